This is an optimization exercise on Yosys and OpenROAD, whose aim is small area, not a production implementation.
Function was checked by simulation only, so behaviour that the tests miss may differ from the original.
The runs stand in the order in which they began. Some may have run side by side, so a run need not build on the results above it, and the first need not be the original design.
Not every run is shown, and edits may drop behaviour that the tests do not exercise.
No activity file was given, so power comes from the tool's default toggle rates.

`design.v`:
```
module sd_filter_ch #(
    parameter SAMPLE_W  = 16,
    parameter FLOG2_MAX = 5
) (
    input  wire                       clk,
    input  wire                       rst,
    input  wire [2:0]                 flog2,    
    input  wire                       put,
    input  wire signed [SAMPLE_W-1:0] x,
    output wire signed [SAMPLE_W-1:0] get
);
    localparam DEPTH = 1 << FLOG2_MAX;
    localparam IDX_W = FLOG2_MAX;
    localparam SUM_W = SAMPLE_W + FLOG2_MAX;
    reg  [DEPTH*SAMPLE_W-1:0] hist;
    reg  [IDX_W-1:0]          widx;
    reg  signed [SUM_W-1:0]   sum;
    wire [IDX_W-1:0] mask = ({IDX_W{1'b1}} >> (FLOG2_MAX - flog2));
    wire signed [SAMPLE_W-1:0] old = hist[widx*SAMPLE_W +: SAMPLE_W];
    always @(posedge clk) begin
        if (rst) begin
            hist <= {DEPTH*SAMPLE_W{1'b0}};
            widx <= {IDX_W{1'b0}};
            sum  <= {SUM_W{1'b0}};
        end else if (put) begin
            hist[widx*SAMPLE_W +: SAMPLE_W] <= x;
            widx <= (widx + 1'b1) & mask;
            sum  <= sum - old + x;
        end
    end
    wire signed [SUM_W-1:0] mean = sum >>> flog2;
    assign get = mean[SAMPLE_W-1:0];
endmodule
module sd_demod (
    input  wire        clk,
    input  wire        rst,
    input  wire        feed,
    input  wire [31:0] mag,
    input  wire [31:0] thresh,
    input  wire [15:0] sps,
    input  wire [7:0]  minpre,
    input  wire [7:0]  maxerr,
    input  wire        policy,       
    output reg         delivered,
    output wire [79:0] pkt
);
    localparam NCHIPS = 160;
    localparam ST_SEARCH = 2'd0;
    localparam ST_LOCKED = 2'd1;
    localparam ST_DECODE = 2'd2;
    reg  [1:0]   stage;
    reg          gap;
    reg          armed;
    reg          prev;
    reg  [16:0]  cnt;
    reg  [7:0]   ptc;
    reg  [7:0]   nchips;
    reg  [NCHIPS-1:0] chipbuf;
    reg  [79:0]  hold;
    reg          hold_valid;
    wire        lvl  = (mag > thresh);
    wire        edge_seen = (lvl != prev);
    wire [16:0] e    = cnt + 17'd1;
    wire [16:0] lo   = {1'b0, sps} - {9'd0, maxerr};
    wire [16:0] hi   = {1'b0, sps} + {9'd0, maxerr};
    wire        on_cadence = (e >= lo) && (e <= hi);
    wire        timed_out  = (e > hi);
    wire        boundary   = (e >= {1'b0, sps});
    wire [7:0]  ptc_next   = ptc + 8'd1;
    wire [7:0]  nchips_next = nchips + 8'd1;
    wire [NCHIPS-1:0] chips = {lvl, chipbuf[NCHIPS-2:0]};
    reg        pairs_ok;
    reg [79:0] decoded;
    integer p;
    always @(*) begin
        pairs_ok = 1'b1;
        for (p = 0; p < 80; p = p + 1) begin
            if (chips[2*p] == chips[2*p+1])
                pairs_ok = 1'b0;
            decoded[79-p] = chips[2*p];
        end
    end
    assign pkt = decoded;
    wire last_chip = (stage == ST_DECODE) && boundary && (nchips_next == NCHIPS);
    wire valid_pkt = feed && last_chip && pairs_ok;
    always @(*) begin
        delivered = 1'b0;
        if (valid_pkt) begin
            if (!policy)
                delivered = 1'b1;
            else if (hold_valid && hold == decoded)
                delivered = 1'b1;
        end
    end
    always @(posedge clk) begin
        if (rst) begin
            stage      <= ST_SEARCH;
            gap        <= 1'b0;
            armed      <= 1'b0;
            prev       <= 1'b0;
            cnt        <= 17'd0;
            ptc        <= 8'd0;
            nchips     <= 8'd0;
            chipbuf    <= {NCHIPS{1'b0}};
            hold       <= 80'd0;
            hold_valid <= 1'b0;
        end else if (feed) begin
            case (stage)
            ST_SEARCH: begin
                if (!armed) begin
                    if (edge_seen) begin
                        armed <= 1'b1;
                        cnt   <= 17'd0;
                    end
                end else if (edge_seen) begin
                    cnt <= 17'd0;
                    if (on_cadence) begin
                        ptc <= ptc_next;
                        if (ptc_next == minpre) begin
                            stage <= ST_LOCKED;
                            gap   <= 1'b0;
                        end
                    end else begin
                        ptc <= 8'd0;
                    end
                end else if (timed_out) begin
                    ptc   <= 8'd0;
                    armed <= 1'b0;
                    cnt   <= 17'd0;
                end else begin
                    cnt <= e;
                end
            end
            ST_LOCKED: begin
                if (!gap) begin
                    if (edge_seen) begin
                        cnt <= 17'd0;
                        if (!on_cadence) begin
                            stage <= ST_SEARCH;
                            ptc   <= 8'd0;
                            armed <= 1'b1;
                        end
                    end else if (timed_out) begin
                        if (!lvl) begin
                            gap <= 1'b1;
                            cnt <= e - {1'b0, sps};
                        end else begin
                            stage <= ST_SEARCH;
                            ptc   <= 8'd0;
                            armed <= 1'b0;
                            cnt   <= 17'd0;
                        end
                    end else begin
                        cnt <= e;
                    end
                end else begin
                    if (boundary) begin
                        stage      <= ST_DECODE;
                        gap        <= 1'b0;
                        cnt        <= 17'd0;
                        chipbuf[0] <= lvl;
                        nchips     <= 8'd1;
                    end else begin
                        cnt <= e;
                    end
                end
            end
            default: begin   
                if (boundary) begin
                    cnt <= 17'd0;
                    chipbuf[nchips] <= lvl;
                    if (nchips_next == NCHIPS) begin
                        if (pairs_ok && policy) begin
                            if (hold_valid && hold == decoded) begin
                                hold_valid <= 1'b0;
                            end else begin
                                hold       <= decoded;
                                hold_valid <= 1'b1;
                            end
                        end
                        stage  <= ST_SEARCH;
                        gap    <= 1'b0;
                        armed  <= 1'b0;
                        ptc    <= 8'd0;
                        nchips <= 8'd0;
                    end else begin
                        nchips <= nchips_next;
                    end
                end else begin
                    cnt <= e;
                end
            end
            endcase
            prev <= lvl;
        end
    end
endmodule
module sd_rx (
    input  wire        clk,
    input  wire        rst,           
    input  wire [2:0]  cfg_flog2,     
    input  wire [15:0] cfg_decim,     
    input  wire [15:0] cfg_sps,       
    input  wire [7:0]  cfg_minpre,    
    input  wire [7:0]  cfg_maxerr,    
    input  wire [31:0] cfg_thresh,    
    input  wire        cfg_policy,    
    input  wire        in_valid,
    input  wire [15:0] in_i,
    input  wire [15:0] in_q,
    output reg         mag_valid,
    output reg  [31:0] mag,
    output reg         pkt_valid,
    output reg  [79:0] pkt
);
    wire signed [15:0] get_i;
    wire signed [15:0] get_q;
    wire put = in_valid;
    sd_filter_ch #(.SAMPLE_W(16), .FLOG2_MAX(5)) u_fi (
        .clk(clk), .rst(rst), .flog2(cfg_flog2), .put(put), .x(in_i), .get(get_i)
    );
    sd_filter_ch #(.SAMPLE_W(16), .FLOG2_MAX(5)) u_fq (
        .clk(clk), .rst(rst), .flog2(cfg_flog2), .put(put), .x(in_q), .get(get_q)
    );
    reg  [15:0] dcnt;
    reg         feed_pend;
    wire [16:0] dcnt_inc = {1'b0, dcnt} + 17'd1;
    wire        dec_point = (dcnt_inc >= {1'b0, cfg_decim});
    always @(posedge clk) begin
        if (rst) begin
            dcnt      <= 16'd0;
            feed_pend <= 1'b0;
        end else begin
            feed_pend <= put && dec_point;
            if (put) begin
                if (dec_point)
                    dcnt <= 16'd0;
                else
                    dcnt <= dcnt_inc[15:0];
            end
        end
    end
    wire signed [31:0] sq_i = get_i * get_i;
    wire signed [31:0] sq_q = get_q * get_q;
    wire        [31:0] magsq = sq_i + sq_q;
    wire        delivered;
    wire [79:0] dec_pkt;
    sd_demod u_demod (
        .clk(clk), .rst(rst), .feed(feed_pend), .mag(magsq),
        .thresh(cfg_thresh), .sps(cfg_sps), .minpre(cfg_minpre),
        .maxerr(cfg_maxerr), .policy(cfg_policy),
        .delivered(delivered), .pkt(dec_pkt)
    );
    always @(posedge clk) begin
        if (rst) begin
            mag_valid <= 1'b0;
            pkt_valid <= 1'b0;
        end else begin
            mag_valid <= feed_pend;
            pkt_valid <= delivered;
        end
        if (feed_pend)
            mag <= magsq;
        if (delivered)
            pkt <= dec_pkt;
    end
endmodule
```
`constraint.sdc`:
```
create_clock -name core_clock -period 13.0 [get_ports {clk}]
set_input_delay 2.6000 -clock core_clock [delete_from_list [all_inputs] [get_ports {clk}]]
set_output_delay 2.6000 -clock core_clock [all_outputs]
set_load 0.01 [all_outputs]
```
`config.mk`:
```
export PLATFORM = sky130hd
export DESIGN_NAME = sd_rx
export DESIGN_NICKNAME = sd_rx
export VERILOG_FILES = /design/flow/design.v
export SDC_FILE = /design/flow/constraint.sdc
export NUM_CORES = 4
export LEC_CHECK = 0
export CAP_MARGIN = 20
export CORE_MARGIN = 2
export CORE_UTILIZATION = 40
export PLACE_DENSITY = 0.6
export SLEW_MARGIN = 20
```
`run.sh`:
```
#!/bin/bash
# synth_recipe.tcl (not shown) runs the flow's synth.tcl, then flattens the netlist and writes it again
# the make line also repeats each setting of config.mk as NAME=value (left out here)
make -C /OpenROAD-flow-scripts/flow DESIGN_CONFIG=/design/flow/config.mk WORK_HOME=/design/flow/orfs CLKGATE_MAP_FILE= SYNTH_SCRIPT=/design/flow/synth_recipe.tcl finish
```
==> results.txt, run 1 <==
- Outcome: timing/DRC/antenna clean
- Slew headroom: a little under a quarter
- FF+latch count, synth: ~1500
- Net count after synthesis: between 10000 and 15000
- Dpl hpwl: 190000 um
- YS warnings: 3
- Total Routing Usage GR: roughly a quarter
- Via/cell ratio: 5.53
- Final Cycle Share: 96.3%
- Synth cell types: 90
- Simple logic cell fraction of the synthesized area: 13.1%
- Reg area: 30900 um2
- CTS root buf: clkbuf_16
- R2R setup slack: between 2 and 2.5 ns
- Post-synthesis sequential area ratio: 34.9%
- Gp weighted congestion: about 0.96
- Number of synthesized flops with an enable pin: about 110
- Row count: between 150 and 200
- DIE HEIGHT: ~470 um
- Synth top area share: 31.1%
- Core Footprint: roughly 220000 um2
- Post-synthesis mux area share: 13.7%
- Multi-input gate area: about 52000 um2
- Detail Route Antenna Nets: 0
- Hold Path Class: flip-flop to flip-flop
- Highest Signal Layer: met5
- Final setup vio count: 0
- Mapped cell area: 88500 um2
- Slew Viols, Final: 0
- Largest family of logic cells by synthesized area: adder cells
- CP required: between 10 and 15 ns
- Syn-to-layout area delta: 14.6%
- First-pass DRT Iterations: 8
- Initial core utilization: about two fifths
- Worst Path Max Fanout: 19
- Crit-path slowest cell: fa_1
- Setup CP Type: input pin to flip-flop
- Met3 WL: 18700 um
- Routed via count: ~70000
- First-pass GRT wire length: approximately 420000 um
- MaxCap Viol Count: 0
- Xor/xnor share of the synthesized area: roughly 3%
- Final Hold Slack: about 0.45 ns
- Most used cell, CP: fa_1
- Crit-path leading delay family: adder cells
- Ratio of cells with drive above 1 in the final layout: between 10 and 15%
- Worst-path clk slew: roughly 0.060 ns
- Worst EP arrival: about 13 ns
- H-tree Lvls: 4
- Critical Path Max Stage Delay: 0.56 ns
- Biggest area consumer among synthesized cells: dfxtp_1
- Top Ports: ~230
- WP buf/inv: 12
- Final hold vios: 0
- # port buffers: between 200 and 250
- Met1 WL: 118000 um
- Clock Path Buffers: 3
- Mapped Avg Cell Area: 9.52 um2
- Post-synthesis adder-cell area fraction: approximately 17%
- Routed wire per std cell: around 22 um
- Cells after Synth: between 9000 and 10000
- Clk_skew: about 0.05 ns
- RSZ-0062 raised after global routing: no
- Worst setup SP type: input pin
- Drt drc: 0
- Worst-Skew Late Latency: between 0.8 and 0.9 ns
- Max Freq: between 70 and 80 MHz
- Total Wirelength: between 200000 and 300000 um
- DRT iter0 DRCs: approximately 6600
- Die width: 474 um
- CP Capture Type: flip-flop
- Pin count of the biggest net entering global routing: about 220
- Share of flip-flops with an asynchronous set or reset: 0%
- Met2 wire len: between 100000 and 150000 um
- Total grt overflow: 0
- Post-CTS Hold Buffers: 0
- Complex-gate fraction of the synthesized area: a little under an eighth
- Dominant cells by area after synthesis: dfxtp_1, fa_1, mux4_2
- Number of fill cells: 20700
- Die ar.: ~230000 um2
- Min Tclk post-route: around 13 ns
- Primary FF master, synth: dfxtp_1
- CTS tree: built
- Num CTS Buffers: ~150
- Final net count: 10500
- Least-Margin Pin Slew: 1.16 ns
- Initial antenna violation count: 11
- Clk sinks: between 1000 and 1500
- Number of global-route vias before repair: 69000
routing by layer:
| layer | global-route usage [%] | vias up |
|---|---|---|
| met2 | 38.4 | 2541 |
| met3 | 3.39 | 491 |
| met5 | 0 | - |
| met1 | 32.5 | 34600 |
| met4 | 8.51 | 8 |
| li1 | - | 32100 |
stage by stage:
stage               cell area, um2  instances  setup WS [ns]  utilization, %  TNS [ns]
global placement             96100      12300         -0.361            43.7    -51.76
finish                      101000      12600          0.477            46.2         0
detailed placement           96100      12300         -0.531            43.8    -91.67
floorplan                    88700       9294         -0.724               -    -57.88
global route                101000      12600        0.00746            46.2         0
CTS                         101000      12600          0.340            46.1         0
path summary, 6_finish.rpt:
path	start	to	depth (start not counted)
worst min register to register	u_fi.hist[391]	u_fi.hist[391]	2
worst min-delay path	u_fi.hist[391]	u_fi.hist[391]	2
worst max register to register	u_fi.sum[14]	u_demod.hold[39]	42
worst max-delay path	cfg_flog2[0]	u_demod.hold[39]	43
worst register-to-register path: cells and delay by family, from the launching register on:
kind | cells | cell delay (ns)
fa+ha+maj | 10 | 4.62
buf+inv | 12 | 1.77
compound gates | 10 | 1.74
simple gates | 6 | 1.03
mux | 2 | 0.77
flops | 1 | 0.49
xor+xnor | 2 | 0.28
registers in the layout, indices dropped and copies added (netlist names), 17 cells and up:
signal,cells
u_fi.hist,512
u_fq.hist,512
u_demod.chipbuf,159
pkt,80
u_demod.hold,80
mag,32
u_fi.sum,21
u_fq.sum,21
u_demod.cnt,17
layout make-up:
class	count	share of cell area [%]
flip-flops and latches	1485	30.4
clock inverters	48	0.613
diodes	4	0.00987
inverters	938	3.48
multi-input cells	6261	51.3
repair buffers	692	6.03
clock buffers	234	4.50
well taps	2958	3.65
kinds of logic (layout without fill, tap and decap cells):
| logic type | Yosys count | after routing |
|---|---|---|
| other | 0 | 4 |
| AOI/OAI and AO/OA | 1538 | 1538 |
| xor gates and xnor gates | 311 | 311 |
| adders and majority gates | 886 | 886 |
| buffers and inverters | 1548 | 1912 |
| muxes | 783 | 783 |
| DFF | 1485 | 1485 |
| and+or+nand+nor | 2743 | 2743 |
cells in the mapped netlist, types with 19 or more instances:
library cell / instances
a22o_1: 79
ha_1: 321
nor2b_1: 21
nor2_1: 1283
mux4_2: 339
mux2i_1: 431
buf_1: 56
xnor2_1: 216
nand2b_1: 42
a32o_1: 27
clkbuf_1: 499
nand3_1: 213
o21a_1: 26
dfxtp_1: 1373
and2_1: 27
nor3_1: 66
buf_2: 45
nand4_1: 56
o211ai_1: 107
xor2_1: 95
a211oi_1: 31
o21ai_0: 203
and3_1: 27
nand2_1: 864
a32oi_1: 34
edfxtp_1: 112
fa_1: 565
a22oi_1: 285
clkinv_1: 29
a21o_1: 40
nor4_1: 55
a21oi_1: 543
o21bai_1: 20
or2_2: 19
inv_1: 907
timing repair:
action,in CTS,in global routing
endpoints found under the hold margin,0,0
setup buffers,0,1
endpoints found under the setup margin,0,182
resized for setup,0,15
cell usage in the layout, fill, tap and decap left out, drive strengths merged, types with 220 or more instances in the layout:
cell,instances
o21ai,220
buf,463
inv,918
mux2i,431
clkbuf,236
a22oi,285
ha,321
dfxtp,1373
nand2,864
a21oi,543
clkdlybuf4s50,227
nor2,1283
mux4,339
fa,565
Power of run 1 is left out: the tool's default activity adds up to more than one toggle a clock period on the data nets, which glitch-free logic cannot reach.
==> run 2, diff against run 1 <==
==> design.v (replaced) <==
module sd_filter_ch (
    input  wire               clk,
    input  wire               rst,
    input  wire [2:0]         flog2,    
    input  wire               put,
    input  wire               old_ok,
    input  wire signed [15:0] x,
    output wire signed [15:0] get
);
    reg  [32*16-1:0]   hist;
    reg  [20:0]        sum;
    always @(posedge clk)
        if (put)
            hist <= {hist[31*16-1:0], x};
    reg [15:0] old;
    always @(*) begin
        case (flog2)
            3'd0:    old = hist[ 0*16 +: 16];
            3'd1:    old = hist[ 1*16 +: 16];
            3'd2:    old = hist[ 3*16 +: 16];
            3'd3:    old = hist[ 7*16 +: 16];
            3'd4:    old = hist[15*16 +: 16];
            default: old = hist[31*16 +: 16];
        endcase
        if (!old_ok)
            old = 16'd0;
    end
    wire [15:0] xa = {~x[15], x[14:0]};
    wire [15:0] ob = {old[15], ~old[14:0]};
    reg  [20:0] ps, pc;       
    reg  [20:0] nsum;
    reg         rc;
    integer b;
    always @(*) begin
        for (b = 0; b < 16; b = b + 1) begin
            ps[b] = sum[b] ^ xa[b] ^ ob[b];
            if (b < 15)
                pc[b+1] = (sum[b] & xa[b]) | (sum[b] & ob[b]) | (xa[b] & ob[b]);
        end
        pc[16] = (sum[15] & xa[15]) | (sum[15] & ob[15]) | (xa[15] & ob[15]);
        for (b = 16; b < 21; b = b + 1) begin
            ps[b] = ~sum[b];
            if (b < 20)
                pc[b+1] = sum[b];
        end
        pc[0] = 1'b1;
        rc = 1'b0;
        for (b = 0; b < 21; b = b + 1) begin
            nsum[b] = ps[b] ^ pc[b] ^ rc;
            rc      = (ps[b] & pc[b]) | (ps[b] & rc) | (pc[b] & rc);
        end
    end
    always @(posedge clk) begin
        if (rst)
            sum <= 21'd0;
        else if (put)
            sum <= nsum;
    end
    reg [15:0] mean;
    always @(*) begin
        case (flog2)
            3'd0:    mean = sum[15:0];
            3'd1:    mean = sum[16:1];
            3'd2:    mean = sum[17:2];
            3'd3:    mean = sum[18:3];
            3'd4:    mean = sum[19:4];
            default: mean = sum[20:5];
        endcase
    end
    assign get = mean;
endmodule
module sd_demod (
    input  wire        clk,
    input  wire        rst,
    input  wire        feed,
    input  wire [31:0] mag,
    input  wire [31:0] thresh,
    input  wire [15:0] sps,
    input  wire [7:0]  minpre,
    input  wire [7:0]  maxerr,
    input  wire        policy,       
    output wire        delivered,
    output wire [79:0] pkt
);
    localparam ST_SEARCH = 2'd0;
    localparam ST_LOCK0  = 2'd1;     
    localparam ST_LOCK1  = 2'd2;     
    localparam ST_DECODE = 2'd3;
    reg  [1:0]   st;
    reg          armed;
    reg          prev;
    reg  [16:0]  ec;         
    reg  [7:0]   cc;         
    reg  [79:0]  ra, rb;
    reg          ptr;        
    reg          hold_valid;
    reg          ok;         
    reg          match;      
    reg gt;
    integer gi;
    always @(*) begin
        gt = 1'b0;
        for (gi = 0; gi < 32; gi = gi + 1)
            gt = (mag[gi] & ~thresh[gi]) | ((mag[gi] | ~thresh[gi]) & gt);
    end
    wire        lvl       = gt;
    wire        edge_seen = (lvl != prev);
    wire [17:0] d        = {1'b0, ec} - {2'b00, sps};
    wire        boundary = !d[17];                                     
    wire        le_hi    = d[17] | ((d[16:8] == 9'd0) & (d[7:0] <= maxerr));
    wire        ge_lo    = !d[17] | ((&d[16:8]) & (~d[7:0] < maxerr));
    wire        on_cadence = ge_lo & le_hi;
    wire        timed_out  = !le_hi;
    wire [7:0]  cc_next  = cc + 8'd1;
    wire [16:0] ec_next  = ec + 17'd1;
    wire first     = (st == ST_LOCK1) && ge_lo;
    wire chip      = first || ((st == ST_DECODE) && boundary);
    wire even      = first || !cc[0];
    wire last      = (st == ST_DECODE) && (cc == 8'd159);
    wire new0      = ptr ? rb[0]  : ra[0];      
    wire held_top  = ptr ? ra[79] : rb[79];     
    wire valid_pkt = ok && (lvl != new0);
    wire shift     = feed && chip && even;
    assign delivered = feed && chip && last && valid_pkt &&
                       (!policy || (hold_valid && match));
    assign pkt = ra;
    always @(posedge clk) begin
        if (shift) begin
            ra <= {ra[78:0], ptr ? ra[79] : lvl};
            rb <= {rb[78:0], ptr ? lvl : rb[79]};
        end
    end
    always @(posedge clk) begin
        if (feed && chip) begin
            if (even) begin
                match <= (first || match) && (lvl == held_top);
                if (first)
                    ok <= 1'b1;
            end else begin
                ok <= ok && (lvl != new0);
            end
        end
    end
    always @(posedge clk) begin
        if (feed) begin
            case (st)
            ST_SEARCH:
                if (!armed || edge_seen)
                    ec <= 17'd1;
                else
                    ec <= ec_next;
            ST_LOCK0:
                if (edge_seen)
                    ec <= 17'd1;
                else if (timed_out)
                    ec <= 17'd2;
                else
                    ec <= ec_next;
            default:
                if (chip)
                    ec <= 17'd1;
                else
                    ec <= ec_next;
            endcase
        end
    end
    always @(posedge clk) begin
        if (rst) begin
            st         <= ST_SEARCH;
            armed      <= 1'b0;
            prev       <= 1'b0;
            cc         <= 8'd0;
            ptr        <= 1'b0;
            hold_valid <= 1'b0;
        end else if (feed) begin
            case (st)
            ST_SEARCH: begin
                if (!armed) begin
                    if (edge_seen)
                        armed <= 1'b1;
                end else if (edge_seen) begin
                    if (on_cadence) begin
                        cc <= cc_next;
                        if (cc_next == minpre)
                            st <= ST_LOCK0;
                    end else begin
                        cc <= 8'd0;
                    end
                end else if (timed_out) begin
                    cc    <= 8'd0;
                    armed <= 1'b0;
                end
            end
            ST_LOCK0: begin
                if (edge_seen) begin
                    if (!on_cadence) begin
                        st    <= ST_SEARCH;
                        cc    <= 8'd0;
                        armed <= 1'b1;
                    end
                end else if (timed_out) begin
                    if (!lvl) begin
                        st <= ST_LOCK1;
                    end else begin
                        st    <= ST_SEARCH;
                        cc    <= 8'd0;
                        armed <= 1'b0;
                    end
                end
            end
            ST_LOCK1: begin
                if (first) begin
                    st <= ST_DECODE;
                    cc <= 8'd1;
                end
            end
            default: begin   
                if (boundary) begin
                    if (last) begin
                        if (valid_pkt && policy) begin
                            if (hold_valid && match) begin
                                hold_valid <= 1'b0;
                            end else begin
                                hold_valid <= 1'b1;
                                ptr        <= !ptr;
                            end
                        end
                        st    <= ST_SEARCH;
                        armed <= 1'b0;
                        cc    <= 8'd0;
                    end else begin
                        cc <= cc_next;
                    end
                end
            end
            endcase
            prev <= lvl;
        end
    end
endmodule
module sd_rx (
    input  wire        clk,
    input  wire        rst,           
    input  wire [2:0]  cfg_flog2,     
    input  wire [15:0] cfg_decim,     
    input  wire [15:0] cfg_sps,       
    input  wire [7:0]  cfg_minpre,    
    input  wire [7:0]  cfg_maxerr,    
    input  wire [31:0] cfg_thresh,    
    input  wire        cfg_policy,    
    input  wire        in_valid,
    input  wire [15:0] in_i,
    input  wire [15:0] in_q,
    output reg         mag_valid,
    output reg  [31:0] mag,
    output wire        pkt_valid,
    output wire [79:0] pkt
);
    wire signed [15:0] get_i;
    wire signed [15:0] get_q;
    wire put = in_valid;
    reg  [2:0] flog2;
    always @(posedge clk)
        flog2 <= cfg_flog2;
    reg  [5:0] fill;
    always @(posedge clk) begin
        if (rst)
            fill <= 6'd0;
        else if (put && !fill[5])
            fill <= fill + 6'd1;
    end
    reg old_ok;
    always @(*) begin
        case (flog2)
            3'd0:    old_ok = |fill;
            3'd1:    old_ok = |fill[5:1];
            3'd2:    old_ok = |fill[5:2];
            3'd3:    old_ok = |fill[5:3];
            3'd4:    old_ok = |fill[5:4];
            default: old_ok = fill[5];
        endcase
    end
    sd_filter_ch u_fi (
        .clk(clk), .rst(rst), .flog2(flog2), .put(put), .old_ok(old_ok),
        .x(in_i), .get(get_i)
    );
    sd_filter_ch u_fq (
        .clk(clk), .rst(rst), .flog2(flog2), .put(put), .old_ok(old_ok),
        .x(in_q), .get(get_q)
    );
    reg  [15:0] dcnt;
    reg         feed_pend;
    wire [15:0] dcnt_inc  = dcnt + 16'd1;
    wire        dec_point = (dcnt_inc == cfg_decim);
    always @(posedge clk) begin
        if (rst) begin
            dcnt      <= 16'd0;
            feed_pend <= 1'b0;
            mag_valid <= 1'b0;
        end else begin
            feed_pend <= put && dec_point;
            mag_valid <= feed_pend;
            if (put) begin
                if (dec_point)
                    dcnt <= 16'd0;
                else
                    dcnt <= dcnt_inc;
            end
        end
    end
    wire [31:0] magsq;
    sd_magsq u_sq (.a(get_i), .b(get_q), .m(magsq));
    always @(posedge clk)
        mag <= magsq;
    sd_demod u_demod (
        .clk(clk), .rst(rst), .feed(mag_valid), .mag(mag),
        .thresh(cfg_thresh), .sps(cfg_sps), .minpre(cfg_minpre),
        .maxerr(cfg_maxerr), .policy(cfg_policy),
        .delivered(pkt_valid), .pkt(pkt)
    );
endmodule
module sd_magsq (
    input  wire [15:0] a,
    input  wire [15:0] b,
    output wire [31:0] m
);
    wire p1 = a[0] & a[1];
    wire p2 = a[0] & a[2];
    wire p3 = a[0] & a[3];
    wire p4 = a[0] & a[4];
    wire p5 = a[0] & a[5];
    wire p6 = a[0] & a[6];
    wire p7 = a[0] & a[7];
    wire p8 = a[0] & a[8];
    wire p9 = a[0] & a[9];
    wire p10 = a[0] & a[10];
    wire p11 = a[0] & a[11];
    wire p12 = a[0] & a[12];
    wire p13 = a[0] & a[13];
    wire p14 = a[0] & a[14];
    wire p15 = a[1] & a[2];
    wire p16 = a[1] & a[3];
    wire p17 = a[1] & a[4];
    wire p18 = a[1] & a[5];
    wire p19 = a[1] & a[6];
    wire p20 = a[1] & a[7];
    wire p21 = a[1] & a[8];
    wire p22 = a[1] & a[9];
    wire p23 = a[1] & a[10];
    wire p24 = a[1] & a[11];
    wire p25 = a[1] & a[12];
    wire p26 = a[1] & a[13];
    wire p27 = a[1] & a[14];
    wire p28 = a[2] & a[3];
    wire p29 = a[2] & a[4];
    wire p30 = a[2] & a[5];
    wire p31 = a[2] & a[6];
    wire p32 = a[2] & a[7];
    wire p33 = a[2] & a[8];
    wire p34 = a[2] & a[9];
    wire p35 = a[2] & a[10];
    wire p36 = a[2] & a[11];
    wire p37 = a[2] & a[12];
    wire p38 = a[2] & a[13];
    wire p39 = a[2] & a[14];
    wire p40 = a[3] & a[4];
    wire p41 = a[3] & a[5];
    wire p42 = a[3] & a[6];
    wire p43 = a[3] & a[7];
    wire p44 = a[3] & a[8];
    wire p45 = a[3] & a[9];
    wire p46 = a[3] & a[10];
    wire p47 = a[3] & a[11];
    wire p48 = a[3] & a[12];
    wire p49 = a[3] & a[13];
    wire p50 = a[3] & a[14];
    wire p51 = a[4] & a[5];
    wire p52 = a[4] & a[6];
    wire p53 = a[4] & a[7];
    wire p54 = a[4] & a[8];
    wire p55 = a[4] & a[9];
    wire p56 = a[4] & a[10];
    wire p57 = a[4] & a[11];
    wire p58 = a[4] & a[12];
    wire p59 = a[4] & a[13];
    wire p60 = a[4] & a[14];
    wire p61 = a[5] & a[6];
    wire p62 = a[5] & a[7];
    wire p63 = a[5] & a[8];
    wire p64 = a[5] & a[9];
    wire p65 = a[5] & a[10];
    wire p66 = a[5] & a[11];
    wire p67 = a[5] & a[12];
    wire p68 = a[5] & a[13];
    wire p69 = a[5] & a[14];
    wire p70 = a[6] & a[7];
    wire p71 = a[6] & a[8];
    wire p72 = a[6] & a[9];
    wire p73 = a[6] & a[10];
    wire p74 = a[6] & a[11];
    wire p75 = a[6] & a[12];
    wire p76 = a[6] & a[13];
    wire p77 = a[6] & a[14];
    wire p78 = a[7] & a[8];
    wire p79 = a[7] & a[9];
    wire p80 = a[7] & a[10];
    wire p81 = a[7] & a[11];
    wire p82 = a[7] & a[12];
    wire p83 = a[7] & a[13];
    wire p84 = a[7] & a[14];
    wire p85 = a[8] & a[9];
    wire p86 = a[8] & a[10];
    wire p87 = a[8] & a[11];
    wire p88 = a[8] & a[12];
    wire p89 = a[8] & a[13];
    wire p90 = a[8] & a[14];
    wire p91 = a[9] & a[10];
    wire p92 = a[9] & a[11];
    wire p93 = a[9] & a[12];
    wire p94 = a[9] & a[13];
    wire p95 = a[9] & a[14];
    wire p96 = a[10] & a[11];
    wire p97 = a[10] & a[12];
    wire p98 = a[10] & a[13];
    wire p99 = a[10] & a[14];
    wire p100 = a[11] & a[12];
    wire p101 = a[11] & a[13];
    wire p102 = a[11] & a[14];
    wire p103 = a[12] & a[13];
    wire p104 = a[12] & a[14];
    wire p105 = a[13] & a[14];
    wire n106 = ~(a[15] & a[0]);
    wire n107 = ~(a[15] & a[1]);
    wire n108 = ~(a[15] & a[2]);
    wire n109 = ~(a[15] & a[3]);
    wire n110 = ~(a[15] & a[4]);
    wire n111 = ~(a[15] & a[5]);
    wire n112 = ~(a[15] & a[6]);
    wire n113 = ~(a[15] & a[7]);
    wire n114 = ~(a[15] & a[8]);
    wire n115 = ~(a[15] & a[9]);
    wire n116 = ~(a[15] & a[10]);
    wire n117 = ~(a[15] & a[11]);
    wire n118 = ~(a[15] & a[12]);
    wire n119 = ~(a[15] & a[13]);
    wire n120 = ~(a[15] & a[14]);
    wire p121 = b[0] & b[1];
    wire p122 = b[0] & b[2];
    wire p123 = b[0] & b[3];
    wire p124 = b[0] & b[4];
    wire p125 = b[0] & b[5];
    wire p126 = b[0] & b[6];
    wire p127 = b[0] & b[7];
    wire p128 = b[0] & b[8];
    wire p129 = b[0] & b[9];
    wire p130 = b[0] & b[10];
    wire p131 = b[0] & b[11];
    wire p132 = b[0] & b[12];
    wire p133 = b[0] & b[13];
    wire p134 = b[0] & b[14];
    wire p135 = b[1] & b[2];
    wire p136 = b[1] & b[3];
    wire p137 = b[1] & b[4];
    wire p138 = b[1] & b[5];
    wire p139 = b[1] & b[6];
    wire p140 = b[1] & b[7];
    wire p141 = b[1] & b[8];
    wire p142 = b[1] & b[9];
    wire p143 = b[1] & b[10];
    wire p144 = b[1] & b[11];
    wire p145 = b[1] & b[12];
    wire p146 = b[1] & b[13];
    wire p147 = b[1] & b[14];
    wire p148 = b[2] & b[3];
    wire p149 = b[2] & b[4];
    wire p150 = b[2] & b[5];
    wire p151 = b[2] & b[6];
    wire p152 = b[2] & b[7];
    wire p153 = b[2] & b[8];
    wire p154 = b[2] & b[9];
    wire p155 = b[2] & b[10];
    wire p156 = b[2] & b[11];
    wire p157 = b[2] & b[12];
    wire p158 = b[2] & b[13];
    wire p159 = b[2] & b[14];
    wire p160 = b[3] & b[4];
    wire p161 = b[3] & b[5];
    wire p162 = b[3] & b[6];
    wire p163 = b[3] & b[7];
    wire p164 = b[3] & b[8];
    wire p165 = b[3] & b[9];
    wire p166 = b[3] & b[10];
    wire p167 = b[3] & b[11];
    wire p168 = b[3] & b[12];
    wire p169 = b[3] & b[13];
    wire p170 = b[3] & b[14];
    wire p171 = b[4] & b[5];
    wire p172 = b[4] & b[6];
    wire p173 = b[4] & b[7];
    wire p174 = b[4] & b[8];
    wire p175 = b[4] & b[9];
    wire p176 = b[4] & b[10];
    wire p177 = b[4] & b[11];
    wire p178 = b[4] & b[12];
    wire p179 = b[4] & b[13];
    wire p180 = b[4] & b[14];
    wire p181 = b[5] & b[6];
    wire p182 = b[5] & b[7];
    wire p183 = b[5] & b[8];
    wire p184 = b[5] & b[9];
    wire p185 = b[5] & b[10];
    wire p186 = b[5] & b[11];
    wire p187 = b[5] & b[12];
    wire p188 = b[5] & b[13];
    wire p189 = b[5] & b[14];
    wire p190 = b[6] & b[7];
    wire p191 = b[6] & b[8];
    wire p192 = b[6] & b[9];
    wire p193 = b[6] & b[10];
    wire p194 = b[6] & b[11];
    wire p195 = b[6] & b[12];
    wire p196 = b[6] & b[13];
    wire p197 = b[6] & b[14];
    wire p198 = b[7] & b[8];
    wire p199 = b[7] & b[9];
    wire p200 = b[7] & b[10];
    wire p201 = b[7] & b[11];
    wire p202 = b[7] & b[12];
    wire p203 = b[7] & b[13];
    wire p204 = b[7] & b[14];
    wire p205 = b[8] & b[9];
    wire p206 = b[8] & b[10];
    wire p207 = b[8] & b[11];
    wire p208 = b[8] & b[12];
    wire p209 = b[8] & b[13];
    wire p210 = b[8] & b[14];
    wire p211 = b[9] & b[10];
    wire p212 = b[9] & b[11];
    wire p213 = b[9] & b[12];
    wire p214 = b[9] & b[13];
    wire p215 = b[9] & b[14];
    wire p216 = b[10] & b[11];
    wire p217 = b[10] & b[12];
    wire p218 = b[10] & b[13];
    wire p219 = b[10] & b[14];
    wire p220 = b[11] & b[12];
    wire p221 = b[11] & b[13];
    wire p222 = b[11] & b[14];
    wire p223 = b[12] & b[13];
    wire p224 = b[12] & b[14];
    wire p225 = b[13] & b[14];
    wire n226 = ~(b[15] & b[0]);
    wire n227 = ~(b[15] & b[1]);
    wire n228 = ~(b[15] & b[2]);
    wire n229 = ~(b[15] & b[3]);
    wire n230 = ~(b[15] & b[4]);
    wire n231 = ~(b[15] & b[5]);
    wire n232 = ~(b[15] & b[6]);
    wire n233 = ~(b[15] & b[7]);
    wire n234 = ~(b[15] & b[8]);
    wire n235 = ~(b[15] & b[9]);
    wire n236 = ~(b[15] & b[10]);
    wire n237 = ~(b[15] & b[11]);
    wire n238 = ~(b[15] & b[12]);
    wire n239 = ~(b[15] & b[13]);
    wire n240 = ~(b[15] & b[14]);
    wire s241, c242;
    assign s241 = a[6] ^ p11;
    assign c242 = a[6] & p11;
    wire s243, c244;
    assign s243 = a[7] ^ p13 ^ p25;
    assign c244 = (a[7] & p13) | (a[7] & p25) | (p13 & p25);
    wire s245, c246;
    assign s245 = p36 ^ p46;
    assign c246 = p36 & p46;
    wire s247, c248;
    assign s247 = p14 ^ p26 ^ p37;
    assign c248 = (p14 & p26) | (p14 & p37) | (p26 & p37);
    wire s249, c250;
    assign s249 = p47 ^ p56;
    assign c250 = p47 & p56;
    wire s251, c252;
    assign s251 = a[8] ^ p27 ^ p38;
    assign c252 = (a[8] & p27) | (a[8] & p38) | (p27 & p38);
    wire s253, c254;
    assign s253 = p48 ^ p57 ^ p65;
    assign c254 = (p48 & p57) | (p48 & p65) | (p57 & p65);
    wire s255, c256;
    assign s255 = p72 ^ p78 ^ n106;
    assign c256 = (p72 & p78) | (p72 & n106) | (p78 & n106);
    wire s257, c258;
    assign s257 = b[8] ^ p147;
    assign c258 = b[8] & p147;
    wire s259, c260;
    assign s259 = p39 ^ p49 ^ p58;
    assign c260 = (p39 & p49) | (p39 & p58) | (p49 & p58);
    wire s261, c262;
    assign s261 = p66 ^ p73 ^ p79;
    assign c262 = (p66 & p73) | (p66 & p79) | (p73 & p79);
    wire s263, c264;
    assign s263 = n107 ^ p159 ^ p169;
    assign c264 = (n107 & p159) | (n107 & p169) | (p159 & p169);
    wire s265, c266;
    assign s265 = a[9] ^ p50 ^ p59;
    assign c266 = (a[9] & p50) | (a[9] & p59) | (p50 & p59);
    wire s267, c268;
    assign s267 = p67 ^ p74 ^ p80;
    assign c268 = (p67 & p74) | (p67 & p80) | (p74 & p80);
    wire s269, c270;
    assign s269 = p85 ^ n108 ^ b[9];
    assign c270 = (p85 & n108) | (p85 & b[9]) | (n108 & b[9]);
    wire s271, c272;
    assign s271 = p60 ^ p68 ^ p75;
    assign c272 = (p60 & p68) | (p60 & p75) | (p68 & p75);
    wire s273, c274;
    assign s273 = a[10] ^ p69 ^ p76;
    assign c274 = (a[10] & p69) | (a[10] & p76) | (p69 & p76);
    wire s275, c276;
    assign s275 = a[4] ^ p7;
    assign c276 = a[4] & p7;
    wire s277, c278;
    assign s277 = a[5] ^ p9 ^ p21;
    assign c278 = (a[5] & p9) | (a[5] & p21) | (p9 & p21);
    wire s279, c280;
    assign s279 = p32 ^ p42;
    assign c280 = p32 & p42;
    wire s281, c282;
    assign s281 = p10 ^ p22 ^ p33;
    assign c282 = (p10 & p22) | (p10 & p33) | (p22 & p33);
    wire s283, c284;
    assign s283 = p43 ^ p52;
    assign c284 = p43 & p52;
    wire s285, c286;
    assign s285 = p23 ^ p34 ^ p44;
    assign c286 = (p23 & p34) | (p23 & p44) | (p34 & p44);
    wire s287, c288;
    assign s287 = p53 ^ p61 ^ b[6];
    assign c288 = (p53 & p61) | (p53 & b[6]) | (p61 & b[6]);
    wire s289, c290;
    assign s289 = p131 ^ p143 ^ p154;
    assign c290 = (p131 & p143) | (p131 & p154) | (p143 & p154);
    wire s291, c292;
    assign s291 = p12 ^ p24 ^ p35;
    assign c292 = (p12 & p24) | (p12 & p35) | (p24 & p35);
    wire s293, c294;
    assign s293 = p45 ^ p54 ^ p62;
    assign c294 = (p45 & p54) | (p45 & p62) | (p54 & p62);
    wire s295, c296;
    assign s295 = p132 ^ p144 ^ p155;
    assign c296 = (p132 & p144) | (p132 & p155) | (p144 & p155);
    wire s297, c298;
    assign s297 = p165 ^ p174;
    assign c298 = p165 & p174;
    wire s299, c300;
    assign s299 = p55 ^ p63 ^ p70;
    assign c300 = (p55 & p63) | (p55 & p70) | (p63 & p70);
    wire s301, c302;
    assign s301 = b[7] ^ p133 ^ p145;
    assign c302 = (b[7] & p133) | (b[7] & p145) | (p133 & p145);
    wire s303, c304;
    assign s303 = p156 ^ p166 ^ p175;
    assign c304 = (p156 & p166) | (p156 & p175) | (p166 & p175);
    wire s305, c306;
    assign s305 = p183 ^ p190 ^ s243;
    assign c306 = (p183 & p190) | (p183 & s243) | (p190 & s243);
    wire s307, c308;
    assign s307 = p64 ^ p71 ^ p134;
    assign c308 = (p64 & p71) | (p64 & p134) | (p71 & p134);
    wire s309, c310;
    assign s309 = p146 ^ p157 ^ p167;
    assign c310 = (p146 & p157) | (p146 & p167) | (p157 & p167);
    wire s311, c312;
    assign s311 = p176 ^ p184 ^ p191;
    assign c312 = (p176 & p184) | (p176 & p191) | (p184 & p191);
    wire s313, c314;
    assign s313 = s247 ^ s249 ^ c244;
    assign c314 = (s247 & s249) | (s247 & c244) | (s249 & c244);
    wire s315, c316;
    assign s315 = p158 ^ p168 ^ p177;
    assign c316 = (p158 & p168) | (p158 & p177) | (p168 & p177);
    wire s317, c318;
    assign s317 = p185 ^ p192 ^ p198;
    assign c318 = (p185 & p192) | (p185 & p198) | (p192 & p198);
    wire s319, c320;
    assign s319 = n226 ^ s251 ^ s253;
    assign c320 = (n226 & s251) | (n226 & s253) | (s251 & s253);
    wire s321, c322;
    assign s321 = s255 ^ s257 ^ c248;
    assign c322 = (s255 & s257) | (s255 & c248) | (s257 & c248);
    wire s323, c324;
    assign s323 = p178 ^ p186 ^ p193;
    assign c324 = (p178 & p186) | (p178 & p193) | (p186 & p193);
    wire s325, c326;
    assign s325 = p199 ^ n227 ^ 1'b1;
    assign c326 = (p199 & n227) | (p199 & 1'b1) | (n227 & 1'b1);
    wire s327, c328;
    assign s327 = s259 ^ s261 ^ s263;
    assign c328 = (s259 & s261) | (s259 & s263) | (s261 & s263);
    wire s329, c330;
    assign s329 = c252 ^ c254 ^ c256;
    assign c330 = (c252 & c254) | (c252 & c256) | (c254 & c256);
    wire s331, c332;
    assign s331 = p170 ^ p179 ^ p187;
    assign c332 = (p170 & p179) | (p170 & p187) | (p179 & p187);
    wire s333, c334;
    assign s333 = p194 ^ p200 ^ p205;
    assign c334 = (p194 & p200) | (p194 & p205) | (p200 & p205);
    wire s335, c336;
    assign s335 = n228 ^ s265 ^ s267;
    assign c336 = (n228 & s265) | (n228 & s267) | (s265 & s267);
    wire s337, c338;
    assign s337 = s269 ^ c260 ^ c262;
    assign c338 = (s269 & c260) | (s269 & c262) | (c260 & c262);
    wire s339, c340;
    assign s339 = p81 ^ p86 ^ n109;
    assign c340 = (p81 & p86) | (p81 & n109) | (p86 & n109);
    wire s341, c342;
    assign s341 = p180 ^ p188 ^ p195;
    assign c342 = (p180 & p188) | (p180 & p195) | (p188 & p195);
    wire s343, c344;
    assign s343 = p201 ^ p206 ^ n229;
    assign c344 = (p201 & p206) | (p201 & n229) | (p206 & n229);
    wire s345, c346;
    assign s345 = s271 ^ c266 ^ c268;
    assign c346 = (s271 & c266) | (s271 & c268) | (c266 & c268);
    wire s347, c348;
    assign s347 = p82 ^ p87 ^ p91;
    assign c348 = (p82 & p87) | (p82 & p91) | (p87 & p91);
    wire s349, c350;
    assign s349 = n110 ^ b[10] ^ p189;
    assign c350 = (n110 & b[10]) | (n110 & p189) | (b[10] & p189);
    wire s351, c352;
    assign s351 = p196 ^ p202 ^ p207;
    assign c352 = (p196 & p202) | (p196 & p207) | (p202 & p207);
    wire s353, c354;
    assign s353 = p211 ^ n230 ^ s273;
    assign c354 = (p211 & n230) | (p211 & s273) | (n230 & s273);
    wire s355, c356;
    assign s355 = p77 ^ p83 ^ p88;
    assign c356 = (p77 & p83) | (p77 & p88) | (p83 & p88);
    wire s357, c358;
    assign s357 = p92 ^ n111 ^ p197;
    assign c358 = (p92 & n111) | (p92 & p197) | (n111 & p197);
    wire s359, c360;
    assign s359 = p203 ^ p208 ^ p212;
    assign c360 = (p203 & p208) | (p203 & p212) | (p208 & p212);
    wire s361, c362;
    assign s361 = a[11] ^ p84 ^ p89;
    assign c362 = (a[11] & p84) | (a[11] & p89) | (p84 & p89);
    wire s363, c364;
    assign s363 = p93 ^ p96 ^ n112;
    assign c364 = (p93 & p96) | (p93 & n112) | (p96 & n112);
    wire s365, c366;
    assign s365 = b[11] ^ p204 ^ p209;
    assign c366 = (b[11] & p204) | (b[11] & p209) | (p204 & p209);
    wire s367, c368;
    assign s367 = p90 ^ p94 ^ p97;
    assign c368 = (p90 & p94) | (p90 & p97) | (p94 & p97);
    wire s369, c370;
    assign s369 = a[12] ^ p95 ^ p98;
    assign c370 = (a[12] & p95) | (a[12] & p98) | (p95 & p98);
    wire s371, c372;
    assign s371 = a[3] ^ p5 ^ p17;
    assign c372 = (a[3] & p5) | (a[3] & p17) | (p5 & p17);
    wire s373, c374;
    assign s373 = p6 ^ p18;
    assign c374 = p6 & p18;
    wire s375, c376;
    assign s375 = p19 ^ p30 ^ p40;
    assign c376 = (p19 & p30) | (p19 & p40) | (p30 & p40);
    wire s377, c378;
    assign s377 = b[4] ^ p127 ^ p139;
    assign c378 = (b[4] & p127) | (b[4] & p139) | (p127 & p139);
    wire s379, c380;
    assign s379 = p8 ^ p20 ^ p31;
    assign c380 = (p8 & p20) | (p8 & p31) | (p20 & p31);
    wire s381, c382;
    assign s381 = p41 ^ p128 ^ p140;
    assign c382 = (p41 & p128) | (p41 & p140) | (p128 & p140);
    wire s383, c384;
    assign s383 = p151 ^ p161;
    assign c384 = p151 & p161;
    wire s385, c386;
    assign s385 = p51 ^ b[5] ^ p129;
    assign c386 = (p51 & b[5]) | (p51 & p129) | (b[5] & p129);
    wire s387, c388;
    assign s387 = p141 ^ p152 ^ p162;
    assign c388 = (p141 & p152) | (p141 & p162) | (p152 & p162);
    wire s389, c390;
    assign s389 = p171 ^ s277 ^ s279;
    assign c390 = (p171 & s277) | (p171 & s279) | (s277 & s279);
    wire s391, c392;
    assign s391 = p130 ^ p142 ^ p153;
    assign c392 = (p130 & p142) | (p130 & p153) | (p142 & p153);
    wire s393, c394;
    assign s393 = p163 ^ p172 ^ s281;
    assign c394 = (p163 & p172) | (p163 & s281) | (p172 & s281);
    wire s395, c396;
    assign s395 = s283 ^ c278 ^ c280;
    assign c396 = (s283 & c278) | (s283 & c280) | (c278 & c280);
    wire s397, c398;
    assign s397 = p164 ^ p173 ^ p181;
    assign c398 = (p164 & p173) | (p164 & p181) | (p173 & p181);
    wire s399, c400;
    assign s399 = s241 ^ s285 ^ s287;
    assign c400 = (s241 & s285) | (s241 & s287) | (s285 & s287);
    wire s401, c402;
    assign s401 = s289 ^ c282 ^ c284;
    assign c402 = (s289 & c282) | (s289 & c284) | (c282 & c284);
    wire s403, c404;
    assign s403 = p182 ^ c242 ^ s291;
    assign c404 = (p182 & c242) | (p182 & s291) | (c242 & s291);
    wire s405, c406;
    assign s405 = s293 ^ s295 ^ s297;
    assign c406 = (s293 & s295) | (s293 & s297) | (s295 & s297);
    wire s407, c408;
    assign s407 = c286 ^ c288 ^ c290;
    assign c408 = (c286 & c288) | (c286 & c290) | (c288 & c290);
    wire s409, c410;
    assign s409 = s245 ^ s299 ^ s301;
    assign c410 = (s245 & s299) | (s245 & s301) | (s299 & s301);
    wire s411, c412;
    assign s411 = s303 ^ s305 ^ c292;
    assign c412 = (s303 & s305) | (s303 & c292) | (s305 & c292);
    wire s413, c414;
    assign s413 = c294 ^ c296 ^ c298;
    assign c414 = (c294 & c296) | (c294 & c298) | (c296 & c298);
    wire s415, c416;
    assign s415 = c246 ^ s307 ^ s309;
    assign c416 = (c246 & s307) | (c246 & s309) | (s307 & s309);
    wire s417, c418;
    assign s417 = s311 ^ s313 ^ c300;
    assign c418 = (s311 & s313) | (s311 & c300) | (s313 & c300);
    wire s419, c420;
    assign s419 = c302 ^ c304 ^ c306;
    assign c420 = (c302 & c304) | (c302 & c306) | (c304 & c306);
    wire s421, c422;
    assign s421 = c250 ^ s315 ^ s317;
    assign c422 = (c250 & s315) | (c250 & s317) | (s315 & s317);
    wire s423, c424;
    assign s423 = s319 ^ s321 ^ c308;
    assign c424 = (s319 & s321) | (s319 & c308) | (s321 & c308);
    wire s425, c426;
    assign s425 = c310 ^ c312 ^ c314;
    assign c426 = (c310 & c312) | (c310 & c314) | (c312 & c314);
    wire s427, c428;
    assign s427 = c258 ^ s323 ^ s325;
    assign c428 = (c258 & s323) | (c258 & s325) | (s323 & s325);
    wire s429, c430;
    assign s429 = s327 ^ s329 ^ c316;
    assign c430 = (s327 & s329) | (s327 & c316) | (s329 & c316);
    wire s431, c432;
    assign s431 = c318 ^ c320 ^ c322;
    assign c432 = (c318 & c320) | (c318 & c322) | (c320 & c322);
    wire s433, c434;
    assign s433 = c264 ^ s331 ^ s333;
    assign c434 = (c264 & s331) | (c264 & s333) | (s331 & s333);
    wire s435, c436;
    assign s435 = s335 ^ s337 ^ c324;
    assign c436 = (s335 & s337) | (s335 & c324) | (s337 & c324);
    wire s437, c438;
    assign s437 = c326 ^ c328 ^ c330;
    assign c438 = (c326 & c328) | (c326 & c330) | (c328 & c330);
    wire s439, c440;
    assign s439 = c270 ^ s339 ^ s341;
    assign c440 = (c270 & s339) | (c270 & s341) | (s339 & s341);
    wire s441, c442;
    assign s441 = s343 ^ s345 ^ c332;
    assign c442 = (s343 & s345) | (s343 & c332) | (s345 & c332);
    wire s443, c444;
    assign s443 = c334 ^ c336 ^ c338;
    assign c444 = (c334 & c336) | (c334 & c338) | (c336 & c338);
    wire s445, c446;
    assign s445 = c272 ^ s347 ^ s349;
    assign c446 = (c272 & s347) | (c272 & s349) | (s347 & s349);
    wire s447, c448;
    assign s447 = s351 ^ s353 ^ c340;
    assign c448 = (s351 & s353) | (s351 & c340) | (s353 & c340);
    wire s449, c450;
    assign s449 = c342 ^ c344 ^ c346;
    assign c450 = (c342 & c344) | (c342 & c346) | (c344 & c346);
    wire s451, c452;
    assign s451 = n231 ^ c274 ^ s355;
    assign c452 = (n231 & c274) | (n231 & s355) | (c274 & s355);
    wire s453, c454;
    assign s453 = s357 ^ s359 ^ c348;
    assign c454 = (s357 & s359) | (s357 & c348) | (s359 & c348);
    wire s455, c456;
    assign s455 = c350 ^ c352 ^ c354;
    assign c456 = (c350 & c352) | (c350 & c354) | (c352 & c354);
    wire s457, c458;
    assign s457 = p213 ^ p216 ^ n232;
    assign c458 = (p213 & p216) | (p213 & n232) | (p216 & n232);
    wire s459, c460;
    assign s459 = s361 ^ s363 ^ s365;
    assign c460 = (s361 & s363) | (s361 & s365) | (s363 & s365);
    wire s461, c462;
    assign s461 = c356 ^ c358 ^ c360;
    assign c462 = (c356 & c358) | (c356 & c360) | (c358 & c360);
    wire s463, c464;
    assign s463 = n113 ^ p210 ^ p214;
    assign c464 = (n113 & p210) | (n113 & p214) | (p210 & p214);
    wire s465, c466;
    assign s465 = p217 ^ n233 ^ s367;
    assign c466 = (p217 & n233) | (p217 & s367) | (n233 & s367);
    wire s467, c468;
    assign s467 = c362 ^ c364 ^ c366;
    assign c468 = (c362 & c364) | (c362 & c366) | (c364 & c366);
    wire s469, c470;
    assign s469 = p100 ^ n114 ^ b[12];
    assign c470 = (p100 & n114) | (p100 & b[12]) | (n114 & b[12]);
    wire s471, c472;
    assign s471 = p215 ^ p218 ^ p220;
    assign c472 = (p215 & p218) | (p215 & p220) | (p218 & p220);
    wire s473, c474;
    assign s473 = n234 ^ s369 ^ c368;
    assign c474 = (n234 & s369) | (n234 & c368) | (s369 & c368);
    wire s475, c476;
    assign s475 = p99 ^ p101 ^ n115;
    assign c476 = (p99 & p101) | (p99 & n115) | (p101 & n115);
    wire s477, c478;
    assign s477 = p219 ^ p221 ^ n235;
    assign c478 = (p219 & p221) | (p219 & n235) | (p221 & n235);
    wire s479, c480;
    assign s479 = a[13] ^ p102 ^ p103;
    assign c480 = (a[13] & p102) | (a[13] & p103) | (p102 & p103);
    wire s481, c482;
    assign s481 = n116 ^ b[13] ^ p222;
    assign c482 = (n116 & b[13]) | (n116 & p222) | (b[13] & p222);
    wire s483, c484;
    assign s483 = a[2] ^ p3 ^ p15;
    assign c484 = (a[2] & p3) | (a[2] & p15) | (p3 & p15);
    wire s485, c486;
    assign s485 = p4 ^ p16;
    assign c486 = p4 & p16;
    wire s487, c488;
    assign s487 = p28 ^ b[3] ^ p125;
    assign c488 = (p28 & b[3]) | (p28 & p125) | (b[3] & p125);
    wire s489, c490;
    assign s489 = p137 ^ p148;
    assign c490 = p137 & p148;
    wire s491, c492;
    assign s491 = p29 ^ p126 ^ p138;
    assign c492 = (p29 & p126) | (p29 & p138) | (p126 & p138);
    wire s493, c494;
    assign s493 = p149 ^ s373 ^ c372;
    assign c494 = (p149 & s373) | (p149 & c372) | (s373 & c372);
    wire s495, c496;
    assign s495 = p150 ^ p160 ^ s275;
    assign c496 = (p150 & p160) | (p150 & s275) | (p160 & s275);
    wire s497, c498;
    assign s497 = s375 ^ s377 ^ c374;
    assign c498 = (s375 & s377) | (s375 & c374) | (s377 & c374);
    wire s499, c500;
    assign s499 = c276 ^ s379 ^ s381;
    assign c500 = (c276 & s379) | (c276 & s381) | (s379 & s381);
    wire s501, c502;
    assign s501 = s383 ^ c376 ^ c378;
    assign c502 = (s383 & c376) | (s383 & c378) | (c376 & c378);
    wire s503, c504;
    assign s503 = s385 ^ s387 ^ s389;
    assign c504 = (s385 & s387) | (s385 & s389) | (s387 & s389);
    wire s505, c506;
    assign s505 = c380 ^ c382 ^ c384;
    assign c506 = (c380 & c382) | (c380 & c384) | (c382 & c384);
    wire s507, c508;
    assign s507 = s391 ^ s393 ^ s395;
    assign c508 = (s391 & s393) | (s391 & s395) | (s393 & s395);
    wire s509, c510;
    assign s509 = c386 ^ c388 ^ c390;
    assign c510 = (c386 & c388) | (c386 & c390) | (c388 & c390);
    wire s511, c512;
    assign s511 = s397 ^ s399 ^ s401;
    assign c512 = (s397 & s399) | (s397 & s401) | (s399 & s401);
    wire s513, c514;
    assign s513 = c392 ^ c394 ^ c396;
    assign c514 = (c392 & c394) | (c392 & c396) | (c394 & c396);
    wire s515, c516;
    assign s515 = s403 ^ s405 ^ s407;
    assign c516 = (s403 & s405) | (s403 & s407) | (s405 & s407);
    wire s517, c518;
    assign s517 = c398 ^ c400 ^ c402;
    assign c518 = (c398 & c400) | (c398 & c402) | (c400 & c402);
    wire s519, c520;
    assign s519 = s409 ^ s411 ^ s413;
    assign c520 = (s409 & s411) | (s409 & s413) | (s411 & s413);
    wire s521, c522;
    assign s521 = c404 ^ c406 ^ c408;
    assign c522 = (c404 & c406) | (c404 & c408) | (c406 & c408);
    wire s523, c524;
    assign s523 = s415 ^ s417 ^ s419;
    assign c524 = (s415 & s417) | (s415 & s419) | (s417 & s419);
    wire s525, c526;
    assign s525 = c410 ^ c412 ^ c414;
    assign c526 = (c410 & c412) | (c410 & c414) | (c412 & c414);
    wire s527, c528;
    assign s527 = s421 ^ s423 ^ s425;
    assign c528 = (s421 & s423) | (s421 & s425) | (s423 & s425);
    wire s529, c530;
    assign s529 = c416 ^ c418 ^ c420;
    assign c530 = (c416 & c418) | (c416 & c420) | (c418 & c420);
    wire s531, c532;
    assign s531 = s427 ^ s429 ^ s431;
    assign c532 = (s427 & s429) | (s427 & s431) | (s429 & s431);
    wire s533, c534;
    assign s533 = c422 ^ c424 ^ c426;
    assign c534 = (c422 & c424) | (c422 & c426) | (c424 & c426);
    wire s535, c536;
    assign s535 = s433 ^ s435 ^ s437;
    assign c536 = (s433 & s435) | (s433 & s437) | (s435 & s437);
    wire s537, c538;
    assign s537 = c428 ^ c430 ^ c432;
    assign c538 = (c428 & c430) | (c428 & c432) | (c430 & c432);
    wire s539, c540;
    assign s539 = s439 ^ s441 ^ s443;
    assign c540 = (s439 & s441) | (s439 & s443) | (s441 & s443);
    wire s541, c542;
    assign s541 = c434 ^ c436 ^ c438;
    assign c542 = (c434 & c436) | (c434 & c438) | (c436 & c438);
    wire s543, c544;
    assign s543 = s445 ^ s447 ^ s449;
    assign c544 = (s445 & s447) | (s445 & s449) | (s447 & s449);
    wire s545, c546;
    assign s545 = c440 ^ c442 ^ c444;
    assign c546 = (c440 & c442) | (c440 & c444) | (c442 & c444);
    wire s547, c548;
    assign s547 = s451 ^ s453 ^ s455;
    assign c548 = (s451 & s453) | (s451 & s455) | (s453 & s455);
    wire s549, c550;
    assign s549 = c446 ^ c448 ^ c450;
    assign c550 = (c446 & c448) | (c446 & c450) | (c448 & c450);
    wire s551, c552;
    assign s551 = s457 ^ s459 ^ s461;
    assign c552 = (s457 & s459) | (s457 & s461) | (s459 & s461);
    wire s553, c554;
    assign s553 = c452 ^ c454 ^ c456;
    assign c554 = (c452 & c454) | (c452 & c456) | (c454 & c456);
    wire s555, c556;
    assign s555 = s463 ^ s465 ^ s467;
    assign c556 = (s463 & s465) | (s463 & s467) | (s465 & s467);
    wire s557, c558;
    assign s557 = c458 ^ c460 ^ c462;
    assign c558 = (c458 & c460) | (c458 & c462) | (c460 & c462);
    wire s559, c560;
    assign s559 = s469 ^ s471 ^ s473;
    assign c560 = (s469 & s471) | (s469 & s473) | (s471 & s473);
    wire s561, c562;
    assign s561 = c464 ^ c466 ^ c468;
    assign c562 = (c464 & c466) | (c464 & c468) | (c466 & c468);
    wire s563, c564;
    assign s563 = c370 ^ s475 ^ s477;
    assign c564 = (c370 & s475) | (c370 & s477) | (s475 & s477);
    wire s565, c566;
    assign s565 = c470 ^ c472 ^ c474;
    assign c566 = (c470 & c472) | (c470 & c474) | (c472 & c474);
    wire s567, c568;
    assign s567 = p223 ^ n236 ^ s479;
    assign c568 = (p223 & n236) | (p223 & s479) | (n236 & s479);
    wire s569, c570;
    assign s569 = s481 ^ c476 ^ c478;
    assign c570 = (s481 & c476) | (s481 & c478) | (c476 & c478);
    wire s571, c572;
    assign s571 = p104 ^ n117 ^ p224;
    assign c572 = (p104 & n117) | (p104 & p224) | (n117 & p224);
    wire s573, c574;
    assign s573 = n237 ^ c480 ^ c482;
    assign c574 = (n237 & c480) | (n237 & c482) | (c480 & c482);
    wire s575, c576;
    assign s575 = a[14] ^ p105 ^ n118;
    assign c576 = (a[14] & p105) | (a[14] & n118) | (p105 & n118);
    wire s577, c578;
    assign s577 = b[14] ^ p225 ^ n238;
    assign c578 = (b[14] & p225) | (b[14] & n238) | (p225 & n238);
    wire s579, c580;
    assign s579 = a[1] ^ p1;
    assign c580 = a[1] & p1;
    wire s581, c582;
    assign s581 = b[2] ^ p123;
    assign c582 = b[2] & p123;
    wire s583, c584;
    assign s583 = p124 ^ p136 ^ s485;
    assign c584 = (p124 & p136) | (p124 & s485) | (p136 & s485);
    wire s585, c586;
    assign s585 = s371 ^ s487 ^ s489;
    assign c586 = (s371 & s487) | (s371 & s489) | (s487 & s489);
    wire s587, c588;
    assign s587 = s491 ^ s493 ^ c488;
    assign c588 = (s491 & s493) | (s491 & c488) | (s493 & c488);
    wire s589, c590;
    assign s589 = s495 ^ s497 ^ c492;
    assign c590 = (s495 & s497) | (s495 & c492) | (s497 & c492);
    wire s591, c592;
    assign s591 = s499 ^ s501 ^ c496;
    assign c592 = (s499 & s501) | (s499 & c496) | (s501 & c496);
    wire s593, c594;
    assign s593 = s503 ^ s505 ^ c500;
    assign c594 = (s503 & s505) | (s503 & c500) | (s505 & c500);
    wire s595, c596;
    assign s595 = s507 ^ s509 ^ c504;
    assign c596 = (s507 & s509) | (s507 & c504) | (s509 & c504);
    wire s597, c598;
    assign s597 = s511 ^ s513 ^ c508;
    assign c598 = (s511 & s513) | (s511 & c508) | (s513 & c508);
    wire s599, c600;
    assign s599 = s515 ^ s517 ^ c512;
    assign c600 = (s515 & s517) | (s515 & c512) | (s517 & c512);
    wire s601, c602;
    assign s601 = s519 ^ s521 ^ c516;
    assign c602 = (s519 & s521) | (s519 & c516) | (s521 & c516);
    wire s603, c604;
    assign s603 = s523 ^ s525 ^ c520;
    assign c604 = (s523 & s525) | (s523 & c520) | (s525 & c520);
    wire s605, c606;
    assign s605 = s527 ^ s529 ^ c524;
    assign c606 = (s527 & s529) | (s527 & c524) | (s529 & c524);
    wire s607, c608;
    assign s607 = s531 ^ s533 ^ c528;
    assign c608 = (s531 & s533) | (s531 & c528) | (s533 & c528);
    wire s609, c610;
    assign s609 = s535 ^ s537 ^ c532;
    assign c610 = (s535 & s537) | (s535 & c532) | (s537 & c532);
    wire s611, c612;
    assign s611 = s539 ^ s541 ^ c536;
    assign c612 = (s539 & s541) | (s539 & c536) | (s541 & c536);
    wire s613, c614;
    assign s613 = s543 ^ s545 ^ c540;
    assign c614 = (s543 & s545) | (s543 & c540) | (s545 & c540);
    wire s615, c616;
    assign s615 = s547 ^ s549 ^ c544;
    assign c616 = (s547 & s549) | (s547 & c544) | (s549 & c544);
    wire s617, c618;
    assign s617 = s551 ^ s553 ^ c548;
    assign c618 = (s551 & s553) | (s551 & c548) | (s553 & c548);
    wire s619, c620;
    assign s619 = s555 ^ s557 ^ c552;
    assign c620 = (s555 & s557) | (s555 & c552) | (s557 & c552);
    wire s621, c622;
    assign s621 = s559 ^ s561 ^ c556;
    assign c622 = (s559 & s561) | (s559 & c556) | (s561 & c556);
    wire s623, c624;
    assign s623 = s563 ^ s565 ^ c560;
    assign c624 = (s563 & s565) | (s563 & c560) | (s565 & c560);
    wire s625, c626;
    assign s625 = s567 ^ s569 ^ c564;
    assign c626 = (s567 & s569) | (s567 & c564) | (s569 & c564);
    wire s627, c628;
    assign s627 = s571 ^ s573 ^ c568;
    assign c628 = (s571 & s573) | (s571 & c568) | (s573 & c568);
    wire s629, c630;
    assign s629 = s575 ^ s577 ^ c572;
    assign c630 = (s575 & s577) | (s575 & c572) | (s577 & c572);
    wire s631, c632;
    assign s631 = n119 ^ n239 ^ c576;
    assign c632 = (n119 & n239) | (n119 & c576) | (n239 & c576);
    wire s633, c634;
    assign s633 = a[15] ^ n120 ^ b[15];
    assign c634 = (a[15] & n120) | (a[15] & b[15]) | (n120 & b[15]);
    wire s635, c636;
    assign s635 = b[1] ^ p121;
    assign c636 = b[1] & p121;
    wire s637, c638;
    assign s637 = p2 ^ p122 ^ c580;
    assign c638 = (p2 & p122) | (p2 & c580) | (p122 & c580);
    wire s639, c640;
    assign s639 = p135 ^ s483 ^ s581;
    assign c640 = (p135 & s483) | (p135 & s581) | (s483 & s581);
    wire s641, c642;
    assign s641 = c484 ^ s583 ^ c582;
    assign c642 = (c484 & s583) | (c484 & c582) | (s583 & c582);
    wire s643, c644;
    assign s643 = c486 ^ s585 ^ c584;
    assign c644 = (c486 & s585) | (c486 & c584) | (s585 & c584);
    wire s645, c646;
    assign s645 = c490 ^ s587 ^ c586;
    assign c646 = (c490 & s587) | (c490 & c586) | (s587 & c586);
    wire s647, c648;
    assign s647 = c494 ^ s589 ^ c588;
    assign c648 = (c494 & s589) | (c494 & c588) | (s589 & c588);
    wire s649, c650;
    assign s649 = c498 ^ s591 ^ c590;
    assign c650 = (c498 & s591) | (c498 & c590) | (s591 & c590);
    wire s651, c652;
    assign s651 = c502 ^ s593 ^ c592;
    assign c652 = (c502 & s593) | (c502 & c592) | (s593 & c592);
    wire s653, c654;
    assign s653 = c506 ^ s595 ^ c594;
    assign c654 = (c506 & s595) | (c506 & c594) | (s595 & c594);
    wire s655, c656;
    assign s655 = c510 ^ s597 ^ c596;
    assign c656 = (c510 & s597) | (c510 & c596) | (s597 & c596);
    wire s657, c658;
    assign s657 = c514 ^ s599 ^ c598;
    assign c658 = (c514 & s599) | (c514 & c598) | (s599 & c598);
    wire s659, c660;
    assign s659 = c518 ^ s601 ^ c600;
    assign c660 = (c518 & s601) | (c518 & c600) | (s601 & c600);
    wire s661, c662;
    assign s661 = c522 ^ s603 ^ c602;
    assign c662 = (c522 & s603) | (c522 & c602) | (s603 & c602);
    wire s663, c664;
    assign s663 = c526 ^ s605 ^ c604;
    assign c664 = (c526 & s605) | (c526 & c604) | (s605 & c604);
    wire s665, c666;
    assign s665 = c530 ^ s607 ^ c606;
    assign c666 = (c530 & s607) | (c530 & c606) | (s607 & c606);
    wire s667, c668;
    assign s667 = c534 ^ s609 ^ c608;
    assign c668 = (c534 & s609) | (c534 & c608) | (s609 & c608);
    wire s669, c670;
    assign s669 = c538 ^ s611 ^ c610;
    assign c670 = (c538 & s611) | (c538 & c610) | (s611 & c610);
    wire s671, c672;
    assign s671 = c542 ^ s613 ^ c612;
    assign c672 = (c542 & s613) | (c542 & c612) | (s613 & c612);
    wire s673, c674;
    assign s673 = c546 ^ s615 ^ c614;
    assign c674 = (c546 & s615) | (c546 & c614) | (s615 & c614);
    wire s675, c676;
    assign s675 = c550 ^ s617 ^ c616;
    assign c676 = (c550 & s617) | (c550 & c616) | (s617 & c616);
    wire s677, c678;
    assign s677 = c554 ^ s619 ^ c618;
    assign c678 = (c554 & s619) | (c554 & c618) | (s619 & c618);
    wire s679, c680;
    assign s679 = c558 ^ s621 ^ c620;
    assign c680 = (c558 & s621) | (c558 & c620) | (s621 & c620);
    wire s681, c682;
    assign s681 = c562 ^ s623 ^ c622;
    assign c682 = (c562 & s623) | (c562 & c622) | (s623 & c622);
    wire s683, c684;
    assign s683 = c566 ^ s625 ^ c624;
    assign c684 = (c566 & s625) | (c566 & c624) | (s625 & c624);
    wire s685, c686;
    assign s685 = c570 ^ s627 ^ c626;
    assign c686 = (c570 & s627) | (c570 & c626) | (s627 & c626);
    wire s687, c688;
    assign s687 = c574 ^ s629 ^ c628;
    assign c688 = (c574 & s629) | (c574 & c628) | (s629 & c628);
    wire s689, c690;
    assign s689 = c578 ^ s631 ^ c630;
    assign c690 = (c578 & s631) | (c578 & c630) | (s631 & c630);
    wire s691, c692;
    assign s691 = n240 ^ s633 ^ c632;
    assign c692 = (n240 & s633) | (n240 & c632) | (s633 & c632);
    wire s693, c694;
    assign s693 = a[0] ^ b[0];
    assign c694 = a[0] & b[0];
    wire s695, c696;
    assign s695 = s579 ^ s635;
    assign c696 = s579 & s635;
    wire s697, c698;
    assign s697 = s637 ^ c636 ^ c696;
    assign c698 = (s637 & c636) | (s637 & c696) | (c636 & c696);
    wire s699, c700;
    assign s699 = s639 ^ c638 ^ c698;
    assign c700 = (s639 & c638) | (s639 & c698) | (c638 & c698);
    wire s701, c702;
    assign s701 = s641 ^ c640 ^ c700;
    assign c702 = (s641 & c640) | (s641 & c700) | (c640 & c700);
    wire s703, c704;
    assign s703 = s643 ^ c642 ^ c702;
    assign c704 = (s643 & c642) | (s643 & c702) | (c642 & c702);
    wire s705, c706;
    assign s705 = s645 ^ c644 ^ c704;
    assign c706 = (s645 & c644) | (s645 & c704) | (c644 & c704);
    wire s707, c708;
    assign s707 = s647 ^ c646 ^ c706;
    assign c708 = (s647 & c646) | (s647 & c706) | (c646 & c706);
    wire s709, c710;
    assign s709 = s649 ^ c648 ^ c708;
    assign c710 = (s649 & c648) | (s649 & c708) | (c648 & c708);
    wire s711, c712;
    assign s711 = s651 ^ c650 ^ c710;
    assign c712 = (s651 & c650) | (s651 & c710) | (c650 & c710);
    wire s713, c714;
    assign s713 = s653 ^ c652 ^ c712;
    assign c714 = (s653 & c652) | (s653 & c712) | (c652 & c712);
    wire s715, c716;
    assign s715 = s655 ^ c654 ^ c714;
    assign c716 = (s655 & c654) | (s655 & c714) | (c654 & c714);
    wire s717, c718;
    assign s717 = s657 ^ c656 ^ c716;
    assign c718 = (s657 & c656) | (s657 & c716) | (c656 & c716);
    wire s719, c720;
    assign s719 = s659 ^ c658 ^ c718;
    assign c720 = (s659 & c658) | (s659 & c718) | (c658 & c718);
    wire s721, c722;
    assign s721 = s661 ^ c660 ^ c720;
    assign c722 = (s661 & c660) | (s661 & c720) | (c660 & c720);
    wire s723, c724;
    assign s723 = s663 ^ c662 ^ c722;
    assign c724 = (s663 & c662) | (s663 & c722) | (c662 & c722);
    wire s725, c726;
    assign s725 = s665 ^ c664 ^ c724;
    assign c726 = (s665 & c664) | (s665 & c724) | (c664 & c724);
    wire s727, c728;
    assign s727 = s667 ^ c666 ^ c726;
    assign c728 = (s667 & c666) | (s667 & c726) | (c666 & c726);
    wire s729, c730;
    assign s729 = s669 ^ c668 ^ c728;
    assign c730 = (s669 & c668) | (s669 & c728) | (c668 & c728);
    wire s731, c732;
    assign s731 = s671 ^ c670 ^ c730;
    assign c732 = (s671 & c670) | (s671 & c730) | (c670 & c730);
    wire s733, c734;
    assign s733 = s673 ^ c672 ^ c732;
    assign c734 = (s673 & c672) | (s673 & c732) | (c672 & c732);
    wire s735, c736;
    assign s735 = s675 ^ c674 ^ c734;
    assign c736 = (s675 & c674) | (s675 & c734) | (c674 & c734);
    wire s737, c738;
    assign s737 = s677 ^ c676 ^ c736;
    assign c738 = (s677 & c676) | (s677 & c736) | (c676 & c736);
    wire s739, c740;
    assign s739 = s679 ^ c678 ^ c738;
    assign c740 = (s679 & c678) | (s679 & c738) | (c678 & c738);
    wire s741, c742;
    assign s741 = s681 ^ c680 ^ c740;
    assign c742 = (s681 & c680) | (s681 & c740) | (c680 & c740);
    wire s743, c744;
    assign s743 = s683 ^ c682 ^ c742;
    assign c744 = (s683 & c682) | (s683 & c742) | (c682 & c742);
    wire s745, c746;
    assign s745 = s685 ^ c684 ^ c744;
    assign c746 = (s685 & c684) | (s685 & c744) | (c684 & c744);
    wire s747, c748;
    assign s747 = s687 ^ c686 ^ c746;
    assign c748 = (s687 & c686) | (s687 & c746) | (c686 & c746);
    wire s749, c750;
    assign s749 = s689 ^ c688 ^ c748;
    assign c750 = (s689 & c688) | (s689 & c748) | (c688 & c748);
    wire s751, c752;
    assign s751 = s691 ^ c690 ^ c750;
    assign c752 = (s691 & c690) | (s691 & c750) | (c690 & c750);
    wire s753, c754;
    assign s753 = c634 ^ c692 ^ c752;
    assign c754 = (c634 & c692) | (c634 & c752) | (c692 & c752);
    assign m = {s753, s751, s749, s747, s745, s743, s741, s739, s737, s735, s733, s731, s729, s727, s725, s723, s721, s719, s717, s715, s713, s711, s709, s707, s705, s703, s701, s699, s697, s695, c694, s693};
endmodule
==> run 2 against run 1 <==
Still clean. Worst hold slack got worse by 0.070 ns. Sequential share of layout area rose by 29 points. Worst setup slack got worse by 0.039 ns. Maximum frequency fell by 0.31%. Non-clock buffer count shrank 387. Register-to-register slack worse by 1.7 ns. Wire length is 58% lower. Largest cell class is now registers. Highest routed layer unchanged.
==> results.txt, run 2 <==
- Outcome: timing/DRC/antenna clean
- Critical Path Max Stage Delay: 0.54 ns (-0.02 ns)
- Cell Pwr Density: between 200 and 250 nW/um2
- Clk_skew: 0.0545 ns (+0.00464 ns)
- Clock power frac: approximately 25%
- Via/cell ratio: 4.98 (-9.8%)
- Final net count: 4304 (-59%)
- Cells after Synth: 3493 (-62%)
- Dpl hpwl: 76400 um (-60%)
- Worst setup margin: 0.439 ns (-0.0386 ns)
- Pre-CTS setup slack: 0.272 ns (+0.803 ns)
- Sequential power share: between 30 and 40%
- Total power: around 15000 uW
- Final setup vio count: 0 (unchanged)
- Commonest non-fill, non-tap cell in the layout: edfxtp_1
- Worst-path clk slew: 0.06 ns (about the same)
- CTS tree: built
- Mapped cell area: 55300 um2 (-38%)
- Worst EP arrival: 13.19 ns (-0.02 ns)
- Detail Route Antenna Nets: 0 (unchanged)
- Hold Path Class: flip-flop to flip-flop
- Min Tclk post-route: 12.56 ns (+0.0386 ns)
- Top Ports: 233 (unchanged)
- Die ar.: 141000 um2 (-37%)
- Total grt overflow: 0 (unchanged)
- Switching Fraction: 35.5%
- Most common cell in the netlist: edfxtp_1
- Post-synthesis sequential area ratio: 69.6% (+35 points)
- YS warnings: 3 (unchanged)
- Synth top area share: 65.4% (+34 points)
- # port buffers: 232 (unchanged)
- Initial core utilization: 40.2% (-0.048 points)
- Leak: around 0.023 uW
- MaxCap Viol Count: 0 (unchanged)
- Total Wirelength: 115000 um (-58%)
- Pin count of the biggest net entering global routing: 192 (-12%)
- Number of synthesized flops with an enable pin: 1203 (+970%)
- Num CTS Buffers: 135 (-12%)
- DIE HEIGHT: 376 um (-21%)
- Worst Path Max Fanout: 12 (-7)
- DP Area: 60000 um2 (-38%)
- Final Instance Area: 64500 um2 (-36%)
- Slew headroom: 29.1% (+6.3 points)
- Gp weighted congestion: 0.876 (-8.3%)
- CP required: 13.63 ns (-0.05 ns)
- First-pass DRT Iterations: 5 (-3)
- Routed via count: 28500 (-59%)
- Least-Margin Pin Slew: 1.06 ns (-0.0942 ns)
- CP Capture Type: flip-flop
- Top flop regs: u_fi.hist (512), u_fq.hist (512)
- Worst-Skew Late Latency: 0.78 ns (-0.06 ns)
- H-tree Lvls: 4 (unchanged)
- Primary FF master, synth: edfxtp_1
- FF+latch count, synth: 1318 (-11%)
- Net count after synthesis: 3972 (-61%)
- First-pass GRT wire length: 175000 um (-58%)
- Final hold vios: 0 (unchanged)
- Routed wire per std cell: 20.1 um (-6.9%)
- Crit-path slowest cell: fa_1
- DRT iter0 DRCs: 2693 (-59%)
- Setup_tns: 0 ns (unchanged)
- Layout Cells excl Fill: 5728 (-55%)
- Post-CTS Hold Buffers: 0 (unchanged)
- Syn-to-layout area delta: 16.8%
- Clock Path Buffers: 3 (unchanged)
- Die width: 376 um (-21%)
- Most frequent cells in the layout: edfxtp_1, inv_1, nor2_1
- Most used cell, CP: fa_1
- Total Routing Usage GR: 16.4% (-7.4 points)
- Synth top cells by count: edfxtp_1, inv_1, nor2_1
- Slew Viols, Final: 0 (unchanged)
- Share of flip-flops with an asynchronous set or reset: 0% (unchanged)
- Ratio of cells with drive above 1 in the final layout: 9.46% (-2.6 points)
- Combinational share of power: roughly two fifths
- Max VDD drop: around 0.30 mV
- Dominant cells by area after synthesis: edfxtp_1, fa_1, dfxtp_1
- Core Footprint: 137000 um2 (-38%)
- CTS root buf: clkbuf_16
- Switching pwr: ~5500 uW
- Internal Pwr Total: roughly 10000 uW
- Row count: 136 (-21%)
- Placed Instances: 5477 (-56%)
- Setup CP Type: flip-flop to flip-flop
- Mapped Avg Cell Area: 15.8 um2 (+66%)
- Synth cell types: 78 (-13%)
- Drt drc: 0 (unchanged)
- Final Cycle Share: 96.6% (+0.30 points)
- Max Freq: 79.6 MHz (-0.31%)
- Initial antenna violation count: 7 (-4)
- Number of global-route vias before repair: 28500 (-59%)
- Biggest area consumer among synthesized cells: edfxtp_1
- Clk sinks: 1318 (-11%)
- Worst setup SP type: flip-flop
[run 2: stage by stage]
step	hold slack [ns]	utilization (%)
after detailed placement	0.405	43.7
after CTS	0.387	46.9
after global routing	0.388	47.0
final	0.382	47.0
after floorplan	0.400	-
after global placement	0.400	43.7
[run 2: layer usage]
layer | vias up | part of all wire [%] | GRT usage [%]
met1 | 14600 | 47 | 24.2
met2 | 688 | 46 | 24.8
met3 | 169 | 4.8 | 3.00
met5 | - | 0.024 | 0
met4 | 4 | 2.1 | 4.81
li1 | 13000 | - | -
[run 2: cell type report]
type                            count  area, um2
Sequential cell                  1318      38400
Clock buffer                      168       3530
Tap cell                         1794       2240
Antenna cell                        1       2.50
Clock inverter                     77        891
Inverter                          407       1530
Multi-Input combinational cell   1658      14900
Fill cell                       11700      72800
Timing Repair Buffer              305       2940
[run 2: kinds of logic after synthesis]
family / share of synthesized area, %
compound gates: 4.39
simple gates: 6.21
xor+xnor: 1.32
buf+inv: 3.53
fa+ha+maj: 12.4
flops: 69.6
mux: 2.63
[run 2: worst paths after layout]
kind / start / slack [ns] / to / cells after the start
worst max-delay path: flog2[1] / 0.44 / mag[31] / 39
worst min-delay path: u_fi.hist[335] / 0.38 / u_fi.hist[351] / 0
worst max register to register: flog2[1] / 0.44 / mag[31] / 39
worst min register to register: u_fi.hist[335] / 0.38 / u_fi.hist[351] / 0
[run 2: timing repair]
action / CTS / global route
resized for setup: 0 / 9
setup buffers: 0 / 5
setup endpoints to repair: 0 / 2
[run 2: power groups by stage]
| stage | registers [uW] | logic [uW] | clock network, uW |
|---|---|---|---|
| finish | 5310 | 6310 | 3820 |
| detailed placement | 5390 | 6510 | 0 |
| floorplan | 5310 | 4020 | 0 |
| CTS | 5310 | 6560 | 3950 |
| global route | 5340 | 7270 | 4110 |
| global placement | 5390 | 6430 | 0 |
[run 2: critical path: cells and delay by family, from the launching register on]
family / cells / cell delay, ns
compound gates: 2 / 0.29
xor+xnor: 2 / 0.30
fa+ha+maj: 28 / 10.29
buf+inv: 4 / 0.43
flops: 1 / 0.41
simple gates: 3 / 0.68
==> run 3, diff against run 2 <==
--- a/config.mk
+++ b/config.mk
@@ -7,6 +7,7 @@
 export LEC_CHECK = 0
 export CAP_MARGIN = 20
 export CORE_MARGIN = 2
-export CORE_UTILIZATION = 40
-export PLACE_DENSITY = 0.6
+export CORE_UTILIZATION = 65
+export CTS_BUF_LIST = sky130_fd_sc_hd__clkbuf_8
+export PLACE_DENSITY = 0.78
 export SLEW_MARGIN = 20
==> run 3 against run 2 <==
Via count grew 2.1%. Sequential cell count is the same. Wire length down 4.5%. Highest routed layer unchanged. First-iteration DRC count increased by 0.11%. Still clean on timing, DRC and antenna. Critical endpoint unchanged. Core utilization is 28 points higher. Non-clock buffer count is 2 higher.
==> results.txt, run 3 <==
- Outcome: timing/DRC/antenna clean
- R2R setup slack: 0.47 ns (+0.03 ns)
- Complex-gate fraction of the synthesized area: 4.39% (unchanged)
- Most frequent cells in the layout: edfxtp_1, inv_1, nor2_1
- Hold Path Class: flip-flop to flip-flop
- Worst-path clk slew: 0.06 ns (about the same)
- Initial core utilization: 65.8% (+26 points)
- RSZ-0062 raised after global routing: no
- Number of synthesized flops with an enable pin: 1203 (unchanged)
- Via/cell ratio: 5.62 (+13%)
- Most used cell, CP: fa_1
- Mapped Avg Cell Area: 15.8 um2 (unchanged)
- Primary FF master, synth: edfxtp_1
- Final Util: 75.2% (+28 points)
- Min Tclk post-route: 12.53 ns (-0.0325 ns)
- CTS root buf: clkbuf_8
- Ratio of cells with drive above 1 in the final layout: 10.8% (+1.3 points)
- MaxCap Viol Count: 0 (unchanged)
- Synth top area share: 65.4% (unchanged)
- Initial antenna violation count: 5 (-2)
- Worst setup SP type: flip-flop
- Total Routing Usage GR: 25.7% (+9.4 points)
- Syn-to-layout area delta: 14.2%
- Dominant cells by area after synthesis: edfxtp_1, fa_1, dfxtp_1
- Final net count: 4362 (+1.3%)
- Net count after synthesis: 3972 (unchanged)
- CTS tree: built
- Commonest non-fill, non-tap cell in the layout: edfxtp_1
- Xor/xnor share of the synthesized area: 1.32% (unchanged)
- Routed via count: 29100 (+2.1%)
- Die ar.: 87300 um2 (-38%)
- Synth cell types: 78 (unchanged)
- Max Freq: 79.8 MHz (+0.26%)
- Synth top cells by count: edfxtp_1, inv_1, nor2_1
- Gp weighted congestion: 0.912 (+4.1%)
- Share of flip-flops with an asynchronous set or reset: 0% (unchanged)
- Routed wire per std cell: 21.2 um (+5.6%)
- Number of global-route vias before repair: 29400 (+3.1%)
- Final setup vio count: 0 (unchanged)
- Critical Path Max Stage Delay: 0.55 ns (about the same)
- FF+latch count, synth: 1318 (unchanged)
- Final hold vios: 0 (unchanged)
- Post-synthesis sequential area ratio: 69.6% (unchanged)
- Crit-path slowest cell: fa_1
- H-tree Lvls: 4 (unchanged)
- Most common cell in the netlist: edfxtp_1
- Die width: 296 um (-21%)
- Worst-Skew Late Latency: 0.87 ns (+0.09 ns)
- DIE HEIGHT: 296 um (-21%)
- Final Hold Slack: 0.397 ns (+0.0144 ns)
- Total grt overflow: 0 (unchanged)
- Num CTS Buffers: 191 (+41%)
- Worst EP arrival: 13.26 ns (+0.07 ns)
- CP required: 13.73 ns (+0.10 ns)
- YS warnings: 3 (unchanged)
- Core Footprint: 84000 um2 (-39%)
- Top flop regs: u_fi.hist (512), u_fq.hist (512)
- Clk sinks: 1318 (unchanged)
- Largest family of logic cells by synthesized area: adder cells
- Layout Cells excl Fill: 5183 (-9.5%)
- Row count: 106 (-22%)
- Slew headroom: 24.0% (-5.1 points)
- Detail Route Antenna Nets: 0 (unchanged)
- CP Capture Type: flip-flop
- Mapped cell area: 55300 um2 (unchanged)
- Pin count of the biggest net entering global routing: 212 (+10%)
- Max VDD drop: 0.524 mV (+73%)
- Clock Path Buffers: 3 (unchanged)
- Biggest area consumer among synthesized cells: edfxtp_1
- Post-synthesis adder-cell area fraction: 12.4% (unchanged)
- Post-synthesis mux area share: 2.63% (unchanged)
- RR Endpoint: mag[31]
- Leak: 0.0229 uW (+0.19%)
- Worst reg-to-reg path cell count: 41 (+5.1%)
- DRT iter0 DRCs: 2696 (+0.11%)
- Setup CP Type: flip-flop to flip-flop
- # port buffers: 232 (unchanged)
- First-pass GRT wire length: 168000 um (-4.3%)
- Slew Viols, Final: 0 (unchanged)
- Setup_tns: 0 ns (unchanged)
- Clk_skew: 0.0350 ns (-0.0196 ns)
- Dpl hpwl: 72600 um (-5.1%)
- Simple logic cell fraction of the synthesized area: 6.21% (unchanged)
- R2r startpoint: flog2[0]
- Hold depth: 0 (unchanged)
- Worst Path Max Fanout: 16 (+4)
- First-pass DRT Iterations: 5 (unchanged)
- Placed Instances: 4817 (-12%)
- Total Wirelength: 110000 um (-4.5%)
- Cells after Synth: 3493 (unchanged)
- Hold endpoint: u_fq.hist[492]
- Cell Pwr Density: 234 nW/um2 (-2.2%)
- Final Cycle Share: 96.4% (-0.25 points)
- Least-Margin Pin Slew: 1.14 ns (+0.0769 ns)
- Worst hold start: u_fq.hist[476]
- Top Ports: 233 (unchanged)
- Drt drc: 0 (unchanged)
## run 3: cell counts after synthesis
Identical to the previous run, type by type.
## run 3: cell type report
class,instances,area (um2)
Sequential cell,1318,38400
Fill cell,4930,20800
Multi-Input combinational cell,1658,14900
Timing Repair Buffer,307,2930
Clock buffer,205,2820
Inverter,407,1530
Tap cell,1134,1420
Clock inverter,150,1040
Antenna cell,4,10.0
## run 3: how the worst max path moves through the flow
stage | start | end | slack, ns | cells after the start
finish | flog2[0] | mag[31] | 0.47 | 41
global route | flog2[0] | mag[31] | 0.005 | 41
CTS | flog2[0] | mag[31] | 0.26 | 41
detailed placement | flog2[0] | mag[31] | 0.28 | 41
global placement | flog2[0] | mag[31] | 0.53 | 36
floorplan | flog2[0] | mag[31] | 0.41 | 40
## run 3: routing by layer
| metal | vias up | GRT usage [%] | wire [um] |
|---|---|---|---|
| met5 | - | 0 | 13 |
| met3 | 210 | 5.37 | 6990 |
| met4 | 2 | 9.38 | 2980 |
| met2 | 1032 | 39.0 | 51700 |
| met1 | 14700 | 37.8 | 48000 |
| li1 | 13200 | - | - |
## run 3: what timing repair did
action,4_1_cts,5_1_grt
endpoints found under the setup margin,0,1
setup buffers,0,7
hold buffers,0,0
resized for setup,0,0
## run 3: critical path: cells and delay by family, from the launching register on
kind	cells	cell delay (ns)
simple gates	2	0.30
xor+xnor	2	0.31
buf+inv	7	0.99
compound gates	2	0.30
fa+ha+maj	28	10.10
flops	1	0.39
## run 3: kinds of logic after synthesis
| logic type | Yosys count |
|---|---|
| and+or+nand+nor | 748 |
| DFF | 1318 |
| xor gates and xnor gates | 83 |
| muxes | 105 |
| adders and majority gates | 365 |
| buffers and inverters | 517 |
| AOI/OAI and AO/OA | 357 |
## run 3: power breakdown
part           total (uW)  internal [uW]  leakage (uW)  switching [uW]
combinational        6190           2710       0.00845            3480
clock                3260           1680       0.00218            1580
sequential           5320           5080        0.0122             238
total               14800           9480        0.0229            5290
## run 3: stage by stage
step / setup slack, ns / power, uW / cell area [um2]
2_1_floorplan: 0.410 / 9320 / 55300
3_3_place_gp: 0.534 / 11600 / 59200
3_5_place_dp: 0.284 / 11700 / 59200
4_1_cts: 0.257 / 15000 / 63000
5_1_grt: 0.00544 / 16000 / 63100
6_report: 0.471 / 14800 / 63100
==> run 4, diff against run 3 <==
==> flow/run.sh (new file) <==
#!/bin/bash
# Own layout flow: the standard synthesis, then a netlist pass that
# removes inverters around full adders (flow/fa_polarity.py), then the standard flow's
# standard layout with smaller port buffers and a clock tree of clkbuf_8
# without dummy loads. Each tool's output goes to a log file here.
set -euo pipefail
here=$(pwd)
res=$here/orfs/results/$FLOW_PLATFORM/sd_rx/base

bash standard.sh synth > "$here/1_synth.log" 2>&1

python3 flow/fa_polarity.py "$res/1_2_yosys.v" "$res/1_2_yosys.pol.v" > "$here/1_fa_polarity.log" 2>&1
cp "$res/1_2_yosys.v" "$res/1_2_yosys.std.v"
mv "$res/1_2_yosys.pol.v" "$res/1_2_yosys.v"
rm -f "$res/1_synth.odb" "$res/1_synth.sdc"
bash standard.sh synth > "$here/1_synth_odb.log" 2>&1

bash standard.sh \
    "BUFFER_PORTS_ARGS=-buffer_cell sky130_fd_sc_hd__buf_1" \
    "CTS_ARGS=-sink_clustering_enable -repair_clock_nets -buf_list sky130_fd_sc_hd__clkbuf_8 -sink_clustering_size 16 -sink_clustering_max_diameter 60 -dont_use_dummy_load" \
    finish > "$here/2_layout.log" 2>&1
==> flow/fa_polarity.py (new file) <==
#!/usr/bin/env python3
"""Remove inverters around full adders in a Yosys gate netlist (sky130hd).

A full adder with all inputs and both outputs inverted is the same function:
FA(~a, ~b, ~c) = (~sum, ~cout). Yosys's extract_fa leaves many adders whose
inputs or outputs go through inverters; this picks, for each fa cell, whether
to use it in that inverted sense so that as few inverters as possible are
needed, then rebuilds the inverters: at most one per signal that some pin
needs inverted. Registers and all other cells are kept as they are.

usage: fa_polarity.py in.v out.v
"""
import re, sys, collections

src = open(sys.argv[1]).read()
m = re.search(r'^module\s+(\S+)\s*\(.*?\);', src, re.S | re.M)
head_end = m.end()
end = src.rindex('endmodule')
body = src[head_end:end]

inst_re = re.compile(r'^\s*(sky130_fd_sc_hd__\w+)\s+(\S+)\s*\((.*?)\);\s*$', re.S | re.M)
pin_re = re.compile(r'\.(\w+)\(\s*((?:\\\S+\s)|[^()\s]+)\s*\)')
OUTPINS = {'X', 'Y', 'SUM', 'COUT', 'Q', 'Q_N'}

insts = []
spans = []
for mm in inst_re.finditer(body):
    t, n, pins = mm.group(1), mm.group(2), mm.group(3)
    pl = [(p, v.strip()) for p, v in pin_re.findall(pins)]
    insts.append([t, n, pl])
    spans.append((mm.start(), mm.end()))
rest = []
last = 0
for s, e in spans:
    rest.append(body[last:s]); last = e
rest.append(body[last:])
rest = ''.join(rest)

fixed_nets = set()
for a in re.finditer(r'assign\s+(.*?);', rest, re.S):
    for tok in re.findall(r'\\\S+|[A-Za-z_][\w$]*(?:\[\d+\])?', a.group(1)):
        fixed_nets.add(tok.strip())
        fixed_nets.add(re.sub(r'\[\d+\]$', '', tok.strip()))
ports = set()
for pm in re.finditer(r'^\s*(input|output|inout)\s+(?:\[[^\]]*\]\s*)?(.*?);', src, re.M):
    for p in pm.group(2).split(','):
        ports.add(p.strip())
def is_fixed(net):
    b = re.sub(r'\[\d+\]$', '', net)
    return net in fixed_nets or b in ports or net in ports

def isinv(t):
    return re.match(r'sky130_fd_sc_hd__(clk)?inv_\d+$', t) is not None
def isfa(t):
    return re.match(r'sky130_fd_sc_hd__fa_\d+$', t) is not None

driver = {}
for i, (t, n, pl) in enumerate(insts):
    for p, v in pl:
        if p in OUTPINS:
            driver[v] = (i, p)

# inverters that are removable: output net not fixed
removable = set()
for i, (t, n, pl) in enumerate(insts):
    if isinv(t):
        d = dict(pl)
        if not is_fixed(d['Y']):
            removable.add(i)

def resolve(net):
    """(base net, polarity) of a net, through removable inverters."""
    pol = 0
    seen = 0
    while net in driver and driver[net][0] in removable:
        i = driver[net][0]
        net = dict(insts[i][2])['A']
        pol ^= 1
        seen += 1
        if seen > 100: break
    return net, pol

# consumers: (inst index, pin, base, pol)
cons = []
for i, (t, n, pl) in enumerate(insts):
    if i in removable: continue
    for p, v in pl:
        if p in OUTPINS: continue
        b, pol = resolve(v)
        cons.append((i, p, b, pol))
# nets used by assigns/ports that are outputs of removable inverters cannot exist (made fixed)

fa_ids = [i for i, (t, n, pl) in enumerate(insts) if isfa(t)]
flip = collections.defaultdict(int)
base_fa = {}   # base net -> fa index driving it
for i in fa_ids:
    for p, v in insts[i][2]:
        if p in ('SUM', 'COUT'):
            base_fa[v] = i
cons_by_base = collections.defaultdict(list)
cons_by_inst = collections.defaultdict(list)
for k, (i, p, b, pol) in enumerate(cons):
    cons_by_base[b].append(k)
    cons_by_inst[i].append(k)

def avail(b):
    i = base_fa.get(b)
    return flip[i] if i is not None else 0
def demand(k):
    i, p, b, pol = cons[k]
    return pol ^ (flip[i] if isfa(insts[i][0]) else 0)
def base_cost(b):
    a = avail(b)
    return 1 if any(demand(k) != a for k in cons_by_base[b]) else 0
def local_bases(i):
    bs = set(cons[k][2] for k in cons_by_inst[i])
    for p, v in insts[i][2]:
        if p in ('SUM', 'COUT'): bs.add(v)
    return bs

orig_inv = len(removable)
total0 = sum(base_cost(b) for b in cons_by_base)
improved = True
rounds = 0
while improved and rounds < 50:
    improved = False
    rounds += 1
    for i in fa_ids:
        bs = local_bases(i)
        before = sum(base_cost(b) for b in bs)
        flip[i] ^= 1
        after = sum(base_cost(b) for b in bs)
        if after < before:
            improved = True
        else:
            flip[i] ^= 1
total1 = sum(base_cost(b) for b in cons_by_base)

# rebuild
newinv = {}
decls = []
out_insts = []
cnt = 0
def inv_of(b):
    global cnt
    if b not in newinv:
        cnt += 1
        nn = f'_fapol_n{cnt}_'
        newinv[b] = nn
        decls.append(f'  wire {nn};')
        bb = b if not b.startswith('\\') else b + ' '
        out_insts.append(f'  sky130_fd_sc_hd__inv_1 _fapol_i{cnt}_ (\n    .A({bb}),\n    .Y({nn})\n  );')
    return newinv[b]
conn = {}
for k, (i, p, b, pol) in enumerate(cons):
    if demand(k) != avail(b):
        conn[(i, p)] = inv_of(b)
    else:
        conn[(i, p)] = b
def fmt(v):
    return v + ' ' if v.startswith('\\') else v
for i, (t, n, pl) in enumerate(insts):
    if i in removable: continue
    pins = []
    for p, v in pl:
        if p in OUTPINS:
            pins.append(f'    .{p}({fmt(v)})')
        else:
            pins.append(f'    .{p}({fmt(conn[(i, p)])})')
    out_insts.append(f'  {t} {n} (\n' + ',\n'.join(pins) + '\n  );')

out = src[:head_end] + '\n' + '\n'.join(decls) + '\n' + rest.rstrip() + '\n' + '\n'.join(out_insts) + '\n' + src[end:]
open(sys.argv[2], 'w').write(out)
sys.stderr.write(f'fa_polarity: {len(fa_ids)} fa cells, {sum(flip[i] for i in fa_ids)} flipped; '
                 f'inverters {orig_inv} -> {len(newinv)} (model {total0} -> {total1}), {rounds} rounds\n')
==> standard.sh (new file) <==
#!/bin/bash
# synth_recipe.tcl (not shown) runs the flow's synth.tcl, then flattens the netlist and writes it again
# the make line also repeats each setting of config.mk as NAME=value (left out here)
make -C /OpenROAD-flow-scripts/flow DESIGN_CONFIG=/design/flow/config.mk WORK_HOME=/design/flow/orfs CLKGATE_MAP_FILE= SYNTH_SCRIPT=/design/flow/synth_recipe.tcl "${@:-finish}"
--- a/config.mk
+++ b/config.mk
@@ -7,7 +7,6 @@
 export LEC_CHECK = 0
 export CAP_MARGIN = 20
 export CORE_MARGIN = 2
-export CORE_UTILIZATION = 65
-export CTS_BUF_LIST = sky130_fd_sc_hd__clkbuf_8
-export PLACE_DENSITY = 0.78
+export CORE_UTILIZATION = 40
+export PLACE_DENSITY = 0.6
 export SLEW_MARGIN = 20
removed: run.sh
==> run 4 against run 3 <==
Clock skew rose by 0.063 ns. Critical endpoint unchanged. Maximum frequency is 1.3% higher. Non-clock buffer count decreased by 11.
==> results.txt, run 4 <==
- Most frequent cells in the layout: edfxtp_1, nor2_1, fa_1
- DIE HEIGHT: 374 um (+27%)
- Routed via count: 27600 (-5.3%)
- Detail Route Antenna Nets: 0 (unchanged)
- First-pass DRT Iterations: 7 (+2)
- Core Footprint: 136000 um2 (+62%)
- Mapped Avg Cell Area: 16.3 um2 (+3.0%)
- Total grt overflow: 0 (unchanged)
- Dpl hpwl: 75600 um (+4.1%)
- Num CTS Buffers: 110 (-42%)
- Least-Margin Pin Slew: 1.02 ns (-0.124 ns)
- Final Cycle Share: 95.1% (-1.3 points)
- Clock Path Buffers: 3 (unchanged)
- WP buf/inv: 3 (-4)
- Leak: 0.0202 uW (-12%)
- Post-CTS Hold Buffers: 0 (unchanged)
- Die width: 374 um (+27%)
- CTS tree: built
- Final hold vios: 0 (unchanged)
- CTS root buf: clkbuf_8
- Top flop regs: u_fi.hist (512), u_fq.hist (512)
- Syn-to-layout area delta: 8.86%
- Total Wirelength: 111000 um (+1.1%)
- Clk_skew: 0.0982 ns (+0.0632 ns)
- First-pass GRT wire length: 169000 um (+0.63%)
- Via/cell ratio: 5.07 (-9.8%)
- Cells after Synth: 3361 (-3.8%)
- RSZ-0062 raised after global routing: no
- Slew Viols, Final: 0 (unchanged)
- Highest Signal Layer: met5
- Crit-path leading delay family: adder cells
- Drt drc: 0 (unchanged)
- Initial core utilization: 40.4% (-25 points)
- Total Routing Usage GR: 15.8% (-9.9 points)
- Mapped cell area: 54800 um2 (-0.90%)
- Gp weighted congestion: 0.900 (-1.4%)
- Setup_tns: 0 ns (unchanged)
- Ratio of cells with drive above 1 in the final layout: 7.68% (-3.1 points)
- Max VDD drop: 0.409 mV (-22%)
- Slew headroom: 32.2% (+8.2 points)
- YS warnings: 3 (unchanged)
- Min Tclk post-route: 12.36 ns (-0.165 ns)
- CP Capture Type: flip-flop
- Worst setup SP type: flip-flop
- Final Hold Slack: 0.363 ns (-0.0337 ns)
- Pin count of the biggest net entering global routing: 217 (+2.4%)
- Cell Pwr Density: 225 nW/um2 (-4.0%)
- Final net count: 4138 (-5.1%)
- DRT iter0 DRCs: 2526 (-6.3%)
- CP required: 13.66 ns (-0.07 ns)
- Commonest non-fill, non-tap cell in the layout: edfxtp_1
- Number of global-route vias before repair: 27500 (-6.4%)
- # port buffers: 232 (unchanged)
- Met3 WL: 5420 um (-22%)
- Worst Path Max Fanout: 46 (+30)
- Setup CP Type: flip-flop to flip-flop
- Post_cts resized: 0 (unchanged)
- Routed wire per std cell: 20.4 um (-3.7%)
- Max Freq: 80.9 MHz (+1.3%)
- Met2 wire len: 50200 um (-2.9%)
- Final setup vio count: 0 (unchanged)
- Clk sinks: 1318 (unchanged)
- Worst-Skew Late Latency: 0.85 ns (-0.02 ns)
- Final Util: 43.9% (-31 points)
- Hold Path Class: flip-flop to flip-flop
- Most used cell, CP: fa_1
- Net count after synthesis: 3840 (-3.3%)
- Critical Path Max Stage Delay: 0.72 ns (+0.17 ns)
- Row count: 135 (+27%)
- Die ar.: 140000 um2 (+60%)
- Top Ports: 233 (unchanged)
- MaxCap Viol Count: 0 (unchanged)
- H-tree Lvls: 3 (-1)
- Outcome: timing/DRC/antenna clean
- Crit-path slowest cell: dfxtp_4
- Worst-path clk slew: 0.09 ns (+0.03 ns)
- Worst EP arrival: 13.02 ns (-0.24 ns)
- Met1 WL: 51600 um (+7.5%)
- Initial antenna violation count: 14 (+9)
run 4: cell types whose count changed in the layout (fill, tap and decap cells not counted), moves of 3 or more:
cell,before,now
clkinv_8,4,0
buf_1,0,230
buf_16,0,3
buf_4,70,57
clkinvlp_4,3,0
clkinv_1,44,0
bufinv_16,10,0
clkdlybuf4s50_1,230,0
inv_8,4,0
inv_1,464,275
inv_6,3,0
clkinv_2,20,0
clkbuf_8,206,110
run 4: cell type report:
| type | count | area (um2) |
|---|---|---|
| Antenna cell | 4 | 10.0 |
| Clock buffer | 110 | 1510 |
| Fill cell | 11900 | 76000 |
| Inverter | 275 | 1030 |
| Multi-Input combinational cell | 1658 | 14900 |
| Sequential cell | 1318 | 38400 |
| Tap cell | 1781 | 2230 |
| Timing Repair Buffer | 296 | 1470 |
run 4: path summary, 6_finish.rpt:
path / startpoint / to / slack, ns / cells after the start
worst min register to register: u_fi.hist[343] / u_fi.hist[359] / 0.36 / 0
worst max register to register: flog2[1] / mag[31] / 0.64 / 38
worst max-delay path: flog2[1] / mag[31] / 0.64 / 38
worst min-delay path: u_fi.hist[343] / u_fi.hist[359] / 0.36 / 0
run 4: report_power, final:
part / total (uW) / switching (uW) / leakage [uW] / internal (uW)
registers: 5320 / 248 / 0.0122 / 5070
clock network: 1990 / 1240 / 0.000791 / 749
logic: 6090 / 3460 / 0.00716 / 2630
total: 13400 / 4950 / 0.0202 / 8450
run 4: metal layers:
layer	vias up	global-route usage, %
met5	-	0
met4	6	5.30
met3	206	2.62
met2	685	24.0
met1	14100	23.2
li1	12600	-
run 4: repair_timing:
| item | 4_1_cts | 5_1_grt |
|---|---|---|
| hold endpoints to repair | 0 | 0 |
| setup buffers | 0 | 1 |
| endpoints found under the setup margin | 0 | 1 |
run 4: metrics by stage:
step                      total power [uW]  instance area (um2)  setup slack [ns]  instances
final                                13400                59600             0.636       5442
after floorplan                       9330                54800             0.881       3361
after global placement               11800                58000             0.784       5325
after global routing                 14800                59600         0.0000213       5439
after CTS                            13900                59500             0.494       5435
after detailed placement             11700                58000             0.544       5325
==> run 5, diff against run 4 <==
--- a/design.v
+++ b/design.v
@@ -56,17 +56,9 @@
         else if (put)
             sum <= nsum;
     end
-    reg [15:0] mean;
-    always @(*) begin
-        case (flog2)
-            3'd0:    mean = sum[15:0];
-            3'd1:    mean = sum[16:1];
-            3'd2:    mean = sum[17:2];
-            3'd3:    mean = sum[18:3];
-            3'd4:    mean = sum[19:4];
-            default: mean = sum[20:5];
-        endcase
-    end
+    wire [18:0] sh4  = flog2[2] ? {{2{sum[20]}}, sum[20:4]} : sum[18:0];
+    wire [16:0] sh2  = flog2[1] ? sh4[18:2] : sh4[16:0];
+    wire [15:0] mean = flog2[0] ? sh2[16:1] : sh2[15:0];
     assign get = mean;
 endmodule
 module sd_demod (
@@ -288,13 +280,13 @@
         .clk(clk), .rst(rst), .flog2(flog2), .put(put), .old_ok(old_ok),
         .x(in_q), .get(get_q)
     );
-    reg  [15:0] dcnt;
+    reg  [15:0] rem;
     reg         feed_pend;
-    wire [15:0] dcnt_inc  = dcnt + 16'd1;
-    wire        dec_point = (dcnt_inc == cfg_decim);
+    wire [15:0] rem_load  = cfg_decim - 16'd1;
+    wire        dec_point = (rem == 16'd0);
     always @(posedge clk) begin
         if (rst) begin
-            dcnt      <= 16'd0;
+            rem       <= rem_load;
             feed_pend <= 1'b0;
             mag_valid <= 1'b0;
         end else begin
@@ -302,9 +294,9 @@
             mag_valid <= feed_pend;
             if (put) begin
                 if (dec_point)
-                    dcnt <= 16'd0;
+                    rem <= rem_load;
                 else
-                    dcnt <= dcnt_inc;
+                    rem <= rem - 16'd1;
             end
         end
     end
==> flow/fa_polarity.py (replaced) <==
#!/usr/bin/env python3
"""Cut inverters around full adders in a Yosys gate netlist (sky130hd).

A full adder with all inputs and both outputs inverted is the same function:
FA(~a, ~b, ~c) = (~sum, ~cout). Yosys's extract_fa leaves many adders whose
inputs or outputs go through inverters. This pass picks, for each fa cell,
whether to use it in that inverted sense, and for each simple gate that has
a complement cell (and2/nand2, or2/nor2, xor2/xnor2, a21o/a21oi, ...)
which of the two to use, so that the cells and inverters take the least
area; then it rebuilds the inverters, at most one per signal that some pin
needs inverted. The choice is made by simulated annealing with a fixed seed
(so the same netlist always gives the same result), then a greedy pass.
Registers keep their cells and names; no logic function at
a register or port changes.

usage: fa_polarity.py in.v out.v
"""
import re, sys, collections

import os
LIB = os.path.join(os.environ.get("FLOW_HOME", "/OpenROAD-flow-scripts/flow"),
                   "platforms/sky130hd/lib/sky130_fd_sc_hd__tt_025C_1v80.lib")
area = {}
cur = None
for line in open(LIB):
    m = re.match(r'\s*cell\s*\(\s*"?(\w+)"?\s*\)', line)
    if m: cur = m.group(1)
    m = re.match(r'\s*area\s*:\s*([\d.]+)', line)
    if m and cur: area[cur] = float(m.group(1)); cur = None
INV_AREA = area['sky130_fd_sc_hd__inv_1']

P = 'sky130_fd_sc_hd__'
# complement pairs with the same input pins (out pin X <-> Y)
PAIRS = [('and2', 'nand2'), ('or2', 'nor2'), ('and3', 'nand3'), ('or3', 'nor3'),
         ('and4', 'nand4'), ('or4', 'nor4'), ('xor2', 'xnor2'), ('xor3', 'xnor3'),
         ('a21o', 'a21oi'), ('o21a', 'o21ai'), ('a22o', 'a22oi'), ('o22a', 'o22ai'),
         ('a31o', 'a31oi'), ('o31a', 'o31ai'), ('a211o', 'a211oi'), ('o211a', 'o211ai'),
         ('a221o', 'a221oi'), ('o221a', 'o221ai'), ('a32o', 'a32oi'), ('o32a', 'o32ai')]
comp = {}
for a, b in PAIRS:
    for sz in ('0', '1', '2', '4'):
        ca, cb = f'{P}{a}_{sz}', f'{P}{b}_{sz}'
        if ca in area and cb in area:
            comp[ca] = cb; comp[cb] = ca
        elif ca in area and f'{P}{b}_1' in area and sz == '0':
            comp[ca] = f'{P}{b}_1'
        elif cb in area and f'{P}{a}_1' in area and sz == '0':
            comp[cb] = f'{P}{a}_1'
# output pin of each cell, from the library
outpins = {}
cur = None
pin = None
for line in open(LIB):
    m = re.match(r'\s*cell\s*\(\s*"?(\w+)"?\s*\)', line)
    if m: cur = m.group(1); continue
    m = re.match(r'\s*pin\s*\(\s*"?(\w+)"?\s*\)', line)
    if m: pin = m.group(1); continue
    if re.match(r'\s*direction\s*:\s*"?output', line) and cur and pin:
        outpins.setdefault(cur, pin)
def outpin(t):
    return outpins[t]

src = open(sys.argv[1]).read()
m = re.search(r'^module\s+(\S+)\s*\(.*?\);', src, re.S | re.M)
head_end = m.end()
end = src.rindex('endmodule')
body = src[head_end:end]

inst_re = re.compile(r'^\s*(sky130_fd_sc_hd__\w+)\s+(\S+)\s*\((.*?)\);\s*$', re.S | re.M)
pin_re = re.compile(r'\.(\w+)\(\s*((?:\\\S+\s)|[^()\s]+)\s*\)')
OUTPINS = {'X', 'Y', 'SUM', 'COUT', 'Q', 'Q_N'}

insts = []
spans = []
for mm in inst_re.finditer(body):
    t, n, pins = mm.group(1), mm.group(2), mm.group(3)
    pl = [(p, v.strip()) for p, v in pin_re.findall(pins)]
    insts.append([t, n, pl])
    spans.append((mm.start(), mm.end()))
rest = []
last = 0
for s, e in spans:
    rest.append(body[last:s]); last = e
rest.append(body[last:])
rest = ''.join(rest)

fixed_nets = set()
for a in re.finditer(r'assign\s+(.*?);', rest, re.S):
    for tok in re.findall(r'\\\S+|[A-Za-z_][\w$]*(?:\[\d+\])?', a.group(1)):
        fixed_nets.add(tok.strip())
        fixed_nets.add(re.sub(r'\[\d+\]$', '', tok.strip()))
ports = set()
for pm in re.finditer(r'^\s*(input|output|inout)\s+(?:\[[^\]]*\]\s*)?(.*?);', src, re.M):
    for p in pm.group(2).split(','):
        ports.add(p.strip())
def is_fixed(net):
    b = re.sub(r'\[\d+\]$', '', net)
    return net in fixed_nets or b in ports or net in ports

def isinv(t): return re.match(P + r'(clk)?inv_\d+$', t) is not None
def isfa(t): return re.match(P + r'fa_\d+$', t) is not None

driver = {}
for i, (t, n, pl) in enumerate(insts):
    for p, v in pl:
        if p in OUTPINS:
            driver[v] = (i, p)

removable = set()
for i, (t, n, pl) in enumerate(insts):
    if isinv(t) and not is_fixed(dict(pl)['Y']):
        removable.add(i)

def resolve(net):
    pol = 0
    k = 0
    while net in driver and driver[net][0] in removable and k < 100:
        net = dict(insts[driver[net][0]][2])['A']
        pol ^= 1
        k += 1
    return net, pol

cons = []
for i, (t, n, pl) in enumerate(insts):
    if i in removable: continue
    for p, v in pl:
        if p in OUTPINS: continue
        b, pol = resolve(v)
        cons.append((i, p, b, pol))

# flippable nodes: fa cells, and gates with a complement whose output net is not fixed
node_of_base = {}     # base net -> node index
flip = collections.defaultdict(int)
fa_ids = [i for i, (t, n, pl) in enumerate(insts) if isfa(t)]
gate_ids = []
for i, (t, n, pl) in enumerate(insts):
    if i in removable: continue
    if isfa(t):
        for p, v in pl:
            if p in ('SUM', 'COUT'): node_of_base[v] = i
    elif t in comp:
        outs = [v for p, v in pl if p in OUTPINS]
        o = outs[0]
        if len(outs) == 1 and not is_fixed(o):
            gate_ids.append(i)
            node_of_base[o] = i
gate_set = set(gate_ids)

cons_by_base = collections.defaultdict(list)
cons_by_inst = collections.defaultdict(list)
for k, (i, p, b, pol) in enumerate(cons):
    cons_by_base[b].append(k)
    cons_by_inst[i].append(k)

def avail(b):
    i = node_of_base.get(b)
    return flip[i] if i is not None else 0
def demand(k):
    i, p, b, pol = cons[k]
    return pol ^ (flip[i] if isfa(insts[i][0]) else 0)
def base_cost(b):
    a = avail(b)
    return INV_AREA if any(demand(k) != a for k in cons_by_base[b]) else 0.0
def node_area(i):
    t = insts[i][0]
    if i in gate_set and flip[i]: return area[comp[t]]
    return area.get(t, 0.0)
def out_bases(i):
    return [v for p, v in insts[i][2] if p in OUTPINS]
def in_bases(i):
    return set(cons[k][2] for k in cons_by_inst[i])
def local_cost(nodes):
    bs = set()
    for i in nodes:
        bs |= in_bases(i); bs.update(out_bases(i))
    return sum(base_cost(b) for b in bs) + sum(node_area(i) for i in nodes if i in gate_set)

def total_cost():
    return sum(base_cost(b) for b in cons_by_base) + sum(node_area(i) for i in gate_ids)

c0 = total_cost()
import random
rng = random.Random(1)
nodes_all = gate_ids + fa_ids
aff = {}
for i in nodes_all:
    bs = set(in_bases(i)); bs.update(out_bases(i))
    aff[i] = bs
def delta_flip(i):
    bs = aff[i]
    before = sum(base_cost(b) for b in bs) + (node_area(i) if i in gate_set else 0)
    flip[i] ^= 1
    after = sum(base_cost(b) for b in bs) + (node_area(i) if i in gate_set else 0)
    flip[i] ^= 1
    return after - before
cur = c0
best = c0
best_flip = dict(flip)
N = int(os.environ.get("FA_POL_MOVES", "1000000"))
T0, T1 = float(os.environ.get("FA_POL_T0", "6.0")), 0.05
rounds = N
for it in range(N):
    T = T0 * (T1 / T0) ** (it / N)
    i = nodes_all[rng.randrange(len(nodes_all))]
    d = delta_flip(i)
    if d <= 0 or rng.random() < pow(2.718281828, -d / T):
        flip[i] ^= 1
        cur += d
        if cur < best - 1e-9:
            best = cur
            best_flip = dict(flip)
flip.clear()
flip.update(best_flip)
# final greedy polish
improved = True
while improved:
    improved = False
    for i in nodes_all:
        if delta_flip(i) < -1e-9:
            flip[i] ^= 1
            improved = True
c1 = total_cost()

newinv = {}
decls = []
out_insts = []
cnt = 0
def fmt(v): return v + ' ' if v.startswith('\\') else v
def inv_of(b):
    global cnt
    if b not in newinv:
        cnt += 1
        nn = f'_fapol_n{cnt}_'
        newinv[b] = nn
        decls.append(f'  wire {nn};')
        out_insts.append(f'  {P}inv_1 _fapol_i{cnt}_ (\n    .A({fmt(b)}),\n    .Y({nn})\n  );')
    return newinv[b]
conn = {}
for k, (i, p, b, pol) in enumerate(cons):
    conn[(i, p)] = inv_of(b) if demand(k) != avail(b) else b
nflip_fa = sum(flip[i] for i in fa_ids)
nflip_g = sum(flip[i] for i in gate_ids)
for i, (t, n, pl) in enumerate(insts):
    if i in removable: continue
    nt = comp[t] if (i in gate_set and flip[i]) else t
    pins = []
    for p, v in pl:
        if p in OUTPINS:
            pp = outpin(nt) if (i in gate_set) else p
            pins.append(f'    .{pp}({fmt(v)})')
        else:
            pins.append(f'    .{p}({fmt(conn[(i, p)])})')
    out_insts.append(f'  {nt} {n} (\n' + ',\n'.join(pins) + '\n  );')

out = src[:head_end] + '\n' + '\n'.join(decls) + '\n' + rest.rstrip() + '\n' + '\n'.join(out_insts) + '\n' + src[end:]
open(sys.argv[2], 'w').write(out)
sys.stderr.write(f'fa_polarity: {len(fa_ids)} fa cells ({nflip_fa} flipped), {len(gate_ids)} gates with a complement '
                 f'({nflip_g} swapped); inverters {len(removable)} -> {len(newinv)}; '
                 f'area of the cells it may change {c0:.1f} -> {c1:.1f} um2, {rounds} rounds\n')
==> run 5 against run 4 <==
Combinational power decreased by 16%. Via count decreased by 5.7%. Clock skew increased by 0.023 ns. Wire length decreased by 5.6%. Maximum frequency decreased by 1.3%. Clock power about the same. Sequential share of layout area increased by 0.92 points. Worst hold slack improved by 0.010 ns. Power decreased by 7.8%. Global-route usage decreased by 0.43 points. Critical path type unchanged.
==> results.txt, run 5 <==
- Outcome: timing/DRC/antenna clean
- Drt drc: 0 (unchanged)
- DIE HEIGHT: 369 um (-1.2%)
- Core Footprint: 133000 um2 (-2.0%)
- Mapped cell area: 53400 um2 (-2.4%)
- H-tree Lvls: 3 (unchanged)
- Setup CP Type: flip-flop to flip-flop
- Final Cycle Share: 96.4% (+1.3 points)
- RSZ-0062 raised after global routing: no
- Worst EP arrival: 13.26 ns (+0.24 ns)
- Number of fill cells: 11700 (-1.9%)
- Initial antenna violation count: 17 (+3)
- Worst setup margin: 0.470 ns (-0.165 ns)
- Detail Route Antenna Nets: 0 (unchanged)
- Critical Path Max Stage Delay: 0.55 ns (-0.17 ns)
- Reg area: 38600 um2 (+0.40%)
- Ratio of cells with drive above 1 in the final layout: 9.85% (+2.2 points)
- Final Util: 44.4% (+0.43 points)
- Worst reg-to-reg path cell count: 36 (-5.3%)
- Die ar.: 137000 um2 (-2.4%)
- Slew headroom: 30.4% (-1.8 points)
- Final setup vio count: 0 (unchanged)
- Num CTS Buffers: 111 (+0.91%)
- Dpl hpwl: 70700 um (-6.4%)
- Worst-path clk slew: 0.09 ns (about the same)
- CTS tree: built
- Syn-to-layout area delta: 10.4%
- MaxCap Viol Count: 0 (unchanged)
- Final Instance Area: 59000 um2 (-1.0%)
- Initial core utilization: 40.2% (-0.18 points)
- First-pass GRT wire length: 159000 um (-5.7%)
- Setup_tns: 0 ns (unchanged)
- Final net count: 3925 (-5.1%)
- Multi-input gate area: 14100 um2 (-5.4%)
- Via/cell ratio: 4.99 (-1.7%)
- Cells after Synth: 3053 (-9.2%)
- Most frequent cells in the layout: edfxtp_1, nor2_1, fa_1
- Post-CTS Hold Buffers: 0 (unchanged)
- Final hold vios: 0 (unchanged)
- Least-Margin Pin Slew: 1.04 ns (+0.0267 ns)
- YS warnings: 3 (unchanged)
- Routed wire per std cell: 20.1 um (-1.5%)
- Total Routing Usage GR: 15.4% (-0.43 points)
- Number of global-route vias before repair: 26200 (-4.6%)
- Clk sinks: 1318 (unchanged)
- Total grt overflow: 0 (unchanged)
- Clock Path Buffers: 3 (unchanged)
- Worst-Skew Late Latency: 0.85 ns (about the same)
- Cell Pwr Density: 209 nW/um2 (-6.8%)
- Die width: 369 um (-1.2%)
- Crit-path slowest cell: mux4_2
- CP required: 13.73 ns (+0.07 ns)
- Mapped Avg Cell Area: 17.5 um2 (+7.4%)
- Hold Path Class: flip-flop to flip-flop
- Clk_skew: 0.122 ns (+0.0235 ns)
- Worst setup SP type: flip-flop
- Routed via count: 26000 (-5.7%)
- Top Ports: 233 (unchanged)
- Row count: 134 (-0.74%)
- # port buffers: 232 (unchanged)
- First-pass DRT Iterations: 5 (-2)
- Leak: 0.0204 uW (+1.2%)
- CP Capture Type: flip-flop
- DP Area: 57300 um2 (-1.1%)
- DRT iter0 DRCs: 2067 (-18%)
- Min Tclk post-route: 12.53 ns (+0.165 ns)
- Total Wirelength: 105000 um (-5.6%)
- CTS root buf: clkbuf_8
- Net count after synthesis: 3534 (-8.0%)
- Max Freq: 79.8 MHz (-1.3%)
- Max VDD drop: 0.393 mV (-3.9%)
- Worst Path Max Fanout: 6 (-87%)
- Top flop regs: u_fi.hist (512), u_fq.hist (512)
- Commonest non-fill, non-tap cell in the layout: edfxtp_1
- Pre-CTS setup slack: -0.455 ns (-0.999 ns)
- Gp weighted congestion: 0.881 (-2.0%)
- Most used cell, CP: fa_2
- Hold depth: 0 (unchanged)
- Slew Viols, Final: 0 (unchanged)
- Pin count of the biggest net entering global routing: 199 (-8.3%)
==> run 5: where the power goes <==
group | leakage, uW | switching, uW | internal, uW
clock network | 0.000798 | 1240 | 755
logic | 0.00738 | 2770 | 2350
registers | 0.0122 | 181 | 5050
==> run 5: metrics by stage <==
| step | hold slack [ns] | std cells | power (uW) |
|---|---|---|---|
| after floorplan | 0.400 | 3053 | 8620 |
| after CTS | 0.356 | 5207 | 12700 |
| after global routing | 0.365 | 5214 | 13500 |
| after detailed placement | 0.405 | 5096 | 10500 |
| after global placement | 0.400 | 5096 | 10500 |
| final | 0.373 | 5218 | 12400 |
==> run 5: per-layer routing <==
metal  up-vias  global-route usage (%)  part of all wire, %
li1      11900                       -                    -
met1     13400                    22.6                   47
met2       575                    23.6                   46
met3       160                    2.61                  5.2
met4         8                    4.27                  2.3
met5         -                       0                0.055
==> run 5: worst paths after layout <==
kind / start / endpoint / slack [ns]
setup / recovery: flog2[1] / mag[31] / 0.47
hold / removal: u_fq.hist[346] / u_fq.hist[362] / 0.37
setup reg to reg: flog2[1] / mag[31] / 0.47
hold reg to reg: u_fq.hist[346] / u_fq.hist[362] / 0.37
==> run 5: layout make-up <==
| class | count | share of cell area [%] |
|---|---|---|
| multi-input combinational | 1497 | 23.9 |
| sequential | 1318 | 65.4 |
| clock buffer | 111 | 2.59 |
| antenna | 8 | 0.0339 |
| inverter | 143 | 0.910 |
| timing repair buffer | 373 | 3.41 |
| tap | 1768 | 3.75 |
==> run 5: timing repair <==
action / 4_1_cts / 5_1_grt
gates resized for setup: 10 / 9
setup endpoints to repair: 2 / 2
pin swaps: 1 / 5
setup buffers: 0 / 2
==> run 5: worst max-delay path: cells and delay by family (launching register included) <==
kind	cells	cell delay (ns)
adder cells (fa/ha/maj)	29	10.72
multiplexers	2	0.68
flip-flops	1	0.39
buffers and inverters	2	0.32
XOR/XNOR	2	0.28
AND/OR/NAND/NOR	1	0.05
==> run 6, diff against run 5 <==
--- a/flow/run.sh
+++ b/flow/run.sh
@@ -2,7 +2,9 @@
 # Own layout flow: the standard synthesis, then a netlist pass that
 # removes inverters around full adders (flow/fa_polarity.py), then the standard flow's
 # standard layout with smaller port buffers and a clock tree of clkbuf_8
-# without dummy loads. Each tool's output goes to a log file here.
+# without dummy loads, and the global-route step's power recovery (which
+# downsizes cells off the critical paths). Each tool's output goes to a log
+# file here.
 set -euo pipefail
 here=$(pwd)
 res=$here/orfs/results/$FLOW_PLATFORM/sd_rx/base
@@ -17,5 +19,6 @@
 
 bash standard.sh \
     "BUFFER_PORTS_ARGS=-buffer_cell sky130_fd_sc_hd__buf_1" \
+    "RECOVER_POWER=100" \
     "CTS_ARGS=-sink_clustering_enable -repair_clock_nets -buf_list sky130_fd_sc_hd__clkbuf_8 -sink_clustering_size 16 -sink_clustering_max_diameter 60 -dont_use_dummy_load" \
     finish > "$here/2_layout.log" 2>&1
--- a/flow/fa_polarity.py
+++ b/flow/fa_polarity.py
@@ -35,7 +35,9 @@
          ('and4', 'nand4'), ('or4', 'nor4'), ('xor2', 'xnor2'), ('xor3', 'xnor3'),
          ('a21o', 'a21oi'), ('o21a', 'o21ai'), ('a22o', 'a22oi'), ('o22a', 'o22ai'),
          ('a31o', 'a31oi'), ('o31a', 'o31ai'), ('a211o', 'a211oi'), ('o211a', 'o211ai'),
-         ('a221o', 'a221oi'), ('o221a', 'o221ai'), ('a32o', 'a32oi'), ('o32a', 'o32ai')]
+         ('a221o', 'a221oi'), ('o221a', 'o221ai'), ('a32o', 'a32oi'), ('o32a', 'o32ai'),
+         ('mux2', 'mux2i'), ('and2b', 'nand2b'), ('or2b', 'nor2b'), ('a21bo', 'a21boi'),
+         ('o21ba', 'o21bai')]
 comp = {}
 for a, b in PAIRS:
     for sz in ('0', '1', '2', '4'):
==> run 6 against run 5 <==
Now fails the layout checks on capacitance limit, slew limit. Critical path depth unchanged. Worst setup slack worse by 0.076 ns. Maximum frequency is 0.60% lower. Clock-buffer cell count shrank 1. Area after synthesis barely moved. Sequential power about the same. Clock power about the same.
==> results.txt, run 6 <==
- Core Footprint: 133000 um2 (unchanged)
- First-pass DRT Iterations: 5 (unchanged)
- RSZ-0062 raised after global routing: no
- Final net count: 3921 (-0.10%)
- Commonest non-fill, non-tap cell in the layout: edfxtp_1
- Clk_skew: 0.106 ns (-0.0156 ns)
- Routed wire per std cell: 20.1 um (about the same)
- Hold Path Class: flip-flop to flip-flop
- Net count after synthesis: 3533 (-0.028%)
- Initial core utilization: 40.2% (about the same)
- Final Instance Area: 58800 um2 (-0.35%)
- DRT iter0 DRCs: 2262 (+9.4%)
- CP Capture Type: flip-flop
- CP required: 13.73 ns (about the same)
- Number of global-route vias before repair: 26200 (-0.30%)
- YS warnings: 3 (unchanged)
- Top flop regs: u_fi.hist (512), u_fq.hist (512)
- Max Freq: 79.3 MHz (-0.60%)
- Number of fill cells: 11600 (-0.37%)
- Cell Pwr Density: 211 nW/um2 (+1.0%)
- Setup_tns: 0 ns (unchanged)
- Mapped cell area: 53400 um2 (about the same)
- Worst setup SP type: flip-flop
- Num CTS Buffers: 110 (-0.90%)
- DP Area: 57300 um2 (about the same)
- Clock power frac: 16.0% (about the same)
- First-pass GRT wire length: 159000 um (-0.16%)
- Clock Path Buffers: 3 (unchanged)
- Final hold vios: 0 (unchanged)
- Pre-CTS setup slack: -0.439 ns (+0.0161 ns)
- Dpl hpwl: 70700 um (about the same)
- Min Tclk post-route: 12.61 ns (+0.0761 ns)
- Leak: 0.0203 uW (-0.55%)
- Via/cell ratio: 4.99 (+0.17%)
- Row count: 134 (unchanged)
- H-tree Lvls: 3 (unchanged)
- Most used cell, CP: fa_2
- Layout Cells excl Fill: 5208 (-0.19%)
- Sequential power share: 42.2% (-0.2 points)
- CTS tree: built
- Most frequent cells in the layout: edfxtp_1, nor2_1, fa_1
- Worst Path Max Fanout: 5 (-1)
- SO Viols: capacitance limit, slew limit
- Internal Pwr Total: 8190 uW (+0.37%)
- Top Ports: 233 (unchanged)
- Die width: 369 um (about the same)
- CTS root buf: clkbuf_8
- Setup CP Type: flip-flop to flip-flop
- Least-Margin Pin Slew: 6.69 ns (+5.65 ns)
- Switching pwr: 4240 uW (+1.2%)
- DIE HEIGHT: 369 um (about the same)
- Placed Instances: 5096 (unchanged)
- Detail Route Antenna Nets: 0 (unchanged)
- Worst hold start: u_fi.hist[441]
- Drt drc: 0 (unchanged)
- Final setup vio count: 0 (unchanged)
- Total Wirelength: 104000 um (-0.27%)
- MaxCap Viol Count: 12 (+12)
- Final Hold Slack: 0.366 ns (-0.00740 ns)
- R2R setup slack: 0.39 ns (-0.08 ns)
- Mapped Avg Cell Area: 17.5 um2 (about the same)
- RR Endpoint: mag[31]
- Clk sinks: 1318 (unchanged)
- Total Routing Usage GR: 15.4% (+0.021 points)
- Hold depth: 0 (unchanged)
- Critical Path Max Stage Delay: 0.55 ns (about the same)
- Total grt overflow: 0 (unchanged)
- Final Cycle Share: 97.0% (+0.59 points)
- Worst reg-to-reg path cell count: 36 (unchanged)
- Worst-path clk slew: 0.10 ns (about the same)
- Slew Viols, Final: 997 (+997)
- Combinational share of power: 41.8% (+0.3 points)
- Cells after Synth: 3052 (-0.033%)
- # port buffers: 232 (unchanged)
- Max VDD drop: 0.315 mV (-20%)
- Pin count of the biggest net entering global routing: 209 (+5.0%)
- Hold endpoint: u_fi.hist[457]
- Syn-to-layout area delta: 10.1%
- Worst setup margin: 0.394 ns (-0.0761 ns)
- Routed via count: 26000 (-0.019%)
- Switching Fraction: 34.1% (+0.19 points)
- Worst-Skew Late Latency: 0.84 ns (about the same)
- Outcome: finished with violations
- Crit-path slowest cell: mux4_2
- Initial antenna violation count: 9 (-8)
- R2r startpoint: flog2[1]
- Worst EP arrival: 13.34 ns (+0.08 ns)
- Gp weighted congestion: 0.887 (+0.66%)
- Ratio of cells with drive above 1 in the final layout: 9.22% (-0.63 points)
- Die ar.: 136000 um2 (about the same)
- Slew headroom: -346% (-380 points)
==> run 6: stage by stage <==
stage | util (%) | total power (uW)
2_1_floorplan | - | 8620
3_3_place_gp | 43.1 | 10600
3_5_place_dp | 43.1 | 10500
4_1_cts | 44.3 | 12800
5_1_grt | 44.2 | 13500
6_report | 44.2 | 12400
==> run 6: what timing repair did <==
item / in CTS / in global routing
resized for setup: 9 / 7
setup buffers: 0 / 0
hold endpoints to repair: 0 / 0
pin swaps: 1 / 3
setup endpoints to repair: 2 / 2
hold buffers: 0 / 0
==> run 6: power by group through the flow <==
stage	clock, uW	combinational (uW)	sequential, uW
detailed placement	0	5130	5330
finish	1990	5200	5250
CTS	2110	5410	5240
global placement	0	5230	5320
global route	2240	6010	5280
floorplan	0	3330	5280
==> run 6: final cells by class <==
class	instances	area, um2	area share (%)
flip-flops and latches	1318	38600	65.6
diodes	2	5.00	0.00851
inverters	142	533	0.906
repair buffers	371	1890	3.21
multi-input cells	1497	14100	23.9
well taps	1768	2210	3.76
clock buffers	110	1510	2.57
==> run 6: layer usage <==
layer	share of wire (%)	wire, um	vias to the layer above	global-route usage [%]
li1	-	-	11900	-
met1	46	47800	13400	22.2
met2	46	47800	608	23.3
met3	6.0	6290	159	3.27
met4	2.5	2570	6	4.91
met5	0.038	40	-	0
==> run 6: worst max path at each step <==
stage | from | endpoint
2_1_floorplan | flog2[1] | mag[31]
3_3_place_gp | flog2[1] | mag[31]
3_5_place_dp | flog2[1] | mag[31]
4_1_cts | flog2[1] | mag[31]
5_1_grt | flog2[1] | mag[31]
6_report | flog2[1] | mag[31]
==> run 6: worst max-delay path: cells and delay by family, from the launching register on <==
kind / cells / cell delay [ns]
and+or+nand+nor: 1 / 0.05
xor gates and xnor gates: 2 / 0.28
DFF: 1 / 0.39
adders and majority gates: 29 / 10.76
muxes: 2 / 0.72
buffers and inverters: 2 / 0.33
==> run 7, diff against run 6 <==
--- a/design.v
+++ b/design.v
@@ -1280,8 +1280,8 @@
     assign s721 = s661 ^ c660 ^ c720;
     assign c722 = (s661 & c660) | (s661 & c720) | (c660 & c720);
     wire s723, c724;
-    assign s723 = s663 ^ c662 ^ c722;
-    assign c724 = (s663 & c662) | (s663 & c722) | (c662 & c722);
+    assign s723 = s663 ^ c662;
+    assign c724 = s663 & c662;
     wire s725, c726;
     assign s725 = s665 ^ c664 ^ c724;
     assign c726 = (s665 & c664) | (s665 & c724) | (c664 & c724);
@@ -1327,5 +1327,36 @@
     wire s753, c754;
     assign s753 = c634 ^ c692 ^ c752;
     assign c754 = (c634 & c692) | (c634 & c752) | (c692 & c752);
-    assign m = {s753, s751, s749, s747, s745, s743, s741, s739, s737, s735, s733, s731, s729, s727, s725, s723, s721, s719, s717, s715, s713, s711, s709, s707, s705, s703, s701, s699, s697, s695, c694, s693};
+    wire i755 = s723 ^ c722;
+    wire r756 = s723 & c722;
+    wire i757 = s725 ^ r756;
+    wire r758 = s725 & r756;
+    wire i759 = s727 ^ r758;
+    wire r760 = s727 & r758;
+    wire i761 = s729 ^ r760;
+    wire r762 = s729 & r760;
+    wire i763 = s731 ^ r762;
+    wire r764 = s731 & r762;
+    wire i765 = s733 ^ r764;
+    wire r766 = s733 & r764;
+    wire i767 = s735 ^ r766;
+    wire r768 = s735 & r766;
+    wire i769 = s737 ^ r768;
+    wire r770 = s737 & r768;
+    wire i771 = s739 ^ r770;
+    wire r772 = s739 & r770;
+    wire i773 = s741 ^ r772;
+    wire r774 = s741 & r772;
+    wire i775 = s743 ^ r774;
+    wire r776 = s743 & r774;
+    wire i777 = s745 ^ r776;
+    wire r778 = s745 & r776;
+    wire i779 = s747 ^ r778;
+    wire r780 = s747 & r778;
+    wire i781 = s749 ^ r780;
+    wire r782 = s749 & r780;
+    wire i783 = s751 ^ r782;
+    wire r784 = s751 & r782;
+    wire i785 = s753 ^ r784;
+    assign m = {i785, i783, i781, i779, i777, i775, i773, i771, i769, i767, i765, i763, i761, i759, i757, i755, s721, s719, s717, s715, s713, s711, s709, s707, s705, s703, s701, s699, s697, s695, c694, s693};
 endmodule
--- a/flow/run.sh
+++ b/flow/run.sh
@@ -2,9 +2,7 @@
 # Own layout flow: the standard synthesis, then a netlist pass that
 # removes inverters around full adders (flow/fa_polarity.py), then the standard flow's
 # standard layout with smaller port buffers and a clock tree of clkbuf_8
-# without dummy loads, and the global-route step's power recovery (which
-# downsizes cells off the critical paths). Each tool's output goes to a log
-# file here.
+# without dummy loads. Each tool's output goes to a log file here.
 set -euo pipefail
 here=$(pwd)
 res=$here/orfs/results/$FLOW_PLATFORM/sd_rx/base
@@ -19,6 +17,5 @@
 
 bash standard.sh \
     "BUFFER_PORTS_ARGS=-buffer_cell sky130_fd_sc_hd__buf_1" \
-    "RECOVER_POWER=100" \
     "CTS_ARGS=-sink_clustering_enable -repair_clock_nets -buf_list sky130_fd_sc_hd__clkbuf_8 -sink_clustering_size 16 -sink_clustering_max_diameter 60 -dont_use_dummy_load" \
     finish > "$here/2_layout.log" 2>&1
==> run 7 against run 6 <==
Now clean on timing, DRC and antenna. Final cell count fell by 1.3%. Wire length about the same. Worst setup slack improved by 0.26 ns. Clock skew is 0.035 ns higher. Area after synthesis is 0.58% higher. Clock-buffer cell count fell by 6. First-iteration DRC count increased by 9.9%. Critical path type unchanged. Critical endpoint unchanged. Highest routed layer unchanged.
==> results.txt, run 7 <==
- Worst-path clk slew: 0.10 ns (about the same)
- Die ar.: 137000 um2 (+0.57%)
- CTS root buf: clkbuf_8
- Detail Route Antenna Nets: 0 (unchanged)
- Num CTS Buffers: 104 (-5.5%)
- Pin count of the biggest net entering global routing: 162 (-22%)
- Crit-path slowest cell: dfxtp_2
- Internal Pwr Total: 7710 uW (-5.9%)
- Drt drc: 0 (unchanged)
- Most used cell, CP: fa_1
- Max Freq: 81.0 MHz (+2.1%)
- Mapped cell area: 53700 um2 (+0.58%)
- CTS tree: built
- Die width: 371 um (+0.29%)
- Most frequent cells in the layout: edfxtp_1, fa_1, nor2_1
- CP required: 13.66 ns (-0.07 ns)
- MaxCap Viol Count: 0 (-12)
- Number of global-route vias before repair: 25700 (-1.9%)
- Setup CP Type: flip-flop to flip-flop
- DIE HEIGHT: 371 um (+0.29%)
- Worst EP arrival: 13.00 ns (-0.34 ns)
- Clk_skew: 0.141 ns (+0.0353 ns)
- Via/cell ratio: 5.07 (+1.5%)
- Outcome: timing/DRC/antenna clean
- Worst-Skew Late Latency: 0.84 ns (about the same)
- Syn-to-layout area delta: 8.86%
- Total power: 11600 uW (-6.4%)
- Max VDD drop: 0.362 mV (+15%)
- Worst Path Max Fanout: 24 (+19)
- Post-CTS setup repair buffer count: 0 (unchanged)
- Critical Path Max Stage Delay: 0.75 ns (+0.20 ns)
- Leak: 0.0204 uW (+0.32%)
- H-tree Lvls: 3 (unchanged)
- Initial core utilization: 40.3% (+0.081 points)
- DP Area: 57000 um2 (-0.52%)
- Clock power frac: 16.5% (+0.5 points)
- Final Cycle Share: 95.0% (-2.0 points)
- Setup_tns: 0 ns (unchanged)
- First-pass GRT wire length: 157000 um (-1.1%)
- # port buffers: 232 (unchanged)
- Switching Fraction: 33.7% (-0.36 points)
- Final net count: 3867 (-1.4%)
- Final hold vios: 0 (unchanged)
- Cell Pwr Density: 199 nW/um2 (-5.9%)
- Final setup vio count: 0 (unchanged)
- Initial antenna violation count: 15 (+6)
- Gp weighted congestion: 0.872 (-1.7%)
- Net count after synthesis: 3557 (+0.68%)
- Hold Path Class: flip-flop to flip-flop
- Final Instance Area: 58500 um2 (-0.52%)
- Ratio of cells with drive above 1 in the final layout: 7.30% (-1.9 points)
- CP Capture Type: flip-flop
- Dpl hpwl: 70600 um (-0.15%)
- Min Tclk post-route: 12.34 ns (-0.261 ns)
- Routed via count: 26000 (+0.14%)
- Slew Viols, Final: 0 (-100%)
- First-pass DRT Iterations: 5 (unchanged)
- Top flop regs: u_fi.hist (512), u_fq.hist (512)
- Least-Margin Pin Slew: 1.02 ns (-5.67 ns)
- RSZ-0062 raised after global routing: no
- Worst setup SP type: flip-flop
- Switching pwr: 3930 uW (-7.4%)
- Combinational share of power: 38.5% (-3.3 points)
- YS warnings: 3 (unchanged)
- Clock Path Buffers: 3 (unchanged)
- Cells after Synth: 3061 (+0.29%)
- DRT iter0 DRCs: 2487 (+9.9%)
- Number of fill cells: 11800 (+1.3%)
- Core Footprint: 133000 um2 (+0.38%)
- Slew headroom: 32.1% (+380 points)
- Post_cts resized: 0 (-9)
- Routed wire per std cell: 20.3 um (+1.4%)
- Total grt overflow: 0 (unchanged)
- Total Routing Usage GR: 15.0% (-0.35 points)
- Top Ports: 233 (unchanged)
- Commonest non-fill, non-tap cell in the layout: edfxtp_1
- Sequential power share: 45.0% (+2.8 points)
- Row count: 134 (unchanged)
- Mapped Avg Cell Area: 17.6 um2 (+0.29%)
- Total Wirelength: 105000 um (about the same)
- Clk sinks: 1318 (unchanged)
- Post-CTS Hold Buffers: 0 (unchanged)
## run 7: per-stage QoR
step                      util [%]  hold WS (ns)  std cells  setup WS [ns]
final                         43.8         0.332       5140          0.655
after CTS                     43.8         0.321       5136          0.627
after detailed placement      42.7         0.405       5032          0.827
after global placement        42.7         0.400       5032          0.894
after global routing          43.8         0.319       5138          0.163
after floorplan                  -         0.400       3061           1.37
## run 7: worst paths after layout
kind,to,depth (start not counted),slack [ns],from
setup / recovery,mag[31],29,0.66,flog2[1]
setup reg to reg,mag[31],29,0.66,flog2[1]
hold / removal,u_fq.hist[333],0,0.33,u_fq.hist[317]
hold reg to reg,u_fq.hist[333],0,0.33,u_fq.hist[317]
## run 7: layout make-up
type                       count  area [um2]  area share (%)
inverter                     150         563           0.963
timing repair buffer         302        1430            2.44
clock buffer                 104        1430            2.45
tap                         1768        2210            3.78
sequential                  1318       38600            66.0
multi-input combinational   1495       14300            24.4
antenna                        3        7.51          0.0128
## run 7: routing by layer
| layer | vias up | GRT usage, % | part of all wire, % |
|---|---|---|---|
| li1 | 11800 | - | - |
| met1 | 13500 | 22.5 | 47 |
| met2 | 580 | 22.5 | 45 |
| met3 | 159 | 2.81 | 5.1 |
| met4 | 8 | 4.24 | 2.3 |
| met5 | - | 0 | 0.046 |
## run 7: critical path, delay by kind of cell (launching register included)
family / cells / cell delay, ns
AND/OR/NAND/NOR: 1 / 0.14
buffers and inverters: 1 / 0.31
adder cells (fa/ha/maj): 22 / 9.36
flip-flops: 1 / 0.75
multiplexers: 2 / 1.12
XOR/XNOR: 3 / 0.48
## run 7: power groups by stage
stage	sequential [uW]	clock, uW	combinational, uW
2_1_floorplan	5240	0	3050
3_3_place_gp	5320	0	4590
3_5_place_dp	5330	0	4660
4_1_cts	5240	2040	4700
5_1_grt	5260	2170	5280
6_report	5230	1920	4480
==> run 8, diff against run 7 <==
--- a/config.mk
+++ b/config.mk
@@ -7,6 +7,6 @@
 export LEC_CHECK = 0
 export CAP_MARGIN = 20
 export CORE_MARGIN = 2
-export CORE_UTILIZATION = 40
-export PLACE_DENSITY = 0.6
+export CORE_UTILIZATION = 55
+export PLACE_DENSITY = 0.7
 export SLEW_MARGIN = 20
==> run 8 against run 7 <==
Final cell count shrank 9.7%. Non-clock buffer count is 9 lower. Area after synthesis is the same. Wire length is 2.2% higher. Largest power group unchanged. Power up 4.5%. Sequential cell count stayed put. Sequential share of layout area rose by 0.75 points. Clock skew down 0.014 ns.
==> results.txt, run 8 <==
- WP buf/inv: 0 (-1)
- Max VDD drop: 0.300 mV (-17%)
- Hold depth: 0 (unchanged)
- R2R setup slack: 0.82 ns (+0.16 ns)
- Core Footprint: 96700 um2 (-28%)
- Final Cycle Share: 93.7% (-1.3 points)
- Commonest non-fill, non-tap cell in the layout: edfxtp_1
- Hold Path Class: flip-flop to flip-flop
- Num CTS Buffers: 102 (-1.9%)
- Total grt overflow: 0 (unchanged)
- Pin count of the biggest net entering global routing: 216 (+33%)
- Slew Viols, Final: 0 (unchanged)
- Die ar.: 100000 um2 (-27%)
- Gp weighted congestion: 0.858 (-1.6%)
- Total power: 12200 uW (+4.5%)
- Clock Path Buffers: 3 (unchanged)
- Detail Route Antenna Nets: 0 (unchanged)
- Final Hold Slack: 0.345 ns (+0.0128 ns)
- CP Capture Type: flip-flop
- Worst setup SP type: flip-flop
- Final setup vio count: 0 (unchanged)
- Worst-Skew Late Latency: 0.77 ns (-0.07 ns)
- Total Routing Usage GR: 21.6% (+6.5 points)
- Row count: 114 (-15%)
- CTS root buf: clkbuf_8
- Via/cell ratio: 5.69 (+12%)
- Pre-CTS setup slack: 0.970 ns (+0.143 ns)
- Worst setup margin: 0.818 ns (+0.163 ns)
- DRT iter0 DRCs: 2249 (-9.6%)
- First-pass GRT wire length: 162000 um (+3.0%)
- Min Tclk post-route: 12.18 ns (-0.163 ns)
- Worst reg-to-reg path cell count: 31 (+6.9%)
- Cell Pwr Density: 210 nW/um2 (+5.7%)
- Worst Path Max Fanout: 29 (+21%)
- Net count after synthesis: 3557 (unchanged)
- Cells after Synth: 3061 (unchanged)
- Die width: 317 um (-15%)
- Dpl hpwl: 72600 um (+2.8%)
- Number of global-route vias before repair: 26900 (+4.8%)
- Stages on worst setup path: 31 (+6.9%)
- Crit-path leading delay family: adder cells
- Slew headroom: 24.5% (-7.6 points)
- Initial core utilization: 55.6% (+15 points)
- Max Freq: 82.1 MHz (+1.3%)
- Routed via count: 26400 (+1.4%)
- Least-Margin Pin Slew: 1.13 ns (+0.114 ns)
- Post-CTS setup repair buffer count: 0 (unchanged)
- Worst-path clk slew: 0.08 ns (-0.02 ns)
- Final net count: 3856 (-0.28%)
- # port buffers: 232 (unchanged)
- Critical Path Max Stage Delay: 0.82 ns (+0.07 ns)
- H-tree Lvls: 3 (unchanged)
- Worst EP arrival: 12.82 ns (-0.18 ns)
- Outcome: timing/DRC/antenna clean
- Crit-path slowest cell: dfxtp_2
- RSZ-0062 raised after global routing: no
- Top Ports: 233 (unchanged)
- CP required: 13.63 ns (-0.03 ns)
- DIE HEIGHT: 317 um (-15%)
- Most frequent cells in the layout: edfxtp_1, fa_1, nor2_1
- DP Area: 56400 um2 (-1.2%)
- Top flop regs: u_fi.hist (512), u_fq.hist (512)
- Post-CTS Hold Buffers: 0 (unchanged)
- Initial antenna violation count: 6 (-9)
- Setup_tns: 0 ns (unchanged)
- Syn-to-layout area delta: 7.64%
- Setup CP Type: flip-flop to flip-flop
- Mapped cell area: 53700 um2 (unchanged)
- Mapped Avg Cell Area: 17.6 um2 (unchanged)
- Clk sinks: 1318 (unchanged)
- Clk_skew: 0.127 ns (-0.0138 ns)
- YS warnings: 3 (unchanged)
- First-pass DRT Iterations: 5 (unchanged)
- Post_cts resized: 0 (unchanged)
- Ratio of cells with drive above 1 in the final layout: 6.91% (-0.39 points)
- Final Instance Area: 57800 um2 (-1.1%)
- Drt drc: 0 (unchanged)
- Leak: 0.0203 uW (-0.22%)
- Routed wire per std cell: 23.0 um (+13%)
- MaxCap Viol Count: 0 (unchanged)
- Final hold vios: 0 (unchanged)
- Most used cell, CP: fa_1
- CTS tree: built
- Total Wirelength: 107000 um (+2.2%)
[run 8: through the flow]
stage | instances | util (%)
after floorplan | 3061 | -
after global placement | 4530 | 58.3
after detailed placement | 4530 | 58.3
after CTS | 4632 | 59.7
after global routing | 4636 | 59.8
final | 4639 | 59.8
[run 8: area by class of cell]
class,count,area (um2)
Fill cell,7146,38900
Sequential cell,1318,38600
Multi-Input combinational cell,1495,14300
Tap cell,1276,1600
Timing Repair Buffer,293,1420
Clock buffer,102,1400
Inverter,150,563
Antenna cell,5,12.5
[run 8: final timing paths]
kind	from	endpoint
setup / recovery	flog2[1]	mag[31]
hold reg to reg	u_fq.hist[16]	u_fq.hist[32]
hold / removal	u_fq.hist[16]	u_fq.hist[32]
setup reg to reg	flog2[1]	mag[31]
[run 8: layer usage]
| metal | vias to the layer above | wire, um | track usage (%) |
|---|---|---|---|
| li1 | 11800 | - | - |
| met1 | 13700 | 49400 | 32.9 |
| met2 | 727 | 49500 | 32.9 |
| met3 | 154 | 5530 | 3.43 |
| met4 | 4 | 2380 | 5.55 |
| met5 | - | 27 | 0 |
[run 8: report_power, final]
part           internal, uW  switching (uW)
logic                  2150            2910
registers              5020             200
clock network           698            1180
total                  7870            4290
==> run 9, diff against run 8 <==
--- a/design.v
+++ b/design.v
@@ -74,12 +74,13 @@
     output wire        delivered,
     output wire [79:0] pkt
 );
-    localparam ST_SEARCH = 2'd0;
-    localparam ST_LOCK0  = 2'd1;     
-    localparam ST_LOCK1  = 2'd2;     
-    localparam ST_DECODE = 2'd3;
-    reg  [1:0]   st;
-    reg          armed;
+    localparam ST_SEARCH = 3'd0;     
+    localparam ST_ARMED  = 3'd4;     
+    localparam ST_LOCK0  = 3'd1;     
+    localparam ST_LOCK1  = 3'd2;     
+    localparam ST_DECODE = 3'd3;
+    reg  [2:0]   st;
+    wire         armed = st[2];
     reg          prev;
     reg  [16:0]  ec;         
     reg  [7:0]   cc;         
@@ -136,7 +137,7 @@
     always @(posedge clk) begin
         if (feed) begin
             case (st)
-            ST_SEARCH:
+            ST_SEARCH, ST_ARMED:
                 if (!armed || edge_seen)
                     ec <= 17'd1;
                 else
@@ -159,7 +160,6 @@
     always @(posedge clk) begin
         if (rst) begin
             st         <= ST_SEARCH;
-            armed      <= 1'b0;
             prev       <= 1'b0;
             cc         <= 8'd0;
             ptr        <= 1'b0;
@@ -167,10 +167,11 @@
         end else if (feed) begin
             case (st)
             ST_SEARCH: begin
-                if (!armed) begin
-                    if (edge_seen)
-                        armed <= 1'b1;
-                end else if (edge_seen) begin
+                if (edge_seen)
+                    st <= ST_ARMED;
+            end
+            ST_ARMED: begin
+                if (edge_seen) begin
                     if (on_cadence) begin
                         cc <= cc_next;
                         if (cc_next == minpre)
@@ -179,16 +180,15 @@
                         cc <= 8'd0;
                     end
                 end else if (timed_out) begin
-                    cc    <= 8'd0;
-                    armed <= 1'b0;
+                    cc <= 8'd0;
+                    st <= ST_SEARCH;
                 end
             end
             ST_LOCK0: begin
                 if (edge_seen) begin
                     if (!on_cadence) begin
-                        st    <= ST_SEARCH;
+                        st    <= ST_ARMED;
                         cc    <= 8'd0;
-                        armed <= 1'b1;
                     end
                 end else if (timed_out) begin
                     if (!lvl) begin
@@ -196,7 +196,6 @@
                     end else begin
                         st    <= ST_SEARCH;
                         cc    <= 8'd0;
-                        armed <= 1'b0;
                     end
                 end
             end
@@ -206,7 +205,7 @@
                     cc <= 8'd1;
                 end
             end
-            default: begin   
+            ST_DECODE: begin
                 if (boundary) begin
                     if (last) begin
                         if (valid_pkt && policy) begin
@@ -218,7 +217,6 @@
                             end
                         end
                         st    <= ST_SEARCH;
-                        armed <= 1'b0;
                         cc    <= 8'd0;
                     end else begin
                         cc <= cc_next;
==> run 9 against run 8 <==
Still clean on timing, DRC and antenna. Non-clock buffer count up 3. Maximum frequency up 1.0%. Design area about the same. Sequential cell count unchanged. Combinational power up 24%. Worst hold slack better by 0.0059 ns. Critical path type unchanged. Critical endpoint unchanged. Largest power group is now combinational logic.
==> results.txt, run 9 <==
- CP Capture Type: flip-flop
- Initial core utilization: 55.5% (about the same)
- Max VDD drop: 0.983 mV (+230%)
- Worst-path clk slew: 0.08 ns (about the same)
- Top flop regs: u_fi.hist (512), u_fq.hist (512)
- Die ar.: 100000 um2 (about the same)
- Total power: 13400 uW (+10%)
- Worst EP arrival: 12.73 ns (-0.09 ns)
- Final Hold Slack: 0.351 ns (+0.00592 ns)
- Final net count: 3826 (-0.78%)
- Routed wire per std cell: 22.6 um (-1.8%)
- Post_cts resized: 0 (unchanged)
- Mapped Avg Cell Area: 17.8 um2 (+1.2%)
- CTS tree: built
- Total Wirelength: 104000 um (-2.5%)
- Outcome: timing/DRC/antenna clean
- Most used cell, CP: fa_1
- CP required: 13.67 ns (+0.04 ns)
- RSZ-0062 raised after global routing: no
- Die width: 317 um (about the same)
- Number of global-route vias before repair: 26700 (-0.84%)
- Final Cycle Share: 92.7% (-0.97 points)
- Ratio of cells with drive above 1 in the final layout: 7.51% (+0.60 points)
- Max Freq: 82.9 MHz (+1.0%)
- DIE HEIGHT: 317 um (about the same)
- Commonest non-fill, non-tap cell in the layout: edfxtp_1
- Critical Path Max Stage Delay: 0.87 ns (+0.05 ns)
- Leak: 0.0206 uW (+1.1%)
- Clk_skew: 0.107 ns (-0.0204 ns)
- Final setup vio count: 0 (unchanged)
- Cell Pwr Density: 232 nW/um2 (+11%)
- Initial antenna violation count: 6 (unchanged)
- YS warnings: 3 (unchanged)
- MaxCap Viol Count: 0 (unchanged)
- Clock Path Buffers: 3 (unchanged)
- Crit-path slowest cell: dfxtp_1
- Hold Path Class: flip-flop to flip-flop
- Final Util: 59.7% (-0.12 points)
- Net count after synthesis: 3522 (-0.98%)
- First-pass DRT Iterations: 5 (unchanged)
- H-tree Lvls: 3 (unchanged)
- Top Ports: 233 (unchanged)
- Detail Route Antenna Nets: 0 (unchanged)
- Post-CTS Hold Buffers: 0 (unchanged)
- Syn-to-layout area delta: 7.53%
- Setup_tns: 0 ns (unchanged)
- Total Routing Usage GR: 21.1% (-0.47 points)
- Setup CP Type: flip-flop to flip-flop
- Total grt overflow: 0 (unchanged)
- Post-CTS setup repair buffer count: 0 (unchanged)
- First-pass GRT wire length: 159000 um (-1.8%)
- Gp weighted congestion: 0.892 (+4.0%)
- Row count: 114 (unchanged)
- Worst Path Max Fanout: 21 (-28%)
- Least-Margin Pin Slew: 1.04 ns (-0.0945 ns)
- # port buffers: 232 (unchanged)
- Core Footprint: 96900 um2 (+0.15%)
- Final hold vios: 0 (unchanged)
- Mapped cell area: 53800 um2 (about the same)
- Dpl hpwl: 70300 um (-3.1%)
- Most frequent cells in the layout: edfxtp_1, fa_1, nor2_1
- Slew headroom: 30.8% (+6.3 points)
- DRT iter0 DRCs: 2319 (+3.1%)
- CTS root buf: clkbuf_8
- Num CTS Buffers: 103 (+0.98%)
- Drt drc: 0 (unchanged)
- Min Tclk post-route: 12.06 ns (-0.126 ns)
- Worst-Skew Late Latency: 0.77 ns (about the same)
- Via/cell ratio: 5.66 (-0.52%)
- Slew Viols, Final: 0 (unchanged)
- Routed via count: 26100 (-1.2%)
- Clk sinks: 1318 (unchanged)
- Pin count of the biggest net entering global routing: 207 (-4.2%)
- Worst setup SP type: flip-flop
- Cells after Synth: 3026 (-1.1%)
==> run 9: power by group <==
group | switching (uW) | internal [uW] | leakage (uW)
registers | 228 | 5050 | 0.0126
clock network | 1180 | 705 | 0.000741
logic | 3650 | 2620 | 0.00719
==> run 9: path summary, 6_finish.rpt <==
path,start,endpoint,slack [ns],cells past startpoint
worst max-delay path,flog2[2],mag[31],0.94,31
worst min-delay path,u_demod.rb[7],u_demod.rb[8],0.35,0
worst max register to register,flog2[2],mag[31],0.94,31
worst min register to register,u_demod.rb[7],u_demod.rb[8],0.35,0
==> run 9: routing by layer <==
layer  GRT usage, %  routed length, um  vias to the layer above  part of all wire [%]
met1           32.3              48200                    13500                    46
li1               -                  -                    11700                     -
met2           32.3              48700                      720                    47
met4           6.02               2370                        4                   2.3
met5              0                 23                        -                 0.022
met3           2.86               5010                      155                   4.8
==> run 9: cell type report <==
class                      instances  area, um2
sequential                      1318      38600
timing repair buffer             296       1410
antenna                            1       2.50
inverter                         135        507
tap                             1276       1600
fill                            7013      39000
multi-input combinational       1476      14300
clock buffer                     103       1420
==> run 9: stage by stage <==
step,setup WS [ns],cells,area [um2]
finish,0.944,4605,57800
global route,0.469,4605,57800
CTS,0.892,4603,57800
detailed placement,0.859,4500,56300
global placement,1.02,4500,56300
floorplan,0.569,3026,53800
==> run 9: worst max-delay path: cells and delay by family (launching register included) <==
kind	cells	cell delay (ns)
adder cells (fa/ha/maj)	22	9.13
flip-flops	1	0.87
buffers and inverters	3	0.78
multiplexers	2	0.52
XOR/XNOR	3	0.45
AND/OR/NAND/NOR	1	0.20
==> run 10, diff against run 9 <==
--- a/config.mk
+++ b/config.mk
@@ -5,8 +5,8 @@
 export SDC_FILE = /design/flow/constraint.sdc
 export NUM_CORES = 4
 export LEC_CHECK = 0
-export CAP_MARGIN = 20
+export CAP_MARGIN = 10
 export CORE_MARGIN = 2
 export CORE_UTILIZATION = 55
 export PLACE_DENSITY = 0.7
-export SLEW_MARGIN = 20
+export SLEW_MARGIN = 10
==> run 10 against run 9 <==
Sequential power hardly changed. Clock power barely moved. Non-clock buffer count is 1 lower. Clock-buffer cell count down 1. First-iteration DRC count up 3.5%. Sequential share of layout area grew 0.056 points. Global-route usage about the same. Critical path type unchanged. Largest power group unchanged. Highest routed layer is now met4.
==> results.txt, run 10 <==
- Outcome: timing/DRC/antenna clean
- Routed wire per std cell: 22.7 um (+0.24%)
- Setup_tns: 0 ns (unchanged)
- DRT iter0 DRCs: 2401 (+3.5%)
- Die ar.: 100000 um2 (unchanged)
- Final Instance Area: 57800 um2 (about the same)
- Top Ports: 233 (unchanged)
- Syn-to-layout area delta: 7.44% (about the same)
- H-tree Lvls: 3 (unchanged)
- Met1 WL: 48100 um (-0.13%)
- Final net count: 3824 (-0.052%)
- Total power: 13400 uW (about the same)
- First-pass DRT Iterations: 5 (unchanged)
- Hold Path Class: flip-flop to flip-flop
- Clk_skew: 0.113 ns (+0.00569 ns)
- Critical Path Max Stage Delay: 0.85 ns (-0.02 ns)
- Worst-path clk slew: 0.10 ns (+0.02 ns)
- Most frequent cells in the layout: edfxtp_1, fa_1, nor2_1
- Core Footprint: 96900 um2 (unchanged)
- Slew headroom: 22.3% (-8.5 points)
- Setup CP Type: flip-flop to flip-flop
- CTS tree: built
- Min Tclk post-route: 12.06 ns (-0.000769 ns)
- Post_cts resized: 0 (unchanged)
- Placed Instances: 4500 (unchanged)
- Most used cell, CP: fa_1
- Max VDD drop: 0.964 mV (-2.0%)
- Slew Viols, Final: 0 (unchanged)
- Max Freq: 83.0 MHz (about the same)
- CP required: 13.68 ns (about the same)
- Die width: 317 um (unchanged)
- Total Wirelength: 104000 um (+0.26%)
- Post-CTS setup repair buffer count: 0 (unchanged)
- Row count: 114 (unchanged)
- Final Hold Slack: 0.365 ns (+0.0142 ns)
- CP Capture Type: flip-flop
- Clock Path Buffers: 3 (unchanged)
- YS warnings: 3 (unchanged)
- DP Area: 56300 um2 (about the same)
- Crit-path leading delay family: adder cells
- Mapped Avg Cell Area: 17.8 um2 (unchanged)
- Drt drc: 0 (unchanged)
- Final setup vio count: 0 (unchanged)
- Layout Cells excl Fill: 4606 (+0.022%)
- Dpl hpwl: 70400 um (+0.14%)
- Detail Route Antenna Nets: 0 (unchanged)
- Pin count of the biggest net entering global routing: 207 (unchanged)
- Commonest non-fill, non-tap cell in the layout: edfxtp_1
- Met3 WL: 5500 um (+9.7%)
- Mapped cell area: 53800 um2 (unchanged)
- Cells after Synth: 3026 (unchanged)
- Crit-path slowest cell: dfxtp_1
- # port buffers: 232 (unchanged)
- Routed via count: 26200 (+0.34%)
- Initial antenna violation count: 3 (-3)
- WP buf/inv: 3 (unchanged)
- Net count after synthesis: 3522 (unchanged)
- Total Routing Usage GR: 21.1% (about the same)
- Highest Signal Layer: met4
- Number of fill cells: 7054 (+0.58%)
- MaxCap Viol Count: 0 (unchanged)
- Leak: 0.0205 uW (-0.11%)
- Worst-Skew Late Latency: 0.79 ns (+0.02 ns)
- Gp weighted congestion: 0.892 (unchanged)
- Top flop regs: u_fi.hist (512), u_fq.hist (512)
- Ratio of cells with drive above 1 in the final layout: 7.46% (-0.056 points)
- Initial core utilization: 55.5% (unchanged)
- Met2 wire len: 48500 um (-0.35%)
- Least-Margin Pin Slew: 1.17 ns (+0.128 ns)
- Num CTS Buffers: 102 (-0.97%)
- Via/cell ratio: 5.68 (+0.32%)
- Worst setup SP type: flip-flop
- Worst EP arrival: 12.74 ns (about the same)
- Post-CTS Hold Buffers: 0 (unchanged)
- CTS root buf: clkbuf_8
- Final hold vios: 0 (unchanged)
- Total grt overflow: 0 (unchanged)
- Number of global-route vias before repair: 26500 (-0.73%)
- Clk sinks: 1318 (unchanged)
- Final Cycle Share: 92.7% (about the same)
- Worst Path Max Fanout: 21 (unchanged)
- Cell Pwr Density: 233 nW/um2 (+0.13%)
- DIE HEIGHT: 317 um (unchanged)
- First-pass GRT wire length: 158000 um (-0.20%)
- RSZ-0062 raised after global routing: no
-- run 10: cell count changes in the layout (fill, tap and decap cells not counted), sizes merged --
cell    before  now
clkbuf     105  104
buf        294  293
diode        1    4
-- run 10: metal layers --
metal	vias to the layer above	GRT usage, %
met5	-	0
met1	13600	32.3
met2	725	32.1
met4	0	5.86
li1	11700	-
met3	150	3.26
-- run 10: layout make-up --
type / instances / area (um2) / area share (%)
flip-flops and latches: 1318 / 38600 / 66.8
clock buffers: 102 / 1400 / 2.43
multi-input cells: 1476 / 14300 / 24.7
inverters: 135 / 507 / 0.877
diodes: 4 / 10.0 / 0.0173
repair buffers: 295 / 1380 / 2.39
well taps: 1276 / 1600 / 2.76
-- run 10: per-stage QoR --
stage	utilization (%)	setup slack, ns
after floorplan	-	0.569
after global placement	58.2	1.02
after detailed placement	58.2	0.838
after CTS	59.6	0.888
after global routing	59.6	0.394
final	59.6	0.945
-- run 10: worst paths after layout --
check                                    from            end  slack, ns  cells after the start
worst max register to register       flog2[2]        mag[31]       0.94                     31
worst max-delay path                 flog2[2]        mag[31]       0.94                     31
worst min-delay path            u_fq.hist[72]  u_fq.hist[88]       0.36                      0
worst min register to register  u_fq.hist[72]  u_fq.hist[88]       0.36                      0
-- run 10: where the power goes --
part | internal [uW] | switching [uW] | leakage (uW)
combinational | 2620 | 3660 | 0.00717
clock | 699 | 1190 | 0.000733
sequential | 5050 | 229 | 0.0126
total | 8370 | 5070 | 0.0205
==> run 11, diff against run 10 <==
--- a/config.mk
+++ b/config.mk
@@ -8,5 +8,6 @@
 export CAP_MARGIN = 10
 export CORE_MARGIN = 2
 export CORE_UTILIZATION = 55
+export GPL_TIMING_DRIVEN = 0
 export PLACE_DENSITY = 0.7
 export SLEW_MARGIN = 10
==> run 11 against run 10 <==
First-iteration DRC count is 3.2% lower. Critical path depth is 1 lower. Design area is 1.4% higher. Global-route usage is 1.4 points higher. Wire length is 6.1% higher. Non-clock buffer count is 73 higher. Sequential cell count stayed put. Worst setup slack worse by 0.53 ns. Core utilization is 0.86 points higher.
==> results.txt, run 11 <==
- Outcome: timing/DRC/antenna clean
- R2R setup slack: 0.41 ns (-0.53 ns)
- Net count after synthesis: 3522 (unchanged)
- Setup CP Type: flip-flop to flip-flop
- DRT iter0 DRCs: 2324 (-3.2%)
- YS warnings: 3 (unchanged)
- Ratio of cells with drive above 1 in the final layout: 8.00% (+0.55 points)
- CP Capture Type: flip-flop
- Cells after Synth: 3026 (unchanged)
- Pin count of the biggest net entering global routing: 45 (-78%)
- Final hold vios: 0 (unchanged)
- Total Wirelength: 111000 um (+6.1%)
- Final setup vio count: 0 (unchanged)
- Min Tclk post-route: 12.59 ns (+0.530 ns)
- Clk_skew: 0.0988 ns (-0.0140 ns)
- Crit-path slowest cell: mux2i_2
- Routed wire per std cell: 23.7 um (+4.5%)
- Top Ports: 233 (unchanged)
- Number of global-route vias before repair: 27500 (+3.9%)
- Die ar.: 100000 um2 (unchanged)
- First-pass GRT wire length: 167000 um (+5.5%)
- Dpl hpwl: 79200 um (+12%)
- Least-Margin Pin Slew: 1.11 ns (-0.0540 ns)
- Worst-Skew Late Latency: 0.82 ns (+0.03 ns)
- Worst EP arrival: 13.25 ns (+0.51 ns)
- Commonest non-fill, non-tap cell in the layout: edfxtp_1
- Drt drc: 0 (unchanged)
- Row count: 114 (unchanged)
- Most frequent cells in the layout: edfxtp_1, fa_1, nor2_1
- Leak: 0.0208 uW (+1.3%)
- Detail Route Antenna Nets: 0 (unchanged)
- RSZ-0062 raised after global routing: no
- Post-CTS Hold Buffers: 0 (unchanged)
- Num CTS Buffers: 102 (unchanged)
- Total grt overflow: 0 (unchanged)
- Final Hold Slack: 0.380 ns (+0.0154 ns)
- First-pass DRT Iterations: 5 (unchanged)
- Mapped cell area: 53800 um2 (unchanged)
- MaxCap Viol Count: 0 (unchanged)
- Critical Path Max Stage Delay: 0.60 ns (-0.25 ns)
- Initial core utilization: 55.5% (unchanged)
- Total Routing Usage GR: 22.5% (+1.4 points)
- Setup_tns: 0 ns (unchanged)
- Most used cell, CP: fa_1
- Max VDD drop: 0.920 mV (-4.5%)
- Top flop regs: u_fi.hist (512), u_fq.hist (512)
- CP required: 13.66 ns (-0.02 ns)
- CTS root buf: clkbuf_8
- Worst Path Max Fanout: 10 (-52%)
- Cell Pwr Density: 222 nW/um2 (-4.5%)
- Gp weighted congestion: 0.887 (-0.57%)
- Worst-path clk slew: 0.10 ns (about the same)
- Final Cycle Share: 96.8% (+4.1 points)
- Die width: 317 um (unchanged)
- Slew headroom: 23.8% (+1.5 points)
- Worst setup SP type: flip-flop
- CTS tree: built
- DIE HEIGHT: 317 um (unchanged)
- Initial antenna violation count: 6 (+3)
- # port buffers: 232 (unchanged)
- Mapped Avg Cell Area: 17.8 um2 (unchanged)
- Max Freq: 79.5 MHz (-4.2%)
- Syn-to-layout area delta: 8.98%
- Core Footprint: 96900 um2 (unchanged)
- Clock Path Buffers: 3 (unchanged)
- Routed via count: 26600 (+1.7%)
- H-tree Lvls: 3 (unchanged)
- Final net count: 3897 (+1.9%)
- Slew Viols, Final: 0 (unchanged)
- Via/cell ratio: 5.69 (+0.12%)
- Number of fill cells: 6965 (-1.3%)
- Clk sinks: 1318 (unchanged)
- Hold Path Class: flip-flop to flip-flop
## run 11: layout make-up
class | instances | area (um2) | area share [%]
flip-flops and latches | 1318 | 38600 | 65.9
multi-input cells | 1476 | 14400 | 24.5
repair buffers | 273 | 1620 | 2.77
well taps | 1276 | 1600 | 2.72
clock buffers | 102 | 1400 | 2.40
inverters | 135 | 507 | 0.865
plain buffers | 95 | 488 | 0.833
diodes | 2 | 5.00 | 0.00854
## run 11: path summary, 6_finish.rpt
path,depth (start not counted),start,endpoint
max reg2reg,30,flog2[2],mag[31]
min,0,u_fq.hist[92],u_fq.hist[108]
max,30,flog2[2],mag[31]
min reg2reg,0,u_fq.hist[92],u_fq.hist[108]
## run 11: repair_timing
action,CTS,global route
pin swaps,0,0
gates resized for setup,21,46
setup endpoints to repair,4,2
setup buffers,0,0
## run 11: through the flow
stage | area (um2) | power [uW] | worst slack (ns) | cells | utilization, %
after floorplan | 53800 | 8940 | 0.569 | 3026 | -
after global placement | 56200 | 11500 | -26.33 | 4534 | 58.1
after detailed placement | 57000 | 11400 | -1.30 | 4575 | 58.9
after CTS | 58500 | 13400 | 0.00978 | 4676 | 60.4
after global routing | 58600 | 14200 | 0.0282 | 4676 | 60.5
final | 58600 | 13000 | 0.415 | 4677 | 60.5
## run 11: layer usage
layer | track usage, % | share of wire [%] | vias to the layer above | routed length, um
li1 | - | - | 11800 | -
met1 | 33.5 | 45 | 13800 | 50400
met2 | 34.4 | 46 | 724 | 51400
met4 | 7.08 | 3.0 | 4 | 3290
met3 | 3.87 | 5.1 | 185 | 5690
met5 | 0 | 0.027 | - | 30
## run 11: critical path, delay by kind of cell, from the launching register on
family,cells,cell delay [ns]
xor gates and xnor gates,3,0.45
adders and majority gates,21,8.87
buffers and inverters,3,1.55
DFF,1,0.40
muxes,2,1.02
and+or+nand+nor,1,0.15
## run 11: power by group
group | switching (uW) | internal, uW | leakage, uW
logic | 3350 | 2540 | 0.00744
clock network | 1190 | 698 | 0.000733
registers | 206 | 5050 | 0.0126
total | 4740 | 8280 | 0.0208
==> run 12, diff against run 11 <==
--- a/config.mk
+++ b/config.mk
@@ -7,7 +7,6 @@
 export LEC_CHECK = 0
 export CAP_MARGIN = 10
 export CORE_MARGIN = 2
-export CORE_UTILIZATION = 55
-export GPL_TIMING_DRIVEN = 0
-export PLACE_DENSITY = 0.7
+export CORE_UTILIZATION = 70
+export PLACE_DENSITY = 0.8
 export SLEW_MARGIN = 10
==> run 12 against run 11 <==
Still clean on timing, DRC and antenna. Via count rose by 1.2%. Synthesized cell count unchanged. Highest routed layer unchanged. Critical path depth rose by 2. Worst hold slack got worse by 0.018 ns. Clock power fell by 3%. Clock-buffer cell count decreased by 3. Core utilization is 15 points higher. Register-to-register slack improved by 0.30 ns.
==> results.txt, run 12 <==
- Pin count of the biggest net entering global routing: 229 (+410%)
- H-tree Lvls: 3 (unchanged)
- Outcome: timing/DRC/antenna clean
- Top Ports: 233 (unchanged)
- # port buffers: 232 (unchanged)
- Worst reg-to-reg path cell count: 32 (+6.7%)
- YS warnings: 3 (unchanged)
- Via/cell ratio: 6.18 (+8.7%)
- Die width: 281 um (-11%)
- Num CTS Buffers: 99 (-2.9%)
- Mapped cell area: 53800 um2 (unchanged)
- Crit-path slowest cell: dfxtp_2
- Hold Path Class: flip-flop to flip-flop
- Reg area: 38600 um2 (about the same)
- Number of fill cells: 4065 (-42%)
- Cells after Synth: 3026 (unchanged)
- Detail Route Antenna Nets: 0 (unchanged)
- Setup CP Type: flip-flop to flip-flop
- Dpl hpwl: 76300 um (-3.6%)
- Clk_skew: 0.0979 ns (-0.000884 ns)
- CTS root buf: clkbuf_8
- Net count after synthesis: 3522 (unchanged)
- Commonest non-fill, non-tap cell in the layout: edfxtp_1
- Clock Path Buffers: 3 (unchanged)
- Leak: 0.0205 uW (-1.4%)
- Core Footprint: 75900 um2 (-22%)
- Worst-Skew Late Latency: 0.76 ns (-0.06 ns)
- Most frequent cells in the layout: edfxtp_1, fa_1, nor2_1
- DP Area: 56000 um2 (-1.8%)
- Post_cts resized: 0 (-100%)
- Final net count: 3818 (-2.0%)
- Final Hold Slack: 0.362 ns (-0.0182 ns)
- Max VDD drop: 1.11 mV (+21%)
- Layout Cells excl Fill: 4353 (-6.9%)
- Slew headroom: 17.9% (-5.8 points)
- Stages on worst setup path: 32 (+6.7%)
- Crit-path leading delay family: adder cells
- Cell Pwr Density: 221 nW/um2 (-0.66%)
- Slew Viols, Final: 0 (unchanged)
- CTS tree: built
- Initial antenna violation count: 6 (unchanged)
- Final Instance Area: 57400 um2 (-2.0%)
- Setup_tns: 0 ns (unchanged)
- Critical Path Max Stage Delay: 0.72 ns (+0.12 ns)
- Final hold vios: 0 (unchanged)
- Worst setup SP type: flip-flop
- Gp weighted congestion: 0.890 (+0.35%)
- Multi-input gate area: 14300 um2 (-0.77%)
- Least-Margin Pin Slew: 1.23 ns (+0.119 ns)
- Worst-path clk slew: 0.09 ns (about the same)
- Final Cycle Share: 94.5% (-2.3 points)
- DIE HEIGHT: 281 um (-11%)
- CP Capture Type: flip-flop
- Die ar.: 79000 um2 (-21%)
- Post-CTS setup repair buffer count: 0 (unchanged)
- Clk sinks: 1318 (unchanged)
- Total grt overflow: 0 (unchanged)
- Top flop regs: u_fi.hist (512), u_fq.hist (512)
- Syn-to-layout area delta: 6.75%
- RSZ-0062 raised after global routing: no
- Max Freq: 81.4 MHz (+2.4%)
- Routed via count: 26900 (+1.2%)
- Mapped Avg Cell Area: 17.8 um2 (unchanged)
- CP required: 13.62 ns (-0.04 ns)
- Most used cell, CP: fa_1
- Worst EP arrival: 12.91 ns (-0.34 ns)
- Post-CTS Hold Buffers: 0 (unchanged)
- DRT iter0 DRCs: 2967 (+28%)
- Initial core utilization: 70.8% (+15 points)
- WP buf/inv: 3 (unchanged)
- Final setup vio count: 0 (unchanged)
- Worst Path Max Fanout: 25 (+15)
- Min Tclk post-route: 12.29 ns (-0.300 ns)
- Ratio of cells with drive above 1 in the final layout: 7.29% (-0.71 points)
- First-pass DRT Iterations: 6 (+1)
- Row count: 101 (-11%)
- Placed Instances: 4251 (-7.1%)
- First-pass GRT wire length: 165000 um (-1.1%)
- Number of global-route vias before repair: 27700 (+0.70%)
- Routed wire per std cell: 25.3 um (+6.7%)
- Total Routing Usage GR: 28.6% (+6.1 points)
- Drt drc: 0 (unchanged)
- Total Wirelength: 110000 um (-0.68%)
- Hold depth: 0 (unchanged)
- MaxCap Viol Count: 0 (unchanged)
[run 12: power by group]
| part | total [uW] | switching, uW | internal (uW) |
|---|---|---|---|
| Combinational | 5540 | 3090 | 2450 |
| Sequential | 5290 | 235 | 5050 |
| Clock | 1840 | 1160 | 679 |
| Total | 12700 | 4490 | 8180 |
[run 12: final cells by class]
cell class / instances / share of cell area (%)
well taps: 1030 / 2.25
diodes: 3 / 0.0131
multi-input cells: 1476 / 24.9
inverters: 135 / 0.883
repair buffers: 292 / 2.38
flip-flops and latches: 1318 / 67.2
clock buffers: 99 / 2.37
[run 12: final timing paths]
path                                     start        endpoint  slack [ns]
worst max-delay path                  flog2[1]         mag[31]        0.71
worst min-delay path            u_fq.hist[235]  u_fq.hist[251]        0.36
worst max register to register        flog2[1]         mag[31]        0.71
worst min register to register  u_fq.hist[235]  u_fq.hist[251]        0.36
[run 12: per-stage QoR]
stage | setup WS, ns | util [%] | total power [uW]
finish | 0.714 | 75.6 | 12700
global route | 0.310 | 75.6 | 13700
CTS | 0.508 | 75.5 | 12900
detailed placement | 0.565 | 73.8 | 11000
global placement | 0.883 | 73.8 | 10700
floorplan | 0.569 | - | 8940
[run 12: metal layers]
layer	wire (um)	GRT usage [%]	part of all wire (%)	up-vias
met1	43800	40.0	40	13800
met4	4160	10.2	3.8	2
li1	-	-	-	11700
met2	54700	46.7	50	1186
met3	7390	4.38	6.7	262
met5	11	0	0.010	-

## afterwards: timing with drivers on the ports
No port has a modelled driver above. Below, the same layouts with a new extraction and two added sets of constraints. Step 1, drivers: a clkbuf_16 drives clk and a buf_2 each remaining input, both assumed. Step 2 adds t to the input delays and takes it off the output delays; t is the mean of the earliest and latest rising clock arrival at the registers after step 1. Input paths then give back, and output paths get back, about the clock's delay inside the block. a / b / c = ideal ports / drivers / drivers and shift; a / b = the first two.
run | t (ns) | setup slack, ns | worst setup path at the end
run 1 | 0.913 | 0.477 / 0.550 / -0.363 | input to register
run 2 | 0.827 | 0.439 / 0.439 / 0.439 | register to register
run 3 | 0.917 | 0.471 / 0.471 / 0.471 | register to register
run 4 | 0.873 | 0.636 / 0.636 / 0.636 | register to register
run 5 | 0.861 | 0.470 / 0.470 / 0.470 | register to register
run 6 | 0.871 | 0.394 / 0.394 / 0.322 | input to register
run 7 | 0.837 | 0.655 / 0.655 / 0.655 | register to register
run 8 | 0.774 | 0.818 / 0.818 / 0.818 | register to register
run 9 | 0.788 | 0.944 / 0.944 / 0.944 | register to register
run 10 | 0.789 | 0.945 / 0.945 / 0.945 | register to register
run 11 | 0.831 | 0.415 / 0.415 / 0.415 | register to register
run 12 | 0.760 | 0.714 / 0.714 / 0.714 | register to register
With both steps, setup timing fails in run 1, where it was met with ideal ports. For run 1, which loses most, drivers alone change the setup slack by +0.073 ns; drivers and shift together by -0.840 ns.
